Background: an optimization exercise with open tools, aiming at small area. Do not read the settings as production practice.
Where RTL was checked, it was by simulation tests only, not by an equivalence proof against the original.
Order is by start time. A run may have started before the one above it ended, and the first run may already hold edits.
Not every run is shown, and edits may drop behaviour that the tests do not exercise.
Function not checked in runs 2, 3, 5 and 8: the RTL went through the layout flow alone.

## flow/run.sh

```bash
#!/bin/bash
# synth_recipe.tcl (not shown) runs the flow's synth.tcl, then flattens the netlist and writes it again
# the make line also repeats each setting of config.mk as NAME=value (left out here)
make -C /OpenROAD-flow-scripts/flow DESIGN_CONFIG=/design/flow/config.mk WORK_HOME=/design/flow/orfs CLKGATE_MAP_FILE= SYNTH_SCRIPT=/design/flow/synth_recipe.tcl finish
```

## flow/config.mk

```make
export PLATFORM = sky130hd
export DESIGN_NAME = pn532_engine
export DESIGN_NICKNAME = pn532_engine
export VERILOG_FILES = /design/flow/design.v
export SDC_FILE = /design/flow/constraint.sdc
export NUM_CORES = 4
export LEC_CHECK = 0
export CAP_MARGIN = 20
export CORE_MARGIN = 2
export CORE_UTILIZATION = 40
export SLEW_MARGIN = 20
```

## flow/constraint.sdc

```tcl
create_clock -name core_clock -period 10.0 [get_ports {clk}]
set_input_delay 2.0000 -clock core_clock [delete_from_list [all_inputs] [get_ports {clk}]]
set_output_delay 2.0000 -clock core_clock [all_outputs]
set_load 0.01 [all_outputs]
```

## flow/design.v

```verilog
module pn532_engine (
    input  wire        clk,
    input  wire        rst,
    input  wire        req_valid,
    output wire        req_ready,
    input  wire [1:0]  req_op,         
    input  wire [31:0] req_timeout,    
    output reg         res_valid,
    output reg  [7:0]  res_status,
    output reg  [7:0]  res_sub,
    output reg  [2:0]  res_phase,
    output reg  [3:0]  res_len,
    output reg  [79:0] res_data,       
    output wire        xw_valid,
    output wire [7:0]  xw_data,
    output wire        xw_last,
    input  wire        xw_ready,
    input  wire        xw_done,
    input  wire        xw_fail,
    output wire        xr_req,
    output wire [7:0]  xr_len,
    input  wire        rd_valid,
    input  wire [7:0]  rd_data,
    input  wire        rd_fail,
    output wire        ck_req,
    input  wire        ck_valid,
    input  wire [31:0] ck_ms
);
    localparam [6:0]  RX_BODY_CAP = 7'd64;
    localparam [7:0]  UID_CAP     = 8'd10;
    localparam [31:0] T_ACK_MS    = 32'd50;
    localparam [31:0] T_RSP_MS    = 32'd100;
    localparam [7:0]  SAM_MODE    = 8'h01;
    localparam [7:0]  SAM_TIMEOUT = 8'h14;
    localparam [7:0]  SAM_IRQ     = 8'h01;
    localparam [1:0] OP_BEGIN = 2'd0, OP_GFV = 2'd1, OP_SAM = 2'd2, OP_RPTA = 2'd3;
    localparam [1:0] C_GFV = 2'd0, C_SAM = 2'd1, C_INLPT = 2'd2;
    localparam [2:0] PH_IDLE = 3'd0, PH_ENCODED = 3'd1, PH_TRANSMITTED = 3'd2,
                     PH_ACK_PENDING = 3'd3, PH_ACK_OK = 3'd4, PH_RSP_PENDING = 3'd5,
                     PH_DONE = 3'd6, PH_FAILED = 3'd7;
    localparam [7:0] ST_OK = 8'h00, ST_NO_TARGET = 8'h01, ST_TRANSPORT = 8'h80,
                     ST_TIMEOUT = 8'h81, ST_FRAMING = 8'h82, ST_PROTOCOL = 8'h83,
                     ST_BUFFER = 8'h84;
    localparam [7:0] SUB_WRITE_FAILED = 8'h01, SUB_READ_FAILED = 8'h02;
    localparam [7:0] SUB_ACK_MISMATCH = 8'h01, SUB_BAD_START = 8'h02, SUB_BAD_LCS = 8'h03,
                     SUB_BAD_POSTAMBLE = 8'h04, SUB_LEN_TOO_SHORT = 8'h05, SUB_BAD_TFI = 8'h06,
                     SUB_BAD_DCS = 8'h07, SUB_BAD_PAYLOAD_SHAPE = 8'h08, SUB_TARGET_COUNT = 8'h09,
                     SUB_RECORD_TRUNCATED = 8'h0A, SUB_UID_LEN_ZERO = 8'h0B, SUB_UID_PAST_END = 8'h0C;
    localparam [7:0] SUB_RX_OVERFLOW = 8'h02, SUB_UID_CAPACITY = 8'h03;
    localparam [4:0] S_IDLE     = 5'd0,
                     S_CMD      = 5'd1,    
                     S_WR       = 5'd2,    
                     S_WR_WAIT  = 5'd3,    
                     S_T0_REQ   = 5'd4,    
                     S_T0_WAIT  = 5'd5,
                     S_SMP_REQ  = 5'd6,    
                     S_SMP_WAIT = 5'd7,
                     S_CK_REQ   = 5'd8,    
                     S_CK_WAIT  = 5'd9,
                     S_ACK_REQ  = 5'd10,   
                     S_ACK_WAIT = 5'd11,
                     S_ACK_CHK  = 5'd12,
                     S_HDR_REQ  = 5'd13,   
                     S_HDR_WAIT = 5'd14,
                     S_HDR_CHK  = 5'd15,
                     S_BODY_REQ = 5'd16,   
                     S_BODY_WAIT= 5'd17,
                     S_BODY_SUM = 5'd18,   
                     S_BODY_CHK = 5'd19,
                     S_CRIT     = 5'd20;   
    function [7:0] cmd_code(input [1:0] c);
        case (c)
            C_GFV:   cmd_code = 8'h02;
            C_SAM:   cmd_code = 8'h14;
            default: cmd_code = 8'h4A;
        endcase
    endfunction
    function [3:0] payload_len(input [1:0] c);
        case (c)
            C_GFV:   payload_len = 4'd0;
            C_SAM:   payload_len = 4'd3;
            default: payload_len = 4'd2;
        endcase
    endfunction
    function [7:0] payload_byte(input [1:0] c, input [3:0] i);
        case (c)
            C_SAM:   payload_byte = (i == 4'd0) ? SAM_MODE : (i == 4'd1) ? SAM_TIMEOUT : SAM_IRQ;
            default: payload_byte = (i == 4'd0) ? 8'h01 : 8'h00;
        endcase
    endfunction
    function [7:0] frame_byte(input [1:0] c, input [3:0] idx);
        reg [3:0] n;
        reg [7:0] len, dsum;
        integer k;
        begin
            n    = payload_len(c);
            len  = {4'd0, n} + 8'd2;
            dsum = 8'hD4 + cmd_code(c);
            for (k = 0; k < 3; k = k + 1)
                if (k < n) dsum = dsum + payload_byte(c, k[3:0]);
            if (idx == 4'd0)            frame_byte = 8'h00;
            else if (idx == 4'd1)       frame_byte = 8'h00;
            else if (idx == 4'd2)       frame_byte = 8'hFF;
            else if (idx == 4'd3)       frame_byte = len;
            else if (idx == 4'd4)       frame_byte = 8'h00 - len;
            else if (idx == 4'd5)       frame_byte = 8'hD4;
            else if (idx == 4'd6)       frame_byte = cmd_code(c);
            else if (idx < 4'd7 + n)    frame_byte = payload_byte(c, idx - 4'd7);
            else if (idx == 4'd7 + n)   frame_byte = 8'h00 - dsum;
            else                        frame_byte = 8'h00;
        end
    endfunction
    reg [4:0]  state;
    reg [2:0]  phase;
    reg [1:0]  cur_op;
    reg [1:0]  cmd;            
    reg [31:0] rsp_tmo;        
    reg        poll_rsp;       
    reg [31:0] poll_t0;
    reg [31:0] poll_tmo;
    reg [7:0]  poll_last;
    reg [3:0]  wr_idx;
    reg [6:0]  rd_cnt;         
    reg [6:0]  rd_len;         
    reg [7:0]  ackbuf [0:6];
    reg [7:0]  hdrbuf [0:5];
    reg [7:0]  rxbuf  [0:63];
    reg [7:0]  plen;           
    reg [5:0]  sum_idx;
    reg [7:0]  sum;
    integer i;
    assign req_ready = (state == S_IDLE);
    assign xw_valid  = (state == S_WR);
    assign xw_data   = frame_byte(cmd, wr_idx);
    assign xw_last   = (wr_idx == payload_len(cmd) + 4'd8);
    assign xr_req    = (state == S_SMP_REQ) || (state == S_ACK_REQ) ||
                       (state == S_HDR_REQ) || (state == S_BODY_REQ);
    assign xr_len    = (state == S_ACK_REQ)  ? 8'd7 :
                       (state == S_HDR_REQ)  ? 8'd6 :
                       (state == S_BODY_REQ) ? {1'b0, rd_len} : 8'd1;
    assign ck_req    = (state == S_T0_REQ) || (state == S_CK_REQ);
    wire [7:0] body_postamble = rxbuf[plen[5:0] + 6'd1];
    wire [7:0] body_dcs       = rxbuf[plen[5:0]];
    wire [7:0] uid_len        = rxbuf[7];
    task finish(input [7:0] st, input [7:0] sub, input [2:0] ph,
                input [3:0] len, input [79:0] data);
        begin
            res_valid  <= 1'b1;
            res_status <= st;
            res_sub    <= sub;
            res_phase  <= ph;
            res_len    <= len;
            res_data   <= data;
            phase      <= PH_IDLE;
            state      <= S_IDLE;
        end
    endtask
    task fail(input [7:0] st, input [7:0] sub, input [3:0] len, input [79:0] data);
        finish(st, sub, phase, len, data);
    endtask
    reg [79:0] uid_data;
    always @(*) begin
        uid_data = 80'd0;
        for (i = 0; i < 10; i = i + 1)
            if (i < uid_len) uid_data[8*i +: 8] = rxbuf[8 + i];
    end
    always @(posedge clk) begin
        res_valid <= 1'b0;
        if (rst) begin
            state     <= S_IDLE;
            phase     <= PH_IDLE;
        end else begin
            case (state)
            S_IDLE: begin
                if (req_valid) begin
                    cur_op  <= req_op;
                    rsp_tmo <= (req_op == OP_RPTA) ? req_timeout : T_RSP_MS;
                    cmd     <= (req_op == OP_SAM) ? C_SAM :
                               (req_op == OP_RPTA) ? C_INLPT : C_GFV;
                    state   <= S_CMD;
                end
            end
            S_CMD: begin
                phase  <= PH_ENCODED;
                wr_idx <= 4'd0;
                state  <= S_WR;
            end
            S_WR: begin
                if (xw_ready) begin
                    if (xw_last) state <= S_WR_WAIT;
                    else         wr_idx <= wr_idx + 4'd1;
                end
            end
            S_WR_WAIT: begin
                if (xw_done) begin
                    if (xw_fail) fail(ST_TRANSPORT, SUB_WRITE_FAILED, 4'd0, 80'd0);
                    else begin
                        phase    <= PH_ACK_PENDING;    
                        poll_rsp <= 1'b0;
                        poll_tmo <= T_ACK_MS;
                        state    <= S_T0_REQ;
                    end
                end
            end
            S_T0_REQ:  state <= S_T0_WAIT;
            S_T0_WAIT: begin
                if (ck_valid) begin
                    poll_t0 <= ck_ms;
                    state   <= S_SMP_REQ;
                end
            end
            S_SMP_REQ: state <= S_SMP_WAIT;
            S_SMP_WAIT: begin
                if (rd_fail) fail(ST_TRANSPORT, SUB_READ_FAILED, 4'd0, 80'd0);
                else if (rd_valid) begin
                    poll_last <= rd_data;
                    if (rd_data == 8'h01) state <= poll_rsp ? S_HDR_REQ : S_ACK_REQ;
                    else                  state <= S_CK_REQ;
                end
            end
            S_CK_REQ:  state <= S_CK_WAIT;
            S_CK_WAIT: begin
                if (ck_valid) begin
                    if (ck_ms - poll_t0 >= poll_tmo)
                        fail(ST_TIMEOUT, 8'h00, 4'd1, {72'd0, poll_last});
                    else
                        state <= S_SMP_REQ;
                end
            end
            S_ACK_REQ: begin
                rd_cnt <= 7'd0;
                state  <= S_ACK_WAIT;
            end
            S_ACK_WAIT: begin
                if (rd_fail) fail(ST_TRANSPORT, SUB_READ_FAILED, 4'd0, 80'd0);
                else if (rd_valid) begin
                    ackbuf[rd_cnt[2:0]] <= rd_data;
                    rd_cnt <= rd_cnt + 7'd1;
                    if (rd_cnt == 7'd6) state <= S_ACK_CHK;
                end
            end
            S_ACK_CHK: begin
                if (ackbuf[1] != 8'h00 || ackbuf[2] != 8'h00 || ackbuf[3] != 8'hFF ||
                    ackbuf[4] != 8'h00 || ackbuf[5] != 8'hFF || ackbuf[6] != 8'h00)
                    fail(ST_FRAMING, SUB_ACK_MISMATCH, 4'd6,
                         {32'd0, ackbuf[6], ackbuf[5], ackbuf[4], ackbuf[3], ackbuf[2], ackbuf[1]});
                else begin
                    phase    <= PH_RSP_PENDING;    
                    poll_rsp <= 1'b1;
                    poll_tmo <= rsp_tmo;
                    state    <= S_T0_REQ;
                end
            end
            S_HDR_REQ: begin
                rd_cnt <= 7'd0;
                state  <= S_HDR_WAIT;
            end
            S_HDR_WAIT: begin
                if (rd_fail) fail(ST_TRANSPORT, SUB_READ_FAILED, 4'd0, 80'd0);
                else if (rd_valid) begin
                    hdrbuf[rd_cnt[2:0]] <= rd_data;
                    rd_cnt <= rd_cnt + 7'd1;
                    if (rd_cnt == 7'd5) state <= S_HDR_CHK;
                end
            end
            S_HDR_CHK: begin
                if (hdrbuf[1] != 8'h00 || hdrbuf[2] != 8'h00 || hdrbuf[3] != 8'hFF)
                    fail(ST_FRAMING, SUB_BAD_START, 4'd3, {56'd0, hdrbuf[3], hdrbuf[2], hdrbuf[1]});
                else if (hdrbuf[4] + hdrbuf[5] != 8'h00)
                    fail(ST_FRAMING, SUB_BAD_LCS, 4'd2, {64'd0, hdrbuf[5], hdrbuf[4]});
                else if ({1'b0, hdrbuf[4]} + 9'd2 > {2'b00, RX_BODY_CAP})
                    fail(ST_BUFFER, SUB_RX_OVERFLOW, 4'd1, {72'd0, hdrbuf[4]});
                else begin
                    plen   <= hdrbuf[4];
                    rd_len <= hdrbuf[4][6:0] + 7'd2;
                    state  <= S_BODY_REQ;
                end
            end
            S_BODY_REQ: begin
                rd_cnt <= 7'd0;
                state  <= S_BODY_WAIT;
            end
            S_BODY_WAIT: begin
                if (rd_fail) fail(ST_TRANSPORT, SUB_READ_FAILED, 4'd0, 80'd0);
                else if (rd_valid) begin
                    rxbuf[rd_cnt[5:0]] <= rd_data;
                    rd_cnt <= rd_cnt + 7'd1;
                    if (rd_cnt == rd_len - 7'd1) begin
                        sum     <= 8'd0;
                        sum_idx <= 6'd0;
                        state   <= S_BODY_SUM;
                    end
                end
            end
            S_BODY_SUM: begin
                if ({2'b00, sum_idx} >= plen) state <= S_BODY_CHK;
                else begin
                    sum     <= sum + rxbuf[sum_idx];
                    sum_idx <= sum_idx + 6'd1;
                end
            end
            S_BODY_CHK: begin
                if (body_postamble != 8'h00)
                    fail(ST_FRAMING, SUB_BAD_POSTAMBLE, 4'd1, {72'd0, body_postamble});
                else if (plen < 8'd2)
                    fail(ST_FRAMING, SUB_LEN_TOO_SHORT, 4'd1, {72'd0, plen});
                else if (rxbuf[0] != 8'hD5)
                    fail(ST_FRAMING, SUB_BAD_TFI, 4'd1, {72'd0, rxbuf[0]});
                else if (sum + body_dcs != 8'h00)
                    fail(ST_FRAMING, SUB_BAD_DCS, 4'd1, {72'd0, body_dcs});
                else if (rxbuf[1] != cmd_code(cmd) + 8'd1)
                    fail(ST_PROTOCOL, 8'h00, 4'd1, {72'd0, rxbuf[1]});
                else
                    state <= S_CRIT;
            end
            S_CRIT: begin
                case (cmd)
                C_GFV: begin
                    if (plen != 8'd6)
                        fail(ST_FRAMING, SUB_BAD_PAYLOAD_SHAPE, 4'd1, {72'd0, plen});
                    else if (cur_op == OP_BEGIN) begin
                        phase <= PH_IDLE;
                        cmd   <= C_SAM;
                        state <= S_CMD;
                    end else
                        finish(ST_OK, 8'h00, PH_IDLE, 4'd4,
                               {48'd0, rxbuf[5], rxbuf[4], rxbuf[3], rxbuf[2]});
                end
                C_SAM:
                    finish(ST_OK, 8'h00, PH_IDLE, 4'd0, 80'd0);
                default: begin    
                    if (plen < 8'd3)
                        fail(ST_FRAMING, SUB_RECORD_TRUNCATED, 4'd1, {72'd0, plen});
                    else if (rxbuf[2] == 8'h00)
                        finish(ST_NO_TARGET, 8'h00, PH_IDLE, 4'd0, 80'd0);
                    else if (rxbuf[2] > 8'h01)
                        fail(ST_FRAMING, SUB_TARGET_COUNT, 4'd1, {72'd0, rxbuf[2]});
                    else if (plen < 8'd8)
                        fail(ST_FRAMING, SUB_RECORD_TRUNCATED, 4'd1, {72'd0, plen});
                    else if (uid_len == 8'h00)
                        fail(ST_FRAMING, SUB_UID_LEN_ZERO, 4'd0, 80'd0);
                    else if ({1'b0, uid_len} + 9'd8 > {1'b0, plen})
                        fail(ST_FRAMING, SUB_UID_PAST_END, 4'd1, {72'd0, uid_len});
                    else if (uid_len > UID_CAP)
                        fail(ST_BUFFER, SUB_UID_CAPACITY, 4'd1, {72'd0, uid_len});
                    else
                        finish(ST_OK, 8'h00, PH_IDLE, uid_len[3:0], uid_data);
                end
                endcase
            end
            default: state <= S_IDLE;
            endcase
        end
    end
endmodule
```

==> flow_summary.ini, run 1 <==
[outcome]
status = no timing/DRC/antenna violations

[clock_tree]
clock_path_buffers = 3
cts.sinks = 864
cts_root_buffer = clkbuf_16
postCtsHoldBufs = 0
cts_tree = built
clk_pin_slew_worst_paths_ns = 0.06
post-cts-setup-buffers = 0
htreeDepth = 3
clk_latency_ns = 0.71
cts_buffers = 98
cts.repair.resized = 0

[timing]
hold_viol = 0
period_share_pct = 80.59
tns_ns = 0
rsz0062_at_grt = false
worstMarginPinSlew_ns = 1.145
maxSlewViolCount = 0
slew_headroom_pct = 23.36
fmax_mhz = 124.1
min_period_ns = 8.059
clock-skew-final_ns = 0.03391
finalSetupViolations = 0

[logic_synthesis]
synth.cell_area_um2 = 47430
synthCells = 3138
netlist-cell-type-count = 86
ys_warn_count = 1
ys_seq_area_share_pct = 54.25
synth-async-reset-ratio_pct = 0
ys_ff_latch = 864
avgSynthCellArea_um2 = 15.12
synth_ff_type = edfxtp_1
synth_edf_count = 843

[worst_setup_path]
crit_path_max_fanout = 29
worstSetupEndpointType = flip-flop
critPathArrivalTime_ns = 8.40
cp-start-kind = input port
critPathKind = in -> reg
worstPathRequired_ns = 10.34
crit_start = ck_ms[0]

[detailed_routing]
via_per_inst = 6.369
top_layer = met5
drt_iter0_drc = 4256
post_drt_wl_per_cell_um = 30.86
wl_met1_um = 60100
firstDrtPassIters = 8
met2RoutedLength_um = 70770
vias = 31442
drt.antenna.violating_nets = 0
drc = 0
routed-wl-met3_um = 14500
wl_um = 152400

[finish]
drive_above_1_share_pct = 22.36
final_nets = 3530
final_common_cell = edfxtp_1
final_cell_mix = edfxtp_1, mux4_2, clkdlybuf4s50_1
nFillCells = 10203
areaGrowthSynthToFinish_pct = 15.28

[floorplan]
die_x_um = 348.4
start_util_pct = 40.28
row_count = 126
die_h_um = 348.4
dieArea_um2 = 121400
core_area_um2 = 117800
io_pins = 208

[place]
portBuffers = 198
hpwl_um = 103300
place_congestion = 0.9441

[grt]
antenna_found_initial = 6
grt_overflow = 0
grt_max_degree = 118
grt_pass1_wl_um = 219400
grtUsageTotal_pct = 24.84
grt_pass1_vias = 30773

[min_path]
hold_path_class = reg -> reg
hold_path_startpoint = phase[1]$_SDFFE_PP0P_

[job]
cap_violations = 0
layer usage:
metal  global-route usage [%]  vias up
met5                        0        -
met1                    33.62    16162
met2                    38.73     1811
met3                    5.313      325
met4                    10.96        4
li1                         -    13140
synth_stat cells, drive strengths merged, types with 31 or more instances:
| cell type | instances | area [µm²] |
|---|---|---|
| a211oi | 31 | 232.7 |
| a21o | 47 | 352.8 |
| a21oi | 111 | 555.5 |
| a22oi | 43 | 322.8 |
| and2 | 83 | 519.3 |
| and3 | 51 | 319.1 |
| buf | 85 | 402.9 |
| clkbuf | 115 | 431.7 |
| edfxtp | 843 | 25310 |
| ha | 122 | 1526 |
| inv | 128 | 480.5 |
| mux2i | 32 | 332.8 |
| mux4 | 465 | 10500 |
| nand2 | 145 | 544.3 |
| nand3 | 44 | 220.2 |
| nor2 | 196 | 743.2 |
| nor3 | 40 | 200.2 |
| o21ai | 107 | 535.5 |
| xnor2 | 55 | 481.7 |
registers in the layout, indices dropped and copies added, names as in the netlist, 3 cells and up, named ones only:
name,count
res_status,4
poll_t0,32
sum_idx,6
poll_last,8
sum,8
res_len,4
res_phase,3
res_data,80
wr_idx,4
rxbuf,512
poll_tmo,32
rsp_tmo,32
plen,8
rd_cnt,7
hdrbuf,40
phase,3
rd_len,6
state,5
ackbuf,48
res_sub,4
logic make-up after synthesis:
group	after synthesis	share of synthesized area, %
AO/OA/AOI/OAI	509	7.209
adder cells (fa/ha/maj)	126	3.387
XOR/XNOR	81	1.496
AND/OR/NAND/NOR	708	7.502
flip-flops	864	54.25
other	1	0.007906
multiplexers	519	23.36
buffers and inverters	330	2.788
per-stage QoR:
stage	setup slack, ns	hold slack, ns	instances	util [%]	area (µm²)
finish	1.941	0.4790	4937	46.43	54680
global route	1.531	0.4861	4933	46.42	54670
CTS	1.967	0.4802	4929	46.40	54640
detailed placement	1.252	0.4718	4755	43.54	51280
global placement	1.379	0.4637	4755	43.53	51260
floorplan	1.358	0.4488	3146	-	47480
critical path, stage by stage:
cell	delay, ns
clkdlybuf4s50_1	0.48
inv_1	0.04
ha_1	0.20
inv_1	0.07
fa_1	0.20
a21o_1	0.16
a221o_1	0.24
nor2_1	0.09
o31a_1	0.33
o311ai_0	0.62
nand2_1	0.17
o2111a_1	0.32
o31ai_1	0.26
a21oi_1	0.13
xnor2_1	0.15
ha_1	0.28
nand4_1	0.12
nor2_1	0.16
inv_1	0.05
nor4_1	0.30
a31oi_1	0.21
a211o_1	0.33
a211o_1	0.37
nor3_4	0.58
buf_4	0.48
path summary, 6_finish.rpt:
path | depth (start not counted) | slack (ns) | to
worst min register to register | 2 | 0.48 | phase[1]$_SDFFE_PP0P_
worst max-delay path | 25 | 1.94 | res_data[76]$_DFFE_PP_
worst min-delay path | 2 | 0.48 | phase[1]$_SDFFE_PP0P_
worst max register to register | 15 | 2.80 | res_data[76]$_DFFE_PP_
area by class of cell:
class	count	area, µm²	share of cell area, %
Timing Repair Buffer	275	2624	4.798
Clock buffer	119	2616	4.785
Clock inverter	55	745.7	1.364
Tap cell	1536	1922	3.515
Multi-Input combinational cell	1952	20510	37.52
Sequential cell	864	25750	47.10
Antenna cell	6	15.01	0.02746
Inverter	130	488.0	0.8924
Power of run 1 is not shown: the default activity estimate is doubtful for this run.
==> run 2: changes to the inputs <==
==> flow/design.v (replaced) <==
module pn532_engine (
    input  wire        clk,
    input  wire        rst,
    input  wire        req_valid,
    output wire        req_ready,
    input  wire [1:0]  req_op,
    input  wire [31:0] req_timeout,
    output wire        res_valid,
    output reg  [7:0]  res_status,
    output reg  [7:0]  res_sub,
    output reg  [2:0]  res_phase,
    output reg  [3:0]  res_len,
    output wire [79:0] res_data,
    output wire        xw_valid,
    output reg  [7:0]  xw_data,
    output reg         xw_last,
    input  wire        xw_ready,
    input  wire        xw_done,
    input  wire        xw_fail,
    output wire        xr_req,
    output reg  [7:0]  xr_len,
    input  wire        rd_valid,
    input  wire [7:0]  rd_data,
    input  wire        rd_fail,
    output wire        ck_req,
    input  wire        ck_valid,
    input  wire [31:0] ck_ms
);
    localparam [1:0] C_GFV = 2'd0, C_SAM = 2'd1, C_INLPT = 2'd2;
    localparam [3:0] S_IDLE = 4'd0, S_WR = 4'd1, S_WRW = 4'd2, S_CKQ = 4'd3,
                     S_CKW = 4'd4, S_RDQ = 4'd5, S_RDW = 4'd6, S_FIN0 = 4'd7,
                     S_FIN = 4'd8;
    localparam [1:0] K_STAT = 2'd0, K_ACK = 2'd1, K_HDR = 2'd2, K_BODY = 2'd3;
    localparam [4:0] E_NONE = 5'd0,  E_NT = 5'd1,     E_WF = 5'd2,    E_RF = 5'd3,
                     E_TMO = 5'd4,   E_ACK = 5'd5,    E_START = 5'd6, E_LCS = 5'd7,
                     E_OVF = 5'd8,   E_POST = 5'd9,   E_SHORT = 5'd10, E_TFI = 5'd11,
                     E_DCS = 5'd12,  E_PROTO = 5'd13, E_SHAPE = 5'd14, E_COUNT = 5'd15,
                     E_TRUNC = 5'd16, E_UIDZ = 5'd17, E_PAST = 5'd18, E_CAP = 5'd19;
    reg [3:0]  st;
    reg [1:0]  rk;        
    reg        rsp;       
    reg        t0;        
    reg [1:0]  cmd;
    reg        beg;       
    reg [5:0]  cnt;
    reg [5:0]  plen;
    reg [7:0]  sum;
    reg        bad;
    reg [4:0]  err;
    reg [3:0]  ulen;
    reg [79:0] r;
    assign req_ready = (st == S_IDLE);
    assign xw_valid  = (st == S_WR);
    assign xr_req    = (st == S_RDQ);
    assign ck_req    = (st == S_CKQ);
    assign res_valid = (st == S_FIN) && (cnt == 6'd10);
    assign res_data  = r;
    always @(*) begin
        xw_data = 8'h00;
        case (cnt[3:0])
            4'd2: xw_data = 8'hFF;
            4'd3: xw_data = (cmd == C_GFV) ? 8'h02 : (cmd == C_SAM) ? 8'h05 : 8'h04;
            4'd4: xw_data = (cmd == C_GFV) ? 8'hFE : (cmd == C_SAM) ? 8'hFB : 8'hFC;
            4'd5: xw_data = 8'hD4;
            4'd6: xw_data = (cmd == C_GFV) ? 8'h02 : (cmd == C_SAM) ? 8'h14 : 8'h4A;
            4'd7: xw_data = (cmd == C_GFV) ? 8'h2A : 8'h01;
            4'd8: xw_data = (cmd == C_SAM) ? 8'h14 : 8'h00;
            4'd9: xw_data = (cmd == C_SAM) ? 8'h01 : 8'hE1;
            4'd10: xw_data = (cmd == C_SAM) ? 8'h02 : 8'h00;
            default: xw_data = 8'h00;
        endcase
        xw_last = (cmd == C_GFV) ? (cnt[3:0] == 4'd8) :
                  (cmd == C_SAM) ? (cnt[3:0] == 4'd11) : (cnt[3:0] == 4'd10);
    end
    always @(*) begin
        case (rk)
            K_STAT: xr_len = 8'd1;
            K_ACK:  xr_len = 8'd7;
            K_HDR:  xr_len = 8'd6;
            default: xr_len = {2'b00, plen} + 8'd2;
        endcase
    end
    reg [3:0] n;    
    always @(*) begin
        res_status = 8'h82;
        res_sub    = 8'h00;
        res_phase  = rsp ? 3'd5 : 3'd3;
        n          = 4'd1;
        case (err)
            E_NONE:  begin res_status = 8'h00; res_phase = 3'd0;
                           n = (cmd == C_GFV) ? 4'd4 : (cmd == C_SAM) ? 4'd0 : ulen; end
            E_NT:    begin res_status = 8'h01; res_phase = 3'd0; n = 4'd0; end
            E_WF:    begin res_status = 8'h80; res_sub = 8'h01; res_phase = 3'd1; n = 4'd0; end
            E_RF:    begin res_status = 8'h80; res_sub = 8'h02; n = 4'd0; end
            E_TMO:   begin res_status = 8'h81; end
            E_ACK:   begin res_sub = 8'h01; n = 4'd6; end
            E_START: begin res_sub = 8'h02; n = 4'd3; end
            E_LCS:   begin res_sub = 8'h03; n = 4'd2; end
            E_OVF:   begin res_status = 8'h84; res_sub = 8'h02; end
            E_POST:  res_sub = 8'h04;
            E_SHORT: res_sub = 8'h05;
            E_TFI:   res_sub = 8'h06;
            E_DCS:   res_sub = 8'h07;
            E_PROTO: res_status = 8'h83;
            E_SHAPE: res_sub = 8'h08;
            E_COUNT: res_sub = 8'h09;
            E_TRUNC: res_sub = 8'h0A;
            E_UIDZ:  begin res_sub = 8'h0B; n = 4'd0; end
            E_PAST:  res_sub = 8'h0C;
            default: begin res_status = 8'h84; res_sub = 8'h03; end    
        endcase
        res_len = n;
    end
    wire [7:0] b      = rd_data;
    wire       b_exp  = (cnt[2:0] == 3'd3 || cnt[2:0] == 3'd5) ? (b != 8'hFF) : (b != 8'h00);
    wire       chk    = (cnt[2:0] != 3'd0) && (rk == K_ACK || cnt[2:0] <= 3'd3);
    wire       bad_n  = bad | (chk & b_exp);
    wire [7:0] lcs_s  = r[79:72] + b;           
    wire [7:0] sum_n  = sum + b;
    wire       is_dcs = (cnt == plen);
    wire       is_post= (cnt == plen + 6'd1);
    wire       noerr  = (err == E_NONE);
    wire [7:0] code1  = (cmd == C_GFV) ? 8'h03 : (cmd == C_SAM) ? 8'h15 : 8'h4B;
    wire [5:0] uoff   = cnt - 6'd8;
    wire [31:0] bound = !rsp ? 32'd50 : (cmd == C_INLPT) ? r[31:0] : 32'd100;
    reg  [31:0] el;
    reg         bs, bc;
    integer     k;
    always @(*) begin
        bs = 1'b0;    
        bc = 1'b0;    
        for (k = 0; k < 32; k = k + 1) begin
            el[k] = ck_ms[k] ^ r[32+k] ^ bs;
            bs    = (~ck_ms[k] & r[32+k]) | (~(ck_ms[k] ^ r[32+k]) & bs);
            bc    = (~el[k] & bound[k]) | (~(el[k] ^ bound[k]) & bc);
        end
    end
    wire        late  = ~bc;
    reg       push, load9;
    reg       st_fin;
    always @(*) begin
        push  = 1'b0;
        load9 = 1'b0;
        if (st == S_FIN && cnt != 6'd10) push = 1'b1;
        if (st == S_RDW && rd_valid) begin
            case (rk)
                K_STAT: load9 = 1'b1;
                K_ACK:  push = 1'b1;
                K_HDR:  begin
                    if (cnt[2:0] <= 3'd3) push = 1'b1;
                    else if (cnt[2:0] == 3'd4) push = !bad;
                    else push = !bad && (lcs_s != 8'h00);
                end
                default: begin
                    if (is_post) load9 = (b != 8'h00);
                    else if (is_dcs) load9 = (sum_n != 8'h00) && err != E_SHORT && err != E_TFI;
                    else if (noerr) begin
                        case (cnt)
                            6'd0: load9 = (b != 8'hD5);
                            6'd1: load9 = (b != code1);
                            6'd2: begin
                                if (cmd == C_GFV) push = 1'b1;
                                else load9 = (b > 8'h01);
                            end
                            6'd3, 6'd4, 6'd5: push = (cmd == C_GFV);
                            6'd7: load9 = (b != 8'h00);
                            default: push = (cmd == C_INLPT) && (cnt >= 6'd8) && (uoff < {2'b00, ulen});
                        endcase
                    end
                end
            endcase
        end
    end
    always @(posedge clk) begin
        if (st == S_IDLE)
            r[31:0] <= req_timeout;
        else if (st == S_CKW && ck_valid && t0)
            r[63:32] <= ck_ms;
        else if (push) begin
            r[79:72] <= (st == S_FIN) ? 8'h00 : b;
            r[71:32] <= r[79:40];
            if (rsp || st == S_FIN) r[31:0] <= r[39:8];
        end else if (load9)
            r[79:72] <= b;
    end
    always @(posedge clk) begin
        if (rst) begin
            st <= S_IDLE;
        end else begin
            case (st)
            S_IDLE: begin
                if (req_valid) begin
                    cmd <= (req_op == 2'd2) ? C_SAM : (req_op == 2'd3) ? C_INLPT : C_GFV;
                    beg <= (req_op == 2'd0);
                    cnt <= 6'd0;
                    rsp <= 1'b0;
                    st  <= S_WR;
                end
            end
            S_WR: begin
                if (xw_ready) begin
                    cnt <= cnt + 6'd1;
                    if (xw_last) st <= S_WRW;
                end
            end
            S_WRW: begin
                if (xw_done) begin
                    if (xw_fail) begin
                        err <= E_WF;
                        st  <= S_FIN0;
                    end else begin
                        t0 <= 1'b1;
                        st <= S_CKQ;
                    end
                end
            end
            S_CKQ: st <= S_CKW;
            S_CKW: begin
                if (ck_valid) begin
                    t0 <= 1'b0;
                    rk <= K_STAT;
                    if (!t0 && late) begin
                        err <= E_TMO;
                        st  <= S_FIN0;
                    end else
                        st <= S_RDQ;
                end
            end
            S_RDQ: begin
                cnt <= 6'd0;
                bad <= 1'b0;
                sum <= 8'h00;
                st  <= S_RDW;
            end
            S_RDW: begin
                if (rd_fail) begin
                    err <= E_RF;
                    st  <= S_FIN0;
                end else if (rd_valid) begin
                    cnt <= cnt + 6'd1;
                    bad <= bad_n;
                    case (rk)
                    K_STAT: begin
                        if (b == 8'h01) begin
                            rk <= rsp ? K_HDR : K_ACK;
                            st <= S_RDQ;
                        end else
                            st <= S_CKQ;
                    end
                    K_ACK: begin
                        if (cnt[2:0] == 3'd6) begin
                            if (bad_n) begin
                                err <= E_ACK;
                                st  <= S_FIN0;
                            end else begin
                                rsp <= 1'b1;
                                t0  <= 1'b1;
                                st  <= S_CKQ;
                            end
                        end
                    end
                    K_HDR: begin
                        if (cnt[2:0] == 3'd4) plen <= b[5:0];
                        if (cnt[2:0] == 3'd5) begin
                            if (bad_n) begin
                                err <= E_START;
                                st  <= S_FIN0;
                            end else if (lcs_s != 8'h00) begin
                                err <= E_LCS;
                                st  <= S_FIN0;
                            end else if (r[79:72] > 8'd62) begin
                                err <= E_OVF;
                                st  <= S_FIN0;
                            end else begin
                                err <= (r[79:73] == 7'd0) ? E_SHORT : E_NONE;
                                rk  <= K_BODY;
                                st  <= S_RDQ;
                            end
                        end
                    end
                    default: begin
                        if (!is_post && !is_dcs) sum <= sum_n;
                        if (is_post) begin
                            if (b != 8'h00) err <= E_POST;
                            if (b == 8'h00 && noerr && beg && cmd == C_GFV) begin
                                beg <= 1'b0;
                                cmd <= C_SAM;
                                cnt <= 6'd0;
                                rsp <= 1'b0;
                                st  <= S_WR;
                            end else
                                st  <= S_FIN0;
                        end else if (is_dcs) begin
                            if (sum_n != 8'h00 && err != E_SHORT && err != E_TFI) err <= E_DCS;
                        end else if (noerr) begin
                            case (cnt)
                            6'd0: if (b != 8'hD5) err <= E_TFI;
                            6'd1: begin
                                if (b != code1) err <= E_PROTO;
                                else if (cmd == C_GFV && plen != 6'd6) err <= E_SHAPE;
                                else if (cmd == C_INLPT && plen < 6'd3) err <= E_TRUNC;
                            end
                            6'd2: if (cmd == C_INLPT) begin
                                if (b == 8'h00) err <= E_NT;
                                else if (b != 8'h01) err <= E_COUNT;
                                else if (plen < 6'd8) err <= E_TRUNC;
                            end
                            6'd7: if (cmd == C_INLPT) begin
                                ulen <= b[3:0];
                                if (b == 8'h00) err <= E_UIDZ;
                                else if ({1'b0, b} + 9'd8 > {3'b000, plen}) err <= E_PAST;
                                else if (b > 8'd10) err <= E_CAP;
                            end
                            default: ;
                            endcase
                        end
                    end
                    endcase
                end
            end
            S_FIN0: begin
                cnt <= {2'b00, n};
                st  <= S_FIN;
            end
            S_FIN: begin
                if (cnt == 6'd10) st <= S_IDLE;
                else cnt <= cnt + 6'd1;
            end
            default: st <= S_IDLE;
            endcase
        end
    end
endmodule
--- a/flow/config.mk
+++ b/flow/config.mk
@@ -5,6 +5,7 @@
 export SDC_FILE = /design/flow/constraint.sdc
 export NUM_CORES = 4
 export LEC_CHECK = 0
+export ABC_AREA = 1
 export CAP_MARGIN = 20
 export CORE_MARGIN = 2
 export CORE_UTILIZATION = 40
==> run 2 against run 1 <==
  * Now fails the layout checks on negative setup slack
  * Clock skew is 0.020 ns lower
  * Utilization increased by 8.0 points
  * Maximum frequency shrank 39%
  * Via count decreased by 72%
  * Design area down 77%
  * Cell count is 64% lower
  * Routed wire length down 78%
  * Critical path depth increased by 18
  * Flip-flop and latch count is 743 lower
  * Sequential share of layout area fell by 19 points
  * Register-to-register slack got worse by 4.8 ns
  * Area after synthesis down 80%
  * Critical endpoint is now err[2]$_DFFE_PP_
==> flow_summary.ini, run 2 <==
[outcome]
status = finished with violations
so_faults = negative setup slack

[timing]
worstMarginPinSlew_ns = 1.003
hold_viol = 0
rsz0062_at_grt = true
clock-skew-final_ns = 0.01412
timing.final.ws_setup_ns = -3.268
min_period_ns = 13.27
period_share_pct = 132.7
slew_headroom_pct = 32.60
maxSlewViolCount = 0
fmax_mhz = 75.37
whs_ns = 0.5256
finalSetupViolations = 6

[finish]
areaGrowthSynthToFinish_pct = 33.46
design_area_um2 = 12780
final_cell_mix = nand2_1, inv_1, clkdlybuf4s50_1
n_antenna_cell = 0
largest_reg_flops = 80
final_nets = 1618
drive_above_1_share_pct = 7.958
final_common_cell = nand2_1

[worst_setup_path]
path_common_cell = fa_2
critPathArrivalTime_ns = 13.38
slowest_stage = fa_1
crit_start = ck_ms[0]
timing.rr.start = r[32]$_DFFE_PP_
cp-endpoint = err[2]$_DFFE_PP_
reg2reg_slack_ns = -2.00
worstPathRequired_ns = 10.11
rr_endpoint = err[2]$_DFFE_PP_
critPathKind = in -> reg
ff2ff_path_depth = 41
cp-start-kind = input port
slowest_delay_ns = 0.48
worstSetupEndpointType = flip-flop
crit_path_max_fanout = 5

[floorplan]
row_count = 56
dieArea_um2 = 25190
core_area_um2 = 23470
io_pins = 208
start_util_pct = 40.79
die_x_um = 158.7
die_h_um = 158.7

[grt]
grt_pass1_vias = 8897
grt_overflow = 0
grt_pass1_wl_um = 51250
antenna_found_initial = 0
grtUsageTotal_pct = 26.17
grt_max_degree = 65

[logic_synthesis]
ys_ff_latch = 121
ys_top_cells_by_count = inv_1, nand2_1, nor2_1, edfxtp_1, o21ai_0
ys_seq_area_share_pct = 37.53
synth.cell_area_um2 = 9575
yosysTopAreaCell = edfxtp_1
ys_warn_count = 1
synth_edf_count = 117
synth_ff_type = edfxtp_1
synth-async-reset-ratio_pct = 0
yosys.area.top_type_share_pct = 36.69
synthCells = 1212
netlist-cell-type-count = 44
avgSynthCellArea_um2 = 7.901
synth.area.top_cells = edfxtp_1, inv_1, nand2_1

[place]
place_congestion = 0.9429
dpl_cell_area_um2 = 12190
hpwl_um = 26280
portBuffers = 198

[clock_tree]
cts_buffers = 17
cts_root_buffer = clkbuf_16
cts_tree = built
clk_pin_slew_worst_paths_ns = 0.06
postCtsHoldBufs = 0
clk_latency_ns = 0.43
clock_path_buffers = 2
cts.sinks = 121
post-cts-setup-buffers = 0
htreeDepth = 4

[detailed_routing]
via_per_inst = 5.052
vias = 8912
wl_um = 32910
drc = 0
firstDrtPassIters = 5
drt.antenna.violating_nets = 0
drt_iter0_drc = 779
post_drt_wl_per_cell_um = 18.65

[min_path]
hold_path_class = reg -> reg

[job]
cap_violations = 0
## run 2: how the worst min path moves through the flow
stage	from	endpoint	slack, ns	cells past startpoint
CTS	st[2]$_SDFFE_PP0P_	st[2]$_SDFFE_PP0P_	0.52	2
detailed placement	st[2]$_SDFFE_PP0P_	st[2]$_SDFFE_PP0P_	0.51	2
global placement	st[2]$_SDFFE_PP0P_	st[2]$_SDFFE_PP0P_	0.50	2
finish	st[2]$_SDFFE_PP0P_	st[2]$_SDFFE_PP0P_	0.53	2
floorplan	st[1]$_SDFFE_PP0P_	st[1]$_SDFFE_PP0P_	0.48	2
global route	st[2]$_SDFFE_PP0P_	st[2]$_SDFFE_PP0P_	0.55	2
## run 2: cell families (layout without fill, tap and decap cells)
logic type,count (synthesis),after routing,synth area share (%)
AOI/OAI and AO/OA,195,195,11.63
other,1,9,0.03916
and+or+nand+nor,483,483,20.89
buffers and inverters,283,508,11.60
adders and majority gates,102,102,15.84
DFF,121,121,37.53
xor gates and xnor gates,27,27,2.470
## run 2: cell type report
class / instances / area, µm²
clock buffers: 17 / 425.4
clock inverters: 14 / 151.4
fillers: 2183 / 10690
inverters: 246 / 935.9
multi-input cells: 816 / 5037
flip-flops and latches: 121 / 3593
well taps: 319 / 399.1
repair buffers: 231 / 2237
## run 2: critical path: cells and delay by family
kind / cells / cell delay, ns
AOI/OAI and AO/OA: 1 / 0.21
adders and majority gates: 32 / 10.62
buffers and inverters: 6 / 0.32
and+or+nand+nor: 4 / 0.26
## run 2: layer usage
layer  vias up  GRT usage (%)  part of all wire, %
met3        20          4.467                  5.5
met5         -              0                    0
met2       312          45.85                   50
met4         0          4.754                 0.74
met1      4193          34.25                   44
li1       4387              -                    -
## run 2: repair_timing
item / CTS / global route
setup endpoints to repair: 6 / 6
gates resized for setup: 12 / 0
pin swaps: 1 / 0
## run 2: metrics by stage
step	util (%)	TNS (ns)	worst slack [ns]	instances
after floorplan	-	-19.58	-3.302	1220
after global placement	51.89	-24.72	-4.143	1732
after detailed placement	51.93	-25.40	-4.257	1733
after CTS	54.45	-19.45	-3.261	1764
after global routing	54.45	-21.12	-3.530	1764
final	54.45	-19.48	-3.268	1764
Power of run 2 is not shown: the default activity estimate is doubtful for this run.
==> run 3: changes to the inputs <==
--- a/flow/design.v
+++ b/flow/design.v
@@ -123,18 +123,20 @@
     wire [7:0] code1  = (cmd == C_GFV) ? 8'h03 : (cmd == C_SAM) ? 8'h15 : 8'h4B;
     wire [5:0] uoff   = cnt - 6'd8;
     wire [31:0] bound = !rsp ? 32'd50 : (cmd == C_INLPT) ? r[31:0] : 32'd100;
-    reg  [31:0] el;
-    reg         bs, bc;
+    wire [31:0] t0v = r[63:32];
+    wire [31:0] cs  = ck_ms ^ ~t0v ^ ~bound;
+    wire [31:0] cc  = (ck_ms & ~t0v) | (ck_ms & ~bound) | (~t0v & ~bound);
+    reg         c, ge;
     integer     k;
     always @(*) begin
-        bs = 1'b0;    
-        bc = 1'b0;    
-        for (k = 0; k < 32; k = k + 1) begin
-            el[k] = ck_ms[k] ^ r[32+k] ^ bs;
-            bs    = (~ck_ms[k] & r[32+k]) | (~(ck_ms[k] ^ r[32+k]) & bs);
-            bc    = (~el[k] & bound[k]) | (~(el[k] ^ bound[k]) & bc);
-        end
+        c = cs[1] | cc[0];
+        for (k = 2; k < 32; k = k + 1)
+            c = (cs[k] & cc[k-1]) | ((cs[k] | cc[k-1]) & c);
+        ge = 1'b1;    
+        for (k = 0; k < 32; k = k + 1)
+            ge = (ck_ms[k] & ~t0v[k]) | (~(ck_ms[k] ^ t0v[k]) & ge);
     end
+    wire bc = ge ? ~(cc[31] & c) : ~(cc[31] | c);
     wire        late  = ~bc;
     reg       push, load9;
     reg       st_fin;
==> run 3 against run 2 <==
  * Now clean on timing, DRC and antenna
  * Design area rose by 0.31%
  * Critical endpoint is now err[4]$_DFFE_PP_
  * Clock skew hardly changed
  * Worst hold slack improved by 0.0017 ns
  * Utilization is 1.6 points lower
  * Non-clock buffer count is 27 lower
  * Global-route usage rose by 0.55 points
==> flow_summary.ini, run 3 <==
[worst_setup_path]
critPathArrivalTime_ns = 6.34
critPathKind = in -> reg
slowest_stage = clkdlybuf4s50_1
crit_path_max_fanout = 5
path_common_cell = nand2_1
worstSetupEndpointType = flip-flop
timing.rr.start = cmd[1]$_SDFFCE_PP0P_
reg2reg_slack_ns = 4.28
cp-start-kind = input port
ff2ff_path_depth = 42
slowest_delay_ns = 0.53
worstPathRequired_ns = 10.07
rr_endpoint = err[4]$_DFFE_PP_

[logic_synthesis]
yosysTopAreaCell = edfxtp_1
synthCells = 1279
ys_seq_area_share_pct = 36.45
synth-async-reset-ratio_pct = 0
synth.cell_area_um2 = 9858
avgSynthCellArea_um2 = 7.708
ys_top_cells_by_count = nand2_1, inv_1, nor2_1, edfxtp_1, ha_1
netlist-cell-type-count = 55
ys_warn_count = 1
ys_ff_latch = 121
synth_ff_type = edfxtp_1
yosysMostFrequentCell = nand2_1
yosys.area.top_type_share_pct = 35.64
synth_edf_count = 117
synth.area.top_cells = edfxtp_1, nand2_1, ha_1

[finish]
finalNonFillerCells = 1813
final_common_cell = nand2_1
final_nets = 1661
drive_above_1_share_pct = 5.306
design_area_um2 = 12820
n_antenna_cell = 0
nFillCells = 2382
areaGrowthSynthToFinish_pct = 30.04
final_cell_mix = nand2_1, clkdlybuf4s50_1, inv_1
final_util_pct = 52.87
largest_reg_flops = 80

[detailed_routing]
post_drt_wl_per_cell_um = 18.99
drt_iter0_drc = 776
drt.antenna.violating_nets = 0
vias = 9539
firstDrtPassIters = 6
wl_um = 34420
via_per_inst = 5.261
drc = 0

[timing]
worstMarginPinSlew_ns = 0.9761
tns_ns = 0
finalSetupViolations = 0
slew_headroom_pct = 34.81
hold_viol = 0
rsz0062_at_grt = false
min_period_ns = 6.273
fmax_mhz = 159.4
maxSlewViolCount = 0
period_share_pct = 62.73
clock-skew-final_ns = 0.01437

[min_path]
hold_path_class = reg -> reg
hold_path_startpoint = st[2]$_SDFFE_PP0P_
holdPathStages = 2
hold_end = st[2]$_SDFFE_PP0P_

[outcome]
status = no timing/DRC/antenna violations

[clock_tree]
cts.repair.resized = 0
htreeDepth = 4
post-cts-setup-buffers = 0
cts.sinks = 121
cts_buffers = 17
clk_pin_slew_worst_paths_ns = 0.06
clock_path_buffers = 2
cts_tree = built
cts_root_buffer = clkbuf_16
postCtsHoldBufs = 0
clk_latency_ns = 0.43

[grt]
grt_pass1_vias = 9309
grtUsageTotal_pct = 26.72
grt_overflow = 0
met3_usage_pct = 4.468
grt.met1_usage_pct = 34.59
grt_pass1_wl_um = 52700
grt-busiest-layer = met2
grt_max_degree = 57
groute.layer.met2.usage_pct = 45.55
antenna_found_initial = 0

[floorplan]
core_area_um2 = 24250
die_x_um = 161.0
dieArea_um2 = 25920
io_pins = 208
die_h_um = 161.0
start_util_pct = 40.66
row_count = 57

[job]
cap_violations = 0

[place]
dpl_cell_area_um2 = 12180
dp.cells = 1780
hpwl_um = 27370
place_congestion = 0.9339
portBuffers = 198
run 3: cell count changes in the layout (fill, tap and decap cells not counted), moves of 6 or more:
cell | before | now
fa_2 | 29 | 0
o22ai_1 | 3 | 9
inv_1 | 240 | 186
o21ai_1 | 0 | 17
nor2_1 | 136 | 130
inv_2 | 5 | 29
fa_1 | 3 | 33
o21ai_0 | 98 | 66
nand2_1 | 242 | 351
buf_4 | 32 | 5
run 3: logic make-up after synthesis:
family          count (synthesis)  share of synthesized area [%]
fa+ha+maj                     103                          15.57
flops                         121                          36.45
simple gates                  584                          24.11
buf+inv                       251                          9.900
other cells                     1                        0.03804
compound gates                194                          11.70
xor+xnor                       25                          2.221
run 3: worst max path at each step:
stage,end,from,slack (ns)
CTS,err[0]$_DFFE_PP_,ck_ms[1],3.70
finish,err[4]$_DFFE_PP_,ck_ms[1],3.73
global route,err[4]$_DFFE_PP_,ck_ms[1],2.97
detailed placement,err[1]$_DFFE_PP_,ck_ms[1],3.25
floorplan,r[0]$_DFFE_PP_,rd_data[2],4.19
global placement,err[4]$_DFFE_PP_,ck_ms[1],3.35
run 3: worst max-delay path, delay by kind of cell:
| family | cells | cell delay [ns] |
|---|---|---|
| adder cells (fa/ha/maj) | 1 | 0.25 |
| AO/OA/AOI/OAI | 1 | 0.41 |
| buffers and inverters | 1 | 0.53 |
| AND/OR/NAND/NOR | 64 | 3.11 |
run 3: final cells by class:
cell class	instances	area (µm²)	share of cell area (%)
flip-flops and latches	121	3593	28.03
clock buffers	19	442.9	3.455
well taps	324	405.4	3.162
inverters	217	814.5	6.354
repair buffers	204	2047	15.97
clock inverters	13	168.9	1.318
multi-input cells	915	5348	41.71
run 3: layer usage:
layer / part of all wire, % / vias up
li1: - / 4584
met5: 0 / -
met2: 49 / 418
met4: 2.8 / 0
met1: 42 / 4473
met3: 6.7 / 64
run 3: metrics by stage:
step / hold WS [ns] / worst slack [ns]
3_3_place_gp: 0.5141 / 3.347
4_1_cts: 0.5290 / 3.695
3_5_place_dp: 0.5136 / 3.253
6_report: 0.5273 / 3.727
2_1_floorplan: 0.4777 / 4.191
5_1_grt: 0.5674 / 2.972
Power of run 3 is not shown: the default activity estimate is doubtful for this run.
==> run 4: changes to the inputs <==
--- a/flow/design.v
+++ b/flow/design.v
@@ -114,11 +114,10 @@
     wire [7:0] b      = rd_data;
     wire       b_exp  = (cnt[2:0] == 3'd3 || cnt[2:0] == 3'd5) ? (b != 8'hFF) : (b != 8'h00);
     wire       chk    = (cnt[2:0] != 3'd0) && (rk == K_ACK || cnt[2:0] <= 3'd3);
-    wire       bad_n  = bad | (chk & b_exp);
-    wire [7:0] lcs_s  = r[79:72] + b;           
-    wire [7:0] sum_n  = sum + b;
+    wire       bad_n  = bad | ((rk == K_BODY) ? is_dcs : (chk & b_exp));
+    wire [7:0] sum_n  = sum + b;                
     wire       is_dcs = (cnt == plen);
-    wire       is_post= (cnt == plen + 6'd1);
+    wire       is_post= bad;                    
     wire       noerr  = (err == E_NONE);
     wire [7:0] code1  = (cmd == C_GFV) ? 8'h03 : (cmd == C_SAM) ? 8'h15 : 8'h4B;
     wire [5:0] uoff   = cnt - 6'd8;
@@ -151,7 +150,7 @@
                 K_HDR:  begin
                     if (cnt[2:0] <= 3'd3) push = 1'b1;
                     else if (cnt[2:0] == 3'd4) push = !bad;
-                    else push = !bad && (lcs_s != 8'h00);
+                    else push = !bad && (sum_n != 8'h00);
                 end
                 default: begin
                     if (is_post) load9 = (b != 8'h00);
@@ -262,12 +261,15 @@
                         end
                     end
                     K_HDR: begin
-                        if (cnt[2:0] == 3'd4) plen <= b[5:0];
+                        if (cnt[2:0] == 3'd4) begin
+                            plen <= b[5:0];
+                            sum  <= sum_n;
+                        end
                         if (cnt[2:0] == 3'd5) begin
                             if (bad_n) begin
                                 err <= E_START;
                                 st  <= S_FIN0;
-                            end else if (lcs_s != 8'h00) begin
+                            end else if (sum_n != 8'h00) begin
                                 err <= E_LCS;
                                 st  <= S_FIN0;
                             end else if (r[79:72] > 8'd62) begin
==> run 4 against run 3 <==
  * Flip-flop and latch count did not move
  * Utilization rose by 0.17 points
  * Non-clock buffer count rose by 1
  * Via count fell by 3.9%
  * Maximum frequency rose by 0.78%
  * Critical path depth did not move
  * Still clean
  * Register-to-register slack improved by 0.07 ns
  * Critical path type unchanged
  * Worst hold slack got worse by 0.020 ns
  * Routed wire length fell by 5.3%
==> flow_summary.ini, run 4 <==
[grt]
grt_pass1_vias = 8915
grtUsageTotal_pct = 26.40
antenna_found_initial = 0
grt_pass1_wl_um = 49540
grt_max_degree = 57
grt_overflow = 0

[logic_synthesis]
synthAdderAreaFrac_pct = 14.59
ys_warn_count = 1
yosysTopAreaCell = edfxtp_1
netlist-cell-type-count = 45
synth-async-reset-ratio_pct = 0
ys_ff_latch = 121
synth.cell_area_um2 = 9537
synth_comb_area_leader = simple AND/OR/NAND/NOR gates
synth_edf_count = 117
yosysMostFrequentCell = nand2_1
synth_compound_area_share_pct = 12.08
synthCells = 1240
avgSynthCellArea_um2 = 7.691
yosys.area.top_type_share_pct = 36.84
ys_seq_area_share_pct = 37.68
synth_ff_type = edfxtp_1
synth.area.top_cells = edfxtp_1, nand2_1, ha_1
ys_top_cells_by_count = nand2_1, inv_1, nor2_1, edfxtp_1, inv_2
synthMuxAreaShare_pct = 0
synth_xor_area_share_pct = 1.102
yosys.area_share.simple_pct = 24.31

[worst_setup_path]
reg2reg_slack_ns = 4.35
timing.rr.start = cmd[1]$_SDFFCE_PP0P_
slowest_delay_ns = 0.53
ff2ff_path_depth = 44
critPathKind = in -> reg
slowest_stage = clkdlybuf4s50_1
worstSetupEndpointType = flip-flop
rr_endpoint = err[4]$_DFFE_PP_
critPathArrivalTime_ns = 6.29
worstPathRequired_ns = 10.06
path_common_cell = nand2_1
crit_start = ck_ms[1]
crit_path_max_fanout = 5
cp-start-kind = input port

[detailed_routing]
post_drt_wl_per_cell_um = 18.44
wl_um = 32610
drt_iter0_drc = 608
drc = 0
vias = 9164
firstDrtPassIters = 5
via_per_inst = 5.183
drt.antenna.violating_nets = 0

[clock_tree]
cts_buffers = 17
cts.sinks = 121
post-cts-setup-buffers = 0
cts_root_buffer = clkbuf_16
cts_tree = built
clock_path_buffers = 2
postCtsHoldBufs = 0
clk_latency_ns = 0.42
cts.repair.resized = 0
clk_pin_slew_worst_paths_ns = 0.06
htreeDepth = 4

[timing]
rsz0062_at_grt = false
worstMarginPinSlew_ns = 0.9043
fmax_mhz = 160.6
timing.final.ws_setup_ns = 3.775
whs_ns = 0.5073
min_period_ns = 6.225
tns_ns = 0
maxSlewViolCount = 0
clock-skew-final_ns = 0.01175
period_share_pct = 62.25
slew_headroom_pct = 38.15
finalSetupViolations = 0
hold_viol = 0

[floorplan]
row_count = 56
core_area_um2 = 23470
start_util_pct = 40.63
die_h_um = 158.4
io_pins = 208
dieArea_um2 = 25090
die_x_um = 158.4

[outcome]
status = no timing/DRC/antenna violations

[place]
hpwl_um = 25990
dp_slack_ns = 3.349
place_congestion = 0.9781
portBuffers = 198

[finish]
areaGrowthSynthToFinish_pct = 30.56
n_antenna_cell = 0
drive_above_1_share_pct = 7.591
final_common_cell = nand2_1
final_nets = 1611
final_cell_mix = nand2_1, clkdlybuf4s50_1, inv_1
largest_reg_flops = 80
nFillCells = 2335

[min_path]
holdPathStages = 0
hold_path_startpoint = r[75]$_DFFE_PP_
hold_end = r[67]$_DFFE_PP_
hold_path_class = reg -> reg

[job]
cap_violations = 0
## run 4: through the flow
| stage | std cells | cell area, µm² | util, % |
|---|---|---|---|
| global placement | 1735 | 11850 | 50.46 |
| detailed placement | 1735 | 11850 | 50.46 |
| finish | 1768 | 12450 | 53.04 |
| floorplan | 1248 | 9567 | - |
| global route | 1768 | 12450 | 53.04 |
| CTS | 1767 | 12420 | 52.93 |
## run 4: cell families after synthesis
group	count (synthesis)
fa+ha+maj	92
buf+inv	250
compound gates	195
flops	121
other cells	1
xor+xnor	12
simple gates	569
## run 4: area by class of cell
type                            instances  area (µm²)  share of cell area, %
Clock buffer                           17       425.4                  3.417
Clock inverter                         15       152.6                  1.226
Inverter                              214       803.3                  6.452
Multi-Input combinational cell        877        5022                  40.34
Sequential cell                       121        3593                  28.86
Tap cell                              319       399.1                  3.206
Timing Repair Buffer                  205        2054                  16.50
## run 4: critical path: cells and delay by family
kind                     cells  cell delay, ns
adder cells (fa/ha/maj)      1            0.25
buffers and inverters        1            0.53
AND/OR/NAND/NOR             64            3.08
AO/OA/AOI/OAI                1            0.41
## run 4: worst max path at each step
stage                            end  slack (ns)
floorplan             r[0]$_DFFE_PP_        4.30
global placement    err[4]$_DFFE_PP_        3.46
detailed placement  err[4]$_DFFE_PP_        3.35
CTS                 err[4]$_DFFE_PP_        3.77
global route        err[4]$_DFFE_PP_        3.05
finish              err[4]$_DFFE_PP_        3.78
## run 4: per-layer routing
| metal | up-vias | GRT usage (%) | share of wire [%] |
|---|---|---|---|
| met1 | 4304 | 32.65 | 41 |
| met5 | - | 0 | 0 |
| met2 | 347 | 47.12 | 50 |
| li1 | 4462 | - | - |
| met4 | 0 | 8.752 | 2.5 |
| met3 | 51 | 4.001 | 6.7 |
Power of run 4 is not shown: the default activity estimate is doubtful for this run.
==> run 5: changes to the inputs <==
--- a/flow/design.v
+++ b/flow/design.v
@@ -26,7 +26,7 @@
     input  wire        ck_valid,
     input  wire [31:0] ck_ms
 );
-    localparam [1:0] C_GFV = 2'd0, C_SAM = 2'd1, C_INLPT = 2'd2;
+    localparam [1:0] C_BEGIN = 2'd0, C_GFV = 2'd1, C_SAM = 2'd2, C_INLPT = 2'd3;
     localparam [3:0] S_IDLE = 4'd0, S_WR = 4'd1, S_WRW = 4'd2, S_CKQ = 4'd3,
                      S_CKW = 4'd4, S_RDQ = 4'd5, S_RDW = 4'd6, S_FIN0 = 4'd7,
                      S_FIN = 4'd8;
@@ -39,16 +39,15 @@
     reg [3:0]  st;
     reg [1:0]  rk;        
     reg        rsp;       
-    reg        t0;        
     reg [1:0]  cmd;
-    reg        beg;       
-    reg [5:0]  cnt;
-    reg [5:0]  plen;
+    reg [5:0]  cnt;       
+    reg [5:0]  plen;      
     reg [7:0]  sum;
-    reg        bad;
+    reg        bad;       
     reg [4:0]  err;
     reg [3:0]  ulen;
     reg [79:0] r;
+    wire is_gfv = !cmd[1];
     assign req_ready = (st == S_IDLE);
     assign xw_valid  = (st == S_WR);
     assign xr_req    = (st == S_RDQ);
@@ -56,20 +55,19 @@
     assign res_valid = (st == S_FIN) && (cnt == 6'd10);
     assign res_data  = r;
     always @(*) begin
-        xw_data = 8'h00;
         case (cnt[3:0])
-            4'd2: xw_data = 8'hFF;
-            4'd3: xw_data = (cmd == C_GFV) ? 8'h02 : (cmd == C_SAM) ? 8'h05 : 8'h04;
-            4'd4: xw_data = (cmd == C_GFV) ? 8'hFE : (cmd == C_SAM) ? 8'hFB : 8'hFC;
-            4'd5: xw_data = 8'hD4;
-            4'd6: xw_data = (cmd == C_GFV) ? 8'h02 : (cmd == C_SAM) ? 8'h14 : 8'h4A;
-            4'd7: xw_data = (cmd == C_GFV) ? 8'h2A : 8'h01;
-            4'd8: xw_data = (cmd == C_SAM) ? 8'h14 : 8'h00;
-            4'd9: xw_data = (cmd == C_SAM) ? 8'h01 : 8'hE1;
+            4'd2:  xw_data = 8'hFF;
+            4'd3:  xw_data = is_gfv ? 8'h02 : (cmd == C_SAM) ? 8'h05 : 8'h04;
+            4'd4:  xw_data = is_gfv ? 8'hFE : (cmd == C_SAM) ? 8'hFB : 8'hFC;
+            4'd5:  xw_data = 8'hD4;
+            4'd6:  xw_data = is_gfv ? 8'h02 : (cmd == C_SAM) ? 8'h14 : 8'h4A;
+            4'd7:  xw_data = is_gfv ? 8'h2A : 8'h01;
+            4'd8:  xw_data = (cmd == C_SAM) ? 8'h14 : 8'h00;
+            4'd9:  xw_data = (cmd == C_SAM) ? 8'h01 : 8'hE1;
             4'd10: xw_data = (cmd == C_SAM) ? 8'h02 : 8'h00;
             default: xw_data = 8'h00;
         endcase
-        xw_last = (cmd == C_GFV) ? (cnt[3:0] == 4'd8) :
+        xw_last = is_gfv ? (cnt[3:0] == 4'd8) :
                   (cmd == C_SAM) ? (cnt[3:0] == 4'd11) : (cnt[3:0] == 4'd10);
     end
     always @(*) begin
@@ -88,11 +86,11 @@
         n          = 4'd1;
         case (err)
             E_NONE:  begin res_status = 8'h00; res_phase = 3'd0;
-                           n = (cmd == C_GFV) ? 4'd4 : (cmd == C_SAM) ? 4'd0 : ulen; end
+                           n = is_gfv ? 4'd4 : (cmd == C_SAM) ? 4'd0 : ulen; end
             E_NT:    begin res_status = 8'h01; res_phase = 3'd0; n = 4'd0; end
             E_WF:    begin res_status = 8'h80; res_sub = 8'h01; res_phase = 3'd1; n = 4'd0; end
             E_RF:    begin res_status = 8'h80; res_sub = 8'h02; n = 4'd0; end
-            E_TMO:   begin res_status = 8'h81; end
+            E_TMO:   res_status = 8'h81;
             E_ACK:   begin res_sub = 8'h01; n = 4'd6; end
             E_START: begin res_sub = 8'h02; n = 4'd3; end
             E_LCS:   begin res_sub = 8'h03; n = 4'd2; end
@@ -112,33 +110,31 @@
         res_len = n;
     end
     wire [7:0] b      = rd_data;
+    wire       is_dcs = (cnt == plen);
+    wire       is_post= bad;                    
     wire       b_exp  = (cnt[2:0] == 3'd3 || cnt[2:0] == 3'd5) ? (b != 8'hFF) : (b != 8'h00);
     wire       chk    = (cnt[2:0] != 3'd0) && (rk == K_ACK || cnt[2:0] <= 3'd3);
     wire       bad_n  = bad | ((rk == K_BODY) ? is_dcs : (chk & b_exp));
     wire [7:0] sum_n  = sum + b;                
-    wire       is_dcs = (cnt == plen);
-    wire       is_post= bad;                    
     wire       noerr  = (err == E_NONE);
-    wire [7:0] code1  = (cmd == C_GFV) ? 8'h03 : (cmd == C_SAM) ? 8'h15 : 8'h4B;
+    wire [7:0] code1  = is_gfv ? 8'h03 : (cmd == C_SAM) ? 8'h15 : 8'h4B;
     wire [5:0] uoff   = cnt - 6'd8;
     wire [31:0] bound = !rsp ? 32'd50 : (cmd == C_INLPT) ? r[31:0] : 32'd100;
-    wire [31:0] t0v = r[63:32];
-    wire [31:0] cs  = ck_ms ^ ~t0v ^ ~bound;
-    wire [31:0] cc  = (ck_ms & ~t0v) | (ck_ms & ~bound) | (~t0v & ~bound);
+    wire [31:0] t0v   = r[63:32];
+    wire [31:0] cs    = ck_ms ^ ~t0v ^ ~bound;
+    wire [31:0] cc    = (ck_ms & ~t0v) | (ck_ms & ~bound) | (~t0v & ~bound);
     reg         c, ge;
     integer     k;
     always @(*) begin
         c = cs[1] | cc[0];
         for (k = 2; k < 32; k = k + 1)
             c = (cs[k] & cc[k-1]) | ((cs[k] | cc[k-1]) & c);
-        ge = 1'b1;    
+        ge = 1'b1;
         for (k = 0; k < 32; k = k + 1)
             ge = (ck_ms[k] & ~t0v[k]) | (~(ck_ms[k] ^ t0v[k]) & ge);
     end
-    wire bc = ge ? ~(cc[31] & c) : ~(cc[31] | c);
-    wire        late  = ~bc;
-    reg       push, load9;
-    reg       st_fin;
+    wire late = ge ? (cc[31] & c) : (cc[31] | c);
+    reg push, load9;
     always @(*) begin
         push  = 1'b0;
         load9 = 1'b0;
@@ -160,10 +156,10 @@
                             6'd0: load9 = (b != 8'hD5);
                             6'd1: load9 = (b != code1);
                             6'd2: begin
-                                if (cmd == C_GFV) push = 1'b1;
+                                if (is_gfv) push = 1'b1;
                                 else load9 = (b > 8'h01);
                             end
-                            6'd3, 6'd4, 6'd5: push = (cmd == C_GFV);
+                            6'd3, 6'd4, 6'd5: push = is_gfv;
                             6'd7: load9 = (b != 8'h00);
                             default: push = (cmd == C_INLPT) && (cnt >= 6'd8) && (uoff < {2'b00, ulen});
                         endcase
@@ -175,7 +171,7 @@
     always @(posedge clk) begin
         if (st == S_IDLE)
             r[31:0] <= req_timeout;
-        else if (st == S_CKW && ck_valid && t0)
+        else if (st == S_CKW && ck_valid && rk != K_STAT)
             r[63:32] <= ck_ms;
         else if (push) begin
             r[79:72] <= (st == S_FIN) ? 8'h00 : b;
@@ -191,8 +187,7 @@
             case (st)
             S_IDLE: begin
                 if (req_valid) begin
-                    cmd <= (req_op == 2'd2) ? C_SAM : (req_op == 2'd3) ? C_INLPT : C_GFV;
-                    beg <= (req_op == 2'd0);
+                    cmd <= req_op;
                     cnt <= 6'd0;
                     rsp <= 1'b0;
                     st  <= S_WR;
@@ -210,7 +205,7 @@
                         err <= E_WF;
                         st  <= S_FIN0;
                     end else begin
-                        t0 <= 1'b1;
+                        rk <= K_ACK;           
                         st <= S_CKQ;
                     end
                 end
@@ -218,9 +213,8 @@
             S_CKQ: st <= S_CKW;
             S_CKW: begin
                 if (ck_valid) begin
-                    t0 <= 1'b0;
                     rk <= K_STAT;
-                    if (!t0 && late) begin
+                    if (rk == K_STAT && late) begin
                         err <= E_TMO;
                         st  <= S_FIN0;
                     end else
@@ -254,8 +248,7 @@
                                 err <= E_ACK;
                                 st  <= S_FIN0;
                             end else begin
-                                rsp <= 1'b1;
-                                t0  <= 1'b1;
+                                rsp <= 1'b1;    
                                 st  <= S_CKQ;
                             end
                         end
@@ -272,11 +265,11 @@
                             end else if (sum_n != 8'h00) begin
                                 err <= E_LCS;
                                 st  <= S_FIN0;
-                            end else if (r[79:72] > 8'd62) begin
+                            end else if (sum > 8'd62) begin
                                 err <= E_OVF;
                                 st  <= S_FIN0;
                             end else begin
-                                err <= (r[79:73] == 7'd0) ? E_SHORT : E_NONE;
+                                err <= (sum[7:1] == 7'd0) ? E_SHORT : E_NONE;
                                 rk  <= K_BODY;
                                 st  <= S_RDQ;
                             end
@@ -286,8 +279,7 @@
                         if (!is_post && !is_dcs) sum <= sum_n;
                         if (is_post) begin
                             if (b != 8'h00) err <= E_POST;
-                            if (b == 8'h00 && noerr && beg && cmd == C_GFV) begin
-                                beg <= 1'b0;
+                            if (b == 8'h00 && noerr && cmd == C_BEGIN) begin
                                 cmd <= C_SAM;
                                 cnt <= 6'd0;
                                 rsp <= 1'b0;
@@ -301,7 +293,7 @@
                             6'd0: if (b != 8'hD5) err <= E_TFI;
                             6'd1: begin
                                 if (b != code1) err <= E_PROTO;
-                                else if (cmd == C_GFV && plen != 6'd6) err <= E_SHAPE;
+                                else if (is_gfv && plen != 6'd6) err <= E_SHAPE;
                                 else if (cmd == C_INLPT && plen < 6'd3) err <= E_TRUNC;
                             end
                             6'd2: if (cmd == C_INLPT) begin
==> flow/flow/run.sh (new file) <==
#!/bin/bash
# Layout flow: the standard ORFS flow (standard.sh) with three changes:
#  - synthesis maps logic with an area-oriented ABC script (flow/abc_area.script);
#    the rest of the synthesis (registers, flattening, renaming) is ORFS's own;
#  - port buffers are sky130_fd_sc_hd__buf_1 instead of the flow's default pick;
#  - CTS uses no dummy loads.
# Every tool's output goes to a log file in this folder.
set -euo pipefail
here=$(pwd)
rm -rf "$here/scripts_area"
cp -r "$FLOW_HOME/scripts" "$here/scripts_area"
cp "$here/flow/abc_area.script" "$here/scripts_area/abc_area.script"
export SCRIPTS_DIR="$here/scripts_area"
export BUFFER_PORTS_ARGS="-buffer_cell sky130_fd_sc_hd__buf_1"
export CTS_ARGS="-sink_clustering_enable -repair_clock_nets -dont_use_dummy_load"
bash standard.sh > "$here/standard_flow.log" 2>&1
==> flow/flow/abc_area.script (new file) <==
strash
dc2
dch -f
amap
strash
dch -f
amap
topo
stime -c
==> flow/standard.sh (new file) <==
#!/bin/bash
# synth_recipe.tcl (not shown) runs the flow's synth.tcl, then flattens the netlist and writes it again
# the make line also repeats each setting of config.mk as NAME=value (left out here)
make -C /OpenROAD-flow-scripts/flow DESIGN_CONFIG=/design/flow/config.mk WORK_HOME=/design/flow/orfs CLKGATE_MAP_FILE= SYNTH_SCRIPT=/design/flow/synth_recipe.tcl "${@:-finish}"
removed: flow/run.sh
==> run 5 against run 4 <==
  * Maximum frequency down 24%
  * Worst setup slack got worse by 2.0 ns
  * Die area down 6.1%
  * Critical path depth is 10 lower
  * Routed wire length fell by 8.6%
  * Register-to-register slack worse by 2.6 ns
  * Worst hold slack worse by 0.037 ns
  * Critical path type is now reg -> reg
  * Largest cell class unchanged
==> flow_summary.ini, run 5 <==
[finish]
final_cell_mix = buf_1, nor2_1, clkinv_1
final_util_pct = 48.09
multi_input_area_um2 = 4896
areaGrowthSynthToFinish_pct = 17.81
final_nets = 1412
final_common_cell = buf_1
largest_reg_flops = 80
n_antenna_cell = 0
nFillCells = 2229
regArea_um2 = 3533
drive_above_1_share_pct = 2.431
finalNonFillerCells = 1514

[clock_tree]
cts.repair.resized = 0
cts_root_buffer = clkbuf_16
htreeDepth = 4
clock_path_buffers = 2
clk_latency_ns = 0.43
cts.sinks = 119
cts_tree = built
clk_pin_slew_worst_paths_ns = 0.06
cts_buffers = 17
post-cts-setup-buffers = 0
postCtsHoldBufs = 0

[timing]
finalSetupViolations = 0
maxSlewViolCount = 0
tns_ns = 0
whs_ns = 0.4701
min_period_ns = 8.221
slew_headroom_pct = 26.02
fmax_mhz = 121.6
hold_viol = 0
period_share_pct = 82.21
rsz0062_at_grt = false
clock-skew-final_ns = 0.02325
worstMarginPinSlew_ns = 1.101

[logic_synthesis]
synth_comb_area_leader = simple AND/OR/NAND/NOR gates
avgSynthCellArea_um2 = 8.839
synth.cell_area_um2 = 8936
ys_warn_count = 1
yosysMostFrequentCell = nor2_1
synth_compound_area_share_pct = 17.89
yosys.area_share.simple_pct = 20.60
yosys.area.top_type_share_pct = 38.64
synth-async-reset-ratio_pct = 0
netlist-cell-type-count = 49
synthAdderAreaFrac_pct = 15.71
ys_ff_latch = 119
synthMuxAreaShare_pct = 0
synth_ff_type = edfxtp_1
synth_xor_area_share_pct = 0
ys_top_cells_by_count = nor2_1, clkinv_1, edfxtp_1, nand2_1, a21oi_1
synthCells = 1011
synth_edf_count = 115
yosysTopAreaCell = edfxtp_1
synth.area.top_cells = edfxtp_1, ha_1, nor2_1
ys_seq_area_share_pct = 39.54

[detailed_routing]
vias = 8506
post_drt_wl_per_cell_um = 19.68
drt_iter0_drc = 811
drt.antenna.violating_nets = 0
drc = 0
via_per_inst = 5.618
wl_um = 29790
firstDrtPassIters = 9

[floorplan]
start_util_pct = 40.82
dieArea_um2 = 23550
die_h_um = 153.5
core_area_um2 = 21890
die_x_um = 153.5
io_pins = 208
row_count = 54

[grt]
grt_overflow = 0
grt_pass1_wl_um = 45820
grt_pass1_vias = 8150
antenna_found_initial = 0
grtUsageTotal_pct = 25.22
grt_max_degree = 59

[place]
dp.cells = 1496
portBuffers = 198
place_congestion = 0.9871
hpwl_um = 23980

[worst_setup_path]
critPathKind = reg -> reg
worstSetupEndpointType = flip-flop
crit_path_max_fanout = 11
critPathArrivalTime_ns = 8.36
cp-start-kind = flip-flop
slowest_stage = edfxtp_1
slowest_delay_ns = 0.58
reg2reg_slack_ns = 1.78
worstPathRequired_ns = 10.14

[outcome]
status = no timing/DRC/antenna violations

[min_path]
hold_path_class = reg -> reg

[job]
cap_violations = 0
==> run 5: changes by cell type after synthesis, moves of 11 or more <==
cell	delta
clkbuf_1	-27
nand2_1	-259
nor2_1	+71
o22a_1	+30
nor2b_1	+32
inv_2	-62
inv_1	-148
o21ai_1	-49
o21ai_0	+11
clkinv_1	+125
o21a_1	+12
xor2_1	-12
a21oi_1	+20
==> run 5: cell families (layout without fill, tap and decap cells) <==
kind of cell | Yosys count | count (layout)
other cells | 1 | 9
compound gates | 243 | 243
simple gates | 416 | 416
fa+ha+maj | 93 | 93
flops | 119 | 119
buf+inv | 139 | 354
==> run 5: routing by layer <==
metal  global-route usage (%)  share of wire [%]  up-vias
met4                    9.000                3.4        0
met5                        0                  0        -
met2                    41.86                 47      370
met1                    32.38                 42     3995
met3                    5.841                7.3       79
li1                         -                  -     4062
==> run 5: layout make-up <==
class | instances | share of cell area (%)
sequential | 119 | 33.56
multi-input combinational | 761 | 46.51
clock buffer | 17 | 4.041
inverter | 129 | 4.599
tap | 280 | 3.328
timing repair buffer | 208 | 7.963
==> run 5: critical path, delay by kind of cell, from the launching register on <==
kind	cells	cell delay (ns)
AND/OR/NAND/NOR	20	2.12
buffers and inverters	1	0.48
AO/OA/AOI/OAI	35	4.30
flip-flops	1	0.58
adder cells (fa/ha/maj)	1	0.45
==> run 5: path summary, 6_finish.rpt <==
path | startpoint | to | depth (start not counted)
setup reg to reg | cmd[1]$_SDFFCE_PP1P_ | err[4]$_DFFE_PP_ | 57
hold reg to reg | r[74]$_DFFE_PP_ | r[66]$_DFFE_PP_ | 0
setup / recovery | cmd[1]$_SDFFCE_PP1P_ | err[4]$_DFFE_PP_ | 57
hold / removal | r[74]$_DFFE_PP_ | r[66]$_DFFE_PP_ | 0
==> run 5: metrics by stage <==
stage          instance area, µm²  setup slack [ns]
2_1_floorplan                8966             2.288
4_1_cts                     10500             1.802
6_report                    10530             1.779
3_5_place_dp                10070             1.393
3_3_place_gp                10070             1.556
5_1_grt                     10530            0.8261
Power of run 5 is not shown: the default activity estimate is doubtful for this run.
==> run 6: changes to the inputs <==
--- a/flow/design.v
+++ b/flow/design.v
@@ -31,11 +31,11 @@
                      S_CKW = 4'd4, S_RDQ = 4'd5, S_RDW = 4'd6, S_FIN0 = 4'd7,
                      S_FIN = 4'd8;
     localparam [1:0] K_STAT = 2'd0, K_ACK = 2'd1, K_HDR = 2'd2, K_BODY = 2'd3;
-    localparam [4:0] E_NONE = 5'd0,  E_NT = 5'd1,     E_WF = 5'd2,    E_RF = 5'd3,
-                     E_TMO = 5'd4,   E_ACK = 5'd5,    E_START = 5'd6, E_LCS = 5'd7,
-                     E_OVF = 5'd8,   E_POST = 5'd9,   E_SHORT = 5'd10, E_TFI = 5'd11,
-                     E_DCS = 5'd12,  E_PROTO = 5'd13, E_SHAPE = 5'd14, E_COUNT = 5'd15,
-                     E_TRUNC = 5'd16, E_UIDZ = 5'd17, E_PAST = 5'd18, E_CAP = 5'd19;
+    localparam [4:0] E_NONE = 5'h00, E_NT = 5'h01, E_WF = 5'h02, E_RF = 5'h03,
+                     E_TMO = 5'h04, E_PROTO = 5'h05, E_OVF = 5'h06, E_CAP = 5'h07,
+                     E_ACK = 5'h11, E_START = 5'h12, E_LCS = 5'h13, E_POST = 5'h14,
+                     E_SHORT = 5'h15, E_TFI = 5'h16, E_DCS = 5'h17, E_SHAPE = 5'h18,
+                     E_COUNT = 5'h19, E_TRUNC = 5'h1A, E_UIDZ = 5'h1B, E_PAST = 5'h1C;
     reg [3:0]  st;
     reg [1:0]  rk;        
     reg        rsp;       
@@ -80,33 +80,33 @@
     end
     reg [3:0] n;    
     always @(*) begin
-        res_status = 8'h82;
-        res_sub    = 8'h00;
-        res_phase  = rsp ? 3'd5 : 3'd3;
-        n          = 4'd1;
-        case (err)
-            E_NONE:  begin res_status = 8'h00; res_phase = 3'd0;
-                           n = is_gfv ? 4'd4 : (cmd == C_SAM) ? 4'd0 : ulen; end
-            E_NT:    begin res_status = 8'h01; res_phase = 3'd0; n = 4'd0; end
-            E_WF:    begin res_status = 8'h80; res_sub = 8'h01; res_phase = 3'd1; n = 4'd0; end
-            E_RF:    begin res_status = 8'h80; res_sub = 8'h02; n = 4'd0; end
-            E_TMO:   res_status = 8'h81;
-            E_ACK:   begin res_sub = 8'h01; n = 4'd6; end
-            E_START: begin res_sub = 8'h02; n = 4'd3; end
-            E_LCS:   begin res_sub = 8'h03; n = 4'd2; end
-            E_OVF:   begin res_status = 8'h84; res_sub = 8'h02; end
-            E_POST:  res_sub = 8'h04;
-            E_SHORT: res_sub = 8'h05;
-            E_TFI:   res_sub = 8'h06;
-            E_DCS:   res_sub = 8'h07;
-            E_PROTO: res_status = 8'h83;
-            E_SHAPE: res_sub = 8'h08;
-            E_COUNT: res_sub = 8'h09;
-            E_TRUNC: res_sub = 8'h0A;
-            E_UIDZ:  begin res_sub = 8'h0B; n = 4'd0; end
-            E_PAST:  res_sub = 8'h0C;
-            default: begin res_status = 8'h84; res_sub = 8'h03; end    
-        endcase
+        res_phase = rsp ? 3'd5 : 3'd3;
+        n         = 4'd1;
+        if (err[4]) begin
+            res_status = 8'h82;
+            res_sub    = {4'h0, err[3:0]};
+            case (err[3:0])
+                4'h1: n = 4'd6;
+                4'h2: n = 4'd3;
+                4'h3: n = 4'd2;
+                4'hB: n = 4'd0;
+                default: n = 4'd1;
+            endcase
+        end else begin
+            res_status = 8'h00;
+            res_sub    = 8'h00;
+            case (err[2:0])
+                3'd0: begin res_status = 8'h00; res_phase = 3'd0;
+                            n = is_gfv ? 4'd4 : (cmd == C_SAM) ? 4'd0 : ulen; end
+                3'd1: begin res_status = 8'h01; res_phase = 3'd0; n = 4'd0; end
+                3'd2: begin res_status = 8'h80; res_sub = 8'h01; res_phase = 3'd1; n = 4'd0; end
+                3'd3: begin res_status = 8'h80; res_sub = 8'h02; n = 4'd0; end
+                3'd4: res_status = 8'h81;
+                3'd5: res_status = 8'h83;
+                3'd6: begin res_status = 8'h84; res_sub = 8'h02; end
+                default: begin res_status = 8'h84; res_sub = 8'h03; end
+            endcase
+        end
         res_len = n;
     end
     wire [7:0] b      = rd_data;
@@ -119,21 +119,19 @@
     wire       noerr  = (err == E_NONE);
     wire [7:0] code1  = is_gfv ? 8'h03 : (cmd == C_SAM) ? 8'h15 : 8'h4B;
     wire [5:0] uoff   = cnt - 6'd8;
-    wire [31:0] bound = !rsp ? 32'd50 : (cmd == C_INLPT) ? r[31:0] : 32'd100;
+    wire        bvar  = rsp && (cmd == C_INLPT);
+    wire [31:0] bound = !rsp ? 32'd50 : bvar ? r[31:0] : 32'd100;
     wire [31:0] t0v   = r[63:32];
     wire [31:0] cs    = ck_ms ^ ~t0v ^ ~bound;
     wire [31:0] cc    = (ck_ms & ~t0v) | (ck_ms & ~bound) | (~t0v & ~bound);
-    reg         c, ge;
+    reg         c;
     integer     k;
     always @(*) begin
         c = cs[1] | cc[0];
         for (k = 2; k < 32; k = k + 1)
             c = (cs[k] & cc[k-1]) | ((cs[k] | cc[k-1]) & c);
-        ge = 1'b1;
-        for (k = 0; k < 32; k = k + 1)
-            ge = (ck_ms[k] & ~t0v[k]) | (~(ck_ms[k] ^ t0v[k]) & ge);
     end
-    wire late = ge ? (cc[31] & c) : (cc[31] | c);
+    wire late = (cc[31] & c) | (bvar && r[31:0] == 32'd0);
     reg push, load9;
     always @(*) begin
         push  = 1'b0;
==> run 6 against run 5 <==
  * Routed wire length fell by 4.9%
  * Critical endpoint is now st[1]$_SDFFE_PP0P_
  * Sequential share of layout area rose by 2.8 points
  * Cell count fell by 7.8%
  * Worst hold slack got worse by 0.030 ns
  * Count of clock-buffer cells in the layout did not move
  * Area after synthesis fell by 8.5%
  * First-iteration DRC count fell by 12%
  * Design area fell by 7.6%
==> flow_summary.ini, run 6 <==
[floorplan]
core_area_um2 = 20170
io_pins = 208
die_h_um = 147.0
row_count = 52
start_util_pct = 40.56
dieArea_um2 = 21610
die_x_um = 147.0

[logic_synthesis]
yosysMostFrequentCell = nor2_1
ys_ff_latch = 119
avgSynthCellArea_um2 = 9.049
ys_top_cells_by_count = nor2_1, clkinv_1, edfxtp_1, nand2_1, a21oi_1
ys_warn_count = 1
synth.cell_area_um2 = 8180
synthCells = 904
synth_ff_type = edfxtp_1
ys_seq_area_share_pct = 43.19
synth_edf_count = 115
synth-async-reset-ratio_pct = 0
synth.area.top_cells = edfxtp_1, fa_1, nor2_1
yosysTopAreaCell = edfxtp_1
netlist-cell-type-count = 46
yosys.area.top_type_share_pct = 42.21

[grt]
antenna_found_initial = 0
grt_pass1_vias = 7448
grt_max_degree = 59
grt_pass1_wl_um = 42890
grtUsageTotal_pct = 26.18
grt_overflow = 0

[timing]
clock-skew-final_ns = 0.02021
min_period_ns = 8.344
timing.final.ws_setup_ns = 1.657
tns_ns = 0
finalSetupViolations = 0
hold_viol = 0
fmax_mhz = 119.9
period_share_pct = 83.44
slew_headroom_pct = 25.80
rsz0062_at_grt = false
maxSlewViolCount = 0
worstMarginPinSlew_ns = 1.113

[detailed_routing]
routed-wl-met3_um = 2135
vias = 7886
drt_iter0_drc = 713
firstDrtPassIters = 5
post_drt_wl_per_cell_um = 20.29
met2RoutedLength_um = 13960
drt.antenna.violating_nets = 0
wl_met1_um = 11290
drc = 0
top_layer = met4
via_per_inst = 5.649
wl_um = 28330

[worst_setup_path]
timing.rr.start = cmd[1]$_SDFFCE_PP1P_
worstPathRequired_ns = 10.29
cp-endpoint = st[1]$_SDFFE_PP0P_
reg2reg_slack_ns = 2.06
crit_start = ck_ms[1]
rr_endpoint = st[1]$_SDFFE_PP0P_
worstSetupEndpointType = flip-flop
crit_path_max_fanout = 2
path_common_cell = o21ai_0
critPathArrivalTime_ns = 8.64
critPathKind = in -> reg
slowest_delay_ns = 0.44
slowest_stage = fa_1
ff2ff_path_depth = 56
cp-start-kind = input port

[clock_tree]
cts_tree = built
clock_path_buffers = 2
htreeDepth = 4
clk_latency_ns = 0.42
post-cts-setup-buffers = 0
postCtsHoldBufs = 0
cts_root_buffer = clkbuf_16
cts.repair.resized = 0
cts.sinks = 119
cts_buffers = 17
clk_pin_slew_worst_paths_ns = 0.05

[finish]
largest_reg_flops = 80
drive_above_1_share_pct = 2.487
nFillCells = 2024
n_antenna_cell = 0
final_util_pct = 48.22
regArea_um2 = 3533
design_area_um2 = 9726
final_common_cell = buf_1
areaGrowthSynthToFinish_pct = 18.89
final_cell_mix = buf_1, nor2_1, clkinv_1
multi_input_area_um2 = 4160
final_nets = 1273

[place]
dp_slack_ns = 1.314
dpl_cell_area_um2 = 9300
hpwl_um = 22290
place_congestion = 0.9517
portBuffers = 198

[min_path]
hold_path_class = reg -> reg

[job]
cap_violations = 0

[outcome]
status = no timing/DRC/antenna violations
==> run 6: final cells by class <==
class | instances | share of cell area, %
Tap cell | 270 | 3.474
Multi-Input combinational cell | 661 | 42.78
Clock buffer | 17 | 4.374
Inverter | 122 | 4.709
Timing Repair Buffer | 207 | 8.337
Sequential cell | 119 | 36.33
==> run 6: how the worst min path moves through the flow <==
stage / from / to / slack [ns] / cells after the start
after global routing: r[77]$_DFFE_PP_ / r[69]$_DFFE_PP_ / 0.46 / 0
after detailed placement: r[76]$_DFFE_PP_ / r[68]$_DFFE_PP_ / 0.43 / 0
final: r[76]$_DFFE_PP_ / r[68]$_DFFE_PP_ / 0.44 / 0
after CTS: r[76]$_DFFE_PP_ / r[68]$_DFFE_PP_ / 0.44 / 0
after global placement: r[76]$_DFFE_PP_ / r[68]$_DFFE_PP_ / 0.44 / 0
after floorplan: st[2]$_SDFFE_PP0P_ / st[2]$_SDFFE_PP0P_ / 0.48 / 2
==> run 6: cells by family (layout without fill, tap and decap cells) <==
group,count (synthesis),count (layout),synth area share [%]
DFF,119,119,43.19
AOI/OAI and AO/OA,229,229,18.35
and+or+nand+nor,361,361,19.47
adders and majority gates,62,62,12.42
other,1,9,0.04584
buffers and inverters,132,346,6.516
==> run 6: worst max-delay path, delay by kind of cell <==
family                     cells  cell delay [ns]
AOI/OAI and AO/OA             32             4.59
adders and majority gates      1             0.44
buffers and inverters          1             0.15
and+or+nand+nor               20             1.48
==> run 6: metal layers <==
metal	GRT usage [%]	up-vias
met5	0	-
met4	8.942	0
met3	4.938	63
met2	44.55	363
met1	33.71	3733
li1	-	3727
==> run 6: per-stage QoR <==
stage	hold WS, ns	cells
2_1_floorplan	0.4769	912
3_3_place_gp	0.4412	1379
3_5_place_dp	0.4327	1379
4_1_cts	0.4430	1396
5_1_grt	0.4571	1396
6_report	0.4404	1396
Power of run 6 is not shown: the default activity estimate is doubtful for this run.
==> run 7: changes to the inputs <==
==> flow/flow/run.sh (replaced) <==
#!/bin/bash
# Layout flow: the standard ORFS flow (standard.sh) with three changes:
#  - synthesis maps logic with an area-oriented ABC script (flow/abc_area.script);
#    the rest of the synthesis (registers, flattening, renaming) is ORFS's own;
#  - port buffers are sky130_fd_sc_hd__buf_1 instead of the flow's default pick;
#  - CTS uses no dummy loads and clkbuf_8 buffers.
# Every tool's output goes to a log file in this folder.
set -euo pipefail
here=$(pwd)
rm -rf "$here/scripts_area"
cp -r "$FLOW_HOME/scripts" "$here/scripts_area"
cp "$here/flow/abc_area.script" "$here/scripts_area/abc_area.script"
export SCRIPTS_DIR="$here/scripts_area"
export BUFFER_PORTS_ARGS="-buffer_cell sky130_fd_sc_hd__buf_1"
export CTS_ARGS="-sink_clustering_enable -repair_clock_nets -dont_use_dummy_load -buf_list sky130_fd_sc_hd__clkbuf_8"
bash standard.sh > "$here/standard_flow.log" 2>&1
==> run 7 against run 6 <==
  * Die area unchanged
  * Routed wire length down 0.44%
  * Worst setup slack improved by 0.027 ns
  * Maximum frequency up 0.32%
  * Cell count stayed put
  * Highest routed layer unchanged
  * Synthesized cell count unchanged
  * Worst hold slack better by 0.0035 ns
  * Sequential share of layout area rose by 0.73 points
  * Flip-flop and latch count unchanged
  * First-iteration DRC count is 12% lower
==> flow_summary.ini, run 7 <==
[worst_setup_path]
slowest_stage = fa_1
crit_path_max_fanout = 2
crit_start = ck_ms[1]
worstSetupEndpointType = flip-flop
slowest_delay_ns = 0.44
worstPathRequired_ns = 10.30
critPathKind = in -> reg
critPathArrivalTime_ns = 8.62
cp-start-kind = input port
timing.rr.start = cmd[1]$_SDFFCE_PP1P_
reg2reg_slack_ns = 2.09
path_common_cell = o21ai_0

[place]
dp.cells = 1379
hpwl_um = 22290
portBuffers = 198
place_congestion = 0.9517

[logic_synthesis]
synth_edf_count = 115
netlist-cell-type-count = 46
yosysMostFrequentCell = nor2_1
avgSynthCellArea_um2 = 9.049
synth_ff_type = edfxtp_1
yosysTopAreaCell = edfxtp_1
yosys.area.top_type_share_pct = 42.21
ys_ff_latch = 119
ys_top_cells_by_count = nor2_1, clkinv_1, edfxtp_1, nand2_1, a21oi_1
synth.area.top_cells = edfxtp_1, fa_1, nor2_1
synth-async-reset-ratio_pct = 0
ys_seq_area_share_pct = 43.19
synthCells = 904
synth.cell_area_um2 = 8180
ys_warn_count = 1

[timing]
slew_headroom_pct = 25.03
fmax_mhz = 120.2
whs_ns = 0.4439
worstMarginPinSlew_ns = 1.125
period_share_pct = 83.17
tns_ns = 0
finalSetupViolations = 0
min_period_ns = 8.317
maxSlewViolCount = 0
hold_viol = 0
rsz0062_at_grt = false
clock-skew-final_ns = 0.02632

[finish]
final_cell_mix = buf_1, nor2_1, clkinv_1
nFillCells = 2042
final_nets = 1273
n_antenna_cell = 0
drive_above_1_share_pct = 2.487
finalNonFillerCells = 1396
areaGrowthSynthToFinish_pct = 16.55
final_common_cell = buf_1
largest_reg_flops = 80

[clock_tree]
clock_path_buffers = 2
postCtsHoldBufs = 0
cts_tree = built
htreeDepth = 4
post-cts-setup-buffers = 0
cts.sinks = 119
clk_pin_slew_worst_paths_ns = 0.06
cts_root_buffer = clkbuf_8
cts_buffers = 17
clk_latency_ns = 0.44
cts.repair.resized = 0

[job]
cap_violations = 0

[grt]
grtUsageTotal_pct = 26.09
grt_overflow = 0
grt_pass1_vias = 7425
grt_pass1_wl_um = 42920
grt_max_degree = 59
antenna_found_initial = 0

[detailed_routing]
firstDrtPassIters = 8
wl_um = 28200
post_drt_wl_per_cell_um = 20.20
drc = 0
drt_iter0_drc = 624
vias = 7944
via_per_inst = 5.691
drt.antenna.violating_nets = 0

[floorplan]
die_x_um = 147.0
die_h_um = 147.0
start_util_pct = 40.56
io_pins = 208
dieArea_um2 = 21610
core_area_um2 = 20170
row_count = 52

[min_path]
hold_path_startpoint = r[76]$_DFFE_PP_
hold_path_class = reg -> reg

[outcome]
status = no timing/DRC/antenna violations
[run 7: changes by cell type in the layout (fill, tap and decap cells not counted)]
cell,delta
clkbuf_8,+17
clkbuf_16,-17
[run 7: metal layers]
layer | wire (µm) | global-route usage, %
met1 | 11120 | 33.59
met2 | 13980 | 44.72
met3 | 2288 | 5.124
met4 | 820 | 7.981
met5 | 0 | 0
[run 7: final cells by class]
type                       instances  area [µm²]  share of cell area, %
tap                              270       337.8                  3.543
timing repair buffer             207       810.8                  8.504
multi-input combinational        661        4160                  43.64
inverter                         122       457.9                  4.803
sequential                       119        3533                  37.06
clock buffer                      17       234.0                  2.454
[run 7: critical path: cells and delay by family]
family	cells	cell delay (ns)
AOI/OAI and AO/OA	32	4.57
adders and majority gates	1	0.44
and+or+nand+nor	20	1.49
buffers and inverters	1	0.15
[run 7: logic make-up (layout without fill, tap and decap cells)]
kind of cell | Yosys count | after routing | share of synthesized area (%)
other | 1 | 9 | 0.04584
DFF | 119 | 119 | 43.19
and+or+nand+nor | 361 | 361 | 19.47
adders and majority gates | 62 | 62 | 12.42
AOI/OAI and AO/OA | 229 | 229 | 18.35
buffers and inverters | 132 | 346 | 6.516
[run 7: path summary, 6_finish.rpt]
| kind | depth (start not counted) | endpoint |
|---|---|---|
| worst max-delay path | 54 | st[1]$_SDFFE_PP0P_ |
| worst min register to register | 0 | r[68]$_DFFE_PP_ |
| worst max register to register | 56 | st[1]$_SDFFE_PP0P_ |
| worst min-delay path | 0 | r[68]$_DFFE_PP_ |
[run 7: stage by stage]
stage	setup WS (ns)	util, %	cell area, µm²
finish	1.683	47.27	9534
global route	0.9474	47.27	9534
CTS	1.728	47.27	9534
detailed placement	1.314	46.11	9300
global placement	1.391	46.11	9300
floorplan	2.208	-	8210
Power of run 7 is not shown: the default activity estimate is doubtful for this run.
==> run 8: changes to the inputs <==
--- a/flow/design.v
+++ b/flow/design.v
@@ -29,7 +29,7 @@
     localparam [1:0] C_BEGIN = 2'd0, C_GFV = 2'd1, C_SAM = 2'd2, C_INLPT = 2'd3;
     localparam [3:0] S_IDLE = 4'd0, S_WR = 4'd1, S_WRW = 4'd2, S_CKQ = 4'd3,
                      S_CKW = 4'd4, S_RDQ = 4'd5, S_RDW = 4'd6, S_FIN0 = 4'd7,
-                     S_FIN = 4'd8;
+                     S_FIN = 4'd8, S_LD = 4'd9, S_ACC = 4'd10;
     localparam [1:0] K_STAT = 2'd0, K_ACK = 2'd1, K_HDR = 2'd2, K_BODY = 2'd3;
     localparam [4:0] E_NONE = 5'h00, E_NT = 5'h01, E_WF = 5'h02, E_RF = 5'h03,
                      E_TMO = 5'h04, E_PROTO = 5'h05, E_OVF = 5'h06, E_CAP = 5'h07,
@@ -48,7 +48,7 @@
     reg [3:0]  ulen;
     reg [79:0] r;
     wire is_gfv = !cmd[1];
-    assign req_ready = (st == S_IDLE);
+    assign req_ready = (st == S_ACC);
     assign xw_valid  = (st == S_WR);
     assign xr_req    = (st == S_RDQ);
     assign ck_req    = (st == S_CKQ);
@@ -136,7 +136,7 @@
     always @(*) begin
         push  = 1'b0;
         load9 = 1'b0;
-        if (st == S_FIN && cnt != 6'd10) push = 1'b1;
+        if ((st == S_FIN && cnt != 6'd10) || st == S_LD) push = 1'b1;
         if (st == S_RDW && rd_valid) begin
             case (rk)
                 K_STAT: load9 = 1'b1;
@@ -167,14 +167,12 @@
         end
     end
     always @(posedge clk) begin
-        if (st == S_IDLE)
-            r[31:0] <= req_timeout;
-        else if (st == S_CKW && ck_valid && rk != K_STAT)
+        if (st == S_CKW && ck_valid && rk != K_STAT)
             r[63:32] <= ck_ms;
         else if (push) begin
-            r[79:72] <= (st == S_FIN) ? 8'h00 : b;
+            r[79:72] <= (st == S_RDW) ? b : (st == S_LD && cnt[5:2] == 4'd0) ? req_timeout[8*cnt[1:0] +: 8] : 8'h00;
             r[71:32] <= r[79:40];
-            if (rsp || st == S_FIN) r[31:0] <= r[39:8];
+            if (rsp || st != S_RDW) r[31:0] <= r[39:8];
         end else if (load9)
             r[79:72] <= b;
     end
@@ -184,12 +182,18 @@
         end else begin
             case (st)
             S_IDLE: begin
-                if (req_valid) begin
-                    cmd <= req_op;
-                    cnt <= 6'd0;
-                    rsp <= 1'b0;
-                    st  <= S_WR;
-                end
+                cnt <= 6'd0;
+                if (req_valid) st <= S_LD;
+            end
+            S_LD: begin
+                cnt <= cnt + 6'd1;
+                if (cnt == 6'd9) st <= S_ACC;
+            end
+            S_ACC: begin
+                cmd <= req_op;
+                cnt <= 6'd0;
+                rsp <= 1'b0;
+                st  <= S_WR;
             end
             S_WR: begin
                 if (xw_ready) begin
==> flow/flow/abc_area.script (replaced) <==
strash
&get -n
&deepsyn -T 30
&put
dch -f
amap
topo
stime -c
--- a/flow/config.mk
+++ b/flow/config.mk
@@ -8,5 +8,5 @@
 export ABC_AREA = 1
 export CAP_MARGIN = 20
 export CORE_MARGIN = 2
-export CORE_UTILIZATION = 40
+export CORE_UTILIZATION = 70
 export SLEW_MARGIN = 20
==> run 8 against run 7 <==
  * Still clean on timing, DRC and antenna
  * Utilization rose by 36 points
  * Via count rose by 6.9%
  * Critical path depth fell by 17
  * Register-to-register slack improved by 0.67 ns
  * Design area fell by 4.2%
  * Clock skew fell by 0.0028 ns
  * Flip-flop and latch count did not move
  * Non-clock buffer count fell by 3
  * Global-route usage rose by 20 points
  * Largest cell class unchanged
  * Highest routed layer unchanged
==> flow_summary.ini, run 8 <==
[outcome]
status = no timing/DRC/antenna violations

[logic_synthesis]
ys_ff_latch = 119
synth_compound_area_share_pct = 19.06
synthCells = 860
synth-async-reset-ratio_pct = 0
netlist-cell-type-count = 50
synthMuxAreaShare_pct = 0
synthAdderAreaFrac_pct = 12.75
ys_seq_area_share_pct = 44.33
synth_comb_area_leader = compound AO/OA/AOI/OAI gates
yosysMostFrequentCell = clkinv_1
synth.cell_area_um2 = 7971
ys_top_cells_by_count = clkinv_1, nor2_1, edfxtp_1, nand2_1, a21oi_1
yosysTopAreaCell = edfxtp_1
yosys.area.top_type_share_pct = 43.32
synth_edf_count = 115
synth_ff_type = edfxtp_1
ys_warn_count = 1
avgSynthCellArea_um2 = 9.269
yosys.area_share.simple_pct = 16.81
synth.area.top_cells = edfxtp_1, fa_1, clkinv_1
synth_xor_area_share_pct = 0

[worst_setup_path]
crit_path_max_fanout = 5
path_depth = 37
critPathArrivalTime_ns = 7.69
cp-start-kind = input port
cp_top_family = compound AO/OA/AOI/OAI gates
path_common_cell = nand2_1
ff2ff_path_depth = 39
worst-path-buf-inv = 1
worstPathRequired_ns = 10.07
slowest_stage = a221oi_1
slowest_delay_ns = 0.81
critPathKind = in -> reg
worstSetupEndpointType = flip-flop

[finish]
areaGrowthSynthToFinish_pct = 14.58
largest_reg_flops = 80
final_cell_mix = buf_1, clkinv_1, nor2_1
n_antenna_cell = 0
design_area_um2 = 9134
nFillCells = 644
drive_above_1_share_pct = 2.224
final_common_cell = buf_1
final_util_pct = 83.16
final_nets = 1226

[detailed_routing]
post_drt_wl_per_cell_um = 23.10
drt_iter0_drc = 1649
drt.antenna.violating_nets = 0
wl_um = 28160
vias = 8493
wl_met1_um = 9055
met2RoutedLength_um = 13160
via_per_inst = 6.967
firstDrtPassIters = 6
top_layer = met4
drc = 0
routed-wl-met3_um = 3831

[place]
portBuffers = 198
dpl_cell_area_um2 = 8899
hpwl_um = 21000
place_congestion = 1.018

[floorplan]
io_pins = 208
die_h_um = 110.7
dieArea_um2 = 12260
row_count = 38
core_area_um2 = 10980
start_util_pct = 72.58
die_x_um = 110.7

[clock_tree]
cts.sinks = 119
cts_tree = built
postCtsHoldBufs = 0
clk_latency_ns = 0.47
htreeDepth = 4
cts_root_buffer = clkbuf_8
clock_path_buffers = 2
cts.repair.resized = 0
post-cts-setup-buffers = 0
clk_pin_slew_worst_paths_ns = 0.07
cts_buffers = 17

[timing]
fmax_mhz = 131.3
rsz0062_at_grt = false
slew_headroom_pct = 32.63
tns_ns = 0
finalSetupViolations = 0
worstMarginPinSlew_ns = 1.006
whs_ns = 0.4333
min_period_ns = 7.615
clock-skew-final_ns = 0.02353
hold_viol = 0
maxSlewViolCount = 0
period_share_pct = 76.15

[grt]
grt_pass1_vias = 8265
grtUsageTotal_pct = 46.01
grt_pass1_wl_um = 43790
grt_overflow = 0
grt_max_degree = 57
antenna_found_initial = 0

[min_path]
holdPathStages = 0
hold_path_class = reg -> reg

[job]
cap_violations = 0
[run 8: cell type report]
class / instances / area (µm²) / area share (%)
Tap cell: 140 / 175.2 / 1.918
Multi-Input combinational cell: 609 / 3915 / 42.86
Inverter: 130 / 488.0 / 5.342
Sequential cell: 119 / 3533 / 38.68
Timing Repair Buffer: 204 / 788.3 / 8.630
Clock buffer: 17 / 234.0 / 2.562
[run 8: cells by family (layout without fill, tap and decap cells)]
kind of cell	Yosys count	count (layout)
flip-flops	119	119
AND/OR/NAND/NOR	308	308
buffers and inverters	140	351
adder cells (fa/ha/maj)	62	62
AO/OA/AOI/OAI	230	230
other	1	9
[run 8: per-layer routing]
| metal | vias to the layer above | track usage [%] |
|---|---|---|
| met5 | - | 0 |
| met4 | 0 | 29.58 |
| met3 | 219 | 11.70 |
| met2 | 890 | 73.95 |
| met1 | 3835 | 55.43 |
| li1 | 3549 | - |
[run 8: worst paths after layout]
path	startpoint	end	slack, ns
max	ck_ms[2]	err[3]$_DFFE_PP_	2.39
min	r[77]$_DFFE_PP_	r[69]$_DFFE_PP_	0.43
max reg2reg	cmd[1]$_SDFFCE_PP1P_	err[3]$_DFFE_PP_	2.76
min reg2reg	r[77]$_DFFE_PP_	r[69]$_DFFE_PP_	0.43
[run 8: through the flow]
stage	setup WS [ns]	cells
after detailed placement	2.541	1202
after floorplan	3.592	868
after CTS	2.693	1219
after global placement	2.914	1202
after global routing	2.200	1219
final	2.385	1219
Power of run 8 is not shown: the default activity estimate is doubtful for this run.
==> run 9: changes to the inputs <==
==> flow/design.v: back to that of run 6 <==
==> run 9 against run 8 <==
  * Cell count rose by 2.3%
  * Synthesized cell count rose by 2.7%
  * Die area rose by 1.4%
==> flow_summary.ini, run 9 <==
[worst_setup_path]
critPathKind = in -> reg
cp_top_family = compound AO/OA/AOI/OAI gates
worstPathRequired_ns = 10.16
reg2reg_slack_ns = 3.13
critPathArrivalTime_ns = 7.36
cp-start-kind = input port
rr_endpoint = err[2]$_DFFE_PP_
path_common_cell = nand2_1
slowest_delay_ns = 0.48
crit_path_max_fanout = 5
slowest_stage = fa_1
timing.rr.start = cmd[1]$_SDFFCE_PP1P_
ff2ff_path_depth = 41
worstSetupEndpointType = flip-flop
worst-path-buf-inv = 1

[floorplan]
core_area_um2 = 11370
row_count = 39
dieArea_um2 = 12430
die_x_um = 111.5
die_h_um = 111.5
start_util_pct = 71.12
io_pins = 208

[logic_synthesis]
yosysMostFrequentCell = clkinv_1
ys_warn_count = 1
synth_compound_area_share_pct = 19.19
synth_ff_type = edfxtp_1
yosys.area.top_type_share_pct = 42.70
yosys.area_share.simple_pct = 17.73
ys_ff_latch = 119
ys_top_cells_by_count = clkinv_1, nor2_1, edfxtp_1, nand2_1, o21ai_0
synth_edf_count = 115
synth.area.top_cells = edfxtp_1, fa_1, clkinv_1
synthCells = 883
synth-async-reset-ratio_pct = 0
synth_xor_area_share_pct = 0
synthMuxAreaShare_pct = 0
avgSynthCellArea_um2 = 9.158
ys_seq_area_share_pct = 43.69
synthAdderAreaFrac_pct = 12.56
synth_comb_area_leader = compound AO/OA/AOI/OAI gates
synth.cell_area_um2 = 8087
yosysTopAreaCell = edfxtp_1
netlist-cell-type-count = 49

[min_path]
hold_path_startpoint = r[74]$_DFFE_PP_
hold_end = r[66]$_DFFE_PP_
hold_path_class = reg -> reg
holdPathStages = 0

[detailed_routing]
via_per_inst = 6.697
drc = 0
drt.antenna.violating_nets = 0
drt_iter0_drc = 1239
post_drt_wl_per_cell_um = 21.14
vias = 8351
wl_um = 26370
firstDrtPassIters = 7

[clock_tree]
htreeDepth = 4
cts.repair.resized = 0
cts_buffers = 17
clk_pin_slew_worst_paths_ns = 0.05
post-cts-setup-buffers = 0
clk_latency_ns = 0.46
cts.sinks = 119
cts_root_buffer = clkbuf_8
clock_path_buffers = 2
cts_tree = built
postCtsHoldBufs = 0

[timing]
tns_ns = 0
period_share_pct = 72.06
min_period_ns = 7.206
maxSlewViolCount = 0
fmax_mhz = 138.8
slew_headroom_pct = 34.84
finalSetupViolations = 0
worstMarginPinSlew_ns = 0.9527
hold_viol = 0
rsz0062_at_grt = false
clock-skew-final_ns = 0.02850

[grt]
grtUsageTotal_pct = 43.32
antenna_found_initial = 0
grt_overflow = 0
grt_pass1_vias = 7956
grt_pass1_wl_um = 41270
grt_max_degree = 56

[job]
cap_violations = 0

[place]
place_congestion = 0.9966
portBuffers = 198
hpwl_um = 19600

[outcome]
status = no timing/DRC/antenna violations

[finish]
final_cell_mix = buf_1, clkinv_1, nor2_1
largest_reg_flops = 80
final_nets = 1251
areaGrowthSynthToFinish_pct = 14.58
drive_above_1_share_pct = 2.355
final_common_cell = buf_1
n_antenna_cell = 0
-- run 9: cells by family after synthesis --
| group | after synthesis |
|---|---|
| AO/OA/AOI/OAI | 237 |
| adder cells (fa/ha/maj) | 62 |
| buffers and inverters | 136 |
| flip-flops | 119 |
| other | 1 |
| AND/OR/NAND/NOR | 328 |
-- run 9: cell type report --
cell class | instances | area [µm²]
well taps | 143 | 178.9
inverters | 126 | 473.0
flip-flops and latches | 119 | 3533
multi-input cells | 636 | 4043
fillers | 791 | 2105
clock buffers | 17 | 234.0
repair buffers | 206 | 803.3
-- run 9: per-layer routing --
| layer | global-route usage (%) | wire [µm] | up-vias |
|---|---|---|---|
| met4 | 27.00 | 1986 | 0 |
| met3 | 10.56 | 3249 | 180 |
| met2 | 72.28 | 12520 | 771 |
| met1 | 50.67 | 8609 | 3774 |
| li1 | - | - | 3626 |
| met5 | 0 | 0 | - |
-- run 9: how the worst max path moves through the flow --
stage,startpoint,end,depth (start not counted)
final,ck_ms[2],err[2]$_DFFE_PP_,38
after CTS,ck_ms[2],err[2]$_DFFE_PP_,38
after global routing,ck_ms[2],err[4]$_DFFE_PP_,38
after detailed placement,ck_ms[2],err[2]$_DFFE_PP_,38
after global placement,ck_ms[2],err[3]$_DFFE_PP_,38
after floorplan,ck_ms[2],err[0]$_DFFE_PP_,37
-- run 9: through the flow --
stage          instance area (µm²)  instances  utilization (%)  hold slack (ns)  setup WS [ns]
2_1_floorplan                 8117        891                -           0.4990          3.435
5_1_grt                       9265       1247            81.49           0.4587          2.314
6_report                      9265       1247            81.49           0.4515          2.794
3_3_place_gp                  9031       1230            79.43           0.4285          2.854
3_5_place_dp                  9031       1230            79.43           0.4318          2.661
4_1_cts                       9265       1247            81.49           0.4521          2.979
Power of run 9 is not shown: the default activity estimate is doubtful for this run.
==> run 10: changes to the inputs <==
--- a/flow/design.v
+++ b/flow/design.v
@@ -29,7 +29,7 @@
     localparam [1:0] C_BEGIN = 2'd0, C_GFV = 2'd1, C_SAM = 2'd2, C_INLPT = 2'd3;
     localparam [3:0] S_IDLE = 4'd0, S_WR = 4'd1, S_WRW = 4'd2, S_CKQ = 4'd3,
                      S_CKW = 4'd4, S_RDQ = 4'd5, S_RDW = 4'd6, S_FIN0 = 4'd7,
-                     S_FIN = 4'd8;
+                     S_FIN = 4'd8, S_ADD = 4'd9, S_LD = 4'd10, S_ACC = 4'd11;
     localparam [1:0] K_STAT = 2'd0, K_ACK = 2'd1, K_HDR = 2'd2, K_BODY = 2'd3;
     localparam [4:0] E_NONE = 5'h00, E_NT = 5'h01, E_WF = 5'h02, E_RF = 5'h03,
                      E_TMO = 5'h04, E_PROTO = 5'h05, E_OVF = 5'h06, E_CAP = 5'h07,
@@ -46,9 +46,11 @@
     reg        bad;       
     reg [4:0]  err;
     reg [3:0]  ulen;
+    reg        dc;        
+    reg        bz;        
     reg [79:0] r;
     wire is_gfv = !cmd[1];
-    assign req_ready = (st == S_IDLE);
+    assign req_ready = (st == S_ACC);
     assign xw_valid  = (st == S_WR);
     assign xr_req    = (st == S_RDQ);
     assign ck_req    = (st == S_CKQ);
@@ -118,25 +120,35 @@
     wire [7:0] sum_n  = sum + b;                
     wire       noerr  = (err == E_NONE);
     wire [7:0] code1  = is_gfv ? 8'h03 : (cmd == C_SAM) ? 8'h15 : 8'h4B;
-    wire [5:0] uoff   = cnt - 6'd8;
-    wire        bvar  = rsp && (cmd == C_INLPT);
-    wire [31:0] bound = !rsp ? 32'd50 : bvar ? r[31:0] : 32'd100;
-    wire [31:0] t0v   = r[63:32];
-    wire [31:0] cs    = ck_ms ^ ~t0v ^ ~bound;
-    wire [31:0] cc    = (ck_ms & ~t0v) | (ck_ms & ~bound) | (~t0v & ~bound);
-    reg         c;
-    integer     k;
+    function lt6(input [5:0] x, input [5:0] y);
+        integer j;
+        reg     c;
+        begin
+            c = 1'b0;
+            for (j = 0; j < 6; j = j + 1)
+                c = (~x[j] & y[j]) | ((~x[j] | y[j]) & c);
+            lt6 = c;
+        end
+    endfunction
+    wire       uid_in = (cnt[5:3] != 3'd0) && lt6(cnt, {1'b0, ulen[3], ~ulen[3], ulen[2:0]});
+    wire [2:0] bh1    = b[5:3] + 3'd1;
+    wire       past   = (b[7:6] != 2'd0) || (b[5:3] == 3'd7) || lt6(plen, {bh1, b[2:0]});
+    wire       bvar = rsp && (cmd == C_INLPT);
+    wire [7:0] bb   = bvar ? r[7:0] : (cnt[1:0] != 2'd0) ? 8'd0 : rsp ? 8'd100 : 8'd50;
+    wire [8:0] dsum = {1'b0, r[39:32]} + {1'b0, bb} + {8'd0, dc};
+    reg        ge;
+    integer    k;
     always @(*) begin
-        c = cs[1] | cc[0];
-        for (k = 2; k < 32; k = k + 1)
-            c = (cs[k] & cc[k-1]) | ((cs[k] | cc[k-1]) & c);
+        ge = 1'b1;    
+        for (k = 0; k < 32; k = k + 1)
+            ge = (ck_ms[k] & ~r[32+k]) | ((ck_ms[k] | ~r[32+k]) & ge);
     end
-    wire late = (cc[31] & c) | (bvar && r[31:0] == 32'd0);
+    wire late = (ge & !dc) | bz;
     reg push, load9;
     always @(*) begin
         push  = 1'b0;
         load9 = 1'b0;
-        if (st == S_FIN && cnt != 6'd10) push = 1'b1;
+        if ((st == S_FIN && cnt != 6'd10) || st == S_LD) push = 1'b1;
         if (st == S_RDW && rd_valid) begin
             case (rk)
                 K_STAT: load9 = 1'b1;
@@ -159,7 +171,7 @@
                             end
                             6'd3, 6'd4, 6'd5: push = is_gfv;
                             6'd7: load9 = (b != 8'h00);
-                            default: push = (cmd == C_INLPT) && (cnt >= 6'd8) && (uoff < {2'b00, ulen});
+                            default: push = (cmd == C_INLPT) && uid_in;
                         endcase
                     end
                 end
@@ -167,14 +179,17 @@
         end
     end
     always @(posedge clk) begin
-        if (st == S_IDLE)
-            r[31:0] <= req_timeout;
-        else if (st == S_CKW && ck_valid && rk != K_STAT)
+        if (st == S_CKW && ck_valid && rk != K_STAT)
             r[63:32] <= ck_ms;
+        else if (st == S_ADD) begin
+            r[63:56] <= dsum[7:0];
+            r[55:32] <= r[63:40];
+            if (bvar) r[31:0] <= r[39:8];
+        end
         else if (push) begin
-            r[79:72] <= (st == S_FIN) ? 8'h00 : b;
+            r[79:72] <= (st == S_RDW) ? b : (st == S_LD && cnt[5:2] == 4'd0) ? req_timeout[8*cnt[1:0] +: 8] : 8'h00;
             r[71:32] <= r[79:40];
-            if (rsp || st == S_FIN) r[31:0] <= r[39:8];
+            if (rsp || st != S_RDW) r[31:0] <= r[39:8];
         end else if (load9)
             r[79:72] <= b;
     end
@@ -184,12 +199,18 @@
         end else begin
             case (st)
             S_IDLE: begin
-                if (req_valid) begin
-                    cmd <= req_op;
-                    cnt <= 6'd0;
-                    rsp <= 1'b0;
-                    st  <= S_WR;
-                end
+                cnt <= 6'd0;
+                if (req_valid) st <= S_LD;
+            end
+            S_LD: begin
+                cnt <= cnt + 6'd1;
+                if (cnt == 6'd9) st <= S_ACC;
+            end
+            S_ACC: begin
+                cmd <= req_op;
+                cnt <= 6'd0;
+                rsp <= 1'b0;
+                st  <= S_WR;
             end
             S_WR: begin
                 if (xw_ready) begin
@@ -212,13 +233,24 @@
             S_CKW: begin
                 if (ck_valid) begin
                     rk <= K_STAT;
-                    if (rk == K_STAT && late) begin
+                    if (rk != K_STAT) begin
+                        cnt <= 6'd0;
+                        dc  <= 1'b0;
+                        bz  <= 1'b1;
+                        st  <= S_ADD;
+                    end else if (late) begin
                         err <= E_TMO;
                         st  <= S_FIN0;
                     end else
                         st <= S_RDQ;
                 end
             end
+            S_ADD: begin
+                cnt <= cnt + 6'd1;
+                dc  <= dsum[8];
+                bz  <= bz & (bb == 8'd0);
+                if (cnt[1:0] == 2'd3) st <= S_RDQ;
+            end
             S_RDQ: begin
                 cnt <= 6'd0;
                 bad <= 1'b0;
@@ -302,7 +334,7 @@
                             6'd7: if (cmd == C_INLPT) begin
                                 ulen <= b[3:0];
                                 if (b == 8'h00) err <= E_UIDZ;
-                                else if ({1'b0, b} + 9'd8 > {3'b000, plen}) err <= E_PAST;
+                                else if (past) err <= E_PAST;
                                 else if (b > 8'd10) err <= E_CAP;
                             end
                             default: ;
--- a/flow/flow/run.sh
+++ b/flow/flow/run.sh
@@ -1,6 +1,7 @@
 #!/bin/bash
 # Layout flow: the standard ORFS flow (standard.sh) with three changes:
-#  - synthesis maps logic with an area-oriented ABC script (flow/abc_area.script);
+#  - synthesis maps logic with an area-oriented ABC script (flow/abc_area.script:
+#    deepsyn, then area mapping);
 #    the rest of the synthesis (registers, flattening, renaming) is ORFS's own;
 #  - port buffers are sky130_fd_sc_hd__buf_1 instead of the flow's default pick;
 #  - CTS uses no dummy loads and clkbuf_8 buffers.
==> run 10 against run 9 <==
  * Count of clock-buffer cells in the layout unchanged
  * Die area decreased by 6.2%
  * Highest routed layer is now met5
  * Clock skew decreased by 0.0015 ns
  * Maximum frequency decreased by 11%
  * Synthesized cell count decreased by 3.6%
  * Flip-flop and latch count increased by 2
  * Non-clock buffer count decreased by 2
  * First-iteration DRC count increased by 26%
  * Critical path depth increased by 2
==> flow_summary.ini, run 10 <==
[grt]
antenna_found_initial = 1
grt_max_degree = 44
grtUsageTotal_pct = 49.07
grt_pass1_vias = 7881
grt_pass1_wl_um = 42150
grt_overflow = 0

[finish]
areaGrowthSynthToFinish_pct = 15.28
drive_above_1_share_pct = 2.336
final_nets = 1184
final_cell_mix = buf_1, nor2_1, clkinv_1
largest_reg_flops = 80
final_util_pct = 83.72
nFillCells = 626
n_antenna_cell = 0
final_common_cell = buf_1

[detailed_routing]
firstDrtPassIters = 11
drt.antenna.violating_nets = 0
via_per_inst = 6.972
vias = 8408
post_drt_wl_per_cell_um = 23.08
drc = 0
wl_um = 27840
drt_iter0_drc = 1559

[worst_setup_path]
timing.rr.start = r[33]$_DFFE_PP_
critPathArrivalTime_ns = 8.20
crit_start = ck_ms[1]
slowest_stage = nor4_1
cp-start-kind = input port
reg2reg_slack_ns = 3.07
slowest_delay_ns = 0.68
crit_path_max_fanout = 5
worstSetupEndpointType = flip-flop
rr_endpoint = err[2]$_DFFE_PP_
path_common_cell = nor2_1
critPathKind = in -> reg
ff2ff_path_depth = 38
cp-endpoint = err[2]$_DFFE_PP_
worstPathRequired_ns = 10.08

[timing]
min_period_ns = 8.121
worstMarginPinSlew_ns = 1.204
clock-skew-final_ns = 0.02696
hold_viol = 0
period_share_pct = 81.21
slew_headroom_pct = 19.14
whs_ns = 0.4614
maxSlewViolCount = 0
finalSetupViolations = 0
rsz0062_at_grt = false
fmax_mhz = 123.1
timing.final.ws_setup_ns = 1.879
tns_ns = 0

[floorplan]
core_area_um2 = 10420
start_util_pct = 72.62
io_pins = 208
dieArea_um2 = 11650
row_count = 37
die_h_um = 108.0
die_x_um = 108.0

[logic_synthesis]
yosys.area.top_type_share_pct = 46.44
synth.cell_area_um2 = 7565
ys_warn_count = 1
avgSynthCellArea_um2 = 8.889
synthCells = 851
synth_edf_count = 117
ys_top_cells_by_count = nor2_1, clkinv_1, edfxtp_1, nand2_1, o21ai_0
yosysMostFrequentCell = nor2_1
netlist-cell-type-count = 54
synth_ff_type = edfxtp_1
synth.area.top_cells = edfxtp_1, nor2_1, clkinv_1
synth-async-reset-ratio_pct = 0
ys_ff_latch = 121
yosysTopAreaCell = edfxtp_1
ys_seq_area_share_pct = 47.50

[place]
dp_slack_ns = 2.463
place_congestion = 1.033
hpwl_um = 19960
portBuffers = 198

[clock_tree]
clk_pin_slew_worst_paths_ns = 0.07
cts_root_buffer = clkbuf_8
cts.repair.resized = 0
clk_latency_ns = 0.47
cts_tree = built
htreeDepth = 4
cts.sinks = 121
clock_path_buffers = 2
postCtsHoldBufs = 0
cts_buffers = 17
post-cts-setup-buffers = 0

[job]
cap_violations = 0

[min_path]
hold_path_startpoint = r[72]$_DFFE_PP_
hold_path_class = reg -> reg

[outcome]
status = no timing/DRC/antenna violations
-- run 10: cell types whose count changed after synthesis, sizes merged, moves of 6 or more --
cell / previous run / this run
fa: 32 / 3
o211ai: 0 / 8
and3: 0 / 10
a21oi: 35 / 29
or3: 10 / 4
o21ai: 86 / 59
o22ai: 14 / 27
nand2: 96 / 70
a22o: 24 / 7
nand3: 38 / 11
or2: 5 / 11
o32ai: 1 / 9
clkinv: 126 / 135
nor2: 124 / 157
-- run 10: cells by family (layout without fill, tap and decap cells) --
family | after synthesis | in the layout | share of synthesized area [%]
AND/OR/NAND/NOR | 319 | 319 | 18.31
AO/OA/AOI/OAI | 236 | 236 | 21.35
buffers and inverters | 145 | 356 | 7.691
flip-flops | 121 | 121 | 47.50
adder cells (fa/ha/maj) | 29 | 29 | 5.094
other | 1 | 9 | 0.04957
-- run 10: area by class of cell --
cell class / instances / area (µm²) / share of cell area, %
inverter: 135 / 506.7 / 5.811
sequential: 121 / 3593 / 41.21
clock buffer: 17 / 234.0 / 2.683
multi-input combinational: 593 / 3428 / 39.31
timing repair buffer: 204 / 788.3 / 9.039
tap: 136 / 170.2 / 1.951
-- run 10: per-stage QoR --
step	instance area (µm²)	cells
finish	8721	1206
global route	8721	1206
CTS	8721	1206
detailed placement	8487	1189
global placement	8487	1189
floorplan	7595	859
-- run 10: worst min-delay path by stage --
stage                      endpoint  slack (ns)  cells past startpoint
floorplan            r[0]$_DFFE_PP_        0.50                      0
global placement    r[65]$_DFFE_PP_        0.43                      0
detailed placement   r[9]$_DFFE_PP_        0.44                      0
CTS                 r[66]$_DFFE_PP_        0.46                      0
global route        r[70]$_DFFE_PP_        0.46                      0
finish              r[64]$_DFFE_PP_        0.46                      0
-- run 10: critical path: cells and delay by family --
| kind | cells | cell delay (ns) |
|---|---|---|
| and+or+nand+nor | 15 | 2.76 |
| AOI/OAI and AO/OA | 23 | 3.16 |
| buffers and inverters | 2 | 0.24 |
-- run 10: routing by layer --
layer	GRT usage [%]	share of wire, %	wire, µm
met5	0	0.036	10
met4	35.81	8.9	2473
met1	54.26	30	8462
met3	18.38	14	3868
met2	77.63	47	13020
Power of run 10 is not shown: the default activity estimate is doubtful for this run.
==> run 11: changes to the inputs <==
==> flow/flow/run.sh (replaced) <==
#!/bin/bash
# Layout flow: the standard ORFS flow (standard.sh) with three changes:
#  - synthesis maps logic with an area-oriented ABC script (flow/abc_area.script:
#    deepsyn, then area mapping);
#    the rest of the synthesis (registers, flattening, renaming) is ORFS's own;
#  - port buffers are sky130_fd_sc_hd__buf_1 instead of the flow's default pick;
#  - CTS uses no dummy loads and clkbuf_4 buffers, derated to half their max cap.
# Every tool's output goes to a log file in this folder.
set -euo pipefail
here=$(pwd)
rm -rf "$here/scripts_area"
cp -r "$FLOW_HOME/scripts" "$here/scripts_area"
cp "$here/flow/abc_area.script" "$here/scripts_area/abc_area.script"
export SCRIPTS_DIR="$here/scripts_area"
export BUFFER_PORTS_ARGS="-buffer_cell sky130_fd_sc_hd__buf_1"
export CTS_ARGS="-sink_clustering_enable -repair_clock_nets -dont_use_dummy_load -buf_list sky130_fd_sc_hd__clkbuf_4 -sink_buffer_max_cap_derate 0.5"
bash standard.sh > "$here/standard_flow.log" 2>&1
==> run 11 against run 10 <==
  * Utilization down 1.0 points
  * Register-to-register slack gained 0.54 ns
  * Routed wire length down 5.8%
  * Non-clock buffer count unchanged
  * Die area is the same
  * Largest cell class unchanged
==> flow_summary.ini, run 11 <==
[logic_synthesis]
synth-async-reset-ratio_pct = 0
synth_ff_type = edfxtp_1
yosysMostFrequentCell = nor2_1
ys_warn_count = 1
synth_edf_count = 117
synthCells = 851
synth.cell_area_um2 = 7565
netlist-cell-type-count = 54
synth.area.top_cells = edfxtp_1, nor2_1, clkinv_1
yosysTopAreaCell = edfxtp_1
avgSynthCellArea_um2 = 8.889
yosys.area.top_type_share_pct = 46.44
ys_ff_latch = 121
ys_top_cells_by_count = nor2_1, clkinv_1, edfxtp_1, nand2_1, o21ai_0
ys_seq_area_share_pct = 47.50

[worst_setup_path]
worstSetupEndpointType = flip-flop
critPathKind = in -> reg
slowest_stage = nor4_1
timing.rr.start = r[33]$_DFFE_PP_
worstPathRequired_ns = 10.15
reg2reg_slack_ns = 3.61
critPathArrivalTime_ns = 7.59
path_common_cell = nor2_1
rr_endpoint = err[2]$_DFFE_PP_
ff2ff_path_depth = 38
crit_path_max_fanout = 5
slowest_delay_ns = 0.69
cp-start-kind = input port

[min_path]
hold_path_class = reg -> reg
hold_end = r[9]$_DFFE_PP_
hold_path_startpoint = r[17]$_DFFE_PP_
holdPathStages = 0

[detailed_routing]
firstDrtPassIters = 7
drt_iter0_drc = 1477
drc = 0
drt.antenna.violating_nets = 0
vias = 8236
wl_um = 26230
post_drt_wl_per_cell_um = 21.75
via_per_inst = 6.829

[timing]
worstMarginPinSlew_ns = 1.296
hold_viol = 0
maxSlewViolCount = 0
rsz0062_at_grt = false
finalSetupViolations = 0
whs_ns = 0.4548
period_share_pct = 74.34
min_period_ns = 7.434
fmax_mhz = 134.5
slew_headroom_pct = 12.95
tns_ns = 0
clock-skew-final_ns = 0.03749

[finish]
drive_above_1_share_pct = 2.336
final_common_cell = buf_1
final_nets = 1184
nFillCells = 658
finalNonFillerCells = 1206
n_antenna_cell = 0
largest_reg_flops = 80
final_cell_mix = buf_1, nor2_1, clkinv_1
areaGrowthSynthToFinish_pct = 13.88

[clock_tree]
postCtsHoldBufs = 0
cts_buffers = 17
post-cts-setup-buffers = 0
cts_tree = built
cts_root_buffer = clkbuf_4
clk_latency_ns = 0.56
cts.repair.resized = 0
clock_path_buffers = 2
htreeDepth = 4
cts.sinks = 121
clk_pin_slew_worst_paths_ns = 0.08

[place]
portBuffers = 198
dp.cells = 1189
place_congestion = 1.033
hpwl_um = 19960

[floorplan]
row_count = 37
start_util_pct = 72.62
die_x_um = 108.0
die_h_um = 108.0
io_pins = 208
core_area_um2 = 10420
dieArea_um2 = 11650

[grt]
grt_max_degree = 44
grt_pass1_vias = 7625
antenna_found_initial = 0
grt_pass1_wl_um = 39390
grtUsageTotal_pct = 45.22
grt_overflow = 0

[job]
cap_violations = 0

[outcome]
status = no timing/DRC/antenna violations
## run 11: cell counts after synthesis
Identical to the previous run, type by type.
## run 11: worst max path at each step
stage	cells past startpoint	start	end	slack (ns)
final	40	ck_ms[1]	err[2]$_DFFE_PP_	2.57
after global routing	40	ck_ms[1]	err[2]$_DFFE_PP_	2.35
after CTS	40	ck_ms[1]	err[2]$_DFFE_PP_	2.90
after detailed placement	40	ck_ms[1]	err[2]$_DFFE_PP_	2.46
after global placement	40	ck_ms[2]	err[0]$_DFFE_PP_	3.00
after floorplan	39	ck_ms[2]	err[0]$_DFFE_PP_	3.55
## run 11: cell families (layout without fill, tap and decap cells)
kind of cell,Yosys count,after routing,synth area share (%)
flops,121,121,47.50
simple gates,319,319,18.31
other cells,1,9,0.04957
fa+ha+maj,29,29,5.094
buf+inv,145,356,7.691
compound gates,236,236,21.35
## run 11: area by class of cell
cell class / count / area (µm²) / area share [%]
flip-flops and latches: 121 / 3593 / 41.71
multi-input cells: 593 / 3428 / 39.80
repair buffers: 204 / 788.3 / 9.150
inverters: 135 / 506.7 / 5.882
well taps: 136 / 170.2 / 1.975
clock buffers: 17 / 127.6 / 1.481
## run 11: metrics by stage
stage	area, µm²	util [%]	setup WS, ns
floorplan	7595	-	3.545
global placement	8487	81.48	2.998
detailed placement	8487	81.48	2.463
CTS	8615	82.70	2.897
global route	8615	82.70	2.353
finish	8615	82.70	2.566
## run 11: per-layer routing
| layer | up-vias | global-route usage, % | part of all wire [%] |
|---|---|---|---|
| li1 | 3544 | - | - |
| met1 | 3716 | 52.67 | 33 |
| met2 | 767 | 72.15 | 48 |
| met3 | 209 | 13.74 | 12 |
| met4 | 0 | 30.59 | 7.3 |
| met5 | - | 0 | 0 |
## run 11: critical path: cells and delay by family
family	cells	cell delay, ns
buffers and inverters	2	0.20
AND/OR/NAND/NOR	15	2.37
AO/OA/AOI/OAI	23	2.99
Power of run 11 is not shown: the default activity estimate is doubtful for this run.
==> run 12: changes to the inputs <==
--- a/flow/design.v
+++ b/flow/design.v
@@ -46,8 +46,6 @@
     reg        bad;       
     reg [4:0]  err;
     reg [3:0]  ulen;
-    reg        dc;        
-    reg        bz;        
     reg [79:0] r;
     wire is_gfv = !cmd[1];
     assign req_ready = (st == S_ACC);
@@ -135,7 +133,7 @@
     wire       past   = (b[7:6] != 2'd0) || (b[5:3] == 3'd7) || lt6(plen, {bh1, b[2:0]});
     wire       bvar = rsp && (cmd == C_INLPT);
     wire [7:0] bb   = bvar ? r[7:0] : (cnt[1:0] != 2'd0) ? 8'd0 : rsp ? 8'd100 : 8'd50;
-    wire [8:0] dsum = {1'b0, r[39:32]} + {1'b0, bb} + {8'd0, dc};
+    wire [8:0] dsum = {1'b0, r[39:32]} + {1'b0, bb} + {8'd0, sum[0]};
     reg        ge;
     integer    k;
     always @(*) begin
@@ -143,7 +141,7 @@
         for (k = 0; k < 32; k = k + 1)
             ge = (ck_ms[k] & ~r[32+k]) | ((ck_ms[k] | ~r[32+k]) & ge);
     end
-    wire late = (ge & !dc) | bz;
+    wire late = (ge & !sum[0]) | bad;
     reg push, load9;
     always @(*) begin
         push  = 1'b0;
@@ -235,8 +233,8 @@
                     rk <= K_STAT;
                     if (rk != K_STAT) begin
                         cnt <= 6'd0;
-                        dc  <= 1'b0;
-                        bz  <= 1'b1;
+                        sum <= 8'h00;
+                        bad <= 1'b1;
                         st  <= S_ADD;
                     end else if (late) begin
                         err <= E_TMO;
@@ -247,14 +245,16 @@
             end
             S_ADD: begin
                 cnt <= cnt + 6'd1;
-                dc  <= dsum[8];
-                bz  <= bz & (bb == 8'd0);
+                sum <= {7'd0, dsum[8]};
+                bad <= bad & (bb == 8'd0);
                 if (cnt[1:0] == 2'd3) st <= S_RDQ;
             end
             S_RDQ: begin
                 cnt <= 6'd0;
-                bad <= 1'b0;
-                sum <= 8'h00;
+                if (rk != K_STAT) begin
+                    bad <= 1'b0;
+                    sum <= 8'h00;
+                end
                 st  <= S_RDW;
             end
             S_RDW: begin
==> run 12 against run 11 <==
  * Synthesized cell count shrank 0.59%
  * Area after synthesis fell by 0.35%
  * Register-to-register slack got worse by 0.55 ns
  * Flip-flop and latch count decreased by 2
  * Die area decreased by 0.33%
  * Maximum frequency decreased by 6.8%
==> flow_summary.ini, run 12 <==
[clock_tree]
clk_pin_slew_worst_paths_ns = 0.10
htreeDepth = 4
cts.sinks = 119
cts_tree = built
clk_latency_ns = 0.54
cts.repair.resized = 0
clock_path_buffers = 2
post-cts-setup-buffers = 0
postCtsHoldBufs = 0
cts_buffers = 17
cts_root_buffer = clkbuf_4

[timing]
slew_headroom_pct = 33.12
timing.final.ws_setup_ns = 2.023
fmax_mhz = 125.4
hold_viol = 0
finalSetupViolations = 0
worstMarginPinSlew_ns = 0.9940
period_share_pct = 79.77
rsz0062_at_grt = false
tns_ns = 0
maxSlewViolCount = 0
clock-skew-final_ns = 0.03326
min_period_ns = 7.977

[logic_synthesis]
yosys.area_share.simple_pct = 17.64
synth_ff_type = edfxtp_1
synth_xor_area_share_pct = 0
synthMuxAreaShare_pct = 0
yosysMostFrequentCell = nor2_1
avgSynthCellArea_um2 = 8.911
ys_ff_latch = 119
synth.cell_area_um2 = 7538
yosysTopAreaCell = edfxtp_1
synthCells = 846
ys_warn_count = 1
ys_seq_area_share_pct = 46.87
synth_edf_count = 115
netlist-cell-type-count = 54
synth-async-reset-ratio_pct = 0
synth_comb_area_leader = compound AO/OA/AOI/OAI gates
yosys.area.top_type_share_pct = 45.81
synth_compound_area_share_pct = 22.85
synthAdderAreaFrac_pct = 5.112
synth.area.top_cells = edfxtp_1, nor2_1, clkinv_1
ys_top_cells_by_count = nor2_1, clkinv_1, edfxtp_1, o21ai_0, nand2_1

[min_path]
hold_path_class = reg -> reg

[place]
dpl_cell_area_um2 = 8471
place_congestion = 1.012
portBuffers = 198
hpwl_um = 18870
dp_slack_ns = 1.887

[worst_setup_path]
cp-start-kind = input port
path_common_cell = o21ai_0
critPathKind = in -> reg
slowest_stage = a21boi_0
worst-path-buf-inv = 2
worstPathRequired_ns = 10.14
crit_path_max_fanout = 5
critPathArrivalTime_ns = 8.12
slowest_delay_ns = 0.67
worstSetupEndpointType = flip-flop
cp_top_family = compound AO/OA/AOI/OAI gates

[grt]
grt-busiest-layer = met2
grt_pass1_wl_um = 37050
groute.layer.met2.usage_pct = 70.93
met3_usage_pct = 10.59
grtUsageTotal_pct = 42.14
grt_overflow = 0
grt.met1_usage_pct = 50.61
antenna_found_initial = 0
grt_max_degree = 35
grt_pass1_vias = 7402

[detailed_routing]
vias = 7997
drt_iter0_drc = 1259
via_per_inst = 6.653
drt.antenna.violating_nets = 0
drc = 0
wl_um = 24320
firstDrtPassIters = 6
post_drt_wl_per_cell_um = 20.23

[floorplan]
io_pins = 208
row_count = 37
dieArea_um2 = 11620
die_x_um = 107.8
core_area_um2 = 10370
start_util_pct = 72.70
die_h_um = 107.8

[finish]
design_area_um2 = 8603
final_cell_mix = buf_1, nor2_1, clkinv_1
final_nets = 1180
nFillCells = 673
largest_reg_flops = 80
n_antenna_cell = 0
drive_above_1_share_pct = 2.533
areaGrowthSynthToFinish_pct = 14.12
final_common_cell = buf_1
final_util_pct = 82.96

[job]
cap_violations = 0

[outcome]
status = no timing/DRC/antenna violations
-- run 12: layout make-up --
type / count / area, µm² / share of cell area, %
Clock buffer: 17 / 127.6 / 1.483
Inverter: 130 / 488.0 / 5.672
Multi-Input combinational cell: 595 / 3488 / 40.55
Sequential cell: 119 / 3533 / 41.07
Tap cell: 136 / 170.2 / 1.978
Timing Repair Buffer: 205 / 795.8 / 9.250
-- run 12: cell families after synthesis --
logic type               after synthesis
flip-flops                           119
adder cells (fa/ha/maj)               29
buffers and inverters                140
AO/OA/AOI/OAI                        261
AND/OR/NAND/NOR                      296
other                                  1
-- run 12: metal layers --
| layer | up-vias | wire (µm) |
|---|---|---|
| met4 | 0 | 1295 |
| met5 | - | 0 |
| met1 | 3580 | 8417 |
| li1 | 3562 | - |
| met3 | 139 | 2978 |
| met2 | 716 | 11630 |
-- run 12: worst reg2reg max path: cells and delay by family (launching register included) --
kind                   cells  cell delay [ns]
buffers and inverters      1             0.12
and+or+nand+nor           12             1.39
AOI/OAI and AO/OA         34             4.48
DFF                        1             0.53
-- run 12: worst paths after layout --
check	startpoint	endpoint	slack, ns	cells after the start
worst min-delay path	r[10]$_DFFE_PP_	r[2]$_DFFE_PP_	0.46	0
worst max register to register	r[33]$_DFFE_PP_	err[3]$_DFFE_PP_	3.06	47
worst max-delay path	ck_ms[2]	err[3]$_DFFE_PP_	2.02	49
worst min register to register	r[10]$_DFFE_PP_	r[2]$_DFFE_PP_	0.46	0
-- run 12: through the flow --
stage,hold WS (ns),instances
final,0.4593,1202
after global routing,0.4769,1202
after CTS,0.4582,1202
after detailed placement,0.4365,1185
after global placement,0.4274,1185
after floorplan,0.4934,854
Power of run 12 is not shown: the default activity estimate is doubtful for this run.
==> run 13: changes to the inputs <==
--- a/flow/flow/run.sh
+++ b/flow/flow/run.sh
@@ -1,7 +1,7 @@
 #!/bin/bash
 # Layout flow: the standard ORFS flow (standard.sh) with three changes:
 #  - synthesis maps logic with an area-oriented ABC script (flow/abc_area.script:
-#    deepsyn, then area mapping);
+#    deepsyn, then two rounds of choice-based mapping with area recovery);
 #    the rest of the synthesis (registers, flattening, renaming) is ORFS's own;
 #  - port buffers are sky130_fd_sc_hd__buf_1 instead of the flow's default pick;
 #  - CTS uses no dummy loads and clkbuf_4 buffers, derated to half their max cap.
==> flow/flow/abc_area.script (replaced) <==
strash
&get -n
&deepsyn -T 60
&dch -f
&nf -R 1000
&put
strash
&get -n
&dch -f
&nf -R 1000
&put
topo
stime -c
==> run 13 against run 12 <==
  * Clock skew increased by 0.012 ns
  * Routed wire length rose by 2.4%
  * Count of clock-buffer cells in the layout unchanged
  * Utilization is 0.96 points lower
  * Area after synthesis shrank 1.8%
  * Non-clock buffer count shrank 5
  * Register-to-register slack better by 1.8 ns
  * Critical path depth shrank 23
  * Worst hold slack got worse by 0.00076 ns
==> flow_summary.ini, run 13 <==
[outcome]
status = no timing/DRC/antenna violations

[clock_tree]
cts_tree = built
cts.sinks = 119
clk_latency_ns = 0.56
postCtsHoldBufs = 0
cts.repair.resized = 0
post-cts-setup-buffers = 0
clk_pin_slew_worst_paths_ns = 0.08
clock_path_buffers = 2
cts_buffers = 17
cts_root_buffer = clkbuf_4
htreeDepth = 4

[place]
portBuffers = 198
place_congestion = 1.036
hpwl_um = 18850

[logic_synthesis]
synth.area.top_cells = edfxtp_1, nand2_1, ha_1
synth_edf_count = 115
ys_ff_latch = 119
yosysMostFrequentCell = nand2_1
avgSynthCellArea_um2 = 9.244
ys_seq_area_share_pct = 47.72
synth.cell_area_um2 = 7405
ys_warn_count = 1
synthCells = 801
ys_top_cells_by_count = nand2_1, edfxtp_1, nor2_1, clkinv_1, o21ai_0
netlist-cell-type-count = 53
synth-async-reset-ratio_pct = 0
yosysTopAreaCell = edfxtp_1
synth_ff_type = edfxtp_1
yosys.area.top_type_share_pct = 46.64

[finish]
final_cell_mix = buf_1, nand2_1, edfxtp_1
largest_reg_flops = 80
final_common_cell = buf_1
areaGrowthSynthToFinish_pct = 13.82
drive_above_1_share_pct = 2.165
final_nets = 1130

[timing]
worstMarginPinSlew_ns = 1.162
maxSlewViolCount = 0
tns_ns = 0
min_period_ns = 6.140
slew_headroom_pct = 21.92
period_share_pct = 61.40
clock-skew-final_ns = 0.04535
fmax_mhz = 162.9
rsz0062_at_grt = false
finalSetupViolations = 0
hold_viol = 0
whs_ns = 0.4585

[floorplan]
core_area_um2 = 10280
die_x_um = 106.9
io_pins = 208
row_count = 37
die_h_um = 106.9
dieArea_um2 = 11420
start_util_pct = 72.05

[worst_setup_path]
crit_path_max_fanout = 5
critPathArrivalTime_ns = 6.28
critPathKind = in -> reg
worstSetupEndpointType = flip-flop
cp-start-kind = input port
worstPathRequired_ns = 10.14

[detailed_routing]
drc = 0
via_per_inst = 7.039
drt.antenna.violating_nets = 0
wl_um = 24890
firstDrtPassIters = 10
drt_iter0_drc = 1491
vias = 8116
post_drt_wl_per_cell_um = 21.59

[grt]
grt_max_degree = 35
grt_pass1_vias = 7427
grt_pass1_wl_um = 37830
grt_overflow = 0
grtUsageTotal_pct = 43.63
antenna_found_initial = 0

[min_path]
hold_path_class = reg -> reg

[job]
cap_violations = 0
-- run 13: changes by cell type after synthesis, moves of 9 or more --
| cell | before | now |
|---|---|---|
| clkinv_1 | 130 | 60 |
| nand2_1 | 58 | 126 |
| nor2_1 | 140 | 76 |
| and3_1 | 24 | 5 |
| a22oi_1 | 4 | 22 |
| nor3_1 | 20 | 33 |
| a2111oi_0 | 12 | 0 |
| nand3_1 | 11 | 22 |
| or2_0 | 13 | 2 |
| and2_0 | 0 | 10 |
| xor2_1 | 0 | 10 |
| nand2b_1 | 3 | 12 |
-- run 13: logic make-up after synthesis --
group           synth area share [%]
compound gates                 21.17
flops                          47.72
other cells                  0.05064
xor+xnor                       1.656
simple gates                   20.01
buf+inv                        4.055
fa+ha+maj                      5.340
-- run 13: worst paths after layout --
| path | startpoint | to | slack [ns] | depth (start not counted) |
|---|---|---|---|---|
| setup / recovery | ck_ms[2] | err[3]$_DFFE_PP_ | 3.86 | 26 |
| hold / removal | r[18]$_DFFE_PP_ | r[10]$_DFFE_PP_ | 0.46 | 0 |
| setup reg to reg | r[33]$_DFFE_PP_ | err[3]$_DFFE_PP_ | 4.87 | 26 |
| hold reg to reg | r[18]$_DFFE_PP_ | r[10]$_DFFE_PP_ | 0.46 | 0 |
-- run 13: critical path: stages --
cell and delay (ns):
buf_1 0.07, clkinv_1 0.10, a222oi_1 0.36, o21ai_0 0.15
a22oi_1 0.17, o21ai_0 0.11, o21ai_0 0.09, a21oi_1 0.09
a221o_1 0.27, o221ai_1 0.07, a222oi_1 0.12, a2bb2oi_1 0.16
a21oi_1 0.16, a221oi_1 0.07, o2bb2ai_1 0.16, a21oi_1 0.08
a21oi_1 0.12, a21oi_1 0.06, o22a_1 0.17, a222oi_1 0.30
o21ai_0 0.13, o221ai_1 0.08, a21oi_1 0.11, o221ai_1 0.21
a21oi_1 0.16, a211oi_1 0.69
-- run 13: metrics by stage --
stage	cell area (µm²)	worst slack, ns	utilization [%]	cells
finish	8428	3.860	82.01	1153
global placement	8292	3.680	80.68	1135
CTS	8419	3.973	81.92	1152
global route	8426	3.447	81.98	1152
floorplan	7435	3.774	-	809
detailed placement	8292	3.482	80.68	1135
-- run 13: area by class of cell --
| type | instances | area [µm²] |
|---|---|---|
| Tap cell | 136 | 170.2 |
| Inverter | 60 | 225.2 |
| Antenna cell | 1 | 2.502 |
| Fill cell | 631 | 1849 |
| Clock buffer | 17 | 127.6 |
| Multi-Input combinational cell | 620 | 3611 |
| Sequential cell | 119 | 3533 |
| Timing Repair Buffer | 200 | 758.2 |
-- run 13: routing by layer --
metal / vias to the layer above / track usage, % / wire, µm
met1: 3611 / 56.41 / 8378
met4: 0 / 21.15 / 1160
met5: - / 0 / 0
met3: 170 / 13.07 / 3997
met2: 900 / 67.56 / 11360
li1: 3435 / - / -
Power of run 13 is not shown: the default activity estimate is doubtful for this run.

static timing again, ports no longer ideal:
The flow's constraints put no driver on any port. The routed layouts listed below were extracted and timed again, unchanged, in two steps.
Step 1 sets driving cells, clkbuf_16 on the clock port and buf_2 on the other inputs (assumed; they add their load-dependent delay and slew).
Step 2 also shifts input and output timing later by t, the mid clock arrival at the registers, as if the neighbouring blocks saw the same clock.
Three values: no drivers, after step 1, after step 2; two values: the first two.
run | t, ns | setup WS [ns] | hold slack, ns | worst setup path after step 2
run 1 | 0.766 | 1.941 / 1.990 / 1.225 | 0.479 / 0.479 / 0.479 | input to register
run 2 | 0.472 | -3.268 / -3.271 / -3.743 | 0.526 / 0.526 / 0.526 | input to register
run 3 | 0.473 | 3.727 / 3.739 / 3.266 | 0.527 / 0.527 / 0.527 | input to register
run 4 | 0.464 | 3.775 / 3.796 / 3.332 | 0.507 / 0.507 / 0.507 | input to register
run 5 | 0.461 | 1.779 / 1.779 / 1.365 | 0.470 / 0.470 / 0.470 | input to register
run 6 | 0.457 | 1.656 / 1.675 / 1.218 | 0.440 / 0.440 / 0.440 | input to register
run 7 | 0.465 | 1.683 / 1.698 / 1.233 | 0.444 / 0.444 / 0.444 | input to register
run 8 | 0.490 | 2.385 / 2.398 / 1.908 | 0.433 / 0.433 / 0.433 | input to register
run 9 | 0.480 | 2.794 / 2.806 / 2.327 | 0.452 / 0.452 / 0.452 | input to register
run 10 | 0.498 | 1.879 / 1.893 / 1.395 | 0.461 / 0.461 / 0.461 | input to register
run 11 | 0.573 | 2.566 / 2.576 / 2.003 | 0.455 / 0.455 / 0.455 | input to register
run 12 | 0.555 | 2.023 / 2.025 / 1.470 | 0.459 / 0.459 / 0.459 | input to register
run 13 | 0.573 | 3.860 / 3.876 / 3.304 | 0.459 / 0.459 / 0.459 | input to register
For run 1, which loses most, drivers alone change the setup slack by +0.049 ns; drivers and shift together by -0.716 ns.
